This is an optimization exercise on Yosys and OpenROAD, whose aim is small area, not a production implementation. In this exercise RTL edits were held to simulation tests only and were not proved equivalent to the original. Order is by start time. A run may have started before the one above it ended, and the first run may already hold edits. Some runs may be left out. An edit can pass the tests and still lose a function that they never use. The clock cells of runs 20 to 25 come from the design's own scripts or RTL, not from TritonCTS. The clock port is modelled as an ideal driver, which makes a skipped or thinned clock tree look cheaper than it is; a real chip needs a root buffer or a tree.

File: flow/run.sh
#!/bin/bash
# synth_recipe.tcl (not shown) runs the flow's synth.tcl, then flattens the netlist and writes it again
# the make line also repeats each setting of config.mk as NAME=value (left out here)
make -C /OpenROAD-flow-scripts/flow DESIGN_CONFIG=/design/flow/config.mk WORK_HOME=/design/flow/orfs CLKGATE_MAP_FILE= SYNTH_SCRIPT=/design/flow/synth_recipe.tcl finish
File: flow/constraint.sdc
create_clock -name core_clock -period 10.0 [get_ports {clk}]
set_input_delay 2.0000 -clock core_clock [delete_from_list [all_inputs] [get_ports {clk}]]
set_output_delay 2.0000 -clock core_clock [all_outputs]
set_load 0.01 [all_outputs]
File: flow/config.mk
export PLATFORM = sky130hd
export DESIGN_NAME = termostato_sig
export DESIGN_NICKNAME = termostato_sig
export VERILOG_FILES = /design/flow/design.v
export SDC_FILE = /design/flow/constraint.sdc
export NUM_CORES = 4
export LEC_CHECK = 0
export CAP_MARGIN = 20
export CORE_MARGIN = 2
export CORE_UTILIZATION = 40
export SLEW_MARGIN = 20
File: flow/design.v
`default_nettype none
module termostato_sig #(
    parameter integer T_BIT_CYC      = 20,    
    parameter integer T0H_CYC        = 6,     
    parameter integer T1H_CYC        = 13,    
    parameter integer T_RESET_CYC    = 800,   
    parameter integer TICK_CYC       = 4,     
    parameter integer FRAME_LEN      = 20,    
    parameter integer FRAMES_PER_SEC = 3      
) (
    input  wire        clk,
    input  wire        rst,         
    input  wire        cmd_valid,   
    input  wire [31:0] cmd,
    output wire        cmd_ready,   
    output wire        rsp_valid,   
    output wire [31:0] rsp,
    output reg         led_dout,
    output reg         servo_out
);
    localparam integer W_TPH     = (TICK_CYC > 1) ? $clog2(TICK_CYC) : 1;
    localparam integer W_FRM     = (FRAMES_PER_SEC > 1) ? $clog2(FRAMES_PER_SEC) : 1;
    localparam integer W_BITC    = $clog2(T_BIT_CYC);
    localparam integer W_LOWRUN  = $clog2(T_RESET_CYC + 1);
    localparam [W_LOWRUN-1:0] LOWRUN_MAX = T_RESET_CYC;
    reg [15:0]          pw;         
    reg [15:0]          ft;         
    reg [15:0]          sec;        
    reg [W_FRM-1:0]     frm;        
    reg                 tick_en;    
    reg [W_TPH-1:0]     tph;        
    reg                 tpend;      
    reg                 tovr;       
    reg                 gapv;       
    reg                 ill;        
    reg                 busy;       
    reg [23:0]          frame;      
    reg [4:0]           bit_k;      
    reg [W_BITC-1:0]    bit_c;      
    reg [W_LOWRUN-1:0]  lowrun;     
    wire [3:0] op  = cmd[31:28];
    wire [3:0] sel = cmd[27:24];
    wire is_nop   = (cmd == 32'h0000_0000);
    wire is_send  = (cmd[31:24] == 8'h10);
    wire is_wrpw  = (cmd[31:16] == 16'h2000);
    wire is_wrctl = (cmd[31:1]  == 31'h1800_0000);
    wire is_rd    = (op == 4'h4) && (cmd[23:0] == 24'h0) && (sel <= 4'd4);
    wire is_ill   = !(is_nop || is_send || is_wrpw || is_wrctl || is_rd);
    assign cmd_ready = !busy && !rst;
    wire   accept    = cmd_valid && cmd_ready;
    wire tick_ev = tick_en && (tph == TICK_CYC - 1);
    wire        svc       = tpend && !busy;
    wire [16:0] ft_inc    = {1'b0, ft} + 17'd1;
    wire [15:0] ft_next   = (ft_inc == FRAME_LEN) ? 16'd0 : ft_inc[15:0];
    wire [15:0] ft_p2     = svc ? ft_next : ft;
    wire        frame_end = svc && (ft_next == 16'd0);
    wire        sec_step  = frame_end && (frm == FRAMES_PER_SEC - 1);
    wire [15:0] sec_p2    = sec_step ? sec + 16'd1 : sec;
    wire tpend_p2 = tpend && !svc;
    wire tpend_p3 = tpend_p2 || tick_ev;
    wire tovr_p3  = tovr || (tick_ev && tpend_p2);
    reg [31:0] rd_data;
    always @(*) begin
        case (sel)
            4'd0:    rd_data = {28'd0, ill, gapv, tovr_p3, tpend_p3};
            4'd1:    rd_data = {16'd0, ft_p2};
            4'd2:    rd_data = {16'd0, pw};
            4'd3:    rd_data = {31'd0, tick_en};
            4'd4:    rd_data = {16'd0, sec_p2};
            default: rd_data = 32'd0;
        endcase
    end
    assign rsp_valid = accept && is_rd;
    assign rsp       = rsp_valid ? rd_data : 32'd0;
    wire do_send  = accept && is_send;
    wire do_wrpw  = accept && is_wrpw;
    wire do_wrctl = accept && is_wrctl;
    wire do_ill   = accept && is_ill;
    wire             last_c  = (bit_c == T_BIT_CYC - 1);
    wire [4:0]       nxt_k   = last_c ? bit_k + 5'd1 : bit_k;
    wire [W_BITC-1:0] nxt_c  = last_c ? {W_BITC{1'b0}} : bit_c + 1'b1;
    wire             frame_done = (bit_k == 5'd23) && last_c;
    wire             nxt_bit = frame[5'd23 - nxt_k];
    wire             nxt_lvl = nxt_bit ? (nxt_c < T1H_CYC) : (nxt_c < T0H_CYC);
    always @(posedge clk) begin
        if (rst) begin
            pw        <= 16'd0;
            ft        <= 16'd0;
            sec       <= 16'd0;
            frm       <= {W_FRM{1'b0}};
            tick_en   <= 1'b0;
            tph       <= {W_TPH{1'b0}};
            tpend     <= 1'b0;
            tovr      <= 1'b0;
            gapv      <= 1'b0;
            ill       <= 1'b0;
            busy      <= 1'b0;
            frame     <= 24'd0;
            bit_k     <= 5'd0;
            bit_c     <= {W_BITC{1'b0}};
            lowrun    <= LOWRUN_MAX;
            led_dout  <= 1'b0;
            servo_out <= 1'b0;
        end else begin
            if (tick_en)
                tph <= tick_ev ? {W_TPH{1'b0}} : tph + 1'b1;
            if (svc) begin
                ft        <= ft_next;
                servo_out <= (ft_next <= pw);
                if (frame_end) begin
                    if (frm == FRAMES_PER_SEC - 1)
                        frm <= {W_FRM{1'b0}};
                    else
                        frm <= frm + 1'b1;
                end
                sec <= sec_p2;
            end
            tpend <= tpend_p3;
            tovr  <= tovr_p3;
            if (do_wrpw)
                pw <= cmd[15:0];
            if (do_wrctl) begin
                tick_en <= cmd[0];
                if (!cmd[0]) begin
                    tph   <= {W_TPH{1'b0}};
                    tpend <= 1'b0;
                end
            end
            if (do_ill)
                ill <= 1'b1;
            if (do_send) begin
                if (lowrun < LOWRUN_MAX)
                    gapv <= 1'b1;
                frame    <= {cmd[15:8], cmd[23:16], cmd[7:0]};
                busy     <= 1'b1;
                bit_k    <= 5'd0;
                bit_c    <= {W_BITC{1'b0}};
                led_dout <= 1'b1;               
                lowrun   <= {W_LOWRUN{1'b0}};
            end else if (busy) begin
                if (frame_done) begin
                    busy     <= 1'b0;
                    led_dout <= 1'b0;
                    lowrun   <= {{(W_LOWRUN-1){1'b0}}, 1'b1};
                end else begin
                    bit_k    <= nxt_k;
                    bit_c    <= nxt_c;
                    led_dout <= nxt_lvl;
                end
            end else if (lowrun < LOWRUN_MAX) begin
                lowrun <= lowrun + 1'b1;
            end
        end
    end
endmodule
`default_nettype wire
==> results of run 1 <==
-- final timing paths --
path                            depth (start not counted)  slack (ns)      start        end
worst min register to register                          2        0.45  frame[19]  frame[19]
worst max-delay path                                    9        1.79     cmd[1]     rsp[1]
worst min-delay path                                    2        0.45  frame[19]  frame[19]
worst max register to register                         15        5.38      ft[4]  servo_out
-- area by class of cell --
type                            count  area [um^2]
Clock buffer                       13          270
Clock inverter                      3         25.0
Fill cell                        1569         8480
Inverter                           25         93.8
Multi-Input combinational cell    643         3920
Sequential cell                   104         2080
Tap cell                          216          270
Timing Repair Buffer               59          573
-- critical path: cells and delay by family --
family,cells,cell delay [ns]
AND/OR/NAND/NOR,5,2.36
AO/OA/AOI/OAI,1,0.46
buffers and inverters,3,1.38
-- sequential cells by signal, summed over array words and instances, names as in the netlist --
register,cells
bit_c,5
bit_k,5
busy,1
frame,24
frm,2
ft,16
gapv,1
ill,1
led_dout,1
lowrun,10
pw,16
sec,16
servo_out,1
tick_en,1
tovr,1
tpend,1
tph,2
-- placed cells by master (no fill, tap or decap), drive strengths merged, types with 7 or more instances in the layout --
cell	netlist	final
dfxtp	104	104
nor2	85	85
and2	7	7
nand3	22	22
o21ai	25	25
o21a	10	10
xor2	27	27
clkbuf	40	13
or3	8	8
and3	13	13
conb	1	16
nor4	13	13
xnor2	31	31
mux2i	23	23
o22ai	14	14
clkdlybuf4s50	0	53
nand4	26	26
nand2	132	132
ha	23	23
a21oi	79	79
nor3	25	25
inv	24	24
-- routing by layer --
metal	wire length [um]	part of all wire	GRT usage
met3	850	0.049	0.0406
met1	8570	0.50	0.308
met5	0	0	0
met2	7580	0.44	0.316
met4	242	0.014	0.0506
-- per-stage QoR --
| stage | hold slack [ns] | std cells | setup WS (ns) | instance area [um^2] |
|---|---|---|---|---|
| after floorplan | 0.424 | 839 | 4.38 | 6410 |
| after global placement | 0.438 | 1047 | 2.09 | 6930 |
| after detailed placement | 0.443 | 1047 | 1.92 | 6930 |
| after CTS | 0.453 | 1063 | 1.88 | 7230 |
| after global routing | 0.470 | 1063 | 1.55 | 7230 |
| final | 0.454 | 1063 | 1.79 | 7230 |
-- cells by family (layout without fill, tap and decap cells) --
| logic type | Yosys count | in the layout |
|---|---|---|
| multiplexers | 30 | 30 |
| buffers and inverters | 92 | 100 |
| other | 1 | 16 |
| AND/OR/NAND/NOR | 362 | 362 |
| AO/OA/AOI/OAI | 154 | 154 |
| adder cells (fa/ha/maj) | 23 | 23 |
| flip-flops | 104 | 104 |
| XOR/XNOR | 58 | 58 |
==> summary.log, run 1 <==
[grt] wire length of the first global-routing pass 27600 um
[grt] gr usage total 0.209
[logic_synthesis] synth cell count leaders 132 x nand2_1, 104 x dfxtp_1, 85 x nor2_1
[floorplan] starting density of the core 0.405
[logic_synthesis] leading post-synthesis cells by cell area dfxtp_1 33%, nand2_1 7.8%, a21oi_1 6.2%
[critical_path] Critical Path Sink Type output pin
[route] number of design rule violations left after detail routing 0
[critical_path] stage delay of the slowest cell on the critical path 0.63 ns
[cells_and_area] share of post-route cells with drive strength above 1 0.0543
[clocking] hold-fix buffers at CTS 0
[timing] worst slew pin tran 1.02 ns
[logic_synthesis] dominant cell type by area after synthesis dfxtp_1
[place] dpl hpwl 12700 um
[cells_and_area] antenna diode count 0
[clocking] insertion delay of the later-clocked pin in the worst-skew pair 0.36 ns
[floorplan] Die Ht 130 um
[timing] Hold Violations, Final 0
[critical_path] arrival time of the worst setup path 6.21 ns
[critical_path] most used cell along the critical path nand4_1
[logic_synthesis] Cells after Synth 824
[clocking] CTS H-Tree Depth 3
[place] final weighted congestion in routability-driven placement 0.930
[critical_path] type of the worst setup path in2out
[critical_path] CP Max Fanout 15
[logic_synthesis] simple-gate area share of the yosys netlist 0.278
[cells_and_area] Util after Layout 0.460
[timing] Final setup viols 0
[timing] Setup Total Neg Slack 0 ns
[timing] post-route fraction of the period consumed by the critical path 0.821
[clocking] total of cells resized after clock tree synthesis 0
[timing] Max Clk Rate 122 MHz
[logic_synthesis] synthesis-stage register bit count 104
[clocking] number of buffers added by the clock tree synthesis step 9
[logic_synthesis] fraction of post-synthesis cell area in the top cell type by area 0.327
[place] count of port buffers added during placement 54
[logic_synthesis] Synth Flop Type dfxtp_1
[grt] number of global-route vias before repair 5186
[logic_synthesis] number of warnings reported in the yosys synthesis log 1
[logic_synthesis] netlist area before placement 6360 um^2
[route] number of violations reported at the end of detailed-routing iteration 0 488
[route] vias per inst 5.36
[job] max capacitance violation total 0
[run_status] outcome no timing/DRC/antenna violations
[logic_synthesis] post-synthesis share of cell area spent on full adders, half adders and majority gates 0.0453
[clocking] TritonCTS clock tree built
[floorplan] die width 130 um
[clocking] TritonCTS sink count 104
[clocking] post-CTS setup buffer count 0
[logic_synthesis] fraction of the mapped netlist area in compound gates 0.140
[timing] unrepaired setup endpoints after global routing no
[route] via count 5697
[clocking] number of buffers between clock root and the deepest sink 2
[critical_path] category of the worst setup path launch point input pin
[logic_synthesis] multiplexer share of the synthesized area 0.0592
[min_path] class of the tightest hold or removal check reg2reg
[critical_path] chain of cells forming the critical path clkdlybuf4s50_1 > nor4_1 > nand4_1 > nor2_1 > nand4_1 > inv_1 > nand4_1 > o22ai_1 > clkdlybuf4s50_1
[floorplan] count of standard-cell rows 46
[floorplan] floorplan die area 16900 um^2
[critical_path] slowest stage cell on the critical path nor4_1
[critical_path] Worst Path Required 8.00 ns
[cells_and_area] number of nets in the final layout 900
[grt] total congestion overflow 0
[logic_synthesis] portion of the post-synthesis area used by sequential elements 0.327
[grt] initial antenna violation count 0
[timing] Max-slew headroom 0.318
[logic_synthesis] Post-synth EDFFs 0
[floorplan] count of boundary I/O pins 71
[cells_and_area] area overhead of the layout relative to synthesis 13.7%
[route] Routed wire per std cell 16.2 um
[route] residual antenna-violating net count after detailed routing 0
[route] number of search-and-repair iterations in the first detailed-routing pass 5
[timing] clock tree skew after final layout 0.00623 ns
[logic_synthesis] distinct cell type count of the synthesized netlist 61
[timing] max-slew violations 0
[timing] Period minus WS final 8.21 ns
[logic_synthesis] largest family of logic cells by synthesized area simple AND/OR/NAND/NOR gates
[route] detailed-route wire length 17200 um
[logic_synthesis] mean area per synthesized cell 7.72 um^2
[grt] pin count of the biggest net entering global routing 76
[logic_synthesis] most repeated cell in the gate-level netlist after synthesis nand2_1
[clocking] Root Buffer Master clkbuf_16
[logic_synthesis] xor/xnor share of the synthesized area 0.0799
[floorplan] area of the placeable core 15700 um^2
[clocking] clock slew at the register clock pins of the worst setup and hold paths 0.07 ns
[logic_synthesis] async set-reset flop share out of synthesis 0
Power of run 1 is not shown: the default activity estimate is doubtful for this run.
==> run 2: changes to the inputs <==
==> flow/design.v (replaced) <==
`default_nettype none
module termostato_sig (
    input  wire        clk,
    input  wire        rst,         
    input  wire        cmd_valid,   
    input  wire [31:0] cmd,
    output wire        cmd_ready,   
    output wire        rsp_valid,   
    output wire [31:0] rsp,
    output reg         led_dout,
    output reg         servo_out
);
    reg [15:0] pw;         
    reg [4:0]  ft;         
    reg [15:0] sec;        
    reg [1:0]  frm;        
    reg        tick_en;    
    reg [1:0]  tph;        
    reg        tpend;      
    reg        tovr;       
    reg        gapv;       
    reg        ill;        
    reg [23:0] frame;      
    reg [5:0]  pk;         
    reg [4:0]  pd;         
    wire busy = !pk[5] && !(pk[4] && pk[3]);         
    wire sat  = (pk == 6'd24) && (pd == 5'd0);       
    wire z23 = (cmd[23:0] == 24'h0);
    wire is_nop   = (cmd[31:24] == 8'h00) && z23;
    wire is_send  = (cmd[31:24] == 8'h10);
    wire is_wrpw  = (cmd[31:16] == 16'h2000);
    wire is_wrctl = (cmd[31:24] == 8'h30) && (cmd[23:1] == 23'h0);
    wire is_rd    = (cmd[31:28] == 4'h4) && z23 && (cmd[27:24] <= 4'd4);
    assign cmd_ready = !busy && !rst;
    wire   accept    = cmd_valid && cmd_ready;
    wire       tick_ev   = tick_en && (tph == 2'd3);
    wire       svc       = tpend && !busy;
    wire       ft_wrap   = (ft == 5'd19);
    wire [4:0] ft_p2     = svc ? (ft_wrap ? 5'd0 : ft + 5'd1) : ft;
    wire       sec_step  = svc && ft_wrap && frm[1];
    wire [15:0] sec_p2   = sec + {15'd0, sec_step};
    wire       tpend_p2  = tpend && !svc;
    wire       tpend_p3  = tpend_p2 || tick_ev;
    wire       tovr_p3   = tovr || (tick_ev && tpend_p2);
    wire [3:0] sel = cmd[27:24];
    assign rsp_valid = accept && is_rd;
    assign rsp[31:16] = 16'd0;
    assign rsp[15:0] =
        sel[2]               ? sec_p2 :
        (sel[1:0] == 2'd0)   ? {12'd0, ill, gapv, tovr_p3, tpend_p3} :
        (sel[1:0] == 2'd1)   ? {11'd0, ft_p2} :
        (sel[1:0] == 2'd2)   ? pw :
                               {15'd0, tick_en};
    wire do_send  = accept && is_send;
    wire do_wrpw  = accept && is_wrpw;
    wire do_wrctl = accept && is_wrctl;
    wire do_ill   = accept && !(is_nop || is_send || is_wrpw || is_wrctl || is_rd);
    wire pd_zero = (pd == 5'd0);
    wire [5:0] pk_dec = pd_zero ? pk - 6'd1 : pk;
    wire [4:0] pd_dec = pd_zero ? 5'd19 : pd - 5'd1;
    wire lvl = pd_zero ? (pk != 6'd0)
                       : ((pd >= 5'd15) || ((pd >= 5'd8) && frame[pk[4:0]]));
    always @(posedge clk) begin
        if (do_send)
            frame <= {cmd[15:8], cmd[23:16], cmd[7:0]};
        if (rst) begin
            pw        <= 16'd0;
            ft        <= 5'd0;
            sec       <= 16'd0;
            frm       <= 2'd0;
            tick_en   <= 1'b0;
            tph       <= 2'd0;
            tpend     <= 1'b0;
            tovr      <= 1'b0;
            gapv      <= 1'b0;
            ill       <= 1'b0;
            pk        <= 6'd24;
            pd        <= 5'd0;
            led_dout  <= 1'b0;
            servo_out <= 1'b0;
        end else begin
            tph <= tick_en ? tph + 2'd1 : 2'd0;
            ft  <= ft_p2;
            sec <= sec_p2;
            if (svc) begin
                servo_out <= (pw[15:5] != 11'd0) || (ft_p2 <= pw[4:0]);
                if (ft_wrap)
                    frm <= frm[1] ? 2'd0 : frm + 2'd1;
            end
            tpend <= tpend_p3;
            tovr  <= tovr_p3;
            if (do_wrpw)
                pw <= cmd[15:0];
            if (do_wrctl) begin
                tick_en <= cmd[0];
                if (!cmd[0]) begin
                    tph   <= 2'd0;
                    tpend <= 1'b0;
                end
            end
            if (do_ill)
                ill <= 1'b1;
            if (do_send) begin
                if (!sat)
                    gapv <= 1'b1;
                pk       <= 6'd23;
                pd       <= 5'd19;
                led_dout <= 1'b1;
            end else begin
                if (!sat) begin
                    pk <= pk_dec;
                    pd <= pd_dec;
                end
                led_dout <= busy && lvl;
            end
        end
    end
endmodule
`default_nettype wire
==> summary.log, run 2 <==
[place] count of port buffers added during placement 54 [unchanged]
[timing] clock tree skew after final layout 0.00770 ns [+0.00147 ns]
[min_path] class of the tightest hold or removal check reg2reg
[timing] max-slew violations 0 [unchanged]
[timing] fin worst setup slack 3.74 ns [+1.95 ns]
[clocking] insertion delay of the later-clocked pin in the worst-skew pair 0.35 ns [about the same]
[timing] Hold Violations, Final 0 [unchanged]
[critical_path] Crit path max-delay family buffers and inverters
[timing] unrepaired setup endpoints after global routing no
[logic_synthesis] most repeated cell in the gate-level netlist after synthesis dfxtp_1
[cells_and_area] area overhead of the layout relative to synthesis 17.7%
[critical_path] slowest stage cell on the critical path clkdlybuf4s50_1
[place] pre-CTS setup slack 3.78 ns [+1.86 ns]
[timing] Final setup viols 0 [unchanged]
[critical_path] stage delay of the slowest cell on the critical path 0.84 ns [+0.21 ns]
[timing] Setup Total Neg Slack 0 ns [unchanged]
[place] final weighted congestion in routability-driven placement 0.845 [-9.2%]
[logic_synthesis] synthesis-stage register bit count 83 [-20%]
[clocking] clock slew at the register clock pins of the worst setup and hold paths 0.09 ns [+0.02 ns]
[floorplan] floorplan die area 11400 um^2 [-33%]
[grt] gr busiest metal met2
[logic_synthesis] dominant cell type by area after synthesis dfxtp_1
[clocking] total of cells resized after clock tree synthesis 0 [unchanged]
[grt] global routing usage on met3 0.0365 [-0.00412]
[logic_synthesis] async set-reset flop share out of synthesis 0 [unchanged]
[route] residual antenna-violating net count after detailed routing 0 [unchanged]
[logic_synthesis] Cells after Synth 423 [-49%]
[logic_synthesis] mean area per synthesized cell 9.99 um^2 [+29%]
[clocking] post-CTS setup buffer count 0 [unchanged]
[grt] total congestion overflow 0 [unchanged]
[cells_and_area] commonest non-fill, non-tap cells in the layout 59 x dfxtp_1, 54 x clkdlybuf4s50_1, 35 x nor2_1, 24 x edfxtp_1, 23 x nand2_1
[route] Routed wire per std cell 16.0 um [-1.5%]
[timing] worst slew pin tran 0.835 ns [-0.188 ns]
[floorplan] area of the placeable core 10300 um^2 [-35%]
[critical_path] chain of cells forming the critical path clkdlybuf4s50_1 > nor2_2 > o21ai_0 > a21oi_1 > a221o_1 > clkdlybuf4s50_1
[floorplan] count of standard-cell rows 37 [-20%]
[critical_path] arrival time of the worst setup path 4.26 ns [-1.95 ns]
[critical_path] Critical Path Sink Type output pin
[floorplan] Die Ht 107 um [-18%]
[route] number of design rule violations left after detail routing 0 [unchanged]
[floorplan] starting density of the core 0.411 [+0.00632]
[grt] pin count of the biggest net entering global routing 45 [-41%]
[clocking] Root Buffer Master clkbuf_8
[route] via count 3232 [-43%]
[logic_synthesis] fraction of post-synthesis cell area in the top cell type by area 0.280 [-0.0478]
[critical_path] most used cell along the critical path clkdlybuf4s50_1
[cells_and_area] antenna diode count 0 [unchanged]
[grt] global routing met1 resource utilization 0.247 [-0.0601]
[logic_synthesis] Post-synth EDFFs 24 [+24]
[cells_and_area] share of post-route cells with drive strength above 1 0.0714 [+0.0171]
[clocking] TritonCTS clock tree built
[logic_synthesis] netlist area before placement 4220 um^2 [-34%]
[critical_path] category of the worst setup path launch point input pin
[place] dpl hpwl 7070 um [-44%]
[cells_and_area] number of nets in the final layout 518 [-42%]
[route] vias per inst 5.28 [-1.5%]
[critical_path] type of the worst setup path in2out
[logic_synthesis] distinct cell type count of the synthesized netlist 61 [unchanged]
[logic_synthesis] synth cell count leaders 59 x dfxtp_1, 35 x nor2_1, 24 x edfxtp_1
[logic_synthesis] portion of the post-synthesis area used by sequential elements 0.450 [+0.123]
[timing] Max Clk Rate 160 MHz [+31%]
[grt] gr usage total 0.180 [-0.0291]
[cells_and_area] Regs by FF count frame (24), pw (16), sec (16)
[run_status] outcome no timing/DRC/antenna violations
[route] number of violations reported at the end of detailed-routing iteration 0 170 [-65%]
[timing] Max-slew headroom 0.442 [+0.124]
[min_path] Worst Hold Depth 1 [-1]
[critical_path] Reg-to-Reg End sec[14]
[clocking] CTS H-Tree Depth 3 [unchanged]
[clocking] TritonCTS sink count 83 [-20%]
[min_path] worst hold start tph[0]
[critical_path] FF-to-FF setup slack 7.07 ns [+1.69 ns]
[min_path] hold endpoint tph[0]
[critical_path] combined buffer and inverter count along the critical path 2 [-1]
[grt] met2 demand-to-capacity share in global routing 0.278 [-0.0379]
[cells_and_area] register with the most flip-flops frame
[logic_synthesis] Synth Flop Type dfxtp_1
[logic_synthesis] leading post-synthesis cells by cell area dfxtp_1 28%, edfxtp_1 17%, mux2i_1 4.5%
[clocking] number of buffers between clock root and the deepest sink 2 [unchanged]
[clocking] number of buffers added by the clock tree synthesis step 9 [unchanged]
[route] detailed-route wire length 9780 um [-43%]
[grt] number of global-route vias before repair 3195 [-38%]
[timing] Worst Hold Margin 0.435 ns [-0.0186 ns]
[timing] Period minus WS final 6.26 ns [-1.95 ns]
[cells_and_area] leading cell type in the layout, fill and taps excluded dfxtp_1
[job] max capacitance violation total 0 [unchanged]
[floorplan] count of boundary I/O pins 71 [unchanged]
[grt] initial antenna violation count 0 [unchanged]
[floorplan] die width 107 um [-18%]
[cells_and_area] number of flip-flops in the largest register 24 [unchanged]
[critical_path] Worst Path Required 8.00 ns [about the same]
[route] number of search-and-repair iterations in the first detailed-routing pass 5 [unchanged]
[critical_path] depth of the worst register-to-register path 9 [-6]
[clocking] hold-fix buffers at CTS 0 [unchanged]
[critical_path] CP Max Fanout 22 [+7]
[logic_synthesis] number of warnings reported in the yosys synthesis log 1 [unchanged]
[timing] post-route fraction of the period consumed by the critical path 0.626 [-0.195]
[grt] wire length of the first global-routing pass 16200 um [-41%]
[critical_path] beginning of the worst register-to-register path ft[0]
[run 2: changes by cell type after synthesis, moves of 21 or more]
cell / previous run / this run
nand2_1: 132 / 23
a21oi_1: 79 / 16
nor2_1: 85 / 35
dfxtp_1: 104 / 59
clkbuf_1: 40 / 11
edfxtp_1: 0 / 24
nand4_1: 26 / 2
xnor2_1: 31 / 10
[run 2: kinds of logic after synthesis]
logic type / share of synthesized area
other cells: 0.000888
xor+xnor: 0.0415
flops: 0.450
mux: 0.0723
buf+inv: 0.0696
fa+ha+maj: 0.0355
simple gates: 0.210
compound gates: 0.120
[run 2: area by class of cell]
cell class | instances | area, um^2
clock buffers | 9 | 124
clock inverters | 7 | 58.8
fillers | 993 | 5310
inverters | 18 | 67.6
multi-input cells | 302 | 2080
flip-flops and latches | 83 | 1900
well taps | 136 | 170
repair buffers | 57 | 563
[run 2: layer usage]
| layer | part of all wire | wire length, um |
|---|---|---|
| met1 | 0.47 | 4600 |
| met2 | 0.48 | 4650 |
| met3 | 0.038 | 367 |
| met4 | 0.016 | 159 |
| met5 | 0 | 0 |
[run 2: worst max-delay path by stage]
stage,from,slack (ns),to,depth (start not counted)
after CTS,cmd[26],3.79,rsp[1],6
final,cmd[26],3.74,rsp[2],6
after global placement,rst,3.78,rsp_valid,6
after global routing,cmd[26],3.63,rsp[1],6
after detailed placement,cmd[26],3.78,rsp[1],6
after floorplan,cmd[24],5.08,rsp[10],3
[run 2: metrics by stage]
| step | util | cells | area (um^2) |
|---|---|---|---|
| 6_report | 0.484 | 612 | 4970 |
| 5_1_grt | 0.484 | 612 | 4970 |
| 4_1_cts | 0.484 | 612 | 4970 |
| 3_5_place_dp | 0.466 | 596 | 4790 |
| 3_3_place_gp | 0.466 | 596 | 4790 |
| 2_1_floorplan | - | 438 | 4280 |
Power of run 2 is not shown: the default activity estimate is doubtful for this run.
==> run 3: changes to the inputs <==
--- a/flow/design.v
+++ b/flow/design.v
@@ -64,4 +64,5 @@
         if (do_send)
             frame <= {cmd[15:8], cmd[23:16], cmd[7:0]};
+        tph <= tick_en ? tph + 2'd1 : 2'd0;
         if (rst) begin
             pw        <= 16'd0;
@@ -70,5 +71,4 @@
             frm       <= 2'd0;
             tick_en   <= 1'b0;
-            tph       <= 2'd0;
             tpend     <= 1'b0;
             tovr      <= 1'b0;
@@ -80,5 +80,4 @@
             servo_out <= 1'b0;
         end else begin
-            tph <= tick_en ? tph + 2'd1 : 2'd0;
             ft  <= ft_p2;
             sec <= sec_p2;
@@ -94,8 +93,6 @@
             if (do_wrctl) begin
                 tick_en <= cmd[0];
-                if (!cmd[0]) begin
-                    tph   <= 2'd0;
+                if (!cmd[0])
                     tpend <= 1'b0;
-                end
             end
             if (do_ill)
==> flow/flow/run.sh (new file) <==
#!/bin/bash
set -euo pipefail
export BUFFER_PORTS_ARGS="-buffer_cell sky130_fd_sc_hd__buf_1"
export CTS_ARGS="-sink_clustering_enable -repair_clock_nets -dont_use_dummy_load"
bash standard.sh > standard.log 2>&1
==> flow/standard.sh (new file) <==
#!/bin/bash
# synth_recipe.tcl (not shown) runs the flow's synth.tcl, then flattens the netlist and writes it again
# the make line also repeats each setting of config.mk as NAME=value (left out here)
make -C /OpenROAD-flow-scripts/flow DESIGN_CONFIG=/design/flow/config.mk WORK_HOME=/design/flow/orfs CLKGATE_MAP_FILE= SYNTH_SCRIPT=/design/flow/synth_recipe.tcl "${@:-finish}"
removed: flow/run.sh
==> summary.log, run 3 <==
[run_status] outcome no timing/DRC/antenna violations
[route] number of violations reported at the end of detailed-routing iteration 0 90 [-47%]
[grt] initial antenna violation count 0 [unchanged]
[logic_synthesis] distinct cell type count of the synthesized netlist 52 [-15%]
[logic_synthesis] mean area per synthesized cell 9.83 um^2 [-1.6%]
[place] final weighted congestion in routability-driven placement 0.818 [-3.2%]
[min_path] hold endpoint tph[0]
[grt] total congestion overflow 0 [unchanged]
[cells_and_area] number of nets in the final layout 516 [-0.39%]
[cells_and_area] commonest non-fill, non-tap cells in the layout 59 x dfxtp_1, 53 x buf_1, 44 x nor2_1, 24 x mux2i_1, 24 x edfxtp_1
[clocking] TritonCTS clock tree built
[route] residual antenna-violating net count after detailed routing 0 [unchanged]
[logic_synthesis] Post-synth EDFFs 24 [unchanged]
[floorplan] Die Ht 106 um [-0.77%]
[cells_and_area] leading cell type in the layout, fill and taps excluded dfxtp_1
[clocking] hold-fix buffers at CTS 0 [unchanged]
[critical_path] CP Max Fanout 43 [+95%]
[critical_path] type of the worst setup path in2out
[cells_and_area] number of fillers in the final layout 1005 [+1.2%]
[logic_synthesis] leading post-synthesis cells by cell area dfxtp_1 28%, edfxtp_1 17%, mux2i_1 5.8%
[clocking] number of buffers between clock root and the deepest sink 2 [unchanged]
[cells_and_area] area overhead of the layout relative to synthesis 8.25%
[clocking] clock slew at the register clock pins of the worst setup and hold paths 0.08 ns [about the same]
[logic_synthesis] portion of the post-synthesis area used by sequential elements 0.458 [+0.00732]
[critical_path] Critical Path Sink Type output pin
[logic_synthesis] number of warnings reported in the yosys synthesis log 1 [unchanged]
[timing] Hold Violations, Final 0 [unchanged]
[route] vias per inst 5.06 [-4.1%]
[timing] Max Clk Rate 173 MHz [+8.5%]
[clocking] number of buffers added by the clock tree synthesis step 9 [unchanged]
[critical_path] Worst Path Required 8.00 ns [about the same]
[timing] post-route fraction of the period consumed by the critical path 0.577 [-0.0489]
[timing] max-slew violations 0 [unchanged]
[grt] number of global-route vias before repair 3049 [-4.6%]
[cells_and_area] share of post-route cells with drive strength above 1 0.0493 [-0.0222]
[min_path] Worst Hold Depth 1 [unchanged]
[route] number of search-and-repair iterations in the first detailed-routing pass 4 [-1]
[floorplan] count of boundary I/O pins 71 [unchanged]
[timing] worst slew pin tran 0.798 ns [-0.0371 ns]
[critical_path] FF-to-FF setup slack 7.21 ns [+0.14 ns]
[logic_synthesis] synth cell count leaders 59 x dfxtp_1, 44 x nor2_1, 24 x edfxtp_1, 24 x mux2i_1, 23 x nand2_1
[clocking] CTS H-Tree Depth 3 [unchanged]
[floorplan] starting density of the core 0.408 [-0.00290]
[place] dpl hpwl 6860 um [-3.0%]
[critical_path] category of the worst setup path launch point input pin
[logic_synthesis] netlist area before placement 4160 um^2 [-1.6%]
[cells_and_area] register with the most flip-flops frame
[clocking] total of cells resized after clock tree synthesis 0 [unchanged]
[route] Routed wire per std cell 15.5 um [-3.3%]
[floorplan] floorplan die area 11200 um^2 [-1.5%]
[min_path] class of the tightest hold or removal check reg2reg
[logic_synthesis] dominant cell type by area after synthesis dfxtp_1
[critical_path] depth of the worst register-to-register path 11 [+2]
[critical_path] arrival time of the worst setup path 3.77 ns [-0.49 ns]
[route] detailed-route wire length 9320 um [-4.7%]
[cells_and_area] antenna diode count 0 [unchanged]
[job] max capacitance violation total 0 [unchanged]
[floorplan] count of standard-cell rows 37 [unchanged]
[logic_synthesis] synthesis-stage register bit count 83 [unchanged]
[logic_synthesis] fraction of post-synthesis cell area in the top cell type by area 0.284 [+0.00455]
[cells_and_area] number of flip-flops in the largest register 24 [unchanged]
[clocking] Root Buffer Master clkbuf_8
[clocking] post-CTS setup buffer count 0 [unchanged]
[critical_path] Reg-to-Reg End servo_out
[floorplan] area of the placeable core 10200 um^2 [-0.90%]
[timing] Setup Total Neg Slack 0 ns [unchanged]
[timing] Period minus WS final 5.77 ns [-0.489 ns]
[clocking] TritonCTS sink count 83 [unchanged]
[route] number of design rule violations left after detail routing 0 [unchanged]
[logic_synthesis] async set-reset flop share out of synthesis 0 [unchanged]
[cells_and_area] Regs by FF count frame (24), pw (16), sec (16)
[timing] Max-slew headroom 0.464 [+0.0219]
[logic_synthesis] Synth Flop Type dfxtp_1
[grt] pin count of the biggest net entering global routing 44 [-2.2%]
[logic_synthesis] Cells after Synth 423 [unchanged]
[timing] Final setup viols 0 [unchanged]
[logic_synthesis] most repeated cell in the gate-level netlist after synthesis dfxtp_1
[route] via count 3054 [-5.5%]
[clocking] insertion delay of the later-clocked pin in the worst-skew pair 0.36 ns [about the same]
[grt] gr usage total 0.175 [-0.00528]
[min_path] worst hold start tph[0]
[place] count of port buffers added during placement 54 [unchanged]
[timing] clock tree skew after final layout 0.0243 ns [+0.0166 ns]
[critical_path] beginning of the worst register-to-register path pk[3]
[timing] unrepaired setup endpoints after global routing no
[grt] wire length of the first global-routing pass 15400 um [-5.1%]
[floorplan] die width 106 um [-0.77%]
==> run 3: cell types whose count changed in the layout (fill, tap and decap cells not counted), sizes merged, moves of 4 or more <==
cell           before  now
clkdlybuf4s50      54    0
buf                 3   55
nor2               36   44
nand3              18   11
a21oi              16   21
xnor2              10   15
inv                23   19
mux2i              20   24
nor4               15   11
or4                 0    4
xor2               10    6
==> run 3: final cells by class <==
cell class                      count  area, um^2  share of cell area
Sequential cell                    83        1900               0.423
Multi-Input combinational cell    300        2010               0.447
Inverter                           19        71.3              0.0159
Tap cell                          136         170              0.0378
Clock buffer                        9         124              0.0275
Timing Repair Buffer               56         223              0.0495
==> run 3: kinds of logic (layout without fill, tap and decap cells) <==
kind of cell | count (synthesis) | count (layout) | share of synthesized area
flip-flops | 83 | 83 | 0.458
multiplexers | 28 | 28 | 0.0795
buffers and inverters | 55 | 84 | 0.0725
adder cells (fa/ha/maj) | 13 | 13 | 0.0385
AO/OA/AOI/OAI | 66 | 66 | 0.108
other | 1 | 16 | 0.000902
AND/OR/NAND/NOR | 156 | 156 | 0.199
XOR/XNOR | 21 | 21 | 0.0443
==> run 3: how the worst max path moves through the flow <==
| stage | endpoint | depth (start not counted) | startpoint | slack, ns |
|---|---|---|---|---|
| 4_1_cts | rsp_valid | 7 | rst | 4.17 |
| 2_1_floorplan | rsp[0] | 4 | cmd[24] | 5.02 |
| 3_5_place_dp | rsp_valid | 7 | rst | 4.17 |
| 5_1_grt | rsp_valid | 7 | rst | 4.01 |
| 6_report | rsp_valid | 7 | rst | 4.23 |
| 3_3_place_gp | rsp[13] | 5 | cmd[26] | 4.24 |
==> run 3: routing by layer <==
metal,wire length [um],vias up,part of all wire,GRT usage
li1,-,1563,-,-
met1,4330,1423,0.46,0.222
met2,4490,57,0.48,0.294
met3,378,11,0.041,0.0490
met4,118,0,0.013,0.0470
met5,0,-,0,0
==> run 3: per-stage QoR <==
step            util  hold slack, ns  worst slack, ns  cell area, um^2  instances
2_1_floorplan      -           0.398             5.02             4210        438
3_3_place_gp   0.429           0.409             4.24             4360        593
3_5_place_dp   0.429           0.412             4.17             4360        593
4_1_cts        0.441           0.430             4.17             4490        602
5_1_grt        0.442           0.452             4.01             4500        603
6_report       0.442           0.432             4.23             4500        603
==> run 3: critical path, cell delays in order <==
cell      delay [ns]
clkbuf_2        0.08
buf_4           0.26
inv_1           0.46
nand3_1         0.12
nor4_1          0.39
o2111a_1        0.29
buf_1           0.16
Power of run 3 is not shown: the default activity estimate is doubtful for this run.
==> run 4: changes to the inputs <==
==> flow/flow/run.sh (replaced) <==
#!/bin/bash
# The standard layout, with three changes:
#  - after the standard synthesis, the combinational logic is remapped with an
#    area-oriented ABC script (flow/reopt.tcl); the registers are untouched;
#  - ports are buffered with sky130_fd_sc_hd__buf_1 instead of clkdlybuf4s50_1;
#  - constant outputs share one tie cell, and CTS inserts no dummy loads.
set -euo pipefail
W=$(pwd)
R=$W/orfs/results/$FLOW_PLATFORM/termostato_sig/base
export BUFFER_PORTS_ARGS="-buffer_cell sky130_fd_sc_hd__buf_1"
export SKIP_REPAIR_TIE_FANOUT=1
export CTS_ARGS="-sink_clustering_enable -repair_clock_nets -dont_use_dummy_load"

bash standard.sh $R/1_2_yosys.v > synth.log 2>&1
cp $R/1_2_yosys.v $W/1_2_yosys_standard.v
REOPT_LIB=$FLOW_HOME/platforms/sky130hd/lib/sky130_fd_sc_hd__tt_025C_1v80.lib \
REOPT_IN=$W/1_2_yosys_standard.v REOPT_OUT=$W/1_2_yosys_reopt.v REOPT_TOP=$FLOW_TOP \
  yosys -c $W/flow/reopt.tcl > reopt.log 2>&1
cp $W/1_2_yosys_reopt.v $R/1_2_yosys.v
bash standard.sh > standard.log 2>&1
==> flow/flow/reopt.tcl (new file) <==
# Re-optimise the combinational logic of the standard synthesis netlist with
# an area-oriented ABC script. Every flip-flop instance keeps its name, cell
# type and connections; only the logic between them is remapped.
yosys -import
set lib $::env(REOPT_LIB)
read_liberty -ignore_miss_func $lib
foreach m [list sky130_fd_sc_hd__dfxtp_1 sky130_fd_sc_hd__edfxtp_1 sky130_fd_sc_hd__conb_1] {
  setattr -mod -set keep_hierarchy 1 $m
}
read_verilog -defer $::env(REOPT_IN)
hierarchy -top $::env(REOPT_TOP)
flatten
opt -purge
set r2 "balance;rewrite;refactor;balance;rewrite;rewrite -z;balance;refactor -z;rewrite -z;balance"
abc -liberty $lib -dont_use sky130_fd_sc_hd__lpflow_* -dont_use sky130_fd_sc_hd__probe* \
  -script "+strash;dc2;$r2;dch -f;amap;topo"
opt_clean -purge
setundef -zero
hilomap -singleton -hicell sky130_fd_sc_hd__conb_1 HI -locell sky130_fd_sc_hd__conb_1 LO
insbuf -buf sky130_fd_sc_hd__buf_4 A X
opt_clean -purge
yosys rename -hide w:*
stat -liberty $lib
select $::env(REOPT_TOP)
write_verilog -noattr -nohex -nodec -selected $::env(REOPT_OUT)
==> summary.log, run 4 <==
[timing] Hold Violations, Final 0 [unchanged]
[job] max capacitance violation total 0 [unchanged]
[grt] total congestion overflow 0 [unchanged]
[route] routed length on met3 486 um [+29%]
[clocking] clock slew at the register clock pins of the worst setup and hold paths 0.07 ns [about the same]
[cells_and_area] leading cell type in the layout, fill and taps excluded nor2_1
[route] Routed wire per std cell 14.6 um [-5.4%]
[route] number of violations reported at the end of detailed-routing iteration 0 106 [+18%]
[cells_and_area] area overhead of the layout relative to synthesis 10.5%
[critical_path] CP Max Fanout 7 [-84%]
[critical_path] arrival time of the worst setup path 4.38 ns [+0.61 ns]
[critical_path] category of the worst setup path launch point flop
[route] number of design rule violations left after detail routing 0 [unchanged]
[clocking] Root Buffer Master clkbuf_8
[timing] Max Clk Rate 157 MHz [-9.6%]
[timing] Period minus WS final 6.38 ns [+0.611 ns]
[critical_path] Worst Path Required 8.00 ns [about the same]
[critical_path] stage delay of the slowest cell on the critical path 0.34 ns [-0.12 ns]
[clocking] number of buffers added by the clock tree synthesis step 9 [unchanged]
[clocking] CTS H-Tree Depth 3 [unchanged]
[grt] number of global-route vias before repair 2898 [-5.0%]
[timing] Setup Total Neg Slack 0 ns [unchanged]
[floorplan] Die Ht 98.8 um [-6.8%]
[timing] clock tree skew after final layout 0.0305 ns [+0.00621 ns]
[place] final weighted congestion in routability-driven placement 0.862 [+5.4%]
[cells_and_area] number of nets in the final layout 496 [-3.9%]
[clocking] insertion delay of the later-clocked pin in the worst-skew pair 0.35 ns [about the same]
[route] detailed-route wire length 8290 um [-11%]
[clocking] hold-fix buffers at CTS 0 [unchanged]
[timing] unrepaired setup endpoints after global routing no
[critical_path] Critical Path Sink Type output pin
[route] residual antenna-violating net count after detailed routing 0 [unchanged]
[logic_synthesis] Cells after Synth 409 [-3.3%]
[cells_and_area] commonest non-fill, non-tap cells in the layout 74 x nor2_1, 59 x dfxtp_1, 53 x buf_1, 47 x clkinv_1, 31 x nand2_1
[run_status] outcome no timing/DRC/antenna violations
[route] vias per inst 5.38 [+6.3%]
[grt] gr usage total 0.180 [+0.00470]
[cells_and_area] share of post-route cells with drive strength above 1 0.0327 [-0.0166]
[clocking] total of cells resized after clock tree synthesis 0 [unchanged]
[timing] max-slew violations 0 [unchanged]
[cells_and_area] number of fillers in the final layout 872 [-13%]
[place] count of port buffers added during placement 54 [unchanged]
[floorplan] floorplan die area 9760 um^2 [-13%]
[min_path] class of the tightest hold or removal check reg2reg
[grt] wire length of the first global-routing pass 13900 um [-9.9%]
[timing] Final setup viols 0 [unchanged]
[floorplan] starting density of the core 0.412 [+0.00394]
[logic_synthesis] netlist area before placement 3590 um^2 [-14%]
[route] met1 routed wirelength after detailed routing 3870 um [-11%]
[route] number of search-and-repair iterations in the first detailed-routing pass 5 [+1]
[clocking] TritonCTS sink count 83 [unchanged]
[logic_synthesis] mean area per synthesized cell 8.79 um^2 [-11%]
[timing] Max-slew headroom 0.544 [+0.0804]
[cells_and_area] Regs by FF count frame (24), pw (16), sec (16)
[critical_path] type of the worst setup path reg2out
[critical_path] slowest stage cell on the critical path dfxtp_1
[timing] post-route fraction of the period consumed by the critical path 0.638 [+0.0611]
[critical_path] most used cell along the critical path nand2_1
[logic_synthesis] number of warnings reported in the yosys synthesis log 1 [unchanged]
[floorplan] count of standard-cell rows 34 [-8.1%]
[route] DR top layer met4
[grt] initial antenna violation count 0 [unchanged]
[route] Detail Route met2 WL 3860 um [-14%]
[cells_and_area] number of flip-flops in the largest register 24 [unchanged]
[clocking] TritonCTS clock tree built
[clocking] post-CTS setup buffer count 0 [unchanged]
[cells_and_area] antenna diode count 0 [unchanged]
[clocking] number of buffers between clock root and the deepest sink 2 [unchanged]
[floorplan] area of the placeable core 8720 um^2 [-14%]
[timing] worst slew pin tran 0.667 ns [-0.131 ns]
[floorplan] die width 98.8 um [-6.8%]
[place] dpl hpwl 6090 um [-11%]
[floorplan] count of boundary I/O pins 71 [unchanged]
[route] via count 3052 [-0.065%]
[cells_and_area] register with the most flip-flops frame
[grt] pin count of the biggest net entering global routing 50 [+14%]
[run 4: changes by cell type in the layout (fill, tap and decap cells not counted), sizes merged, moves of 18 or more]
cell	previous run	this run
clkinv	0	47
nor2	44	74
mux2i	24	0
inv	19	0
o21ai	8	27
a22oi	0	18
and2	19	1
[run 4: area by class of cell]
| class | count | area (um^2) | area share |
|---|---|---|---|
| flip-flops and latches | 83 | 1900 | 0.479 |
| multi-input cells | 263 | 1410 | 0.354 |
| inverters | 47 | 176 | 0.0444 |
| clock buffers | 9 | 124 | 0.0312 |
| well taps | 108 | 135 | 0.0340 |
| repair buffers | 57 | 226 | 0.0570 |
[run 4: final timing paths]
path                            slack (ns)  startpoint  depth (start not counted)       to
worst min register to register        0.45      tph[1]                          1   tph[1]
worst max register to register        6.04       pk[4]                         39  sec[15]
worst max-delay path                  3.62       pk[4]                         40  rsp[15]
worst min-delay path                  0.45      tph[1]                          1   tph[1]
[run 4: through the flow]
step	instances	area, um^2	util	setup slack, ns	hold WS (ns)
4_1_cts	567	3970	0.455	3.59	0.449
3_3_place_gp	558	3850	0.441	4.12	0.432
3_5_place_dp	558	3850	0.441	3.96	0.433
2_1_floorplan	409	3590	-	4.16	0.418
6_report	567	3970	0.455	3.62	0.450
5_1_grt	567	3970	0.455	2.85	0.490
[run 4: critical path: cells and delay by family, from the launching register on]
kind	cells	cell delay (ns)
and+or+nand+nor	20	1.80
buffers and inverters	17	1.39
AOI/OAI and AO/OA	3	0.52
DFF	1	0.34
[run 4: routing by layer]
metal  track usage  up-vias
li1              -     1561
met3        0.0645        4
met5             0        -
met2         0.285       81
met4        0.0411        0
met1         0.237     1406
Power of run 4 is not shown: the default activity estimate is doubtful for this run.
==> run 5: changes to the inputs <==
--- a/flow/flow/run.sh
+++ b/flow/flow/run.sh
@@ -10,5 +10,5 @@
 export BUFFER_PORTS_ARGS="-buffer_cell sky130_fd_sc_hd__buf_1"
 export SKIP_REPAIR_TIE_FANOUT=1
-export CTS_ARGS="-sink_clustering_enable -repair_clock_nets -dont_use_dummy_load"
+export CTS_ARGS="-sink_clustering_enable -repair_clock_nets -dont_use_dummy_load -buf_list {sky130_fd_sc_hd__clkbuf_4 sky130_fd_sc_hd__clkbuf_8} -root_buf sky130_fd_sc_hd__clkbuf_8"
 
 bash standard.sh $R/1_2_yosys.v > synth.log 2>&1
==> summary.log, run 5 <==
[run_status] outcome no timing/DRC/antenna violations
[floorplan] die width 98.8 um [unchanged]
[critical_path] stage delay of the slowest cell on the critical path 0.34 ns [about the same]
[timing] unrepaired setup endpoints after global routing no
[route] Routed wire per std cell 14.6 um [unchanged]
[critical_path] Critical Path Sink Type output pin
[grt] gr usage total 0.180 [unchanged]
[critical_path] slowest stage cell on the critical path dfxtp_1
[grt] pin count of the biggest net entering global routing 50 [unchanged]
[clocking] clock slew at the register clock pins of the worst setup and hold paths 0.07 ns [about the same]
[timing] max-slew violations 0 [unchanged]
[cells_and_area] commonest non-fill, non-tap cells in the layout 74 x nor2_1, 59 x dfxtp_1, 53 x buf_1, 47 x clkinv_1, 31 x nand2_1
[critical_path] type of the worst setup path reg2out
[cells_and_area] antenna diode count 0 [unchanged]
[route] number of design rule violations left after detail routing 0 [unchanged]
[route] number of violations reported at the end of detailed-routing iteration 0 106 [unchanged]
[grt] gr busiest metal met2
[cells_and_area] Regs by FF count frame (24), pw (16), sec (16)
[floorplan] Die Ht 98.8 um [unchanged]
[logic_synthesis] number of warnings reported in the yosys synthesis log 1 [unchanged]
[clocking] number of buffers between clock root and the deepest sink 2 [unchanged]
[route] via count 3052 [unchanged]
[route] residual antenna-violating net count after detailed routing 0 [unchanged]
[route] detailed-route wire length 8290 um [unchanged]
[timing] Max Clk Rate 157 MHz [unchanged]
[clocking] post-CTS setup buffer count 0 [unchanged]
[place] dpl hpwl 6090 um [unchanged]
[floorplan] floorplan die area 9760 um^2 [unchanged]
[grt] global routing usage on met3 0.0645 [unchanged]
[timing] Hold Violations, Final 0 [unchanged]
[route] vias per inst 5.38 [unchanged]
[grt] initial antenna violation count 0 [unchanged]
[grt] total congestion overflow 0 [unchanged]
[clocking] hold-fix buffers at CTS 0 [unchanged]
[floorplan] starting density of the core 0.412 [unchanged]
[critical_path] category of the worst setup path launch point flop
[timing] clock tree skew after final layout 0.0305 ns [unchanged]
[critical_path] most used cell along the critical path nand2_1
[clocking] number of buffers added by the clock tree synthesis step 9 [unchanged]
[clocking] TritonCTS clock tree built
[logic_synthesis] Cells after Synth 409 [unchanged]
[clocking] total of cells resized after clock tree synthesis 0 [unchanged]
[min_path] class of the tightest hold or removal check reg2reg
[place] final weighted congestion in routability-driven placement 0.862 [unchanged]
[route] number of search-and-repair iterations in the first detailed-routing pass 5 [unchanged]
[grt] wire length of the first global-routing pass 13900 um [unchanged]
[critical_path] arrival time of the worst setup path 4.38 ns [about the same]
[clocking] insertion delay of the later-clocked pin in the worst-skew pair 0.35 ns [about the same]
[cells_and_area] number of flip-flops in the largest register 24 [unchanged]
[cells_and_area] leading cell type in the layout, fill and taps excluded nor2_1
[cells_and_area] area overhead of the layout relative to synthesis 10.5% [unchanged]
[critical_path] Worst Path Required 8.00 ns [about the same]
[cells_and_area] register with the most flip-flops frame
[logic_synthesis] mean area per synthesized cell 8.79 um^2 [unchanged]
[timing] Max-slew headroom 0.544 [unchanged]
[clocking] CTS H-Tree Depth 3 [unchanged]
[grt] global routing met1 resource utilization 0.237 [unchanged]
[critical_path] Crit path max-delay family simple AND/OR/NAND/NOR gates
[critical_path] CP Max Fanout 7 [unchanged]
[job] max capacitance violation total 0 [unchanged]
[clocking] TritonCTS sink count 83 [unchanged]
[place] count of port buffers added during placement 54 [unchanged]
[clocking] Root Buffer Master clkbuf_8
[timing] post-route fraction of the period consumed by the critical path 0.638 [unchanged]
[critical_path] combined buffer and inverter count along the critical path 17 [unchanged]
[floorplan] count of standard-cell rows 34 [unchanged]
[cells_and_area] share of post-route cells with drive strength above 1 0.0327 [unchanged]
[timing] worst slew pin tran 0.667 ns [unchanged]
[timing] Setup Total Neg Slack 0 ns [unchanged]
[floorplan] count of boundary I/O pins 71 [unchanged]
[timing] Period minus WS final 6.38 ns [unchanged]
[floorplan] area of the placeable core 8720 um^2 [unchanged]
[cells_and_area] number of nets in the final layout 496 [unchanged]
[timing] Final setup viols 0 [unchanged]
[grt] met2 demand-to-capacity share in global routing 0.285 [unchanged]
[logic_synthesis] netlist area before placement 3590 um^2 [unchanged]
[grt] number of global-route vias before repair 2898 [unchanged]
-- run 5: final timing paths --
path                            slack (ns)      end  cells after the start  startpoint
worst max-delay path                  3.62  rsp[15]                     40       pk[4]
worst min register to register        0.45   tph[1]                      1      tph[1]
worst max register to register        6.04  sec[15]                     39       pk[4]
worst min-delay path                  0.45   tph[1]                      1      tph[1]
-- run 5: cell type report --
cell class              count  area (um^2)
clock buffers               9          124
well taps                 108          135
inverters                  47          176
multi-input cells         263         1410
flip-flops and latches     83         1900
repair buffers             57          226
fillers                   872         4750
-- run 5: per-layer routing --
metal  vias to the layer above  share of wire
li1                       1561              -
met5                         -              0
met2                        81           0.47
met1                      1406           0.47
met4                         0         0.0084
met3                         4          0.059
-- run 5: stage by stage --
stage,worst slack [ns],cells,cell area (um^2),hold slack [ns],util
6_report,3.62,567,3970,0.450,0.455
5_1_grt,2.85,567,3970,0.490,0.455
4_1_cts,3.59,567,3970,0.449,0.455
3_5_place_dp,3.96,558,3850,0.433,0.441
3_3_place_gp,4.12,558,3850,0.432,0.441
2_1_floorplan,4.16,409,3590,0.418,-
Power of run 5 is not shown: the default activity estimate is doubtful for this run.
==> run 6: changes to the inputs <==
--- a/flow/flow/run.sh
+++ b/flow/flow/run.sh
@@ -10,5 +10,5 @@
 export BUFFER_PORTS_ARGS="-buffer_cell sky130_fd_sc_hd__buf_1"
 export SKIP_REPAIR_TIE_FANOUT=1
-export CTS_ARGS="-sink_clustering_enable -repair_clock_nets -dont_use_dummy_load -buf_list {sky130_fd_sc_hd__clkbuf_4 sky130_fd_sc_hd__clkbuf_8} -root_buf sky130_fd_sc_hd__clkbuf_8"
+export CTS_ARGS="-sink_clustering_enable -repair_clock_nets -dont_use_dummy_load -buf_list {sky130_fd_sc_hd__clkbuf_4} -root_buf sky130_fd_sc_hd__clkbuf_16 -sink_clustering_size 8"
 
 bash standard.sh $R/1_2_yosys.v > synth.log 2>&1
==> summary.log, run 6 <==
[route] vias per inst 5.41 [+0.43%]
[logic_synthesis] mean area per synthesized cell 8.79 um^2 [unchanged]
[cells_and_area] share of post-route cells with drive strength above 1 0.0327 [unchanged]
[critical_path] Crit path max-delay family simple AND/OR/NAND/NOR gates
[clocking] TritonCTS clock tree built
[floorplan] Die Ht 98.8 um [unchanged]
[logic_synthesis] number of warnings reported in the yosys synthesis log 1 [unchanged]
[clocking] insertion delay of the later-clocked pin in the worst-skew pair 0.34 ns [about the same]
[critical_path] FF-to-FF setup slack 6.04 ns [about the same]
[grt] total congestion overflow 0 [unchanged]
[route] number of design rule violations left after detail routing 0 [unchanged]
[clocking] total of cells resized after clock tree synthesis 0 [unchanged]
[route] Routed wire per std cell 14.7 um [+0.40%]
[critical_path] Reg-to-Reg End sec[15]
[floorplan] count of boundary I/O pins 71 [unchanged]
[floorplan] die width 98.8 um [unchanged]
[timing] Hold Violations, Final 0 [unchanged]
[cells_and_area] number of flip-flops in the largest register 24 [unchanged]
[place] count of port buffers added during placement 54 [unchanged]
[clocking] TritonCTS sink count 83 [unchanged]
[timing] unrepaired setup endpoints after global routing no
[critical_path] combined buffer and inverter count along the critical path 17 [unchanged]
[clocking] number of buffers added by the clock tree synthesis step 9 [unchanged]
[timing] Period minus WS final 6.37 ns [-0.0115 ns]
[critical_path] slowest stage cell on the critical path dfxtp_1
[min_path] worst hold start tph[1]
[cells_and_area] commonest non-fill, non-tap cells in the layout 74 x nor2_1, 59 x dfxtp_1, 53 x buf_1, 47 x clkinv_1, 31 x nand2_1
[clocking] clock slew at the register clock pins of the worst setup and hold paths 0.05 ns [-0.02 ns]
[floorplan] area of the placeable core 8720 um^2 [unchanged]
[min_path] Worst Hold Depth 1 [unchanged]
[critical_path] category of the worst setup path launch point flop
[clocking] CTS H-Tree Depth 3 [unchanged]
[min_path] class of the tightest hold or removal check reg2reg
[route] residual antenna-violating net count after detailed routing 0 [unchanged]
[route] detailed-route wire length 8320 um [+0.40%]
[cells_and_area] number of nets in the final layout 496 [unchanged]
[clocking] Root Buffer Master clkbuf_16
[clocking] number of buffers between clock root and the deepest sink 2 [unchanged]
[grt] pin count of the biggest net entering global routing 50 [unchanged]
[route] number of violations reported at the end of detailed-routing iteration 0 129 [+22%]
[critical_path] Worst Path Required 8.00 ns [about the same]
[grt] wire length of the first global-routing pass 13900 um [+0.40%]
[cells_and_area] Regs by FF count frame (24), pw (16), sec (16)
[route] via count 3065 [+0.43%]
[critical_path] beginning of the worst register-to-register path pk[4]
[grt] gr usage total 0.180 [+0.000299]
[job] max capacitance violation total 0 [unchanged]
[critical_path] stage delay of the slowest cell on the critical path 0.34 ns [about the same]
[critical_path] depth of the worst register-to-register path 39 [unchanged]
[critical_path] Critical Path Sink Type output pin
[logic_synthesis] netlist area before placement 3590 um^2 [unchanged]
[timing] Max-slew headroom 0.556 [+0.0118]
[cells_and_area] antenna diode count 0 [unchanged]
[clocking] hold-fix buffers at CTS 0 [unchanged]
[timing] Final setup viols 0 [unchanged]
[run_status] outcome no timing/DRC/antenna violations
[floorplan] floorplan die area 9760 um^2 [unchanged]
[clocking] post-CTS setup buffer count 0 [unchanged]
[min_path] hold endpoint tph[1]
[grt] number of global-route vias before repair 2905 [+0.24%]
[critical_path] most used cell along the critical path nand2_1
[route] number of search-and-repair iterations in the first detailed-routing pass 4 [-1]
[cells_and_area] register with the most flip-flops frame
[cells_and_area] leading cell type in the layout, fill and taps excluded nor2_1
[grt] initial antenna violation count 0 [unchanged]
[floorplan] starting density of the core 0.412 [unchanged]
[timing] worst slew pin tran 0.649 ns [-0.0173 ns]
[logic_synthesis] Cells after Synth 409 [unchanged]
[timing] clock tree skew after final layout 0.0210 ns [-0.00949 ns]
[timing] Setup Total Neg Slack 0 ns [unchanged]
[place] final weighted congestion in routability-driven placement 0.862 [unchanged]
[cells_and_area] area overhead of the layout relative to synthesis 13.3%
[timing] max-slew violations 0 [unchanged]
[critical_path] type of the worst setup path reg2out
[timing] Max Clk Rate 157 MHz [+0.18%]
[floorplan] count of standard-cell rows 34 [unchanged]
[place] dpl hpwl 6090 um [unchanged]
[critical_path] CP Max Fanout 7 [unchanged]
[critical_path] arrival time of the worst setup path 4.37 ns [about the same]
[timing] post-route fraction of the period consumed by the critical path 0.637 [-0.00115]
-- run 6: area by class of cell --
cell class              count  area, um^2
flip-flops and latches     83        1900
well taps                 108         135
clock buffers               9         225
fillers                   857        4650
multi-input cells         263        1410
repair buffers             57         226
inverters                  47         176
-- run 6: how the worst max path moves through the flow --
| stage | startpoint | slack (ns) | end | depth (start not counted) |
|---|---|---|---|---|
| global placement | pk[3] | 4.12 | rsp[15] | 40 |
| finish | pk[4] | 3.63 | rsp[15] | 40 |
| CTS | pk[4] | 3.61 | rsp[15] | 40 |
| floorplan | cmd[24] | 4.16 | pk[5] | 8 |
| global route | pk[4] | 2.88 | rsp[14] | 39 |
| detailed placement | pk[4] | 3.96 | rsp[15] | 40 |
-- run 6: layer usage --
layer | part of all wire | vias to the layer above | wire length, um | track usage
met2 | 0.47 | 69 | 3890 | 0.285
met4 | 0.011 | 0 | 95 | 0.0537
met1 | 0.47 | 1426 | 3890 | 0.238
met5 | 0 | - | 0 | 0
li1 | - | 1562 | - | -
met3 | 0.053 | 8 | 444 | 0.0560
-- run 6: per-stage QoR --
step / instance area, um^2 / util / worst slack [ns] / cells / hold WS (ns)
floorplan: 3590 / - / 4.16 / 409 / 0.418
global route: 4070 / 0.467 / 2.88 / 567 / 0.489
finish: 4070 / 0.467 / 3.63 / 567 / 0.448
global placement: 3850 / 0.441 / 4.12 / 558 / 0.432
CTS: 4070 / 0.467 / 3.61 / 567 / 0.447
detailed placement: 3850 / 0.441 / 3.96 / 558 / 0.433
Power of run 6 is not shown: the default activity estimate is doubtful for this run.
==> run 7: changes to the inputs <==
--- a/flow/design.v
+++ b/flow/design.v
@@ -46,5 +46,5 @@
     assign rsp_valid = accept && is_rd;
     assign rsp[31:16] = 16'd0;
-    assign rsp[15:0] =
+    assign rsp[15:0] = !rsp_valid ? 16'd0 :
         sel[2]               ? sec_p2 :
         (sel[1:0] == 2'd0)   ? {12'd0, ill, gapv, tovr_p3, tpend_p3} :
==> flow/flow/run.sh (replaced) <==
#!/bin/bash
# The standard layout, with three changes:
#  - after the standard synthesis, the combinational logic is remapped with
#    a few area-oriented ABC scripts (flow/reopt.tcl); each result is proved
#    equivalent to the standard netlist (flow/check.tcl) and the smallest
#    proven one is kept; the registers are untouched;
#  - ports are buffered with sky130_fd_sc_hd__buf_1 instead of clkdlybuf4s50_1;
#  - constant outputs share one tie cell, and CTS inserts no dummy loads.
set -euo pipefail
W=$(pwd)
R=$W/orfs/results/$FLOW_PLATFORM/termostato_sig/base
export BUFFER_PORTS_ARGS="-buffer_cell sky130_fd_sc_hd__buf_1"
export SKIP_REPAIR_TIE_FANOUT=1
export CTS_ARGS="-sink_clustering_enable -repair_clock_nets -dont_use_dummy_load"

bash standard.sh $R/1_2_yosys.v > synth.log 2>&1
cp $R/1_2_yosys.v $W/1_2_yosys_standard.v

export REOPT_LIB=$FLOW_HOME/platforms/sky130hd/lib/sky130_fd_sc_hd__tt_025C_1v80.lib
export REOPT_IN=$W/1_2_yosys_standard.v REOPT_TOP=$FLOW_TOP
R2="balance;rewrite;refactor;balance;rewrite;rewrite -z;balance;refactor -z;rewrite -z;balance"
SCRIPTS=(
  "+strash;dc2;$R2;dch -f;amap;topo"
  "+strash;dc2;$R2;dch -f;amap;strash;dch -f;amap;topo"
  "+strash;ifraig;dc2;$R2;dch -f;amap;topo"
  "+strash;dc2;$R2;dc2;$R2;dch -f;amap;topo"
  "+strash;dch -f;amap;topo"
  "+strash;dc2;$R2;&get -n;&dch -f;&nf -p -R 1000;&put;topo"
)
best=""; best_area=""
for i in "${!SCRIPTS[@]}"; do
  out=$W/1_2_yosys_reopt_$i.v
  REOPT_OUT=$out REOPT_SCRIPT="${SCRIPTS[$i]}" yosys -c $W/flow/reopt.tcl > reopt_$i.log 2>&1 || continue
  a=$(grep "Chip area for top module" reopt_$i.log | tail -1 | awk '{print $NF}')
  if REOPT_OUT=$out yosys -c $W/flow/check.tcl > check_$i.log 2>&1; then ok=proven; else ok=failed; fi
  echo "script $i: area $a, equivalence $ok" >> reopt_choice.log
  [[ $ok == proven && -n "$a" ]] || continue
  if [[ -z "$best_area" ]] || awk "BEGIN{exit !($a < $best_area)}"; then
    best=$i; best_area=$a
  fi
done
if [[ -n "$best" ]]; then
  echo "chosen: script $best, area $best_area" >> reopt_choice.log
  cp $W/1_2_yosys_reopt_$best.v $R/1_2_yosys.v
else
  echo "chosen: the standard netlist" >> reopt_choice.log
fi
bash standard.sh > standard.log 2>&1
==> flow/flow/check.tcl (new file) <==
# Prove that the remapped netlist (REOPT_OUT) is equivalent to the standard
# synthesis netlist (REOPT_IN). Both hold the same flip-flop instances: they
# are kept as black boxes and cut open into ports named after the instance,
# and the logic in between is compared combinationally.
yosys -import
set lib $::env(REOPT_LIB)
read_liberty -ignore_miss_func $lib
blackbox sky130_fd_sc_hd__dfxtp_1 sky130_fd_sc_hd__edfxtp_1
read_verilog $::env(REOPT_IN)
yosys rename $::env(REOPT_TOP) gold
read_verilog $::env(REOPT_OUT)
yosys rename $::env(REOPT_TOP) gate
hierarchy -check
flatten -noscopeinfo
opt_clean
yosys expose -evert {gold/t:sky130_fd_sc_hd__dfxtp_1} {gold/t:sky130_fd_sc_hd__edfxtp_1} {gate/t:sky130_fd_sc_hd__dfxtp_1} {gate/t:sky130_fd_sc_hd__edfxtp_1}
setundef -undriven -anyseq
miter -equiv -flatten -make_assert gold gate miter
hierarchy -top miter
sat -verify -prove-asserts miter
==> flow/flow/reopt.tcl (replaced) <==
# Re-optimise the combinational logic of the standard synthesis netlist with
# the ABC script in REOPT_SCRIPT. Every flip-flop instance keeps its name,
# cell type and connections; only the logic between them is remapped.
yosys -import
set lib $::env(REOPT_LIB)
read_liberty -ignore_miss_func $lib
foreach m [list sky130_fd_sc_hd__dfxtp_1 sky130_fd_sc_hd__edfxtp_1 sky130_fd_sc_hd__conb_1] {
  setattr -mod -set keep_hierarchy 1 $m
}
read_verilog -defer $::env(REOPT_IN)
hierarchy -top $::env(REOPT_TOP)
flatten
opt -purge
abc -liberty $lib -dont_use sky130_fd_sc_hd__lpflow_* -dont_use sky130_fd_sc_hd__probe* \
  -script $::env(REOPT_SCRIPT)
opt_clean -purge
setundef -zero
hilomap -singleton -hicell sky130_fd_sc_hd__conb_1 HI -locell sky130_fd_sc_hd__conb_1 LO
insbuf -buf sky130_fd_sc_hd__buf_4 A X
opt_clean -purge
yosys rename -hide w:*
stat -liberty $lib
# every cell must be a library cell (no unmapped logic left by ABC)
select -assert-none {*/t:$*}
select $::env(REOPT_TOP)
write_verilog -noattr -nohex -nodec -selected $::env(REOPT_OUT)
==> summary.log, run 7 <==
[critical_path] beginning of the worst register-to-register path pk[4]
[timing] unrepaired setup endpoints after global routing no
[place] final weighted congestion in routability-driven placement 0.863 [+0.16%]
[grt] total congestion overflow 0 [unchanged]
[logic_synthesis] distinct cell type count of the synthesized netlist 57
[floorplan] area of the placeable core 10300 um^2 [+18%]
[clocking] TritonCTS sink count 83 [unchanged]
[timing] Max-slew headroom 0.603 [+0.0468]
[logic_synthesis] synthesis-stage register bit count 83
[logic_synthesis] number of warnings reported in the yosys synthesis log 1 [unchanged]
[timing] post-route fraction of the period consumed by the critical path 0.613 [-0.0242]
[cells_and_area] number of nets in the final layout 521 [+5.0%]
[route] number of search-and-repair iterations in the first detailed-routing pass 4 [unchanged]
[cells_and_area] share of post-route cells with drive strength above 1 0.0572 [+0.0245]
[cells_and_area] antenna diode count 0 [unchanged]
[min_path] worst hold start tph[0]
[timing] Worst Hold Margin 0.425 ns [-0.0229 ns]
[logic_synthesis] dominant cell type by area after synthesis dfxtp_1
[critical_path] slowest stage cell on the critical path inv_1
[critical_path] category of the worst setup path launch point input pin
[floorplan] floorplan die area 11400 um^2 [+16%]
[clocking] TritonCTS clock tree built
[clocking] CTS H-Tree Depth 3 [unchanged]
[critical_path] Worst Path Required 8.00 ns [about the same]
[logic_synthesis] leading post-synthesis cells by cell area dfxtp_1 28%, edfxtp_1 17%, nor2_1 5.3%
[timing] Setup Total Neg Slack 0 ns [unchanged]
[floorplan] count of standard-cell rows 37 [+8.8%]
[logic_synthesis] most repeated cell in the gate-level netlist after synthesis nor2_1
[logic_synthesis] Post-synth EDFFs 24
[floorplan] die width 107 um [+7.9%]
[logic_synthesis] async set-reset flop share out of synthesis 0
[run_status] outcome no timing/DRC/antenna violations
[floorplan] starting density of the core 0.410 [-0.00226]
[clocking] post-CTS setup buffer count 0 [unchanged]
[floorplan] Die Ht 107 um [+7.9%]
[logic_synthesis] netlist area before placement 4210 um^2 [+17%]
[timing] Final setup viols 0 [unchanged]
[logic_synthesis] mean area per synthesized cell 9.51 um^2 [+8.2%]
[route] detailed-route wire length 9260 um [+11%]
[grt] wire length of the first global-routing pass 15300 um [+10%]
[timing] Hold Violations, Final 0 [unchanged]
[grt] initial antenna violation count 0 [unchanged]
[cells_and_area] register with the most flip-flops frame
[clocking] number of buffers added by the clock tree synthesis step 9 [unchanged]
[route] vias per inst 5.22 [-3.4%]
[grt] gr usage total 0.171 [-0.00905]
[route] number of violations reported at the end of detailed-routing iteration 0 134 [+3.9%]
[logic_synthesis] synth cell count leaders 60 x nor2_1, 59 x dfxtp_1, 26 x nand2_1
[critical_path] chain of cells forming the critical path clkbuf_2 > buf_4 > inv_1 > nand3_1 > nor4_1 > o2111ai_1 > buf_4 > a221oi_1 > buf_1
[clocking] total of cells resized after clock tree synthesis 0 [unchanged]
[clocking] hold-fix buffers at CTS 0 [unchanged]
[clocking] Root Buffer Master clkbuf_8
[critical_path] CP Launch Point rst
[timing] clock tree skew after final layout 0.0228 ns [+0.00177 ns]
[critical_path] Critical Path Sink Type output pin
[place] count of port buffers added during placement 54 [unchanged]
[critical_path] arrival time of the worst setup path 4.13 ns [-0.24 ns]
[clocking] insertion delay of the later-clocked pin in the worst-skew pair 0.35 ns [about the same]
[critical_path] combined buffer and inverter count along the critical path 5 [-12]
[route] Routed wire per std cell 15.2 um [+3.7%]
[clocking] clock slew at the register clock pins of the worst setup and hold paths 0.06 ns [about the same]
[cells_and_area] number of flip-flops in the largest register 24 [unchanged]
[timing] fin worst setup slack 3.87 ns [+0.242 ns]
[grt] pin count of the biggest net entering global routing 44 [-12%]
[cells_and_area] Util after Layout 0.438 [-0.0286]
[place] dpl hpwl 6830 um [+12%]
[route] number of design rule violations left after detail routing 0 [unchanged]
[min_path] class of the tightest hold or removal check reg2reg
[critical_path] CP Max Fanout 43 [+36]
[logic_synthesis] Cells after Synth 443 [+8.3%]
[critical_path] type of the worst setup path in2out
[critical_path] stage delay of the slowest cell on the critical path 0.44 ns [+0.10 ns]
[timing] Period minus WS final 6.13 ns [-0.242 ns]
[route] residual antenna-violating net count after detailed routing 0 [unchanged]
[clocking] number of buffers between clock root and the deepest sink 2 [unchanged]
[grt] number of global-route vias before repair 3052 [+5.1%]
[timing] max-slew violations 0 [unchanged]
[timing] worst slew pin tran 0.595 ns [-0.0542 ns]
[place] pre-CTS setup slack 3.81 ns [-0.150 ns]
[cells_and_area] area overhead of the layout relative to synthesis 6.95%
[cells_and_area] commonest non-fill, non-tap cells in the layout 60 x nor2_1, 59 x dfxtp_1, 53 x buf_1, 26 x nand2_1, 24 x edfxtp_1
[cells_and_area] Regs by FF count frame (24), pw (16), sec (16)
[logic_synthesis] portion of the post-synthesis area used by sequential elements 0.452
[critical_path] Crit path max-delay family buffers and inverters
[route] via count 3175 [+3.6%]
[floorplan] count of boundary I/O pins 71 [unchanged]
[critical_path] most used cell along the critical path buf_4
[logic_synthesis] fraction of post-synthesis cell area in the top cell type by area 0.280
[logic_synthesis] Synth Flop Type dfxtp_1
[cells_and_area] leading cell type in the layout, fill and taps excluded nor2_1
[job] max capacitance violation total 0 [unchanged]
[timing] Max Clk Rate 163 MHz [+3.9%]
-- run 7: layer usage --
layer,GRT usage,vias to the layer above,wire length [um]
li1,-,1604,-
met1,0.220,1518,4420
met2,0.293,47,4440
met3,0.0389,6,320
met4,0.0390,0,80
met5,0,-,0
-- run 7: layout make-up --
class,count,area [um^2]
timing repair buffer,57,226
clock buffer,9,124
fill,1017,5770
sequential,83,1900
inverter,22,82.6
tap,136,170
multi-input combinational,301,2000
-- run 7: per-stage QoR --
| step | cell area (um^2) | instances |
|---|---|---|
| finish | 4500 | 608 |
| global route | 4500 | 608 |
| CTS | 4500 | 608 |
| detailed placement | 4380 | 599 |
| global placement | 4380 | 599 |
| floorplan | 4210 | 443 |
-- run 7: cell families after synthesis --
family	after synthesis	synth area share
xor+xnor	20	0.0416
compound gates	69	0.111
buf+inv	59	0.0737
other cells	1	0.000890
fa+ha+maj	13	0.0380
flops	83	0.452
mux	26	0.0772
simple gates	172	0.206
-- run 7: final timing paths --
path,to,slack [ns],depth (start not counted)
worst max-delay path,rsp[0],3.87,9
worst min-delay path,tph[0],0.42,1
worst max register to register,servo_out,7.17,11
worst min register to register,tph[0],0.42,1
Power of run 7 is not shown: the default activity estimate is doubtful for this run.
==> run 8: changes to the inputs <==
--- a/flow/design.v
+++ b/flow/design.v
@@ -46,5 +46,5 @@
     assign rsp_valid = accept && is_rd;
     assign rsp[31:16] = 16'd0;
-    assign rsp[15:0] = !rsp_valid ? 16'd0 :
+    assign rsp[15:0] =
         sel[2]               ? sec_p2 :
         (sel[1:0] == 2'd0)   ? {12'd0, ill, gapv, tovr_p3, tpend_p3} :
==> flow/flow/run.sh (replaced) <==
#!/bin/bash
# The standard layout, with three changes:
#  - after the standard synthesis, the combinational logic is remapped with an
#    area-oriented ABC script (flow/reopt.tcl); the registers are untouched;
#  - ports are buffered with sky130_fd_sc_hd__buf_1 instead of clkdlybuf4s50_1;
#  - constant outputs share one tie cell, and CTS inserts no dummy loads.
set -euo pipefail
W=$(pwd)
R=$W/orfs/results/$FLOW_PLATFORM/termostato_sig/base
export BUFFER_PORTS_ARGS="-buffer_cell sky130_fd_sc_hd__buf_1"
export SKIP_REPAIR_TIE_FANOUT=1
export CTS_ARGS="-sink_clustering_enable -repair_clock_nets -dont_use_dummy_load -buf_list {sky130_fd_sc_hd__clkbuf_8} -root_buf sky130_fd_sc_hd__clkbuf_8 -sink_clustering_size 30"

bash standard.sh $R/1_2_yosys.v > synth.log 2>&1
cp $R/1_2_yosys.v $W/1_2_yosys_standard.v
REOPT_LIB=$FLOW_HOME/platforms/sky130hd/lib/sky130_fd_sc_hd__tt_025C_1v80.lib \
REOPT_IN=$W/1_2_yosys_standard.v REOPT_OUT=$W/1_2_yosys_reopt.v REOPT_TOP=$FLOW_TOP \
  yosys -c $W/flow/reopt.tcl > reopt.log 2>&1
cp $W/1_2_yosys_reopt.v $R/1_2_yosys.v
bash standard.sh > standard.log 2>&1
==> flow/flow/reopt.tcl (replaced) <==
# Re-optimise the combinational logic of the standard synthesis netlist with
# an area-oriented ABC script. Every flip-flop instance keeps its name, cell
# type and connections; only the logic between them is remapped.
yosys -import
set lib $::env(REOPT_LIB)
read_liberty -ignore_miss_func $lib
foreach m [list sky130_fd_sc_hd__dfxtp_1 sky130_fd_sc_hd__edfxtp_1 sky130_fd_sc_hd__conb_1] {
  setattr -mod -set keep_hierarchy 1 $m
}
read_verilog -defer $::env(REOPT_IN)
hierarchy -top $::env(REOPT_TOP)
flatten
opt -purge
set r2 "balance;rewrite;refactor;balance;rewrite;rewrite -z;balance;refactor -z;rewrite -z;balance"
abc -liberty $lib -dont_use sky130_fd_sc_hd__lpflow_* -dont_use sky130_fd_sc_hd__probe* \
  -script "+strash;dc2;$r2;dch -f;amap;topo"
opt_clean -purge
setundef -zero
hilomap -singleton -hicell sky130_fd_sc_hd__conb_1 HI -locell sky130_fd_sc_hd__conb_1 LO
insbuf -buf sky130_fd_sc_hd__buf_4 A X
opt_clean -purge
yosys rename -hide w:*
stat -liberty $lib
select $::env(REOPT_TOP)
write_verilog -noattr -nohex -nodec -selected $::env(REOPT_OUT)
removed: flow/flow/check.tcl
==> summary.log, run 8 <==
[run_status] outcome no timing/DRC/antenna violations
[timing] max-slew violations 0 [unchanged]
[cells_and_area] number of fillers in the final layout 872 [-14%]
[grt] pin count of the biggest net entering global routing 50 [+14%]
[clocking] number of buffers added by the clock tree synthesis step 9 [unchanged]
[clocking] clock slew at the register clock pins of the worst setup and hold paths 0.07 ns [about the same]
[route] detailed-route wire length 8290 um [-10%]
[critical_path] CP Max Fanout 7 [-84%]
[place] final weighted congestion in routability-driven placement 0.862 [-0.16%]
[critical_path] arrival time of the worst setup path 4.38 ns [+0.25 ns]
[critical_path] category of the worst setup path launch point flop
[floorplan] area of the placeable core 8720 um^2 [-15%]
[logic_synthesis] number of warnings reported in the yosys synthesis log 1 [unchanged]
[critical_path] type of the worst setup path reg2out
[cells_and_area] share of post-route cells with drive strength above 1 0.0327 [-0.0245]
[place] count of port buffers added during placement 54 [unchanged]
[cells_and_area] storage element area 1900 um^2 [unchanged]
[clocking] number of buffers between clock root and the deepest sink 2 [unchanged]
[cells_and_area] number of flip-flops in the largest register 24 [unchanged]
[grt] wire length of the first global-routing pass 13900 um [-9.4%]
[clocking] hold-fix buffers at CTS 0 [unchanged]
[cells_and_area] antenna diode count 0 [unchanged]
[route] number of violations reported at the end of detailed-routing iteration 0 106 [-21%]
[cells_and_area] area used by multi-input combinational logic 1410 um^2 [-30%]
[cells_and_area] commonest non-fill, non-tap cells in the layout 74 x nor2_1, 59 x dfxtp_1, 53 x buf_1, 47 x clkinv_1, 31 x nand2_1
[cells_and_area] Util after Layout 0.455 [+0.0170]
[grt] number of global-route vias before repair 2898 [-5.0%]
[floorplan] count of standard-cell rows 34 [-8.1%]
[place] pre-CTS setup slack 3.96 ns [+0.150 ns]
[grt] total congestion overflow 0 [unchanged]
[clocking] CTS H-Tree Depth 3 [unchanged]
[clocking] TritonCTS clock tree built
[logic_synthesis] Cells after Synth 409 [-7.7%]
[clocking] insertion delay of the later-clocked pin in the worst-skew pair 0.35 ns [about the same]
[floorplan] Die Ht 98.8 um [-7.3%]
[job] max capacitance violation total 0 [unchanged]
[route] number of design rule violations left after detail routing 0 [unchanged]
[timing] Final setup viols 0 [unchanged]
[place] dpl hpwl 6090 um [-11%]
[min_path] worst hold start tph[1]
[critical_path] FF-to-FF setup slack 6.04 ns [-1.13 ns]
[floorplan] count of boundary I/O pins 71 [unchanged]
[clocking] TritonCTS sink count 83 [unchanged]
[clocking] Root Buffer Master clkbuf_8
[critical_path] Critical Path Sink Type output pin
[critical_path] CP Launch Point pk[4]
[timing] Setup Total Neg Slack 0 ns [unchanged]
[critical_path] combined buffer and inverter count along the critical path 17 [+12]
[timing] worst slew pin tran 0.667 ns [+0.0715 ns]
[critical_path] stage delay of the slowest cell on the critical path 0.34 ns [-0.10 ns]
[route] residual antenna-violating net count after detailed routing 0 [unchanged]
[timing] Hold Violations, Final 0 [unchanged]
[timing] Period minus WS final 6.38 ns [+0.253 ns]
[timing] unrepaired setup endpoints after global routing no
[timing] fin worst setup slack 3.62 ns [-0.253 ns]
[floorplan] die width 98.8 um [-7.3%]
[min_path] class of the tightest hold or removal check reg2reg
[cells_and_area] area overhead of the layout relative to synthesis 10.5%
[clocking] post-CTS setup buffer count 0 [unchanged]
[logic_synthesis] netlist area before placement 3590 um^2 [-15%]
[critical_path] slowest stage cell on the critical path dfxtp_1
[critical_path] Worst Path Required 8.00 ns [about the same]
[route] Routed wire per std cell 14.6 um [-4.0%]
[route] via count 3052 [-3.9%]
[grt] gr usage total 0.180 [+0.00875]
[floorplan] floorplan die area 9760 um^2 [-14%]
[route] number of search-and-repair iterations in the first detailed-routing pass 5 [+1]
[clocking] total of cells resized after clock tree synthesis 0 [unchanged]
[critical_path] most used cell along the critical path nand2_1
[cells_and_area] Regs by FF count frame (24), pw (16), sec (16)
[timing] Max-slew headroom 0.544 [-0.0586]
[cells_and_area] number of nets in the final layout 496 [-4.8%]
[logic_synthesis] mean area per synthesized cell 8.79 um^2 [-7.6%]
[cells_and_area] leading cell type in the layout, fill and taps excluded nor2_1
[cells_and_area] register with the most flip-flops frame
[critical_path] beginning of the worst register-to-register path pk[4]
[critical_path] Crit path max-delay family simple AND/OR/NAND/NOR gates
[floorplan] starting density of the core 0.412 [+0.00226]
[timing] Max Clk Rate 157 MHz [-4.0%]
[grt] initial antenna violation count 0 [unchanged]
[route] vias per inst 5.38 [+3.1%]
[timing] clock tree skew after final layout 0.0305 ns [+0.00771 ns]
[timing] post-route fraction of the period consumed by the critical path 0.638 [+0.0253]
-- run 8: path summary, 6_finish.rpt --
| check | to | cells past startpoint |
|---|---|---|
| worst max-delay path | rsp[15] | 40 |
| worst min-delay path | tph[1] | 1 |
| worst max register to register | sec[15] | 39 |
| worst min register to register | tph[1] | 1 |
-- run 8: metrics by stage --
stage | cells | area [um^2] | hold WS, ns
2_1_floorplan | 409 | 3590 | 0.418
4_1_cts | 567 | 3970 | 0.449
3_5_place_dp | 558 | 3850 | 0.433
6_report | 567 | 3970 | 0.450
5_1_grt | 567 | 3970 | 0.490
3_3_place_gp | 558 | 3850 | 0.432
-- run 8: per-layer routing --
layer,vias up,global-route usage,part of all wire
met3,4,0.0645,0.059
met4,0,0.0411,0.0084
met5,-,0,0
li1,1561,-,-
met2,81,0.285,0.47
met1,1406,0.237,0.47
-- run 8: area by class of cell --
type                    instances  share of cell area
flip-flops and latches         83               0.479
well taps                     108              0.0340
repair buffers                 57              0.0570
clock buffers                   9              0.0312
multi-input cells             263               0.354
inverters                      47              0.0444
Power of run 8 is not shown: the default activity estimate is doubtful for this run.
==> run 9: changes to the inputs <==
--- a/flow/design.v
+++ b/flow/design.v
@@ -46,5 +46,5 @@
     assign rsp_valid = accept && is_rd;
     assign rsp[31:16] = 16'd0;
-    assign rsp[15:0] =
+    assign rsp[15:0] = !rsp_valid ? 16'd0 :
         sel[2]               ? sec_p2 :
         (sel[1:0] == 2'd0)   ? {12'd0, ill, gapv, tovr_p3, tpend_p3} :
==> flow/flow/run.sh (replaced) <==
#!/bin/bash
# The standard layout, with three changes:
#  - after the standard synthesis, the combinational logic is remapped with
#    a few area-oriented ABC scripts (flow/reopt.tcl); each result is proved
#    equivalent to the standard netlist (flow/check.tcl) and the smallest
#    proven one is kept; the registers are untouched;
#  - ports are buffered with sky130_fd_sc_hd__buf_1 instead of clkdlybuf4s50_1;
#  - constant outputs share one tie cell, and CTS inserts no dummy loads.
set -euo pipefail
W=$(pwd)
R=$W/orfs/results/$FLOW_PLATFORM/termostato_sig/base
export BUFFER_PORTS_ARGS="-buffer_cell sky130_fd_sc_hd__buf_1"
export SKIP_REPAIR_TIE_FANOUT=1
export CTS_ARGS="-sink_clustering_enable -repair_clock_nets -dont_use_dummy_load"

bash standard.sh $R/1_2_yosys.v > synth.log 2>&1
cp $R/1_2_yosys.v $W/1_2_yosys_standard.v

export REOPT_LIB=$FLOW_HOME/platforms/sky130hd/lib/sky130_fd_sc_hd__tt_025C_1v80.lib
export REOPT_IN=$W/1_2_yosys_standard.v REOPT_TOP=$FLOW_TOP
R2="balance;rewrite;refactor;balance;rewrite;rewrite -z;balance;refactor -z;rewrite -z;balance"
SCRIPTS=(
  "+strash;dc2;$R2;dch -f;amap;topo"
  "+strash;dc2;$R2;dch -f;amap;strash;dch -f;amap;topo"
  "+strash;ifraig;dc2;$R2;dch -f;amap;topo"
  "+strash;dc2;$R2;dc2;$R2;dch -f;amap;topo"
  "+strash;dch -f;amap;topo"
  "+strash;dc2;$R2;&get -n;&dch -f;&nf -p -R 1000;&put;topo"
)
best=""; best_area=""
for i in "${!SCRIPTS[@]}"; do
  out=$W/1_2_yosys_reopt_$i.v
  REOPT_OUT=$out REOPT_SCRIPT="${SCRIPTS[$i]}" yosys -c $W/flow/reopt.tcl > reopt_$i.log 2>&1 || continue
  a=$(grep "Chip area for top module" reopt_$i.log | tail -1 | awk '{print $NF}')
  if REOPT_OUT=$out yosys -c $W/flow/check.tcl > check_$i.log 2>&1; then ok=proven; else ok=failed; fi
  echo "script $i: area $a, equivalence $ok" >> reopt_choice.log
  [[ $ok == proven && -n "$a" ]] || continue
  if [[ -z "$best_area" ]] || awk "BEGIN{exit !($a < $best_area)}"; then
    best=$i; best_area=$a
  fi
done
if [[ -n "$best" ]]; then
  echo "chosen: script $best, area $best_area" >> reopt_choice.log
  cp $W/1_2_yosys_reopt_$best.v $R/1_2_yosys.v
else
  echo "chosen: the standard netlist" >> reopt_choice.log
fi
bash standard.sh > standard.log 2>&1
==> flow/flow/check.tcl (new file) <==
# Prove that the remapped netlist (REOPT_OUT) is equivalent to the standard
# synthesis netlist (REOPT_IN). Both hold the same flip-flop instances: they
# are kept as black boxes and cut open into ports named after the instance,
# and the logic in between is compared combinationally.
yosys -import
set lib $::env(REOPT_LIB)
read_liberty -ignore_miss_func $lib
blackbox sky130_fd_sc_hd__dfxtp_1 sky130_fd_sc_hd__edfxtp_1
read_verilog $::env(REOPT_IN)
yosys rename $::env(REOPT_TOP) gold
read_verilog $::env(REOPT_OUT)
yosys rename $::env(REOPT_TOP) gate
hierarchy -check
flatten -noscopeinfo
opt_clean
yosys expose -evert {gold/t:sky130_fd_sc_hd__dfxtp_1} {gold/t:sky130_fd_sc_hd__edfxtp_1} {gate/t:sky130_fd_sc_hd__dfxtp_1} {gate/t:sky130_fd_sc_hd__edfxtp_1}
setundef -undriven -anyseq
miter -equiv -flatten -make_assert gold gate miter
hierarchy -top miter
sat -verify -prove-asserts miter
==> flow/flow/reopt.tcl (replaced) <==
# Re-optimise the combinational logic of the standard synthesis netlist with
# the ABC script in REOPT_SCRIPT. Every flip-flop instance keeps its name,
# cell type and connections; only the logic between them is remapped.
yosys -import
set lib $::env(REOPT_LIB)
read_liberty -ignore_miss_func $lib
foreach m [list sky130_fd_sc_hd__dfxtp_1 sky130_fd_sc_hd__edfxtp_1 sky130_fd_sc_hd__conb_1] {
  setattr -mod -set keep_hierarchy 1 $m
}
read_verilog -defer $::env(REOPT_IN)
hierarchy -top $::env(REOPT_TOP)
flatten
opt -purge
abc -liberty $lib -dont_use sky130_fd_sc_hd__lpflow_* -dont_use sky130_fd_sc_hd__probe* \
  -script $::env(REOPT_SCRIPT)
opt_clean -purge
setundef -zero
hilomap -singleton -hicell sky130_fd_sc_hd__conb_1 HI -locell sky130_fd_sc_hd__conb_1 LO
insbuf -buf sky130_fd_sc_hd__buf_4 A X
opt_clean -purge
yosys rename -hide w:*
stat -liberty $lib
# every cell must be a library cell (no unmapped logic left by ABC)
set unmapped "$::env(REOPT_TOP)/t:\$*"
select -assert-none $unmapped
select $::env(REOPT_TOP)
write_verilog -noattr -nohex -nodec -selected $::env(REOPT_OUT)
==> summary.log, run 9 <==
[cells_and_area] number of flip-flops in the largest register 24 [unchanged]
[critical_path] category of the worst setup path launch point input pin
[cells_and_area] antenna diode count 0 [unchanged]
[critical_path] CP Launch Point cmd[10]
[timing] Hold Violations, Final 0 [unchanged]
[route] routed length on met3 503 um [+3.5%]
[cells_and_area] register with the most flip-flops frame
[cells_and_area] final standard cell area without fillers 4000 um^2 [+0.82%]
[grt] pin count of the biggest net entering global routing 51 [+2.0%]
[floorplan] count of standard-cell rows 34 [unchanged]
[floorplan] floorplan die area 9880 um^2 [+1.2%]
[route] number of violations reported at the end of detailed-routing iteration 0 226 [+110%]
[cells_and_area] leading cell type in the layout, fill and taps excluded nor2_1
[place] Area after DPL 3880 um^2 [+0.85%]
[cells_and_area] number of nets in the final layout 514 [+3.6%]
[route] detailed-route wire length 8770 um [+5.7%]
[grt] wire length of the first global-routing pass 14500 um [+4.7%]
[clocking] number of buffers between clock root and the deepest sink 2 [unchanged]
[grt] number of global-route vias before repair 2934 [+1.2%]
[min_path] worst hold start tph[0]
[floorplan] starting density of the core 0.415 [+0.00314]
[timing] worst slew pin tran 0.775 ns [+0.109 ns]
[critical_path] CP Max Fanout 16 [+9]
[timing] post-route fraction of the period consumed by the critical path 0.703 [+0.0655]
[place] count of port buffers added during placement 54 [unchanged]
[min_path] class of the tightest hold or removal check reg2reg
[timing] Final setup viols 0 [unchanged]
[clocking] Root Buffer Master clkbuf_8
[route] met1 routed wirelength after detailed routing 4180 um [+8.1%]
[cells_and_area] commonest non-fill, non-tap cells in the layout 104 x nor2_1, 59 x dfxtp_1, 53 x buf_1, 43 x clkinv_1, 33 x nand2_1
[clocking] post-CTS setup buffer count 0 [unchanged]
[logic_synthesis] Cells after Synth 428 [+4.6%]
[logic_synthesis] number of warnings reported in the yosys synthesis log 1 [unchanged]
[route] Routed wire per std cell 15.0 um [+2.5%]
[floorplan] Die Ht 99.4 um [+0.60%]
[place] final weighted congestion in routability-driven placement 0.889 [+3.2%]
[route] residual antenna-violating net count after detailed routing 0 [unchanged]
[job] max capacitance violation total 0 [unchanged]
[route] DR top layer met4
[clocking] hold-fix buffers at CTS 0 [unchanged]
[clocking] insertion delay of the later-clocked pin in the worst-skew pair 0.36 ns [about the same]
[timing] Setup Total Neg Slack 0 ns [unchanged]
[grt] gr usage total 0.186 [+0.00657]
[place] dpl hpwl 6450 um [+5.9%]
[cells_and_area] Regs by FF count frame (24), pw (16), sec (16)
[timing] Max Clk Rate 142 MHz [-9.3%]
[timing] max-slew violations 0 [unchanged]
[clocking] total of cells resized after clock tree synthesis 0 [unchanged]
[route] vias per inst 5.35 [-0.66%]
[timing] clock tree skew after final layout 0.0217 ns [-0.00872 ns]
[grt] total congestion overflow 0 [unchanged]
[route] via count 3128 [+2.5%]
[clocking] TritonCTS sink count 83 [unchanged]
[cells_and_area] area overhead of the layout relative to synthesis 10.0%
[clocking] number of buffers added by the clock tree synthesis step 9 [unchanged]
[clocking] TritonCTS clock tree built
[logic_synthesis] netlist area before placement 3640 um^2 [+1.3%]
[route] number of design rule violations left after detail routing 0 [unchanged]
[floorplan] count of boundary I/O pins 71 [unchanged]
[timing] unrepaired setup endpoints after global routing no
[grt] initial antenna violation count 0 [unchanged]
[timing] Max-slew headroom 0.481 [-0.0628]
[critical_path] arrival time of the worst setup path 5.03 ns [+0.65 ns]
[floorplan] area of the placeable core 8760 um^2 [+0.49%]
[critical_path] type of the worst setup path in2out
[timing] Period minus WS final 7.03 ns [+0.655 ns]
[critical_path] Critical Path Sink Type output pin
[run_status] outcome no timing/DRC/antenna violations
[clocking] CTS H-Tree Depth 3 [unchanged]
[floorplan] die width 99.4 um [+0.60%]
[cells_and_area] share of post-route cells with drive strength above 1 0.0273 [-0.00543]
[critical_path] beginning of the worst register-to-register path pk[3]
[clocking] clock slew at the register clock pins of the worst setup and hold paths 0.06 ns [about the same]
[logic_synthesis] mean area per synthesized cell 8.50 um^2 [-3.2%]
[route] number of search-and-repair iterations in the first detailed-routing pass 6 [+1]
[cells_and_area] Util after Layout 0.457 [+0.00150]
[route] Detail Route met2 WL 4010 um [+3.8%]
[critical_path] Worst Path Required 8.00 ns [about the same]
run 9: layout make-up:
type	instances	area, um^2
inverter	43	161
fill	897	4760
clock buffer	9	124
multi-input combinational	286	1460
tap	108	135
sequential	83	1900
timing repair buffer	56	219
run 9: worst max-delay path, stage by stage:
cell,delay [ns]
buf_1,0.10
or4_1,0.51
or4_1,0.44
nor4b_1,0.48
nor4bb_1,0.41
clkinv_1,0.51
a221oi_1,0.39
buf_1,0.19
run 9: stage by stage:
stage	worst slack [ns]	hold WS, ns	std cells
after floorplan	3.16	0.403	428
after global placement	3.12	0.418	576
after detailed placement	2.97	0.432	576
after CTS	2.95	0.445	585
after global routing	2.47	0.481	585
final	2.97	0.443	585
run 9: final timing paths:
path	end	slack (ns)	cells past startpoint
max	rsp[2]	2.97	8
min	tph[0]	0.44	1
min reg2reg	tph[0]	0.44	1
max reg2reg	sec[15]	5.83	41
run 9: per-layer routing:
metal,vias up,global-route usage
met5,-,0
met4,0,0.0348
met3,10,0.0506
met2,91,0.295
met1,1422,0.259
li1,1605,-
Power of run 9 is not shown: the default activity estimate is doubtful for this run.
==> run 10: changes to the inputs <==
--- a/flow/flow/run.sh
+++ b/flow/flow/run.sh
@@ -12,5 +12,5 @@
 export BUFFER_PORTS_ARGS="-buffer_cell sky130_fd_sc_hd__buf_1"
 export SKIP_REPAIR_TIE_FANOUT=1
-export CTS_ARGS="-sink_clustering_enable -repair_clock_nets -dont_use_dummy_load"
+export CTS_ARGS="-sink_clustering_enable -repair_clock_nets -dont_use_dummy_load -buf_list {sky130_fd_sc_hd__clkbuf_4} -root_buf sky130_fd_sc_hd__clkbuf_8 -sink_clustering_size 8 -sink_clustering_max_diameter 40"
 
 bash standard.sh $R/1_2_yosys.v > synth.log 2>&1
==> summary.log, run 10 <==
[grt] gr usage total 0.186 [unchanged]
[cells_and_area] register with the most flip-flops frame
[timing] Max Clk Rate 142 MHz [unchanged]
[floorplan] area of the placeable core 8760 um^2 [unchanged]
[route] detailed-route wire length 8770 um [unchanged]
[clocking] hold-fix buffers at CTS 0 [unchanged]
[cells_and_area] Regs by FF count frame (24), pw (16), sec (16)
[timing] Final setup viols 0 [unchanged]
[route] number of design rule violations left after detail routing 0 [unchanged]
[clocking] CTS H-Tree Depth 3 [unchanged]
[logic_synthesis] number of warnings reported in the yosys synthesis log 1 [unchanged]
[route] number of search-and-repair iterations in the first detailed-routing pass 6 [unchanged]
[clocking] number of buffers added by the clock tree synthesis step 9 [unchanged]
[job] max capacitance violation total 0 [unchanged]
[floorplan] die width 99.4 um [unchanged]
[place] count of port buffers added during placement 54 [unchanged]
[min_path] worst hold start tph[0]
[cells_and_area] area overhead of the layout relative to synthesis 10.0% [unchanged]
[grt] total congestion overflow 0 [unchanged]
[cells_and_area] leading cell type in the layout, fill and taps excluded nor2_1
[timing] Setup Total Neg Slack 0 ns [unchanged]
[cells_and_area] share of post-route cells with drive strength above 1 0.0273 [unchanged]
[timing] Max-slew headroom 0.481 [unchanged]
[route] via count 3128 [unchanged]
[route] residual antenna-violating net count after detailed routing 0 [unchanged]
[logic_synthesis] Cells after Synth 428 [unchanged]
[critical_path] category of the worst setup path launch point input pin
[floorplan] count of boundary I/O pins 71 [unchanged]
[clocking] clock slew at the register clock pins of the worst setup and hold paths 0.06 ns [about the same]
[timing] max-slew violations 0 [unchanged]
[critical_path] Critical Path Sink Type output pin
[critical_path] arrival time of the worst setup path 5.03 ns [about the same]
[critical_path] Reg-to-Reg End sec[15]
[critical_path] type of the worst setup path in2out
[critical_path] FF-to-FF setup slack 5.83 ns [about the same]
[route] vias per inst 5.35 [unchanged]
[clocking] TritonCTS sink count 83 [unchanged]
[clocking] Root Buffer Master clkbuf_8
[timing] clock tree skew after final layout 0.0217 ns [unchanged]
[route] Routed wire per std cell 15.0 um [unchanged]
[cells_and_area] number of nets in the final layout 514 [unchanged]
[place] dpl hpwl 6450 um [unchanged]
[clocking] insertion delay of the later-clocked pin in the worst-skew pair 0.36 ns [about the same]
[cells_and_area] antenna diode count 0 [unchanged]
[timing] worst slew pin tran 0.775 ns [unchanged]
[timing] Period minus WS final 7.03 ns [unchanged]
[cells_and_area] number of flip-flops in the largest register 24 [unchanged]
[grt] initial antenna violation count 0 [unchanged]
[clocking] number of buffers between clock root and the deepest sink 2 [unchanged]
[critical_path] CP Max Fanout 16 [unchanged]
[critical_path] CP Launch Point cmd[10]
[place] Area after DPL 3880 um^2 [unchanged]
[clocking] total of cells resized after clock tree synthesis 0 [unchanged]
[grt] number of global-route vias before repair 2934 [unchanged]
[route] number of violations reported at the end of detailed-routing iteration 0 226 [unchanged]
[cells_and_area] number of fillers in the final layout 897 [unchanged]
[floorplan] Die Ht 99.4 um [unchanged]
[grt] wire length of the first global-routing pass 14500 um [unchanged]
[clocking] post-CTS setup buffer count 0 [unchanged]
[min_path] Worst Hold Depth 1 [unchanged]
[timing] post-route fraction of the period consumed by the critical path 0.703 [unchanged]
[min_path] class of the tightest hold or removal check reg2reg
[run_status] outcome no timing/DRC/antenna violations
[grt] pin count of the biggest net entering global routing 51 [unchanged]
[min_path] hold endpoint tph[0]
[cells_and_area] final standard cell area without fillers 4000 um^2 [unchanged]
[logic_synthesis] mean area per synthesized cell 8.50 um^2 [unchanged]
[timing] Hold Violations, Final 0 [unchanged]
[critical_path] beginning of the worst register-to-register path pk[3]
[logic_synthesis] netlist area before placement 3640 um^2 [unchanged]
[place] final weighted congestion in routability-driven placement 0.889 [unchanged]
[critical_path] depth of the worst register-to-register path 41 [unchanged]
[floorplan] floorplan die area 9880 um^2 [unchanged]
[floorplan] starting density of the core 0.415 [unchanged]
[cells_and_area] Util after Layout 0.457 [unchanged]
[cells_and_area] commonest non-fill, non-tap cells in the layout 104 x nor2_1, 59 x dfxtp_1, 53 x buf_1, 43 x clkinv_1, 33 x nand2_1
[floorplan] count of standard-cell rows 34 [unchanged]
[critical_path] Worst Path Required 8.00 ns [about the same]
[timing] unrepaired setup endpoints after global routing no
[clocking] TritonCTS clock tree built
## run 10: worst max path at each step
stage | endpoint | slack, ns
final | rsp[2] | 2.97
after global routing | rsp[15] | 2.47
after CTS | rsp[2] | 2.95
after detailed placement | rsp[2] | 2.97
after global placement | rsp[3] | 3.12
after floorplan | pk[5] | 3.16
## run 10: critical path, stage by stage
cell and delay (ns):
buf_1 0.10, or4_1 0.51, or4_1 0.44, nor4b_1 0.48, nor4bb_1 0.41, clkinv_1 0.51
a221oi_1 0.39, buf_1 0.19
## run 10: routing by layer
layer / vias to the layer above / part of all wire / GRT usage
li1: 1605 / - / -
met1: 1422 / 0.48 / 0.259
met2: 91 / 0.46 / 0.295
met3: 10 / 0.057 / 0.0506
met4: 0 / 0.0081 / 0.0348
met5: - / 0 / 0
## run 10: layout make-up
| type | count | area (um^2) | share of cell area |
|---|---|---|---|
| Tap cell | 108 | 135 | 0.0338 |
| Multi-Input combinational cell | 286 | 1460 | 0.365 |
| Sequential cell | 83 | 1900 | 0.475 |
| Inverter | 43 | 161 | 0.0403 |
| Timing Repair Buffer | 56 | 219 | 0.0547 |
| Clock buffer | 9 | 124 | 0.0309 |
## run 10: metrics by stage
step	worst slack [ns]	hold WS, ns	cells
floorplan	3.16	0.403	428
global placement	3.12	0.418	576
detailed placement	2.97	0.432	576
CTS	2.95	0.445	585
global route	2.47	0.481	585
finish	2.97	0.443	585
Power of run 10 is not shown: the default activity estimate is doubtful for this run.
==> run 11: changes to the inputs <==
--- a/flow/flow/run.sh
+++ b/flow/flow/run.sh
@@ -12,5 +12,5 @@
 export BUFFER_PORTS_ARGS="-buffer_cell sky130_fd_sc_hd__buf_1"
 export SKIP_REPAIR_TIE_FANOUT=1
-export CTS_ARGS="-sink_clustering_enable -repair_clock_nets -dont_use_dummy_load -buf_list {sky130_fd_sc_hd__clkbuf_4} -root_buf sky130_fd_sc_hd__clkbuf_8 -sink_clustering_size 8 -sink_clustering_max_diameter 40"
+export CTS_ARGS="-sink_clustering_enable -repair_clock_nets -dont_use_dummy_load -buf_list {sky130_fd_sc_hd__clkbuf_4} -root_buf sky130_fd_sc_hd__clkbuf_8 -sink_clustering_size 10"
 
 bash standard.sh $R/1_2_yosys.v > synth.log 2>&1
==> summary.log, run 11 <==
[route] number of search-and-repair iterations in the first detailed-routing pass 6 [unchanged]
[critical_path] category of the worst setup path launch point input pin
[cells_and_area] final standard cell area without fillers 4000 um^2 [unchanged]
[grt] initial antenna violation count 0 [unchanged]
[critical_path] CP Max Fanout 16 [unchanged]
[cells_and_area] register with the most flip-flops frame
[route] detailed-route wire length 8770 um [unchanged]
[route] vias per inst 5.35 [unchanged]
[timing] clock tree skew after final layout 0.0217 ns [unchanged]
[route] number of design rule violations left after detail routing 0 [unchanged]
[timing] Period minus WS final 7.03 ns [unchanged]
[grt] pin count of the biggest net entering global routing 51 [unchanged]
[grt] total congestion overflow 0 [unchanged]
[grt] gr usage total 0.186 [unchanged]
[run_status] outcome no timing/DRC/antenna violations
[clocking] post-CTS setup buffer count 0 [unchanged]
[grt] number of global-route vias before repair 2934 [unchanged]
[cells_and_area] commonest non-fill, non-tap cells in the layout 104 x nor2_1, 59 x dfxtp_1, 53 x buf_1, 43 x clkinv_1, 33 x nand2_1
[floorplan] floorplan die area 9880 um^2 [unchanged]
[min_path] class of the tightest hold or removal check reg2reg
[place] dpl hpwl 6450 um [unchanged]
[cells_and_area] number of nets in the final layout 514 [unchanged]
[clocking] TritonCTS clock tree built
[route] via count 3128 [unchanged]
[logic_synthesis] mean area per synthesized cell 8.50 um^2 [unchanged]
[grt] met2 demand-to-capacity share in global routing 0.295 [unchanged]
[place] Area after DPL 3880 um^2 [unchanged]
[clocking] number of buffers added by the clock tree synthesis step 9 [unchanged]
[job] max capacitance violation total 0 [unchanged]
[timing] Final setup viols 0 [unchanged]
[clocking] number of buffers between clock root and the deepest sink 2 [unchanged]
[floorplan] count of standard-cell rows 34 [unchanged]
[cells_and_area] antenna diode count 0 [unchanged]
[logic_synthesis] Cells after Synth 428 [unchanged]
[timing] post-route fraction of the period consumed by the critical path 0.703 [unchanged]
[timing] Setup Total Neg Slack 0 ns [unchanged]
[clocking] total of cells resized after clock tree synthesis 0 [unchanged]
[critical_path] type of the worst setup path in2out
[timing] Max-slew headroom 0.481 [unchanged]
[floorplan] area of the placeable core 8760 um^2 [unchanged]
[clocking] insertion delay of the later-clocked pin in the worst-skew pair 0.36 ns [about the same]
[cells_and_area] Regs by FF count frame (24), pw (16), sec (16)
[cells_and_area] area used by multi-input combinational logic 1460 um^2 [unchanged]
[route] number of violations reported at the end of detailed-routing iteration 0 226 [unchanged]
[cells_and_area] share of post-route cells with drive strength above 1 0.0273 [unchanged]
[timing] Hold Violations, Final 0 [unchanged]
[clocking] TritonCTS sink count 83 [unchanged]
[floorplan] Die Ht 99.4 um [unchanged]
[critical_path] stage delay of the slowest cell on the critical path 0.51 ns [about the same]
[floorplan] starting density of the core 0.415 [unchanged]
[floorplan] die width 99.4 um [unchanged]
[cells_and_area] number of fillers in the final layout 897 [unchanged]
[cells_and_area] storage element area 1900 um^2 [unchanged]
[cells_and_area] number of flip-flops in the largest register 24 [unchanged]
[critical_path] Worst Path Required 8.00 ns [about the same]
[timing] max-slew violations 0 [unchanged]
[floorplan] count of boundary I/O pins 71 [unchanged]
[route] Routed wire per std cell 15.0 um [unchanged]
[cells_and_area] leading cell type in the layout, fill and taps excluded nor2_1
[critical_path] Critical Path Sink Type output pin
[logic_synthesis] netlist area before placement 3640 um^2 [unchanged]
[place] count of port buffers added during placement 54 [unchanged]
[critical_path] arrival time of the worst setup path 5.03 ns [about the same]
[place] final weighted congestion in routability-driven placement 0.889 [unchanged]
[clocking] CTS H-Tree Depth 3 [unchanged]
[grt] gr busiest metal met2
[critical_path] slowest stage cell on the critical path or4_1
[clocking] clock slew at the register clock pins of the worst setup and hold paths 0.06 ns [about the same]
[route] residual antenna-violating net count after detailed routing 0 [unchanged]
[critical_path] chain of cells forming the critical path buf_1 > or4_1 > or4_1 > nor4b_1 > nor4bb_1 > clkinv_1 > a221oi_1 > buf_1
[logic_synthesis] number of warnings reported in the yosys synthesis log 1 [unchanged]
[grt] wire length of the first global-routing pass 14500 um [unchanged]
[grt] global routing met1 resource utilization 0.259 [unchanged]
[timing] worst slew pin tran 0.775 ns [unchanged]
[grt] global routing usage on met3 0.0506 [unchanged]
[cells_and_area] area overhead of the layout relative to synthesis 10.0% [unchanged]
[clocking] hold-fix buffers at CTS 0 [unchanged]
[timing] unrepaired setup endpoints after global routing no
[timing] Max Clk Rate 142 MHz [unchanged]
[clocking] Root Buffer Master clkbuf_8
[run 11: cell counts in the layout (fill, tap and decap cells not counted)]
Identical to the previous run, type by type.
[run 11: final timing paths]
kind | slack (ns) | endpoint | startpoint | depth (start not counted)
max | 2.97 | rsp[2] | cmd[10] | 8
min | 0.44 | tph[0] | tph[0] | 1
max reg2reg | 5.83 | sec[15] | pk[3] | 41
min reg2reg | 0.44 | tph[0] | tph[0] | 1
[run 11: final cells by class]
cell class | count | area share
clock buffer | 9 | 0.0309
inverter | 43 | 0.0403
multi-input combinational | 286 | 0.365
sequential | 83 | 0.475
tap | 108 | 0.0338
timing repair buffer | 56 | 0.0547
[run 11: through the flow]
| stage | hold slack [ns] | worst slack, ns | std cells | utilization |
|---|---|---|---|---|
| CTS | 0.445 | 2.95 | 585 | 0.457 |
| finish | 0.443 | 2.97 | 585 | 0.457 |
| global route | 0.481 | 2.47 | 585 | 0.457 |
| detailed placement | 0.432 | 2.97 | 576 | 0.443 |
| global placement | 0.418 | 3.12 | 576 | 0.443 |
| floorplan | 0.403 | 3.16 | 428 | - |
[run 11: worst max-delay path: cells and delay by family]
kind	cells	cell delay [ns]
buffers and inverters	3	0.80
AO/OA/AOI/OAI	1	0.39
AND/OR/NAND/NOR	4	1.84
[run 11: per-layer routing]
metal  up-vias  part of all wire
met3        10             0.057
li1       1605                 -
met4         0            0.0081
met5         -                 0
met1      1422              0.48
met2        91              0.46
Power of run 11 is not shown: the default activity estimate is doubtful for this run.
==> run 12: changes to the inputs <==
--- a/flow/flow/run.sh
+++ b/flow/flow/run.sh
@@ -12,5 +12,5 @@
 export BUFFER_PORTS_ARGS="-buffer_cell sky130_fd_sc_hd__buf_1"
 export SKIP_REPAIR_TIE_FANOUT=1
-export CTS_ARGS="-sink_clustering_enable -repair_clock_nets -dont_use_dummy_load -buf_list {sky130_fd_sc_hd__clkbuf_4} -root_buf sky130_fd_sc_hd__clkbuf_8 -sink_clustering_size 10"
+export CTS_ARGS="-repair_clock_nets -dont_use_dummy_load -buf_list {sky130_fd_sc_hd__clkbuf_8} -root_buf sky130_fd_sc_hd__clkbuf_8"
 
 bash standard.sh $R/1_2_yosys.v > synth.log 2>&1
==> summary.log, run 12 <==
[run_status] outcome no timing/DRC/antenna violations
[floorplan] Die Ht 99.4 um [unchanged]
[route] detailed-route wire length 8770 um [unchanged]
[timing] worst slew pin tran 0.775 ns [unchanged]
[cells_and_area] share of post-route cells with drive strength above 1 0.0273 [unchanged]
[floorplan] die width 99.4 um [unchanged]
[cells_and_area] Util after Layout 0.457 [unchanged]
[place] count of port buffers added during placement 54 [unchanged]
[grt] pin count of the biggest net entering global routing 51 [unchanged]
[cells_and_area] Regs by FF count frame (24), pw (16), sec (16)
[cells_and_area] number of nets in the final layout 514 [unchanged]
[clocking] number of buffers added by the clock tree synthesis step 9 [unchanged]
[route] Routed wire per std cell 15.0 um [unchanged]
[critical_path] CP Max Fanout 16 [unchanged]
[route] number of design rule violations left after detail routing 0 [unchanged]
[grt] gr usage total 0.186 [unchanged]
[floorplan] starting density of the core 0.415 [unchanged]
[clocking] post-CTS setup buffer count 0 [unchanged]
[cells_and_area] antenna diode count 0 [unchanged]
[grt] wire length of the first global-routing pass 14500 um [unchanged]
[route] residual antenna-violating net count after detailed routing 0 [unchanged]
[min_path] Worst Hold Depth 1 [unchanged]
[critical_path] Reg-to-Reg End sec[15]
[logic_synthesis] number of warnings reported in the yosys synthesis log 1 [unchanged]
[grt] total congestion overflow 0 [unchanged]
[place] placed cell count 576 [unchanged]
[timing] Max Clk Rate 142 MHz [unchanged]
[timing] post-route fraction of the period consumed by the critical path 0.703 [unchanged]
[timing] unrepaired setup endpoints after global routing no
[cells_and_area] commonest non-fill, non-tap cells in the layout 104 x nor2_1, 59 x dfxtp_1, 53 x buf_1, 43 x clkinv_1, 33 x nand2_1
[cells_and_area] number of standard cells in the final layout excluding fillers 585 [unchanged]
[grt] number of global-route vias before repair 2934 [unchanged]
[critical_path] beginning of the worst register-to-register path pk[3]
[clocking] number of buffers between clock root and the deepest sink 2 [unchanged]
[place] dpl hpwl 6450 um [unchanged]
[timing] Hold Violations, Final 0 [unchanged]
[critical_path] type of the worst setup path in2out
[grt] initial antenna violation count 0 [unchanged]
[critical_path] FF-to-FF setup slack 5.83 ns [about the same]
[floorplan] count of standard-cell rows 34 [unchanged]
[critical_path] Critical Path Sink Type output pin
[critical_path] depth of the worst register-to-register path 41 [unchanged]
[logic_synthesis] mean area per synthesized cell 8.50 um^2 [unchanged]
[cells_and_area] leading cell type in the layout, fill and taps excluded nor2_1
[clocking] Root Buffer Master clkbuf_8
[logic_synthesis] netlist area before placement 3640 um^2 [unchanged]
[place] final weighted congestion in routability-driven placement 0.889 [unchanged]
[clocking] total of cells resized after clock tree synthesis 0 [unchanged]
[clocking] clock slew at the register clock pins of the worst setup and hold paths 0.06 ns [about the same]
[floorplan] floorplan die area 9880 um^2 [unchanged]
[route] vias per inst 5.35 [unchanged]
[critical_path] critical path capture point rsp[2]
[cells_and_area] register with the most flip-flops frame
[clocking] hold-fix buffers at CTS 0 [unchanged]
[critical_path] CP Launch Point cmd[10]
[critical_path] category of the worst setup path launch point input pin
[cells_and_area] number of fillers in the final layout 897 [unchanged]
[timing] Final setup viols 0 [unchanged]
[logic_synthesis] Cells after Synth 428 [unchanged]
[critical_path] Worst Path Required 8.00 ns [about the same]
[cells_and_area] number of flip-flops in the largest register 24 [unchanged]
[timing] max-slew violations 0 [unchanged]
[job] max capacitance violation total 0 [unchanged]
[clocking] CTS H-Tree Depth 3 [unchanged]
[timing] Setup Total Neg Slack 0 ns [unchanged]
[timing] clock tree skew after final layout 0.0217 ns [unchanged]
[min_path] class of the tightest hold or removal check reg2reg
[route] via count 3128 [unchanged]
[floorplan] area of the placeable core 8760 um^2 [unchanged]
[clocking] insertion delay of the later-clocked pin in the worst-skew pair 0.36 ns [about the same]
[route] number of search-and-repair iterations in the first detailed-routing pass 6 [unchanged]
[clocking] TritonCTS sink count 83 [unchanged]
[floorplan] count of boundary I/O pins 71 [unchanged]
[timing] Period minus WS final 7.03 ns [unchanged]
[clocking] TritonCTS clock tree built
[timing] Max-slew headroom 0.481 [unchanged]
[route] number of violations reported at the end of detailed-routing iteration 0 226 [unchanged]
[cells_and_area] area overhead of the layout relative to synthesis 10.0% [unchanged]
[critical_path] arrival time of the worst setup path 5.03 ns [about the same]
==> run 12: per-layer routing <==
layer	track usage	share of wire	wire, um
met5	0	0	0
met4	0.0348	0.0081	71
met3	0.0506	0.057	503
met2	0.295	0.46	4010
met1	0.259	0.48	4180
==> run 12: layout make-up <==
class / instances / area (um^2) / area share
flip-flops and latches: 83 / 1900 / 0.475
multi-input cells: 286 / 1460 / 0.365
well taps: 108 / 135 / 0.0338
clock buffers: 9 / 124 / 0.0309
inverters: 43 / 161 / 0.0403
repair buffers: 56 / 219 / 0.0547
==> run 12: worst min path at each step <==
stage	from	to	slack, ns
after floorplan	tph[0]	tph[0]	0.40
after global placement	tph[0]	tph[0]	0.42
after detailed placement	tph[0]	tph[0]	0.43
after CTS	tph[0]	tph[0]	0.45
after global routing	tph[0]	tph[0]	0.48
final	tph[0]	tph[0]	0.44
==> run 12: worst max-delay path, stage by stage <==
cell and delay [ns]:
buf_1 0.10, or4_1 0.51, or4_1 0.44, nor4b_1 0.48, nor4bb_1 0.41, clkinv_1 0.51, a221oi_1 0.39, buf_1 0.19
==> run 12: metrics by stage <==
stage	setup WS, ns	hold WS (ns)	instance area, um^2
after floorplan	3.16	0.403	3640
after detailed placement	2.97	0.432	3880
after CTS	2.95	0.445	4000
after global routing	2.47	0.481	4000
final	2.97	0.443	4000
after global placement	3.12	0.418	3880
Power of run 12 is not shown: the default activity estimate is doubtful for this run.
==> run 13: changes to the inputs <==
--- a/flow/flow/run.sh
+++ b/flow/flow/run.sh
@@ -12,5 +12,5 @@
 export BUFFER_PORTS_ARGS="-buffer_cell sky130_fd_sc_hd__buf_1"
 export SKIP_REPAIR_TIE_FANOUT=1
-export CTS_ARGS="-repair_clock_nets -dont_use_dummy_load -buf_list {sky130_fd_sc_hd__clkbuf_8} -root_buf sky130_fd_sc_hd__clkbuf_8"
+export CTS_ARGS="-sink_clustering_enable -repair_clock_nets -dont_use_dummy_load -buf_list {sky130_fd_sc_hd__clkbuf_16} -root_buf sky130_fd_sc_hd__clkbuf_16 -sink_clustering_size 21"
 
 bash standard.sh $R/1_2_yosys.v > synth.log 2>&1
==> summary.log, run 13 <==
[grt] total congestion overflow 0 [unchanged]
[clocking] hold-fix buffers at CTS 0 [unchanged]
[floorplan] starting density of the core 0.415 [unchanged]
[clocking] CTS H-Tree Depth 3 [unchanged]
[grt] gr usage total 0.189 [+0.00235]
[cells_and_area] leading cell type in the layout, fill and taps excluded nor2_1
[floorplan] count of standard-cell rows 34 [unchanged]
[timing] Setup Total Neg Slack 0 ns [unchanged]
[critical_path] type of the worst setup path in2out
[cells_and_area] number of nets in the final layout 514 [unchanged]
[clocking] number of buffers between clock root and the deepest sink 2 [unchanged]
[run_status] outcome no timing/DRC/antenna violations
[timing] Max-slew headroom 0.490 [+0.00906]
[timing] max-slew violations 0 [unchanged]
[critical_path] Critical Path Sink Type output pin
[clocking] insertion delay of the later-clocked pin in the worst-skew pair 0.34 ns [-0.02 ns]
[floorplan] count of boundary I/O pins 71 [unchanged]
[floorplan] die width 99.4 um [unchanged]
[logic_synthesis] netlist area before placement 3640 um^2 [unchanged]
[critical_path] CP Max Fanout 16 [unchanged]
[grt] initial antenna violation count 0 [unchanged]
[timing] worst slew pin tran 0.762 ns [-0.0130 ns]
[logic_synthesis] number of warnings reported in the yosys synthesis log 1 [unchanged]
[clocking] Root Buffer Master clkbuf_16
[grt] gr busiest metal met2
[timing] Hold Violations, Final 0 [unchanged]
[timing] clock tree skew after final layout 0.0129 ns [-0.00884 ns]
[route] detailed-route wire length 8830 um [+0.68%]
[floorplan] area of the placeable core 8760 um^2 [unchanged]
[route] number of design rule violations left after detail routing 0 [unchanged]
[grt] pin count of the biggest net entering global routing 51 [unchanged]
[clocking] number of buffers added by the clock tree synthesis step 9 [unchanged]
[grt] met2 demand-to-capacity share in global routing 0.293 [-0.00260]
[grt] number of global-route vias before repair 2930 [-0.14%]
[cells_and_area] antenna diode count 0 [unchanged]
[grt] global routing met1 resource utilization 0.258 [-0.000561]
[timing] Max Clk Rate 142 MHz [-0.23%]
[route] via count 3142 [+0.45%]
[floorplan] floorplan die area 9880 um^2 [unchanged]
[critical_path] Worst Path Required 8.00 ns [about the same]
[clocking] TritonCTS sink count 83 [unchanged]
[critical_path] arrival time of the worst setup path 5.05 ns [+0.02 ns]
[clocking] clock slew at the register clock pins of the worst setup and hold paths 0.05 ns [about the same]
[place] final weighted congestion in routability-driven placement 0.889 [unchanged]
[route] Routed wire per std cell 15.1 um [+0.68%]
[cells_and_area] register with the most flip-flops frame
[floorplan] Die Ht 99.4 um [unchanged]
[route] number of violations reported at the end of detailed-routing iteration 0 224 [-0.88%]
[cells_and_area] Util after Layout 0.468 [+0.0116]
[cells_and_area] commonest non-fill, non-tap cells in the layout 104 x nor2_1, 59 x dfxtp_1, 53 x buf_1, 43 x clkinv_1, 33 x nand2_1
[grt] global routing usage on met3 0.0555 [+0.00492]
[logic_synthesis] Cells after Synth 428 [unchanged]
[clocking] total of cells resized after clock tree synthesis 0 [unchanged]
[place] dpl hpwl 6450 um [unchanged]
[grt] wire length of the first global-routing pass 14600 um [+0.48%]
[critical_path] category of the worst setup path launch point input pin
[clocking] TritonCTS clock tree built
[timing] Period minus WS final 7.05 ns [+0.0166 ns]
[logic_synthesis] mean area per synthesized cell 8.50 um^2 [unchanged]
[clocking] post-CTS setup buffer count 0 [unchanged]
[route] residual antenna-violating net count after detailed routing 0 [unchanged]
[min_path] class of the tightest hold or removal check reg2reg
[cells_and_area] Regs by FF count frame (24), pw (16), sec (16)
[cells_and_area] area overhead of the layout relative to synthesis 12.8%
[cells_and_area] number of flip-flops in the largest register 24 [unchanged]
[route] vias per inst 5.37 [+0.45%]
[cells_and_area] share of post-route cells with drive strength above 1 0.0273 [unchanged]
[timing] post-route fraction of the period consumed by the critical path 0.705 [+0.00166]
[timing] Final setup viols 0 [unchanged]
[route] number of search-and-repair iterations in the first detailed-routing pass 6 [unchanged]
[place] count of port buffers added during placement 54 [unchanged]
[job] max capacitance violation total 0 [unchanged]
[timing] unrepaired setup endpoints after global routing no
[run 13: worst paths after layout]
kind	startpoint	to	slack [ns]	depth (start not counted)
setup reg to reg	pk[4]	sec[15]	5.85	41
setup / recovery	cmd[10]	rsp[2]	2.95	8
hold reg to reg	tph[0]	tph[0]	0.44	1
hold / removal	tph[0]	tph[0]	0.44	1
[run 13: final cells by class]
cell class	instances	area (um^2)
repair buffers	56	219
inverters	43	161
clock buffers	9	225
flip-flops and latches	83	1900
fillers	892	4660
well taps	108	135
multi-input cells	286	1460
[run 13: critical path: stages]
cell and delay [ns]:
buf_1 0.10, or4_1 0.51, or4_1 0.44, nor4b_1 0.48, nor4bb_1 0.42, clkinv_1 0.52, a221oi_1 0.39, buf_1 0.19
[run 13: per-stage QoR]
stage | std cells | worst slack (ns) | hold WS [ns] | area (um^2)
after floorplan | 428 | 3.16 | 0.403 | 3640
after global placement | 576 | 3.12 | 0.418 | 3880
after detailed placement | 576 | 2.97 | 0.432 | 3880
after CTS | 585 | 2.95 | 0.443 | 4100
after global routing | 585 | 2.51 | 0.477 | 4100
final | 585 | 2.95 | 0.438 | 4100
[run 13: per-layer routing]
layer / share of wire / vias up
met5: 0 / -
met4: 0.014 / 0
met3: 0.053 / 15
met2: 0.45 / 102
met1: 0.48 / 1421
li1: - / 1604
Power of run 13 is not shown: the default activity estimate is doubtful for this run.
==> run 14: changes to the inputs <==
--- a/flow/design.v
+++ b/flow/design.v
@@ -46,5 +46,5 @@
     assign rsp_valid = accept && is_rd;
     assign rsp[31:16] = 16'd0;
-    assign rsp[15:0] = !rsp_valid ? 16'd0 :
+    assign rsp[15:0] =
         sel[2]               ? sec_p2 :
         (sel[1:0] == 2'd0)   ? {12'd0, ill, gapv, tovr_p3, tpend_p3} :
--- a/flow/flow/run.sh
+++ b/flow/flow/run.sh
@@ -2,5 +2,5 @@
 # The standard layout, with three changes:
 #  - after the standard synthesis, the combinational logic is remapped with
-#    a few area-oriented ABC scripts (flow/reopt.tcl); each result is proved
+#    several area-oriented ABC scripts (flow/reopt.tcl); each result is proved
 #    equivalent to the standard netlist (flow/check.tcl) and the smallest
 #    proven one is kept; the registers are untouched;
@@ -12,5 +12,5 @@
 export BUFFER_PORTS_ARGS="-buffer_cell sky130_fd_sc_hd__buf_1"
 export SKIP_REPAIR_TIE_FANOUT=1
-export CTS_ARGS="-sink_clustering_enable -repair_clock_nets -dont_use_dummy_load -buf_list {sky130_fd_sc_hd__clkbuf_16} -root_buf sky130_fd_sc_hd__clkbuf_16 -sink_clustering_size 21"
+export CTS_ARGS="-sink_clustering_enable -repair_clock_nets -dont_use_dummy_load"
 
 bash standard.sh $R/1_2_yosys.v > synth.log 2>&1
@@ -27,12 +27,27 @@
   "+strash;dch -f;amap;topo"
   "+strash;dc2;$R2;&get -n;&dch -f;&nf -p -R 1000;&put;topo"
+  "+strash;&get -n;&deepsyn -T 30 -S 1;&put;dch -f;amap;topo"
+  "+strash;&get -n;&deepsyn -T 30 -S 2;&put;dch -f;amap;topo"
+  "+strash;&get -n;&deepsyn -T 30 -S 3;&put;&get -n;&dch -f;&nf -p -R 1000;&put;topo"
+  "+strash;&get -n;&deepsyn -T 30 -S 5;&put;&get -n;&dch -f;&nf -p -R 1000;&put;topo"
 )
+# remap and prove each candidate, up to NUM_CORES at a time
+candidate() {
+  local i=$1 out=$W/1_2_yosys_reopt_$1.v
+  REOPT_OUT=$out REOPT_SCRIPT="${SCRIPTS[$i]}" yosys -c $W/flow/reopt.tcl > reopt_$i.log 2>&1 || return 0
+  if REOPT_OUT=$out yosys -c $W/flow/check.tcl > check_$i.log 2>&1; then
+    echo proven > result_$i.txt
+  fi
+}
+for i in "${!SCRIPTS[@]}"; do
+  candidate $i &
+  while (( $(jobs -rp | wc -l) >= ${NUM_CORES:-4} )); do sleep 1; done
+done
+wait
 best=""; best_area=""
 for i in "${!SCRIPTS[@]}"; do
-  out=$W/1_2_yosys_reopt_$i.v
-  REOPT_OUT=$out REOPT_SCRIPT="${SCRIPTS[$i]}" yosys -c $W/flow/reopt.tcl > reopt_$i.log 2>&1 || continue
-  a=$(grep "Chip area for top module" reopt_$i.log | tail -1 | awk '{print $NF}')
-  if REOPT_OUT=$out yosys -c $W/flow/check.tcl > check_$i.log 2>&1; then ok=proven; else ok=failed; fi
-  echo "script $i: area $a, equivalence $ok" >> reopt_choice.log
+  a=$(grep "Chip area for top module" reopt_$i.log 2>/dev/null | tail -1 | awk '{print $NF}')
+  ok=failed; [[ -f result_$i.txt ]] && ok=proven
+  echo "script $i: area ${a:-none}, equivalence $ok" >> reopt_choice.log
   [[ $ok == proven && -n "$a" ]] || continue
   if [[ -z "$best_area" ]] || awk "BEGIN{exit !($a < $best_area)}"; then
==> summary.log, run 14 <==
[critical_path] category of the worst setup path launch point flop
[cells_and_area] share of post-route cells with drive strength above 1 0.0334 [+0.00617]
[route] via count 2706 [-14%]
[timing] Period minus WS final 7.12 ns [+0.0729 ns]
[floorplan] floorplan die area 9620 um^2 [-2.6%]
[logic_synthesis] netlist area before placement 3540 um^2 [-2.7%]
[logic_synthesis] mean area per synthesized cell 10.4 um^2 [+22%]
[critical_path] Reg-to-Reg End sec[15]
[cells_and_area] antenna diode count 0 [unchanged]
[clocking] insertion delay of the later-clocked pin in the worst-skew pair 0.35 ns [about the same]
[floorplan] Die Ht 98.1 um [-1.3%]
[place] final weighted congestion in routability-driven placement 0.802 [-9.8%]
[timing] max-slew violations 0 [unchanged]
[critical_path] arrival time of the worst setup path 5.12 ns [+0.07 ns]
[floorplan] count of boundary I/O pins 71 [unchanged]
[critical_path] slowest stage cell on the critical path nor4bb_1
[route] vias per inst 5.44 [+1.4%]
[critical_path] FF-to-FF setup slack 5.35 ns [-0.50 ns]
[cells_and_area] Regs by FF count frame (24), pw (16), sec (16)
[cells_and_area] register with the most flip-flops frame
[place] dpl hpwl 5860 um [-9.2%]
[critical_path] most used cell along the critical path nor2b_1
[critical_path] Worst Path Required 8.00 ns [about the same]
[floorplan] count of standard-cell rows 34 [unchanged]
[grt] pin count of the biggest net entering global routing 29 [-43%]
[critical_path] CP Max Fanout 8 [-8]
[min_path] hold endpoint tph[0]
[logic_synthesis] Cells after Synth 340 [-21%]
[min_path] worst hold start tph[0]
[critical_path] Crit path max-delay family simple AND/OR/NAND/NOR gates
[clocking] hold-fix buffers at CTS 0 [unchanged]
[route] detailed-route wire length 8110 um [-8.1%]
[logic_synthesis] number of warnings reported in the yosys synthesis log 1 [unchanged]
[run_status] outcome no timing/DRC/antenna violations
[grt] wire length of the first global-routing pass 12900 um [-11%]
[timing] Max Clk Rate 140 MHz [-1.0%]
[route] number of violations reported at the end of detailed-routing iteration 0 92 [-59%]
[critical_path] stage delay of the slowest cell on the critical path 0.77 ns [+0.25 ns]
[route] number of search-and-repair iterations in the first detailed-routing pass 4 [-2]
[floorplan] starting density of the core 0.410 [-0.00531]
[min_path] Worst Hold Depth 1 [unchanged]
[route] Routed wire per std cell 16.3 um [+8.1%]
[route] residual antenna-violating net count after detailed routing 0 [unchanged]
[clocking] Root Buffer Master clkbuf_8
[job] max capacitance violation total 0 [unchanged]
[place] count of port buffers added during placement 54 [unchanged]
[floorplan] die width 98.1 um [-1.3%]
[clocking] post-CTS setup buffer count 0 [unchanged]
[clocking] TritonCTS clock tree built
[clocking] clock slew at the register clock pins of the worst setup and hold paths 0.08 ns [+0.03 ns]
[route] number of design rule violations left after detail routing 0 [unchanged]
[cells_and_area] number of flip-flops in the largest register 24 [unchanged]
[clocking] number of buffers added by the clock tree synthesis step 9 [unchanged]
[critical_path] beginning of the worst register-to-register path pk[3]
[timing] worst slew pin tran 1.07 ns [+0.312 ns]
[critical_path] combined buffer and inverter count along the critical path 1 [-2]
[grt] number of global-route vias before repair 2594 [-11%]
[clocking] CTS H-Tree Depth 3 [unchanged]
[timing] clock tree skew after final layout 0.0234 ns [+0.0105 ns]
[timing] Hold Violations, Final 0 [unchanged]
[grt] total congestion overflow 0 [unchanged]
[critical_path] depth of the worst register-to-register path 16 [-61%]
[floorplan] area of the placeable core 8640 um^2 [-1.5%]
[clocking] total of cells resized after clock tree synthesis 0 [unchanged]
[critical_path] chain of cells forming the critical path a21oi_1 > nor2b_1 > and3_1 > nor4bb_1 > nand4_1 > nor2b_1 > nand3_1 > nor2b_1 > nand3_1 > nor2b_1 > nand3_1 > nor2b_1 > nand3_1 > nor2b_1 > xor2_1 > a22o_1 > buf_1
[timing] unrepaired setup endpoints after global routing no
[cells_and_area] commonest non-fill, non-tap cells in the layout 59 x dfxtp_1, 54 x buf_1, 28 x a22o_1, 24 x edfxtp_1, 23 x nor2_1
[cells_and_area] leading cell type in the layout, fill and taps excluded dfxtp_1
[cells_and_area] number of nets in the final layout 426 [-17%]
[critical_path] type of the worst setup path reg2out
[timing] Setup Total Neg Slack 0 ns [unchanged]
[min_path] class of the tightest hold or removal check reg2reg
[grt] gr usage total 0.169 [-0.0196]
[timing] post-route fraction of the period consumed by the critical path 0.712 [+0.00729]
[cells_and_area] area overhead of the layout relative to synthesis 10.3%
[clocking] TritonCTS sink count 83 [unchanged]
[critical_path] Critical Path Sink Type output pin
[clocking] number of buffers between clock root and the deepest sink 2 [unchanged]
[timing] Max-slew headroom 0.281 [-0.209]
[grt] initial antenna violation count 0 [unchanged]
[timing] Final setup viols 0 [unchanged]
run 14: how the worst max path moves through the flow:
| stage | from | endpoint | cells past startpoint |
|---|---|---|---|
| finish | pk[3] | rsp[15] | 17 |
| CTS | pk[3] | rsp[15] | 17 |
| detailed placement | pk[3] | rsp[15] | 17 |
| global route | pk[3] | rsp[15] | 17 |
| global placement | pk[3] | rsp[15] | 17 |
| floorplan | pk[3] | rsp[15] | 16 |
run 14: layer usage:
metal | wire [um] | track usage
met2 | 3830 | 0.272
met1 | 3810 | 0.225
met4 | 47 | 0.0353
met3 | 426 | 0.0537
met5 | 0 | 0
run 14: cell type report:
type	instances	area (um^2)
inverters	6	22.5
repair buffers	56	218
well taps	108	135
fillers	846	4730
flip-flops and latches	83	1900
clock buffers	9	124
multi-input cells	235	1500
run 14: metrics by stage:
step | worst slack [ns] | cells | instance area (um^2) | util | hold slack, ns
2_1_floorplan | 4.04 | 340 | 3540 | - | 0.403
3_3_place_gp | 3.43 | 488 | 3780 | 0.438 | 0.411
3_5_place_dp | 3.24 | 488 | 3780 | 0.438 | 0.420
4_1_cts | 2.83 | 497 | 3900 | 0.452 | 0.434
5_1_grt | 2.27 | 497 | 3910 | 0.452 | 0.443
6_report | 2.88 | 497 | 3910 | 0.452 | 0.430
Power of run 14 is not shown: the default activity estimate is doubtful for this run.
==> run 15: changes to the inputs <==
--- a/flow/design.v
+++ b/flow/design.v
@@ -46,5 +46,5 @@
     assign rsp_valid = accept && is_rd;
     assign rsp[31:16] = 16'd0;
-    assign rsp[15:0] =
+    assign rsp[15:0] = !rsp_valid ? 16'd0 :
         sel[2]               ? sec_p2 :
         (sel[1:0] == 2'd0)   ? {12'd0, ill, gapv, tovr_p3, tpend_p3} :
==> summary.log, run 15 <==
[clocking] hold-fix buffers at CTS 0 [unchanged]
[timing] unrepaired setup endpoints after global routing no
[grt] gr usage total 0.168 [-0.000733]
[clocking] TritonCTS sink count 83 [unchanged]
[clocking] number of buffers between clock root and the deepest sink 2 [unchanged]
[timing] clock tree skew after final layout 0.0254 ns [+0.00202 ns]
[grt] met2 demand-to-capacity share in global routing 0.274 [+0.00211]
[place] count of port buffers added during placement 54 [unchanged]
[grt] total congestion overflow 0 [unchanged]
[critical_path] depth of the worst register-to-register path 18 [+2]
[critical_path] type of the worst setup path reg2out
[floorplan] starting density of the core 0.408 [-0.00203]
[critical_path] critical path capture point rsp[15]
[critical_path] Worst Path Required 8.00 ns [about the same]
[critical_path] beginning of the worst register-to-register path pk[4]
[grt] global routing met1 resource utilization 0.221 [-0.00475]
[clocking] CTS H-Tree Depth 3 [unchanged]
[critical_path] CP Launch Point pk[4]
[critical_path] stage delay of the slowest cell on the critical path 0.41 ns [-0.36 ns]
[run_status] outcome no timing/DRC/antenna violations
[cells_and_area] number of nets in the final layout 446 [+4.7%]
[critical_path] category of the worst setup path launch point flop
[logic_synthesis] netlist area before placement 3520 um^2 [-0.49%]
[critical_path] slowest stage cell on the critical path a21oi_1
[floorplan] floorplan die area 9570 um^2 [-0.48%]
[clocking] clock slew at the register clock pins of the worst setup and hold paths 0.08 ns [about the same]
[clocking] TritonCTS clock tree built
[min_path] class of the tightest hold or removal check reg2reg
[timing] Max Clk Rate 148 MHz [+5.2%]
[grt] initial antenna violation count 0 [unchanged]
[timing] worst slew pin tran 1.04 ns [-0.0331 ns]
[logic_synthesis] Cells after Synth 359 [+5.6%]
[grt] wire length of the first global-routing pass 13000 um [+0.53%]
[timing] Hold Violations, Final 0 [unchanged]
[place] dpl hpwl 5780 um [-1.3%]
[timing] max-slew violations 0 [unchanged]
[cells_and_area] register with the most flip-flops frame
[place] Area after DPL 3770 um^2 [-0.20%]
[cells_and_area] antenna diode count 0 [unchanged]
[logic_synthesis] mean area per synthesized cell 9.81 um^2 [-5.8%]
[logic_synthesis] number of warnings reported in the yosys synthesis log 1 [unchanged]
[cells_and_area] leading cell type in the layout, fill and taps excluded dfxtp_1
[cells_and_area] number of standard cells in the final layout excluding fillers 517 [+4.0%]
[route] number of search-and-repair iterations in the first detailed-routing pass 4 [unchanged]
[timing] Final setup viols 0 [unchanged]
[cells_and_area] final standard cell area without fillers 3890 um^2 [-0.26%]
[clocking] post-CTS setup buffer count 0 [unchanged]
[floorplan] Die Ht 97.8 um [-0.24%]
[critical_path] FF-to-FF setup slack 5.78 ns [+0.43 ns]
[grt] global routing usage on met3 0.0422 [-0.0115]
[clocking] total of cells resized after clock tree synthesis 0 [unchanged]
[grt] number of global-route vias before repair 2676 [+3.2%]
[critical_path] arrival time of the worst setup path 4.77 ns [-0.35 ns]
[route] via count 2725 [+0.70%]
[floorplan] area of the placeable core 8640 um^2 [unchanged]
[cells_and_area] number of fillers in the final layout 833 [-1.5%]
[clocking] Root Buffer Master clkbuf_8
[job] max capacitance violation total 0 [unchanged]
[timing] Setup Total Neg Slack 0 ns [unchanged]
[cells_and_area] number of flip-flops in the largest register 24 [unchanged]
[route] residual antenna-violating net count after detailed routing 0 [unchanged]
[floorplan] count of standard-cell rows 34 [unchanged]
[critical_path] CP Max Fanout 6 [-2]
[grt] pin count of the biggest net entering global routing 40 [+38%]
[timing] Max-slew headroom 0.303 [+0.0222]
[critical_path] chain of cells forming the critical path a21oi_1 > nor2b_1 > and3_1 > a21oi_1 > and2_0 > nand3_1 > nor2b_1 > nand3_1 > nor2b_1 > nand3_1 > nor2b_1 > nand3_1 > nor2b_1 > nand3_1 > nor2b_1 > nand2_1 > xor2_1 > o21ai_0 > buf_1
[clocking] number of buffers added by the clock tree synthesis step 9 [unchanged]
[cells_and_area] commonest non-fill, non-tap cells in the layout 59 x dfxtp_1, 54 x buf_1, 42 x nor2_1, 38 x nand2_1, 27 x o21ai_0
[clocking] insertion delay of the later-clocked pin in the worst-skew pair 0.35 ns [about the same]
[place] final weighted congestion in routability-driven placement 0.826 [+3.0%]
[cells_and_area] Regs by FF count frame (24), pw (16), sec (16)
[critical_path] Critical Path Sink Type output pin
[route] Routed wire per std cell 15.3 um [-6.4%]
[route] number of design rule violations left after detail routing 0 [unchanged]
[route] number of violations reported at the end of detailed-routing iteration 0 267 [+190%]
[cells_and_area] area overhead of the layout relative to synthesis 10.6%
[route] vias per inst 5.27 [-3.2%]
[timing] Period minus WS final 6.77 ns [-0.350 ns]
[critical_path] Reg-to-Reg End sec[15]
[grt] gr busiest metal met2
[route] detailed-route wire length 7890 um [-2.7%]
[place] placed cell count 508 [+4.1%]
[floorplan] count of boundary I/O pins 71 [unchanged]
[cells_and_area] share of post-route cells with drive strength above 1 0.0342 [+0.000811]
[floorplan] die width 97.8 um [-0.24%]
[critical_path] most used cell along the critical path nor2b_1
[timing] post-route fraction of the period consumed by the critical path 0.677 [-0.0350]
run 15: cell types whose count changed in the layout (fill, tap and decap cells not counted), sizes merged, moves of 4 or more:
cell	delta
nand2	+17
a31oi	-7
a22o	-11
o21ai	+13
a21o	+4
nor2b	-5
and2	-9
nor2	+19
run 15: per-layer routing:
layer / wire length (um) / vias to the layer above
li1: - / 1402
met1: 3700 / 1270
met2: 3780 / 42
met3: 287 / 11
met4: 116 / 0
met5: 0 / -
run 15: worst max-delay path: cells and delay by family (launching register included):
kind	cells	cell delay [ns]
AND/OR/NAND/NOR	14	2.93
AO/OA/AOI/OAI	3	0.78
flip-flops	1	0.37
buffers and inverters	1	0.20
XOR/XNOR	1	0.15
run 15: worst min path at each step:
stage / from / to / cells past startpoint
2_1_floorplan: tph[1] / tph[1] / 1
3_3_place_gp: tph[1] / tph[1] / 1
3_5_place_dp: tph[0] / tph[0] / 1
4_1_cts: tph[0] / tph[0] / 1
5_1_grt: tph[1] / tph[1] / 1
6_report: tph[1] / tph[1] / 1
run 15: stage by stage:
step / hold slack [ns] / setup slack [ns] / utilization
3_5_place_dp: 0.442 / 3.31 / 0.437
6_report: 0.454 / 3.23 / 0.451
2_1_floorplan: 0.419 / 3.77 / -
3_3_place_gp: 0.433 / 3.39 / 0.437
5_1_grt: 0.485 / 2.81 / 0.451
4_1_cts: 0.450 / 3.13 / 0.451
run 15: layout make-up:
type | count | area [um^2] | share of cell area
Sequential cell | 83 | 1900 | 0.488
Multi-Input combinational cell | 257 | 1500 | 0.385
Timing Repair Buffer | 57 | 225 | 0.0578
Tap cell | 108 | 135 | 0.0347
Clock buffer | 9 | 124 | 0.0318
Inverter | 3 | 11.3 | 0.00289
Power of run 15 is not shown: the default activity estimate is doubtful for this run.
==> run 16: changes to the inputs <==
--- a/flow/config.mk
+++ b/flow/config.mk
@@ -6,6 +6,6 @@
 export NUM_CORES = 4
 export LEC_CHECK = 0
-export CAP_MARGIN = 20
+export CAP_MARGIN = 0
 export CORE_MARGIN = 2
 export CORE_UTILIZATION = 40
-export SLEW_MARGIN = 20
+export SLEW_MARGIN = 0
==> summary.log, run 16 <==
[run_status] outcome no timing/DRC/antenna violations
[cells_and_area] commonest non-fill, non-tap cells in the layout 59 x dfxtp_1, 54 x buf_1, 42 x nor2_1, 38 x nand2_1, 27 x o21ai_0
[logic_synthesis] number of warnings reported in the yosys synthesis log 1 [unchanged]
[route] detailed-route wire length 7890 um [unchanged]
[timing] clock tree skew after final layout 0.0254 ns [unchanged]
[critical_path] Crit path max-delay family simple AND/OR/NAND/NOR gates
[cells_and_area] number of nets in the final layout 446 [unchanged]
[critical_path] Worst Path Required 8.00 ns [about the same]
[cells_and_area] antenna diode count 0 [unchanged]
[clocking] post-CTS setup buffer count 0 [unchanged]
[timing] Max-slew headroom 0.303 [unchanged]
[critical_path] slowest stage cell on the critical path a21oi_1
[floorplan] Die Ht 97.8 um [unchanged]
[cells_and_area] number of flip-flops in the largest register 24 [unchanged]
[cells_and_area] area overhead of the layout relative to synthesis 10.6% [unchanged]
[timing] Period minus WS final 6.77 ns [unchanged]
[timing] worst slew pin tran 1.04 ns [unchanged]
[route] Routed wire per std cell 15.3 um [unchanged]
[clocking] hold-fix buffers at CTS 0 [unchanged]
[clocking] clock slew at the register clock pins of the worst setup and hold paths 0.08 ns [about the same]
[timing] post-route fraction of the period consumed by the critical path 0.677 [unchanged]
[timing] max-slew violations 0 [unchanged]
[cells_and_area] leading cell type in the layout, fill and taps excluded dfxtp_1
[grt] wire length of the first global-routing pass 13000 um [unchanged]
[place] dpl hpwl 5780 um [unchanged]
[critical_path] most used cell along the critical path nor2b_1
[floorplan] starting density of the core 0.408 [unchanged]
[clocking] number of buffers between clock root and the deepest sink 2 [unchanged]
[cells_and_area] register with the most flip-flops frame
[place] final weighted congestion in routability-driven placement 0.826 [unchanged]
[cells_and_area] Regs by FF count frame (24), pw (16), sec (16)
[route] via count 2725 [unchanged]
[clocking] insertion delay of the later-clocked pin in the worst-skew pair 0.35 ns [about the same]
[grt] gr usage total 0.168 [unchanged]
[timing] Worst Hold Margin 0.454 ns [unchanged]
[critical_path] stage delay of the slowest cell on the critical path 0.41 ns [about the same]
[route] residual antenna-violating net count after detailed routing 0 [unchanged]
[cells_and_area] share of post-route cells with drive strength above 1 0.0342 [unchanged]
[clocking] TritonCTS sink count 83 [unchanged]
[clocking] CTS H-Tree Depth 3 [unchanged]
[timing] unrepaired setup endpoints after global routing no
[logic_synthesis] mean area per synthesized cell 9.81 um^2 [unchanged]
[route] vias per inst 5.27 [unchanged]
[timing] fin worst setup slack 3.23 ns [unchanged]
[grt] number of global-route vias before repair 2676 [unchanged]
[min_path] class of the tightest hold or removal check reg2reg
[clocking] number of buffers added by the clock tree synthesis step 9 [unchanged]
[route] number of violations reported at the end of detailed-routing iteration 0 267 [unchanged]
[critical_path] chain of cells forming the critical path a21oi_1 > nor2b_1 > and3_1 > a21oi_1 > and2_0 > nand3_1 > nor2b_1 > nand3_1 > nor2b_1 > nand3_1 > nor2b_1 > nand3_1 > nor2b_1 > nand3_1 > nor2b_1 > nand2_1 > xor2_1 > o21ai_0 > buf_1
[critical_path] combined buffer and inverter count along the critical path 1 [unchanged]
[timing] Hold Violations, Final 0 [unchanged]
[route] number of design rule violations left after detail routing 0 [unchanged]
[cells_and_area] number of fillers in the final layout 833 [unchanged]
[floorplan] die width 97.8 um [unchanged]
[floorplan] area of the placeable core 8640 um^2 [unchanged]
[place] pre-CTS setup slack 3.31 ns [unchanged]
[floorplan] floorplan die area 9570 um^2 [unchanged]
[floorplan] count of standard-cell rows 34 [unchanged]
[logic_synthesis] Cells after Synth 359 [unchanged]
[timing] Setup Total Neg Slack 0 ns [unchanged]
[place] count of port buffers added during placement 54 [unchanged]
[route] number of search-and-repair iterations in the first detailed-routing pass 4 [unchanged]
[floorplan] count of boundary I/O pins 71 [unchanged]
[clocking] total of cells resized after clock tree synthesis 0 [unchanged]
[place] placed cell count 508 [unchanged]
[clocking] TritonCTS clock tree built
[clocking] Root Buffer Master clkbuf_8
[timing] Final setup viols 0 [unchanged]
[timing] Max Clk Rate 148 MHz [unchanged]
[critical_path] category of the worst setup path launch point flop
[critical_path] type of the worst setup path reg2out
[grt] pin count of the biggest net entering global routing 40 [unchanged]
[critical_path] CP Max Fanout 6 [unchanged]
[critical_path] arrival time of the worst setup path 4.77 ns [about the same]
[critical_path] Critical Path Sink Type output pin
[logic_synthesis] netlist area before placement 3520 um^2 [unchanged]
[cells_and_area] number of standard cells in the final layout excluding fillers 517 [unchanged]
[job] max capacitance violation total 0 [unchanged]
[grt] total congestion overflow 0 [unchanged]
[grt] initial antenna violation count 0 [unchanged]
-- run 16: worst paths after layout --
check	from	to	slack, ns	cells past startpoint
setup / recovery	pk[4]	rsp[15]	3.23	19
hold / removal	tph[1]	tph[1]	0.45	1
hold reg to reg	tph[1]	tph[1]	0.45	1
setup reg to reg	pk[4]	sec[15]	5.78	18
-- run 16: layout make-up --
| cell class | count | area [um^2] | share of cell area |
|---|---|---|---|
| tap | 108 | 135 | 0.0347 |
| sequential | 83 | 1900 | 0.488 |
| clock buffer | 9 | 124 | 0.0318 |
| inverter | 3 | 11.3 | 0.00289 |
| timing repair buffer | 57 | 225 | 0.0578 |
| multi-input combinational | 257 | 1500 | 0.385 |
-- run 16: per-stage QoR --
stage	instance area (um^2)	utilization
after floorplan	3520	-
after global placement	3770	0.437
after detailed placement	3770	0.437
after CTS	3890	0.451
after global routing	3890	0.451
final	3890	0.451
-- run 16: routing by layer --
metal | vias to the layer above | GRT usage | part of all wire
li1 | 1402 | - | -
met1 | 1270 | 0.221 | 0.47
met2 | 42 | 0.274 | 0.48
met3 | 11 | 0.0422 | 0.036
met4 | 0 | 0.0534 | 0.015
met5 | - | 0 | 0
Power of run 16 is not shown: the default activity estimate is doubtful for this run.
==> run 17: changes to the inputs <==
--- a/flow/flow/run.sh
+++ b/flow/flow/run.sh
@@ -20,16 +20,12 @@
 export REOPT_IN=$W/1_2_yosys_standard.v REOPT_TOP=$FLOW_TOP
 R2="balance;rewrite;refactor;balance;rewrite;rewrite -z;balance;refactor -z;rewrite -z;balance"
+NF="&dch -f;&nf -p -R 1000 -F 10 -A 10 -C 32"
 SCRIPTS=(
   "+strash;dc2;$R2;dch -f;amap;topo"
   "+strash;dc2;$R2;dch -f;amap;strash;dch -f;amap;topo"
-  "+strash;ifraig;dc2;$R2;dch -f;amap;topo"
-  "+strash;dc2;$R2;dc2;$R2;dch -f;amap;topo"
-  "+strash;dch -f;amap;topo"
-  "+strash;dc2;$R2;&get -n;&dch -f;&nf -p -R 1000;&put;topo"
-  "+strash;&get -n;&deepsyn -T 30 -S 1;&put;dch -f;amap;topo"
-  "+strash;&get -n;&deepsyn -T 30 -S 2;&put;dch -f;amap;topo"
-  "+strash;&get -n;&deepsyn -T 30 -S 3;&put;&get -n;&dch -f;&nf -p -R 1000;&put;topo"
-  "+strash;&get -n;&deepsyn -T 30 -S 5;&put;&get -n;&dch -f;&nf -p -R 1000;&put;topo"
 )
+for seed in 1 3 5 7 9 11 13 15; do
+  SCRIPTS+=("+strash;&get -n;&deepsyn -T 30 -S $seed;&put;&get -n;$NF;&put;topo")
+done
 # remap and prove each candidate, up to NUM_CORES at a time
 candidate() {
--- a/flow/config.mk
+++ b/flow/config.mk
@@ -6,6 +6,6 @@
 export NUM_CORES = 4
 export LEC_CHECK = 0
-export CAP_MARGIN = 0
+export CAP_MARGIN = 20
 export CORE_MARGIN = 2
 export CORE_UTILIZATION = 40
-export SLEW_MARGIN = 0
+export SLEW_MARGIN = 20
==> summary.log, run 17 <==
[timing] max-slew violations 0 [unchanged]
[clocking] total of cells resized after clock tree synthesis 0 [unchanged]
[critical_path] type of the worst setup path reg2out
[critical_path] Critical Path Sink Type output pin
[timing] Period minus WS final 6.87 ns [+0.0967 ns]
[cells_and_area] area overhead of the layout relative to synthesis 10.3%
[logic_synthesis] netlist area before placement 3510 um^2 [-0.25%]
[critical_path] stage delay of the slowest cell on the critical path 0.48 ns [+0.07 ns]
[timing] Final setup viols 0 [unchanged]
[place] count of port buffers added during placement 54 [unchanged]
[route] number of search-and-repair iterations in the first detailed-routing pass 5 [+1]
[critical_path] arrival time of the worst setup path 4.87 ns [+0.10 ns]
[clocking] insertion delay of the later-clocked pin in the worst-skew pair 0.35 ns [about the same]
[cells_and_area] leading cell type in the layout, fill and taps excluded dfxtp_1
[cells_and_area] Regs by FF count frame (24), pw (16), sec (16)
[timing] post-route fraction of the period consumed by the critical path 0.687 [+0.00967]
[timing] Hold Violations, Final 0 [unchanged]
[critical_path] most used cell along the critical path nor2b_1
[route] vias per inst 5.40 [+2.5%]
[clocking] TritonCTS sink count 83 [unchanged]
[critical_path] Worst Path Required 8.00 ns [about the same]
[critical_path] slowest stage cell on the critical path a21oi_1
[floorplan] floorplan die area 9550 um^2 [-0.23%]
[critical_path] CP Max Fanout 8 [+2]
[clocking] Root Buffer Master clkbuf_8
[clocking] number of buffers between clock root and the deepest sink 2 [unchanged]
[route] detailed-route wire length 8120 um [+2.8%]
[grt] gr usage total 0.174 [+0.00529]
[logic_synthesis] Cells after Synth 355 [-1.1%]
[timing] Max Clk Rate 146 MHz [-1.4%]
[job] max capacitance violation total 0 [unchanged]
[timing] Setup Total Neg Slack 0 ns [unchanged]
[critical_path] FF-to-FF setup slack 5.61 ns [-0.17 ns]
[floorplan] starting density of the core 0.407 [-0.00101]
[floorplan] count of standard-cell rows 34 [unchanged]
[route] number of violations reported at the end of detailed-routing iteration 0 122 [-54%]
[min_path] class of the tightest hold or removal check reg2reg
[cells_and_area] number of nets in the final layout 441 [-1.1%]
[clocking] clock slew at the register clock pins of the worst setup and hold paths 0.07 ns [about the same]
[clocking] CTS H-Tree Depth 3 [unchanged]
[grt] wire length of the first global-routing pass 13200 um [+1.3%]
[clocking] number of buffers added by the clock tree synthesis step 9 [unchanged]
[critical_path] category of the worst setup path launch point flop
[route] number of design rule violations left after detail routing 0 [unchanged]
[logic_synthesis] number of warnings reported in the yosys synthesis log 1 [unchanged]
[place] dpl hpwl 5950 um [+2.9%]
[route] via count 2767 [+1.5%]
[cells_and_area] register with the most flip-flops frame
[cells_and_area] antenna diode count 0 [unchanged]
[floorplan] die width 97.7 um [-0.12%]
[logic_synthesis] mean area per synthesized cell 9.90 um^2 [+0.88%]
[grt] initial antenna violation count 0 [unchanged]
[run_status] outcome no timing/DRC/antenna violations
[critical_path] chain of cells forming the critical path a21oi_1 > nor2b_1 > and3_1 > nand2_1 > and4_1 > nand3_1 > nor2b_1 > nand3_1 > nor2b_1 > nand3_1 > nor2b_1 > nand3_1 > nor2b_1 > nand3_1 > nor2b_1 > nand2_1 > xor2_1 > o21ai_0 > buf_1
[route] residual antenna-violating net count after detailed routing 0 [unchanged]
[timing] Max-slew headroom 0.312 [+0.00930]
[grt] number of global-route vias before repair 2673 [-0.11%]
[floorplan] count of boundary I/O pins 71 [unchanged]
[route] Routed wire per std cell 15.9 um [+3.8%]
[timing] unrepaired setup endpoints after global routing no
[place] final weighted congestion in routability-driven placement 0.828 [+0.27%]
[timing] clock tree skew after final layout 0.0183 ns [-0.00711 ns]
[grt] pin count of the biggest net entering global routing 31 [-23%]
[cells_and_area] number of flip-flops in the largest register 24 [unchanged]
[clocking] hold-fix buffers at CTS 0 [unchanged]
[floorplan] area of the placeable core 8640 um^2 [unchanged]
[cells_and_area] number of fillers in the final layout 873 [+4.8%]
[floorplan] Die Ht 97.7 um [-0.12%]
[cells_and_area] share of post-route cells with drive strength above 1 0.0297 [-0.00453]
[clocking] TritonCTS clock tree built
[cells_and_area] commonest non-fill, non-tap cells in the layout 59 x dfxtp_1, 54 x buf_1, 41 x nor2_1, 38 x nand2_1, 26 x o21ai_0
[clocking] post-CTS setup buffer count 0 [unchanged]
[grt] total congestion overflow 0 [unchanged]
[timing] worst slew pin tran 1.03 ns [-0.0139 ns]
-- run 17: cell type report --
type / count / area (um^2) / share of cell area
inverters: 6 / 22.5 / 0.00581
clock buffers: 9 / 124 / 0.0320
multi-input cells: 250 / 1480 / 0.381
flip-flops and latches: 83 / 1900 / 0.491
repair buffers: 56 / 218 / 0.0562
well taps: 108 / 135 / 0.0349
-- run 17: worst max-delay path, delay by kind of cell (launching register included) --
family	cells	cell delay, ns
flip-flops	1	0.40
buffers and inverters	1	0.18
AO/OA/AOI/OAI	2	0.62
AND/OR/NAND/NOR	15	3.18
XOR/XNOR	1	0.15
-- run 17: worst paths after layout --
kind,to,start,cells after the start
hold reg to reg,tph[1],tph[1],1
setup reg to reg,sec[15],pk[4],18
setup / recovery,rsp[15],pk[4],19
hold / removal,tph[1],tph[1],1
-- run 17: metal layers --
| layer | track usage | vias up | part of all wire |
|---|---|---|---|
| li1 | - | 1395 | - |
| met1 | 0.215 | 1317 | 0.46 |
| met2 | 0.301 | 50 | 0.49 |
| met3 | 0.0482 | 5 | 0.039 |
| met4 | 0.0417 | 0 | 0.0089 |
| met5 | 0 | - | 0 |
-- run 17: through the flow --
step,setup slack [ns],instance area (um^2),std cells,hold slack (ns),utilization
finish,3.13,3880,512,0.456,0.449
global route,2.64,3880,512,0.481,0.449
CTS,3.11,3880,512,0.456,0.449
detailed placement,3.44,3750,503,0.447,0.435
global placement,3.48,3750,503,0.421,0.435
floorplan,4.14,3510,355,0.403,-
Power of run 17 is not shown: the default activity estimate is doubtful for this run.
==> run 18: changes to the inputs <==
--- a/flow/flow/run.sh
+++ b/flow/flow/run.sh
@@ -20,12 +20,16 @@
 export REOPT_IN=$W/1_2_yosys_standard.v REOPT_TOP=$FLOW_TOP
 R2="balance;rewrite;refactor;balance;rewrite;rewrite -z;balance;refactor -z;rewrite -z;balance"
-NF="&dch -f;&nf -p -R 1000 -F 10 -A 10 -C 32"
 SCRIPTS=(
   "+strash;dc2;$R2;dch -f;amap;topo"
   "+strash;dc2;$R2;dch -f;amap;strash;dch -f;amap;topo"
+  "+strash;ifraig;dc2;$R2;dch -f;amap;topo"
+  "+strash;dc2;$R2;dc2;$R2;dch -f;amap;topo"
+  "+strash;dch -f;amap;topo"
+  "+strash;dc2;$R2;&get -n;&dch -f;&nf -p -R 1000;&put;topo"
+  "+strash;&get -n;&deepsyn -T 30 -S 1;&put;dch -f;amap;topo"
+  "+strash;&get -n;&deepsyn -T 30 -S 2;&put;dch -f;amap;topo"
+  "+strash;&get -n;&deepsyn -T 30 -S 3;&put;&get -n;&dch -f;&nf -p -R 1000;&put;topo"
+  "+strash;&get -n;&deepsyn -T 30 -S 5;&put;&get -n;&dch -f;&nf -p -R 1000;&put;topo"
 )
-for seed in 1 3 5 7 9 11 13 15; do
-  SCRIPTS+=("+strash;&get -n;&deepsyn -T 30 -S $seed;&put;&get -n;$NF;&put;topo")
-done
 # remap and prove each candidate, up to NUM_CORES at a time
 candidate() {
--- a/flow/config.mk
+++ b/flow/config.mk
@@ -8,4 +8,4 @@
 export CAP_MARGIN = 20
 export CORE_MARGIN = 2
-export CORE_UTILIZATION = 40
+export CORE_UTILIZATION = 70
 export SLEW_MARGIN = 20
==> summary.log, run 18 <==
[clocking] Root Buffer Master clkbuf_8
[timing] max-slew violations 0 [unchanged]
[clocking] TritonCTS sink count 83 [unchanged]
[route] Routed wire per std cell 16.1 um [+1.6%]
[route] number of search-and-repair iterations in the first detailed-routing pass 5 [unchanged]
[route] residual antenna-violating net count after detailed routing 0 [unchanged]
[grt] initial antenna violation count 0 [unchanged]
[logic_synthesis] number of warnings reported in the yosys synthesis log 1 [unchanged]
[cells_and_area] antenna diode count 0 [unchanged]
[floorplan] count of boundary I/O pins 71 [unchanged]
[timing] Max Clk Rate 149 MHz [+2.5%]
[clocking] TritonCTS clock tree built
[timing] post-route fraction of the period consumed by the critical path 0.670 [-0.0166]
[route] detailed-route wire length 7650 um [-5.8%]
[cells_and_area] storage element area 1900 um^2 [unchanged]
[place] dpl hpwl 5440 um [-8.5%]
[cells_and_area] number of fillers in the final layout 322 [-63%]
[grt] number of global-route vias before repair 2538 [-5.1%]
[timing] Final setup viols 0 [unchanged]
[grt] pin count of the biggest net entering global routing 40 [+29%]
[timing] worst slew pin tran 1.05 ns [+0.0261 ns]
[floorplan] area of the placeable core 4790 um^2 [-45%]
[cells_and_area] area overhead of the layout relative to synthesis 9.06%
[clocking] number of buffers between clock root and the deepest sink 2 [unchanged]
[clocking] post-CTS setup buffer count 0 [unchanged]
[floorplan] Die Ht 74.9 um [-23%]
[cells_and_area] number of flip-flops in the largest register 24 [unchanged]
[floorplan] starting density of the core 0.736 [+0.329]
[cells_and_area] Util after Layout 0.803 [+0.354]
[cells_and_area] register with the most flip-flops frame
[floorplan] count of standard-cell rows 25 [-26%]
[place] count of port buffers added during placement 54 [unchanged]
[grt] wire length of the first global-routing pass 12000 um [-9.1%]
[cells_and_area] Regs by FF count frame (24), pw (16), sec (16)
[min_path] class of the tightest hold or removal check reg2reg
[clocking] CTS H-Tree Depth 3 [unchanged]
[clocking] hold-fix buffers at CTS 0 [unchanged]
[route] DR top layer met4
[timing] Setup Total Neg Slack 0 ns [unchanged]
[route] routed length on met3 499 um [+57%]
[critical_path] category of the worst setup path launch point input pin
[logic_synthesis] Cells after Synth 359 [+1.1%]
[floorplan] floorplan die area 5620 um^2 [-41%]
[clocking] total of cells resized after clock tree synthesis 0 [unchanged]
[cells_and_area] leading cell type in the layout, fill and taps excluded dfxtp_1
[route] vias per inst 6.01 [+11%]
[clocking] clock slew at the register clock pins of the worst setup and hold paths 0.07 ns [about the same]
[grt] total congestion overflow 0 [unchanged]
[critical_path] type of the worst setup path in2out
[timing] Hold Violations, Final 0 [unchanged]
[route] number of violations reported at the end of detailed-routing iteration 0 195 [+60%]
[floorplan] die width 74.9 um [-23%]
[run_status] outcome no timing/DRC/antenna violations
[grt] gr usage total 0.286 [+0.112]
[timing] Max-slew headroom 0.295 [-0.0175]
[timing] clock tree skew after final layout 0.0272 ns [+0.00887 ns]
[cells_and_area] commonest non-fill, non-tap cells in the layout 59 x dfxtp_1, 54 x buf_1, 42 x nor2_1, 38 x nand2_1, 27 x o21ai_0
[critical_path] Worst Path Required 8.00 ns [about the same]
[logic_synthesis] netlist area before placement 3520 um^2 [+0.25%]
[route] number of design rule violations left after detail routing 0 [unchanged]
[critical_path] arrival time of the worst setup path 4.70 ns [-0.17 ns]
[timing] unrepaired setup endpoints after global routing no
[place] final weighted congestion in routability-driven placement 0.853 [+3.1%]
[route] met1 routed wirelength after detailed routing 3280 um [-13%]
[logic_synthesis] mean area per synthesized cell 9.81 um^2 [-0.87%]
[cells_and_area] share of post-route cells with drive strength above 1 0.0319 [+0.00216]
[route] via count 2856 [+3.2%]
[critical_path] Critical Path Sink Type output pin
[clocking] insertion delay of the later-clocked pin in the worst-skew pair 0.35 ns [about the same]
[cells_and_area] area used by multi-input combinational logic 1500 um^2 [+1.9%]
[job] max capacitance violation total 0 [unchanged]
[route] Detail Route met2 WL 3790 um [-4.6%]
[clocking] number of buffers added by the clock tree synthesis step 9 [unchanged]
[timing] Period minus WS final 6.70 ns [-0.166 ns]
[cells_and_area] number of nets in the final layout 445 [+0.91%]
[critical_path] CP Max Fanout 39 [+31]
## run 18: stage by stage
step | hold slack [ns] | cells | cell area, um^2 | setup WS (ns)
floorplan | 0.419 | 359 | 3520 | 3.77
global placement | 0.434 | 466 | 3710 | 3.37
detailed placement | 0.432 | 466 | 3720 | 3.35
CTS | 0.450 | 475 | 3840 | 3.30
global route | 0.468 | 475 | 3840 | 2.88
finish | 0.451 | 475 | 3840 | 3.30
## run 18: final timing paths
kind	start	endpoint	slack [ns]	cells past startpoint
min reg2reg	tph[1]	tph[1]	0.45	1
min	tph[1]	tph[1]	0.45	1
max	rst	rsp[3]	3.30	10
max reg2reg	pk[4]	sec[15]	5.77	18
## run 18: final cells by class
| type | count | share of cell area |
|---|---|---|
| inverters | 3 | 0.00293 |
| well taps | 67 | 0.0218 |
| clock buffers | 9 | 0.0322 |
| repair buffers | 56 | 0.0567 |
| multi-input cells | 257 | 0.391 |
| flip-flops and latches | 83 | 0.495 |
## run 18: per-layer routing
layer	GRT usage	vias up
li1	-	1401
met1	0.394	1337
met2	0.456	107
met3	0.0549	11
met4	0.0992	0
met5	0	-
## run 18: worst max-delay path, cell delays in order
cell	delay, ns
buf_1	0.07
buf_4	0.25
nor2_1	0.23
nand2_1	0.19
nor4_1	0.63
nand2_1	0.14
nor2_1	0.72
a221oi_1	0.17
o21ai_0	0.13
buf_1	0.17
Power of run 18 is not shown: the default activity estimate is doubtful for this run.
==> run 19: changes to the inputs <==
--- a/flow/flow/run.sh
+++ b/flow/flow/run.sh
@@ -1,4 +1,4 @@
 #!/bin/bash
-# The standard layout, with three changes:
+# The standard layout, with four changes:
 #  - after the standard synthesis, the combinational logic is remapped with
 #    several area-oriented ABC scripts (flow/reopt.tcl); each result is proved
@@ -6,5 +6,8 @@
 #    proven one is kept; the registers are untouched;
 #  - ports are buffered with sky130_fd_sc_hd__buf_1 instead of clkdlybuf4s50_1;
-#  - constant outputs share one tie cell, and CTS inserts no dummy loads.
+#  - constant outputs share one tie cell;
+#  - after CTS, the clock tree is rebuilt flat (flow/clock_tree.tcl): the
+#    clock port drives 3 or 4 leaf buffers, each driving one balanced cluster
+#    of flip-flops, with the worst clock-pin slew kept under CLOCK_SLEW_TARGET.
 set -euo pipefail
 W=$(pwd)
@@ -13,4 +16,5 @@
 export SKIP_REPAIR_TIE_FANOUT=1
 export CTS_ARGS="-sink_clustering_enable -repair_clock_nets -dont_use_dummy_load"
+export POST_CTS_TCL=$W/flow/clock_tree.tcl CLOCK_PORT=clk CLOCK_SLEW_TARGET=0.115
 
 bash standard.sh $R/1_2_yosys.v > synth.log 2>&1
@@ -20,16 +24,12 @@
 export REOPT_IN=$W/1_2_yosys_standard.v REOPT_TOP=$FLOW_TOP
 R2="balance;rewrite;refactor;balance;rewrite;rewrite -z;balance;refactor -z;rewrite -z;balance"
+NF="&dch -f;&nf -p -R 1000 -F 10 -A 10 -C 32"
 SCRIPTS=(
   "+strash;dc2;$R2;dch -f;amap;topo"
   "+strash;dc2;$R2;dch -f;amap;strash;dch -f;amap;topo"
-  "+strash;ifraig;dc2;$R2;dch -f;amap;topo"
-  "+strash;dc2;$R2;dc2;$R2;dch -f;amap;topo"
-  "+strash;dch -f;amap;topo"
-  "+strash;dc2;$R2;&get -n;&dch -f;&nf -p -R 1000;&put;topo"
-  "+strash;&get -n;&deepsyn -T 30 -S 1;&put;dch -f;amap;topo"
-  "+strash;&get -n;&deepsyn -T 30 -S 2;&put;dch -f;amap;topo"
-  "+strash;&get -n;&deepsyn -T 30 -S 3;&put;&get -n;&dch -f;&nf -p -R 1000;&put;topo"
-  "+strash;&get -n;&deepsyn -T 30 -S 5;&put;&get -n;&dch -f;&nf -p -R 1000;&put;topo"
 )
+for seed in 1 3 5 7 9 11 13 15; do
+  SCRIPTS+=("+strash;&get -n;&deepsyn -T 30 -S $seed;&put;&get -n;$NF;&put;topo")
+done
 # remap and prove each candidate, up to NUM_CORES at a time
 candidate() {
==> flow/flow/clock_tree.tcl (new file) <==
set slew_target [expr {[info exists ::env(CLOCK_SLEW_TARGET)] ? $::env(CLOCK_SLEW_TARGET) : 0.110}]
set configs {
  {4 sky130_fd_sc_hd__clkbuf_8}
  {3 sky130_fd_sc_hd__clkbuf_16}
  {4 sky130_fd_sc_hd__clkbuf_16}
}
set db [ord::get_db]
set block [ord::get_db_block]
set root_net [[$block findBTerm $::env(CLOCK_PORT)] getNet]

# the clock pins of all flip-flops, and the cells of the old tree
set sinks {}
set tree {}
set todo [list $root_net]
while {[llength $todo] > 0} {
  set net [lindex $todo 0]
  set todo [lrange $todo 1 end]
  foreach it [$net getITerms] {
    if {![$it isInputSignal]} { continue }
    set inst [$it getInst]
    if {[[$inst getMaster] isSequential]} {
      lappend sinks $it
    } else {
      lappend tree $inst
      foreach o [$inst getITerms] {
        if {[$o isOutputSignal] && [$o getNet] ne "NULL"} { lappend todo [$o getNet] }
      }
    }
  }
}
puts "clock_tree: [llength $sinks] clock pins, [llength $tree] cells in the CTS tree"

# remove the old tree
set old_nets {}
foreach inst $tree {
  foreach it [$inst getITerms] {
    set n [$it getNet]
    if {$n ne "NULL"} {
      if {$n ne $root_net} { lappend old_nets $n }
      $it disconnect
    }
  }
  odb::dbInst_destroy $inst
}
foreach it $sinks { $it disconnect }
foreach n [lsort -unique $old_nets] { odb::dbNet_destroy $n }

set pts {}
foreach it $sinks {
  set b [[$it getInst] getBBox]
  lappend pts [list [expr {([$b xMin] + [$b xMax]) / 2.0}] [expr {([$b yMin] + [$b yMax]) / 2.0}]]
}
set n [llength $pts]

proc dist {p c} { expr {abs([lindex $p 0] - [lindex $c 0]) + abs([lindex $p 1] - [lindex $c 1])} }
proc centres {pts assign leaves old} {
  set new {}
  for {set k 0} {$k < $leaves} {incr k} {
    set sx 0; set sy 0; set c 0
    foreach p $pts a $assign {
      if {$a == $k} { set sx [expr {$sx + [lindex $p 0]}]; set sy [expr {$sy + [lindex $p 1]}]; incr c }
    }
    if {$c > 0} { lappend new [list [expr {$sx / $c}] [expr {$sy / $c}]] } else { lappend new [lindex $old $k] }
  }
  return $new
}
# balanced k-means: start from the x-sorted split, then assign points greedily
# by distance with at most ceil(n / leaves) per cluster
proc clusters {pts leaves} {
  set n [llength $pts]
  set order [lsort -real -index 0 $pts]
  set cent {}
  for {set k 0} {$k < $leaves} {incr k} {
    set part [lrange $order [expr {$k * $n / $leaves}] [expr {($k + 1) * $n / $leaves - 1}]]
    lappend cent [lindex [centres $part [lrepeat [llength $part] 0] 1 {{0 0}}] 0]
  }
  set cap [expr {($n + $leaves - 1) / $leaves}]
  for {set iter 0} {$iter < 20} {incr iter} {
    set pairs {}
    set i 0
    foreach p $pts {
      for {set k 0} {$k < $leaves} {incr k} { lappend pairs [list [dist $p [lindex $cent $k]] $i $k] }
      incr i
    }
    set assign [lrepeat $n -1]
    set size [lrepeat $leaves 0]
    foreach pr [lsort -real -index 0 $pairs] {
      lassign $pr d i k
      if {[lindex $assign $i] >= 0 || [lindex $size $k] >= $cap} { continue }
      lset assign $i $k
      lset size $k [expr {[lindex $size $k] + 1}]
    }
    set cent [centres $pts $assign $leaves $cent]
  }
  return [list $assign $cent]
}

proc build {leaves cell} {
  global block db root_net sinks pts
  lassign [clusters $pts $leaves] assign cent
  set made {}
  for {set k 0} {$k < $leaves} {incr k} {
    set inst [odb::dbInst_create $block [$db findMaster $cell] "clkleaf_$k"]
    set net [odb::dbNet_create $block "clknet_leaf_$k"]
    $net setSigType CLOCK
    [$inst findITerm A] connect $root_net
    [$inst findITerm X] connect $net
    set c [lindex $cent $k]
    $inst setLocation [expr {int([lindex $c 0])}] [expr {int([lindex $c 1])}]
    $inst setPlacementStatus PLACED
    foreach it $sinks a $assign {
      if {$a == $k} { $it connect $net }
    }
    lappend made $inst $net
  }
  return $made
}
proc unbuild {made} {
  global sinks
  foreach it $sinks { $it disconnect }
  foreach {inst net} $made {
    foreach it [$inst getITerms] { if {[$it getNet] ne "NULL"} { $it disconnect } }
    odb::dbInst_destroy $inst
    odb::dbNet_destroy $net
  }
}
proc worst_clock_slew {} {
  global sinks
  estimate_parasitics -placement
  set worst 0
  foreach it $sinks {
    set pin [get_pins "[[$it getInst] getName]/[[$it getMTerm] getName]"]
    set s [get_property $pin slew_max]
    if {$s > $worst} { set worst $s }
  }
  return $worst
}

$root_net setSigType CLOCK
set last [expr {[llength $configs] - 1}]
set i 0
foreach cfg $configs {
  lassign $cfg leaves cell
  set made [build $leaves $cell]
  set s [worst_clock_slew]
  puts "clock_tree: $leaves x $cell: worst clock-pin slew $s ns (target $slew_target)"
  if {$s <= $slew_target || $i == $last} { break }
  unbuild $made
  incr i
}
puts "clock_tree: kept $leaves x $cell"

detailed_placement
check_placement -verbose
estimate_parasitics -placement
puts "clock_tree: worst clock-pin slew after legalisation [worst_clock_slew] ns"
--- a/flow/config.mk
+++ b/flow/config.mk
@@ -8,4 +8,4 @@
 export CAP_MARGIN = 20
 export CORE_MARGIN = 2
-export CORE_UTILIZATION = 70
+export CORE_UTILIZATION = 40
 export SLEW_MARGIN = 20
==> summary.log, run 19 <==
[run_status] outcome did not finish
[run_status] stopping stage clock tree synthesis
[run_status] run-stopping error Error: cts.tcl, 90 can't read "pts": no such variable
[floorplan] count of standard-cell rows 34 [+36%]
[floorplan] die width 97.7 um [+30%]
[place] dpl hpwl 5950 um [+9.3%]
[floorplan] Die Ht 97.7 um [+30%]
[logic_synthesis] mean area per synthesized cell 9.90 um^2 [+0.88%]
[place] count of port buffers added during placement 54 [unchanged]
[floorplan] count of boundary I/O pins 71 [unchanged]
[floorplan] starting density of the core 0.407 [-0.329]
[place] placed cell count 503 [+7.9%]
[place] final weighted congestion in routability-driven placement 0.828 [-3.0%]
[logic_synthesis] Cells after Synth 355 [-1.1%]
[logic_synthesis] number of warnings reported in the yosys synthesis log 1 [unchanged]
[logic_synthesis] netlist area before placement 3510 um^2 [-0.25%]
-- run 19: worst min path at each step --
stage | endpoint | slack, ns | cells past startpoint
2_1_floorplan | tph[0] | 0.40 | 1
3_3_place_gp | tph[0] | 0.42 | 1
3_5_place_dp | tph[1] | 0.45 | 1
-- run 19: per-stage QoR --
stage / worst slack (ns) / hold slack (ns) / area, um^2
3_3_place_gp: 3.48 / 0.421 / 3750
2_1_floorplan: 4.14 / 0.403 / 3510
3_5_place_dp: 3.44 / 0.447 / 3750
==> run 20: changes to the inputs <==
--- a/flow/flow/clock_tree.tcl
+++ b/flow/flow/clock_tree.tcl
@@ -96,6 +96,5 @@
 }
 
-proc build {leaves cell} {
-  global block db root_net sinks pts
+proc build {block db root_net sinks pts leaves cell} {
   lassign [clusters $pts $leaves] assign cent
   set made {}
@@ -116,6 +115,5 @@
   return $made
 }
-proc unbuild {made} {
-  global sinks
+proc unbuild {sinks made} {
   foreach it $sinks { $it disconnect }
   foreach {inst net} $made {
@@ -125,6 +123,5 @@
   }
 }
-proc worst_clock_slew {} {
-  global sinks
+proc worst_clock_slew {sinks} {
   estimate_parasitics -placement
   set worst 0
@@ -142,9 +139,9 @@
 foreach cfg $configs {
   lassign $cfg leaves cell
-  set made [build $leaves $cell]
-  set s [worst_clock_slew]
+  set made [build $block $db $root_net $sinks $pts $leaves $cell]
+  set s [worst_clock_slew $sinks]
   puts "clock_tree: $leaves x $cell: worst clock-pin slew $s ns (target $slew_target)"
   if {$s <= $slew_target || $i == $last} { break }
-  unbuild $made
+  unbuild $sinks $made
   incr i
 }
@@ -154,3 +151,3 @@
 check_placement -verbose
 estimate_parasitics -placement
-puts "clock_tree: worst clock-pin slew after legalisation [worst_clock_slew] ns"
+puts "clock_tree: worst clock-pin slew after legalisation [worst_clock_slew $sinks] ns"
==> summary.log, run 20 <==
[timing] worst slew pin tran 1.01 ns
[logic_synthesis] Cells after Synth 360 [+1.4%]
[route] Routed wire per std cell 14.8 um
[clocking] insertion delay of the later-clocked pin in the worst-skew pair 0.17 ns
[critical_path] category of the worst setup path launch point flop
[cells_and_area] number of flip-flops in the largest register 24
[route] DR top layer met4
[cells_and_area] antenna diode count 0
[floorplan] die width 97.6 um [-0.12%]
[route] number of search-and-repair iterations in the first detailed-routing pass 4
[place] dpl hpwl 5790 um [-2.7%]
[route] via count 2711
[route] number of violations reported at the end of detailed-routing iteration 0 131
[cells_and_area] Util after Layout 0.444
[critical_path] type of the worst setup path reg2out
[route] vias per inst 5.31
[cells_and_area] Regs by FF count frame (24), pw (16), sec (16)
[cells_and_area] leading cell type in the layout, fill and taps excluded dfxtp_1
[floorplan] Die Ht 97.6 um [-0.12%]
[timing] Period minus WS final 6.87 ns
[min_path] class of the tightest hold or removal check reg2reg
[route] residual antenna-violating net count after detailed routing 0
[grt] initial antenna violation count 0
[logic_synthesis] netlist area before placement 3500 um^2 [-0.25%]
[logic_synthesis] mean area per synthesized cell 9.74 um^2 [-1.6%]
[floorplan] floorplan die area 9530 um^2
[timing] Max-slew headroom 0.322
[logic_synthesis] number of warnings reported in the yosys synthesis log 1 [unchanged]
[critical_path] FF-to-FF setup slack 5.41 ns
[route] number of design rule violations left after detail routing 0
[timing] Final setup viols 0
[route] routed length on met3 210 um
[floorplan] count of boundary I/O pins 71 [unchanged]
[cells_and_area] share of post-route cells with drive strength above 1 0.0149
[critical_path] arrival time of the worst setup path 4.87 ns
[floorplan] starting density of the core 0.408 [+0.000995]
[cells_and_area] commonest non-fill, non-tap cells in the layout 59 x dfxtp_1, 54 x buf_1, 45 x nor2_1, 35 x nand2_1, 26 x o21ai_0
[timing] unrepaired setup endpoints after global routing no
[clocking] clock slew at the register clock pins of the worst setup and hold paths 0.10 ns
[grt] total congestion overflow 0
[grt] gr usage total 0.158
[critical_path] Worst Path Required 8.00 ns
[job] max capacitance violation total 0
[floorplan] area of the placeable core 8590 um^2
[timing] clock tree skew after final layout 0.00771 ns
[timing] post-route fraction of the period consumed by the critical path 0.687
[grt] number of global-route vias before repair 2559
[timing] Hold Violations, Final 0
[cells_and_area] register with the most flip-flops frame
[clocking] TritonCTS sink count 83
[timing] Worst Hold Margin 0.457 ns
[timing] max-slew violations 0
[grt] pin count of the biggest net entering global routing 38
[cells_and_area] number of nets in the final layout 440
[place] final weighted congestion in routability-driven placement 0.834 [+0.76%]
[route] Detail Route met2 WL 3730 um
[critical_path] Critical Path Sink Type output pin
[floorplan] count of standard-cell rows 34 [unchanged]
[run_status] outcome no timing/DRC/antenna violations
[route] met1 routed wirelength after detailed routing 3520 um
[timing] Max Clk Rate 145 MHz
[route] detailed-route wire length 7580 um
[place] count of port buffers added during placement 54 [unchanged]
[cells_and_area] area overhead of the layout relative to synthesis 8.96%
[grt] wire length of the first global-routing pass 12400 um
[critical_path] CP Max Fanout 7
[timing] Setup Total Neg Slack 0 ns
==> run 20: path summary, 6_finish.rpt <==
path / startpoint / cells after the start / to
worst max-delay path: pk[3] / 20 / rsp[15]
worst min register to register: tph[1] / 1 / tph[1]
worst max register to register: pk[3] / 19 / sec[15]
worst min-delay path: tph[1] / 1 / tph[1]
==> run 20: layer usage <==
metal  GRT usage  vias up
met1       0.203     1259
met4      0.0438        0
li1            -     1398
met2       0.276       46
met5           0        -
met3      0.0266        8
==> run 20: final cells by class <==
cell class | count | area (um^2)
Buffer | 3 | 75.1
Timing Repair Buffer | 56 | 218
Multi-Input combinational cell | 257 | 1470
Tap cell | 108 | 135
Fill cell | 860 | 4770
Inverter | 4 | 15.0
Sequential cell | 83 | 1900
==> run 20: critical path, stage by stage, from the launching register on <==
cell      delay (ns)
dfxtp_1         0.46
a21oi_1         0.19
nor2b_1         0.34
and3_1          0.29
nand2_1         0.11
xor2_1          0.34
nand3_1         0.17
nor2_1          0.30
nand4_1         0.20
nand2b_1        0.21
nor2b_1         0.21
nand3_1         0.17
nor2b_1         0.24
nand3_1         0.17
nor2b_1         0.24
nand3_1         0.17
nor2b_1         0.25
nand3_1         0.15
xor2_1          0.17
o21ai_0         0.14
buf_1           0.17
==> run 20: stage by stage <==
step                setup WS [ns]  instance area [um^2]  instances
finish                       3.13                  3820        511
global route                 2.51                  3820        511
detailed placement           3.20                  3740        508
global placement             3.18                  3740        508
floorplan                    3.90                  3500        360
Power of run 20 is not shown: the default activity estimate is doubtful for this run.
==> run 21: changes to the inputs <==
--- a/flow/flow/run.sh
+++ b/flow/flow/run.sh
@@ -17,4 +17,5 @@
 export CTS_ARGS="-sink_clustering_enable -repair_clock_nets -dont_use_dummy_load"
 export POST_CTS_TCL=$W/flow/clock_tree.tcl CLOCK_PORT=clk CLOCK_SLEW_TARGET=0.115
+export PRE_GLOBAL_PLACE_TCL=$W/flow/pre_gpl.tcl
 
 bash standard.sh $R/1_2_yosys.v > synth.log 2>&1
==> flow/flow/pre_gpl.tcl (new file) <==
# PRE_GLOBAL_PLACE_TCL hook: remove the buffers synthesis put on the constant
# outputs, as timing-driven global placement would (it is off here).
remove_buffers
--- a/flow/config.mk
+++ b/flow/config.mk
@@ -9,3 +9,4 @@
 export CORE_MARGIN = 2
 export CORE_UTILIZATION = 40
+export GPL_TIMING_DRIVEN = 0
 export SLEW_MARGIN = 20
==> summary.log, run 21 <==
[run_status] outcome no timing/DRC/antenna violations
[grt] gr usage total 0.166 [+0.00735]
[route] via count 2724 [+0.48%]
[cells_and_area] antenna diode count 0 [unchanged]
[clocking] clock slew at the register clock pins of the worst setup and hold paths 0.10 ns [about the same]
[floorplan] starting density of the core 0.407 [-0.000995]
[logic_synthesis] mean area per synthesized cell 9.90 um^2 [+1.7%]
[grt] pin count of the biggest net entering global routing 31 [-18%]
[timing] Max-slew headroom 0.311 [-0.0111]
[cells_and_area] area overhead of the layout relative to synthesis 9.12%
[cells_and_area] Util after Layout 0.444 [-0.000451]
[timing] Period minus WS final 6.62 ns [-0.256 ns]
[cells_and_area] leading cell type in the layout, fill and taps excluded dfxtp_1
[floorplan] count of standard-cell rows 34 [unchanged]
[cells_and_area] commonest non-fill, non-tap cells in the layout 59 x dfxtp_1, 53 x buf_1, 41 x nor2_1, 38 x nand2_1, 26 x o21ai_0
[floorplan] floorplan die area 9550 um^2 [+0.24%]
[cells_and_area] register with the most flip-flops frame
[place] dpl hpwl 5870 um [+1.4%]
[timing] Setup Total Neg Slack 0 ns [unchanged]
[job] max capacitance violation total 0 [unchanged]
[place] final weighted congestion in routability-driven placement 0.784 [-6.0%]
[cells_and_area] share of post-route cells with drive strength above 1 0.0151 [+0.000225]
[cells_and_area] Regs by FF count frame (24), pw (16), sec (16)
[route] detailed-route wire length 7880 um [+3.9%]
[route] number of search-and-repair iterations in the first detailed-routing pass 4 [unchanged]
[logic_synthesis] Cells after Synth 355 [-1.4%]
[timing] Hold Violations, Final 0 [unchanged]
[grt] wire length of the first global-routing pass 13100 um [+5.8%]
[timing] Worst Hold Margin 0.451 ns [-0.00649 ns]
[floorplan] count of boundary I/O pins 71 [unchanged]
[critical_path] type of the worst setup path in2out
[grt] number of global-route vias before repair 2701 [+5.5%]
[timing] max-slew violations 0 [unchanged]
[cells_and_area] number of nets in the final layout 434 [-1.4%]
[floorplan] area of the placeable core 8640 um^2 [+0.50%]
[cells_and_area] number of flip-flops in the largest register 24 [unchanged]
[critical_path] CP Max Fanout 15 [+8]
[clocking] insertion delay of the later-clocked pin in the worst-skew pair 0.17 ns [about the same]
[min_path] class of the tightest hold or removal check reg2reg
[critical_path] category of the worst setup path launch point input pin
[timing] post-route fraction of the period consumed by the critical path 0.662 [-0.0256]
[route] number of design rule violations left after detail routing 0 [unchanged]
[logic_synthesis] number of warnings reported in the yosys synthesis log 1 [unchanged]
[cells_and_area] final standard cell area without fillers 3830 um^2 [+0.39%]
[critical_path] Critical Path Sink Type output pin
[route] residual antenna-violating net count after detailed routing 0 [unchanged]
[grt] total congestion overflow 0 [unchanged]
[route] number of violations reported at the end of detailed-routing iteration 0 148 [+13%]
[timing] Final setup viols 0 [unchanged]
[route] Routed wire per std cell 15.6 um [+5.1%]
[clocking] TritonCTS sink count 83 [unchanged]
[floorplan] die width 97.7 um [+0.12%]
[route] vias per inst 5.39 [+1.7%]
[timing] worst slew pin tran 1.03 ns [+0.0166 ns]
[place] count of port buffers added during placement 54 [unchanged]
[floorplan] Die Ht 97.7 um [+0.12%]
[logic_synthesis] netlist area before placement 3510 um^2 [+0.25%]
[timing] Max Clk Rate 151 MHz [+3.9%]
[timing] unrepaired setup endpoints after global routing no
[grt] initial antenna violation count 0 [unchanged]
[timing] clock tree skew after final layout 0.0159 ns [+0.00819 ns]
[critical_path] arrival time of the worst setup path 4.62 ns [-0.25 ns]
[place] Area after DPL 3760 um^2 [+0.40%]
[critical_path] Worst Path Required 8.00 ns [about the same]
## run 21: cell types whose count changed in the layout (fill, tap and decap cells not counted), moves of 3 or more
cell,change
nand3_1,-7
nand4_1,-4
nand2b_1,-4
a221oi_1,+3
nand2_1,+3
nor2_1,-4
## run 21: worst max-delay path: stages
cell and delay, ns:
buf_1 0.13, nor4_1 0.35, nand4_1 0.26, nor4_1 0.28
and3_1 0.31, nand2_1 0.10, nor2_1 0.66, a221oi_1 0.22
o21ai_0 0.13, buf_1 0.18
## run 21: cell type report
type	count	area, um^2
fillers	873	4800
flip-flops and latches	83	1900
multi-input cells	250	1480
repair buffers	55	215
well taps	108	135
plain buffers	3	75.1
inverters	6	22.5
## run 21: worst paths after layout
check | startpoint | slack [ns] | to | cells after the start
worst max-delay path | cmd[3] | 3.38 | rsp[2] | 10
worst min-delay path | tph[0] | 0.45 | tph[0] | 1
worst max register to register | pk[4] | 5.71 | sec[15] | 18
worst min register to register | tph[0] | 0.45 | tph[0] | 1
## run 21: metrics by stage
stage	cells	setup WS (ns)
final	505	3.38
after global routing	505	2.89
after detailed placement	502	3.30
after global placement	501	2.98
after floorplan	355	4.14
## run 21: per-layer routing
metal	share of wire	vias to the layer above	routed length, um	track usage
li1	-	1381	-	-
met1	0.48	1310	3770	0.220
met2	0.48	29	3800	0.283
met3	0.030	4	240	0.0266
met4	0.0089	0	70	0.0427
met5	0	-	0	0
Power of run 21 is not shown: the default activity estimate is doubtful for this run.
==> run 22: changes to the inputs <==
--- a/flow/flow/run.sh
+++ b/flow/flow/run.sh
@@ -17,5 +17,4 @@
 export CTS_ARGS="-sink_clustering_enable -repair_clock_nets -dont_use_dummy_load"
 export POST_CTS_TCL=$W/flow/clock_tree.tcl CLOCK_PORT=clk CLOCK_SLEW_TARGET=0.115
-export PRE_GLOBAL_PLACE_TCL=$W/flow/pre_gpl.tcl
 
 bash standard.sh $R/1_2_yosys.v > synth.log 2>&1
--- a/flow/flow/clock_tree.tcl
+++ b/flow/flow/clock_tree.tcl
@@ -1,6 +1,10 @@
 set slew_target [expr {[info exists ::env(CLOCK_SLEW_TARGET)] ? $::env(CLOCK_SLEW_TARGET) : 0.110}]
 set configs {
+  {4 sky130_fd_sc_hd__buf_6}
   {4 sky130_fd_sc_hd__clkbuf_8}
+  {3 sky130_fd_sc_hd__buf_12}
+  {4 sky130_fd_sc_hd__buf_8}
   {3 sky130_fd_sc_hd__clkbuf_16}
+  {4 sky130_fd_sc_hd__buf_12}
   {4 sky130_fd_sc_hd__clkbuf_16}
 }
--- a/flow/config.mk
+++ b/flow/config.mk
@@ -9,4 +9,3 @@
 export CORE_MARGIN = 2
 export CORE_UTILIZATION = 40
-export GPL_TIMING_DRIVEN = 0
 export SLEW_MARGIN = 20
removed: flow/flow/pre_gpl.tcl
==> summary.log, run 22 <==
[run_status] outcome no timing/DRC/antenna violations
[timing] Max-slew headroom 0.301 [-0.00998]
[grt] total congestion overflow 0 [unchanged]
[critical_path] chain of cells forming the critical path a21oi_1 > nor2b_1 > and3_1 > nand2_1 > and4_1 > nand3_1 > nor2b_1 > nand3_1 > nor2b_1 > nand3_1 > nor2b_1 > nand3_1 > nor2b_1 > nand3_1 > nor2b_1 > nand2_1 > xor2_1 > o21ai_0 > buf_1
[timing] post-route fraction of the period consumed by the critical path 0.670 [+0.00784]
[route] via count 2720 [-0.15%]
[route] Routed wire per std cell 15.8 um [+1.5%]
[route] detailed-route wire length 8010 um [+1.7%]
[logic_synthesis] Cells after Synth 355 [unchanged]
[grt] initial antenna violation count 0 [unchanged]
[grt] number of global-route vias before repair 2644 [-2.1%]
[floorplan] area of the placeable core 8640 um^2 [unchanged]
[cells_and_area] antenna diode count 0 [unchanged]
[critical_path] Critical Path Sink Type output pin
[min_path] Worst Hold Depth 1 [unchanged]
[timing] Period minus WS final 6.70 ns [+0.0784 ns]
[clocking] insertion delay of the later-clocked pin in the worst-skew pair 0.17 ns [about the same]
[logic_synthesis] number of warnings reported in the yosys synthesis log 1 [unchanged]
[timing] clock tree skew after final layout 0.0113 ns [-0.00457 ns]
[cells_and_area] area overhead of the layout relative to synthesis 8.94%
[critical_path] category of the worst setup path launch point flop
[grt] pin count of the biggest net entering global routing 31 [unchanged]
[place] count of port buffers added during placement 54 [unchanged]
[timing] unrepaired setup endpoints after global routing no
[floorplan] floorplan die area 9550 um^2 [unchanged]
[critical_path] combined buffer and inverter count along the critical path 1 [-1]
[cells_and_area] share of post-route cells with drive strength above 1 0.0151 [-0.0000380]
[route] number of violations reported at the end of detailed-routing iteration 0 126 [-15%]
[route] number of design rule violations left after detail routing 0 [unchanged]
[cells_and_area] Regs by FF count frame (24), pw (16), sec (16)
[timing] Hold Violations, Final 0 [unchanged]
[min_path] class of the tightest hold or removal check reg2reg
[critical_path] CP Max Fanout 8 [-7]
[timing] max-slew violations 0 [unchanged]
[critical_path] most used cell along the critical path nor2b_1
[floorplan] starting density of the core 0.407 [unchanged]
[floorplan] die width 97.7 um [unchanged]
[place] dpl hpwl 5950 um [+1.3%]
[grt] wire length of the first global-routing pass 13000 um [-0.63%]
[job] max capacitance violation total 0 [unchanged]
[critical_path] Worst Path Required 8.00 ns [about the same]
[cells_and_area] commonest non-fill, non-tap cells in the layout 59 x dfxtp_1, 54 x buf_1, 41 x nor2_1, 38 x nand2_1, 26 x o21ai_0
[floorplan] Die Ht 97.7 um [unchanged]
[cells_and_area] number of flip-flops in the largest register 24 [unchanged]
[cells_and_area] leading cell type in the layout, fill and taps excluded dfxtp_1
[timing] worst slew pin tran 1.04 ns [+0.0149 ns]
[timing] Setup Total Neg Slack 0 ns [unchanged]
[logic_synthesis] netlist area before placement 3510 um^2 [unchanged]
[route] number of search-and-repair iterations in the first detailed-routing pass 5 [+1]
[critical_path] Crit path max-delay family simple AND/OR/NAND/NOR gates
[clocking] clock slew at the register clock pins of the worst setup and hold paths 0.10 ns [about the same]
[cells_and_area] number of nets in the final layout 435 [+0.23%]
[place] final weighted congestion in routability-driven placement 0.828 [+5.6%]
[critical_path] type of the worst setup path reg2out
[floorplan] count of boundary I/O pins 71 [unchanged]
[critical_path] arrival time of the worst setup path 4.70 ns [+0.08 ns]
[cells_and_area] register with the most flip-flops frame
[clocking] TritonCTS sink count 83 [unchanged]
[grt] gr usage total 0.168 [+0.00194]
[logic_synthesis] mean area per synthesized cell 9.90 um^2 [unchanged]
[critical_path] depth of the worst register-to-register path 18 [unchanged]
[route] vias per inst 5.38 [-0.34%]
[route] residual antenna-violating net count after detailed routing 0 [unchanged]
[floorplan] count of standard-cell rows 34 [unchanged]
[timing] Final setup viols 0 [unchanged]
[critical_path] slowest stage cell on the critical path a21oi_1
[critical_path] stage delay of the slowest cell on the critical path 0.47 ns [-0.19 ns]
[timing] Max Clk Rate 149 MHz [-1.2%]
[critical_path] stages on the worst setup path 19 [+9]
## run 22: area by class of cell
class / count / area [um^2]
fillers: 881 / 4810
flip-flops and latches: 83 / 1900
multi-input cells: 250 / 1480
repair buffers: 56 / 218
well taps: 108 / 135
plain buffers: 3 / 75.1
inverters: 6 / 22.5
## run 22: final timing paths
check / startpoint / end / slack [ns]
min reg2reg: tph[1] / tph[1] / 0.46
max: pk[4] / rsp[15] / 3.30
min: tph[1] / tph[1] / 0.46
max reg2reg: pk[4] / sec[15] / 5.60
## run 22: per-layer routing
metal  wire length (um)  global-route usage  vias to the layer above
met1               3730               0.217                     1286
met3                316              0.0266                        4
met5                  0                   0                        -
met2               3890               0.298                       49
met4                 78              0.0353                        0
li1                   -                   -                     1381
## run 22: worst reg2reg max path: stages, from the launching register on
cell and delay, ns:
dfxtp_1 0.41, a21oi_1 0.47, nor2b_1 0.22, and3_1 0.31, nand2_1 0.14, and4_1 0.32, nand3_1 0.15, nor2b_1 0.27
nand3_1 0.18, nor2b_1 0.26, nand3_1 0.17, nor2b_1 0.26, nand3_1 0.17, nor2b_1 0.25, nand3_1 0.18, nor2b_1 0.21
nand2_1 0.09, xor2_1 0.18, nor2_1 0.05
## run 22: metrics by stage
stage	worst slack (ns)	utilization	hold slack [ns]	instance area, um^2	std cells
after global placement	3.48	0.435	0.421	3750	503
final	3.30	0.443	0.465	3830	506
after global routing	2.81	0.443	0.489	3830	506
after detailed placement	3.44	0.435	0.447	3750	503
after floorplan	4.14	-	0.403	3510	355
Power of run 22 is not shown: the default activity estimate is doubtful for this run.
==> run 23: changes to the inputs <==
--- a/flow/design.v
+++ b/flow/design.v
@@ -54,4 +54,5 @@
     wire do_send  = accept && is_send;
     wire do_wrpw  = accept && is_wrpw;
+    wire pw_hold  = !do_wrpw && !rst;
     wire do_wrctl = accept && is_wrctl;
     wire do_ill   = accept && !(is_nop || is_send || is_wrpw || is_wrctl || is_rd);
@@ -64,7 +65,7 @@
         if (do_send)
             frame <= {cmd[15:8], cmd[23:16], cmd[7:0]};
+        pw <= ({16{do_wrpw}} & cmd[15:0]) | ({16{pw_hold}} & pw);
         tph <= tick_en ? tph + 2'd1 : 2'd0;
         if (rst) begin
-            pw        <= 16'd0;
             ft        <= 5'd0;
             sec       <= 16'd0;
@@ -89,6 +90,4 @@
             tpend <= tpend_p3;
             tovr  <= tovr_p3;
-            if (do_wrpw)
-                pw <= cmd[15:0];
             if (do_wrctl) begin
                 tick_en <= cmd[0];
==> summary.log, run 23 <==
[min_path] worst hold start tph[1]
[route] residual antenna-violating net count after detailed routing 0 [unchanged]
[route] detailed-route wire length 8150 um [+1.7%]
[place] final weighted congestion in routability-driven placement 0.885 [+6.9%]
[grt] total congestion overflow 0 [unchanged]
[timing] clock tree skew after final layout 0.00720 ns [-0.00413 ns]
[timing] Max-slew headroom 0.325 [+0.0235]
[grt] initial antenna violation count 0 [unchanged]
[floorplan] area of the placeable core 8640 um^2 [unchanged]
[cells_and_area] leading cell type in the layout, fill and taps excluded dfxtp_1
[timing] Final setup viols 0 [unchanged]
[timing] unrepaired setup endpoints after global routing no
[floorplan] starting density of the core 0.407 [about the same]
[critical_path] type of the worst setup path reg2out
[floorplan] count of standard-cell rows 34 [unchanged]
[critical_path] Critical Path Sink Type output pin
[logic_synthesis] netlist area before placement 3510 um^2 [about the same]
[floorplan] count of boundary I/O pins 71 [unchanged]
[critical_path] FF-to-FF setup slack 5.21 ns [-0.39 ns]
[critical_path] Reg-to-Reg End sec[15]
[route] number of search-and-repair iterations in the first detailed-routing pass 4 [-1]
[route] Routed wire per std cell 15.8 um [about the same]
[logic_synthesis] number of warnings reported in the yosys synthesis log 1 [unchanged]
[critical_path] depth of the worst register-to-register path 19 [+1]
[floorplan] die width 97.7 um [about the same]
[cells_and_area] antenna diode count 0 [unchanged]
[timing] max-slew violations 0 [unchanged]
[critical_path] beginning of the worst register-to-register path pk[4]
[grt] number of global-route vias before repair 2730 [+3.3%]
[critical_path] arrival time of the worst setup path 5.07 ns [+0.37 ns]
[clocking] insertion delay of the later-clocked pin in the worst-skew pair 0.12 ns [-0.05 ns]
[logic_synthesis] mean area per synthesized cell 9.68 um^2 [-2.2%]
[cells_and_area] Regs by FF count frame (24), pw (16), sec (16)
[critical_path] CP Max Fanout 7 [-1]
[timing] Hold Violations, Final 0 [unchanged]
[cells_and_area] storage element area 1900 um^2 [unchanged]
[cells_and_area] area used by multi-input combinational logic 1460 um^2 [-1.3%]
[place] dpl hpwl 6010 um [+1.1%]
[timing] Max Clk Rate 142 MHz [-5.2%]
[clocking] clock slew at the register clock pins of the worst setup and hold paths 0.09 ns [about the same]
[cells_and_area] number of fillers in the final layout 883 [+0.23%]
[cells_and_area] area overhead of the layout relative to synthesis 8.91% [about the same]
[timing] post-route fraction of the period consumed by the critical path 0.707 [+0.0370]
[grt] pin count of the biggest net entering global routing 34 [+9.7%]
[cells_and_area] share of post-route cells with drive strength above 1 0.0147 [-0.000333]
[job] max capacitance violation total 0 [unchanged]
[min_path] hold endpoint tph[1]
[run_status] outcome no timing/DRC/antenna violations
[critical_path] category of the worst setup path launch point flop
[route] number of violations reported at the end of detailed-routing iteration 0 176 [+40%]
[floorplan] Die Ht 97.7 um [about the same]
[cells_and_area] register with the most flip-flops frame
[timing] Period minus WS final 7.07 ns [+0.370 ns]
[cells_and_area] number of flip-flops in the largest register 24 [unchanged]
[critical_path] Worst Path Required 8.00 ns [about the same]
[min_path] class of the tightest hold or removal check reg2reg
[route] number of design rule violations left after detail routing 0 [unchanged]
[clocking] TritonCTS sink count 83 [unchanged]
[grt] gr usage total 0.173 [+0.00528]
[floorplan] floorplan die area 9550 um^2 [about the same]
[cells_and_area] number of nets in the final layout 444 [+2.1%]
[logic_synthesis] Cells after Synth 363 [+2.3%]
[route] vias per inst 5.45 [+1.3%]
[cells_and_area] commonest non-fill, non-tap cells in the layout 59 x dfxtp_1, 54 x buf_1, 45 x nor2_1, 33 x nand2_1, 30 x o21ai_0
[timing] worst slew pin tran 1.01 ns [-0.0352 ns]
[grt] wire length of the first global-routing pass 13400 um [+2.7%]
[place] count of port buffers added during placement 54 [unchanged]
[route] via count 2805 [+3.1%]
[timing] Setup Total Neg Slack 0 ns [unchanged]
[min_path] Worst Hold Depth 1 [unchanged]
[run 23: cell types whose count changed in the layout (fill, tap and decap cells not counted), sizes merged, moves of 4 or more]
cell	delta
nand2	-5
buf	+4
nor2	+4
o21ai	+4
a21oi	+6
o22ai	+6
[run 23: routing by layer]
layer  share of wire  track usage  up-vias
met4           0.026       0.0609        0
li1                -            -     1413
met2            0.48        0.293       61
met1            0.46        0.225     1312
met3           0.032       0.0273       19
met5               0            0        -
[run 23: worst max path at each step]
stage | startpoint | end | cells past startpoint
after floorplan | pk[4] | rsp[15] | 19
after global placement | pk[4] | rsp[15] | 20
after detailed placement | pk[4] | rsp[15] | 20
after global routing | pk[4] | rsp[15] | 20
final | pk[4] | rsp[15] | 20
[run 23: cell type report]
type / count / share of cell area
Multi-Input combinational cell: 255 / 0.381
Inverter: 9 / 0.00883
Sequential cell: 83 / 0.497
Buffer: 4 / 0.0209
Timing Repair Buffer: 56 / 0.0569
Tap cell: 108 / 0.0353
[run 23: worst max-delay path, stage by stage (launching register included)]
cell and delay [ns]:
dfxtp_1 0.42, a21oi_1 0.19, nor2b_1 0.37, and3_1 0.32
nand2_1 0.11, xor2_1 0.34, nand3_1 0.18, nor2_1 0.35
nand3_1 0.19, nand3b_1 0.25, nor2b_1 0.25, nand3_1 0.17
nor2b_1 0.23, nand3_1 0.17, nor2b_1 0.26, nand3_1 0.18
nor2b_1 0.27, nand3_1 0.16, xor2_1 0.17, o21ai_0 0.15
buf_1 0.18
[run 23: metrics by stage]
step,util,area (um^2),hold slack (ns),instances,worst slack [ns]
floorplan,-,3510,0.419,363,3.94
global placement,0.434,3740,0.433,511,3.22
detailed placement,0.434,3740,0.439,511,3.07
global route,0.443,3820,0.484,515,2.22
finish,0.443,3820,0.450,515,2.93
Power of run 23 is not shown: the default activity estimate is doubtful for this run.
==> run 24: changes to the inputs <==
--- a/flow/design.v
+++ b/flow/design.v
@@ -54,5 +54,4 @@
     wire do_send  = accept && is_send;
     wire do_wrpw  = accept && is_wrpw;
-    wire pw_hold  = !do_wrpw && !rst;
     wire do_wrctl = accept && is_wrctl;
     wire do_ill   = accept && !(is_nop || is_send || is_wrpw || is_wrctl || is_rd);
@@ -65,7 +64,7 @@
         if (do_send)
             frame <= {cmd[15:8], cmd[23:16], cmd[7:0]};
-        pw <= ({16{do_wrpw}} & cmd[15:0]) | ({16{pw_hold}} & pw);
         tph <= tick_en ? tph + 2'd1 : 2'd0;
         if (rst) begin
+            pw        <= 16'd0;
             ft        <= 5'd0;
             sec       <= 16'd0;
@@ -90,4 +89,6 @@
             tpend <= tpend_p3;
             tovr  <= tovr_p3;
+            if (do_wrpw)
+                pw <= cmd[15:0];
             if (do_wrctl) begin
                 tick_en <= cmd[0];
--- a/flow/flow/run.sh
+++ b/flow/flow/run.sh
@@ -16,5 +16,5 @@
 export SKIP_REPAIR_TIE_FANOUT=1
 export CTS_ARGS="-sink_clustering_enable -repair_clock_nets -dont_use_dummy_load"
-export POST_CTS_TCL=$W/flow/clock_tree.tcl CLOCK_PORT=clk CLOCK_SLEW_TARGET=0.115
+export POST_CTS_TCL=$W/flow/clock_tree.tcl CLOCK_PORT=clk CLOCK_SLEW_TARGET=0.120
 
 bash standard.sh $R/1_2_yosys.v > synth.log 2>&1
@@ -29,5 +29,5 @@
   "+strash;dc2;$R2;dch -f;amap;strash;dch -f;amap;topo"
 )
-for seed in 1 3 5 7 9 11 13 15; do
+for seed in 1 2 3 4 5 6 7 8 9 10 11 12 13 14 15 16; do
   SCRIPTS+=("+strash;&get -n;&deepsyn -T 30 -S $seed;&put;&get -n;$NF;&put;topo")
 done
==> summary.log, run 24 <==
[timing] Period minus WS final 6.81 ns [-0.254 ns]
[timing] unrepaired setup endpoints after global routing no
[timing] clock tree skew after final layout 0.00875 ns [+0.00155 ns]
[logic_synthesis] netlist area before placement 3500 um^2 [-0.28%]
[clocking] insertion delay of the later-clocked pin in the worst-skew pair 0.14 ns [+0.02 ns]
[clocking] clock slew at the register clock pins of the worst setup and hold paths 0.11 ns [+0.02 ns]
[route] residual antenna-violating net count after detailed routing 0 [unchanged]
[floorplan] floorplan die area 9520 um^2 [-0.28%]
[floorplan] count of standard-cell rows 34 [unchanged]
[critical_path] chain of cells forming the critical path a21oi_1 > nor2b_1 > and3_1 > nand2_1 > xor2_1 > nand3_1 > nor2_1 > nand4_1 > nand2b_1 > nor2b_1 > nand3_1 > nor2b_1 > nand3_1 > nor2b_1 > nand3_1 > nor2b_1 > nand3_1 > xor2_1 > o21ai_0 > buf_1
[logic_synthesis] mean area per synthesized cell 9.95 um^2 [+2.8%]
[grt] met2 demand-to-capacity share in global routing 0.271 [-0.0228]
[timing] Final setup viols 0 [unchanged]
[cells_and_area] antenna diode count 0 [unchanged]
[cells_and_area] number of flip-flops in the largest register 24 [unchanged]
[logic_synthesis] Cells after Synth 352 [-3.0%]
[place] dpl hpwl 5800 um [-3.5%]
[floorplan] die width 97.6 um [-0.14%]
[floorplan] count of boundary I/O pins 71 [unchanged]
[grt] total congestion overflow 0 [unchanged]
[cells_and_area] number of nets in the final layout 433 [-2.5%]
[grt] initial antenna violation count 0 [unchanged]
[route] detailed-route wire length 7820 um [-4.1%]
[critical_path] stage delay of the slowest cell on the critical path 0.49 ns [+0.07 ns]
[critical_path] category of the worst setup path launch point flop
[min_path] class of the tightest hold or removal check reg2reg
[cells_and_area] commonest non-fill, non-tap cells in the layout 59 x dfxtp_1, 54 x buf_1, 41 x nor2_1, 35 x nand2_1, 25 x o21ai_0
[timing] post-route fraction of the period consumed by the critical path 0.681 [-0.0254]
[cells_and_area] share of post-route cells with drive strength above 1 0.0202 [+0.00546]
[grt] number of global-route vias before repair 2553 [-6.5%]
[route] vias per inst 5.41 [-0.66%]
[route] Routed wire per std cell 15.5 um [-2.0%]
[critical_path] slowest stage cell on the critical path dfxtp_1
[route] number of violations reported at the end of detailed-routing iteration 0 226 [+28%]
[cells_and_area] Util after Layout 0.444 [+0.000591]
[critical_path] CP Max Fanout 8 [+1]
[place] final weighted congestion in routability-driven placement 0.811 [-8.4%]
[timing] worst slew pin tran 1.01 ns [+0.000993 ns]
[route] number of search-and-repair iterations in the first detailed-routing pass 5 [+1]
[timing] Hold Violations, Final 0 [unchanged]
[cells_and_area] Regs by FF count frame (24), pw (16), sec (16)
[logic_synthesis] number of warnings reported in the yosys synthesis log 1 [unchanged]
[timing] Setup Total Neg Slack 0 ns [unchanged]
[critical_path] type of the worst setup path reg2out
[place] count of port buffers added during placement 54 [unchanged]
[route] number of design rule violations left after detail routing 0 [unchanged]
[timing] max-slew violations 0 [unchanged]
[floorplan] area of the placeable core 8590 um^2 [-0.49%]
[timing] Max Clk Rate 147 MHz [+3.7%]
[job] max capacitance violation total 0 [unchanged]
[cells_and_area] register with the most flip-flops frame
[grt] gr usage total 0.164 [-0.00905]
[clocking] TritonCTS sink count 83 [unchanged]
[cells_and_area] leading cell type in the layout, fill and taps excluded dfxtp_1
[cells_and_area] area overhead of the layout relative to synthesis 8.82% [about the same]
[grt] global routing usage on met3 0.0288 [+0.00144]
[critical_path] arrival time of the worst setup path 4.81 ns [-0.26 ns]
[route] via count 2727 [-2.8%]
[critical_path] Critical Path Sink Type output pin
[floorplan] starting density of the core 0.408 [+0.000849]
[floorplan] Die Ht 97.6 um [-0.14%]
[grt] global routing met1 resource utilization 0.229 [+0.00347]
[critical_path] Worst Path Required 8.00 ns [about the same]
[grt] pin count of the biggest net entering global routing 37 [+8.8%]
[grt] wire length of the first global-routing pass 12900 um [-3.8%]
[run_status] outcome no timing/DRC/antenna violations
[grt] gr busiest metal met2
[timing] Max-slew headroom 0.324 [-0.000664]
## run 24: layout make-up
cell class / count / area [um^2]
Tap cell: 108 / 135
Fill cell: 867 / 4780
Sequential cell: 83 / 1900
Multi-Input combinational cell: 250 / 1480
Timing Repair Buffer: 57 / 225
Buffer: 3 / 60.1
Inverter: 3 / 11.3
## run 24: final timing paths
check / endpoint / from / slack (ns) / cells after the start
setup / recovery: rsp[15] / pk[3] / 3.19 / 20
hold / removal: tph[0] / tph[0] / 0.47 / 1
setup reg to reg: sec[15] / pk[3] / 5.45 / 19
hold reg to reg: tph[0] / tph[0] / 0.47 / 1
## run 24: critical path: cells and delay by family (launching register included)
family,cells,cell delay (ns)
buf+inv,1,0.17
simple gates,15,3.16
xor+xnor,2,0.50
compound gates,2,0.35
flops,1,0.49
## run 24: routing by layer
metal	vias up	share of wire
met5	-	0
met4	0	0.014
met3	6	0.048
met2	65	0.46
met1	1265	0.48
li1	1391	-
## run 24: per-stage QoR
stage	std cells	hold WS, ns	setup slack (ns)	cell area, um^2
6_report	504	0.467	3.19	3810
5_1_grt	504	0.512	2.39	3810
3_5_place_dp	501	0.449	3.20	3750
3_3_place_gp	501	0.429	3.23	3750
2_1_floorplan	352	0.419	3.77	3500
Power of run 24 is not shown: the default activity estimate is doubtful for this run.
==> run 25: changes to the inputs <==
--- a/flow/design.v
+++ b/flow/design.v
@@ -54,4 +54,5 @@
     wire do_send  = accept && is_send;
     wire do_wrpw  = accept && is_wrpw;
+    wire pw_hold  = !do_wrpw && !rst;
     wire do_wrctl = accept && is_wrctl;
     wire do_ill   = accept && !(is_nop || is_send || is_wrpw || is_wrctl || is_rd);
@@ -64,7 +65,7 @@
         if (do_send)
             frame <= {cmd[15:8], cmd[23:16], cmd[7:0]};
+        pw <= ({16{do_wrpw}} & cmd[15:0]) | ({16{pw_hold}} & pw);
         tph <= tick_en ? tph + 2'd1 : 2'd0;
         if (rst) begin
-            pw        <= 16'd0;
             ft        <= 5'd0;
             sec       <= 16'd0;
@@ -89,6 +90,4 @@
             tpend <= tpend_p3;
             tovr  <= tovr_p3;
-            if (do_wrpw)
-                pw <= cmd[15:0];
             if (do_wrctl) begin
                 tick_en <= cmd[0];
==> summary.log, run 25 <==
[floorplan] area of the placeable core 8640 um^2 [+0.50%]
[grt] pin count of the biggest net entering global routing 34 [-8.1%]
[timing] Final setup viols 0 [unchanged]
[route] number of violations reported at the end of detailed-routing iteration 0 132 [-42%]
[logic_synthesis] number of warnings reported in the yosys synthesis log 1 [unchanged]
[grt] wire length of the first global-routing pass 13400 um [+3.8%]
[cells_and_area] Regs by FF count frame (24), pw (16), sec (16)
[grt] total congestion overflow 0 [unchanged]
[timing] Setup Total Neg Slack 0 ns [unchanged]
[critical_path] beginning of the worst register-to-register path pk[4]
[cells_and_area] number of nets in the final layout 444 [+2.5%]
[critical_path] depth of the worst register-to-register path 19 [unchanged]
[min_path] worst hold start tph[1]
[cells_and_area] number of fillers in the final layout 884 [+2.0%]
[floorplan] floorplan die area 9550 um^2 [+0.28%]
[min_path] hold endpoint tph[1]
[critical_path] arrival time of the worst setup path 5.09 ns [+0.28 ns]
[timing] post-route fraction of the period consumed by the critical path 0.709 [+0.0278]
[run_status] outcome no timing/DRC/antenna violations
[place] count of port buffers added during placement 54 [unchanged]
[timing] Period minus WS final 7.09 ns [+0.278 ns]
[route] number of design rule violations left after detail routing 0 [unchanged]
[timing] unrepaired setup endpoints after global routing no
[logic_synthesis] mean area per synthesized cell 9.68 um^2 [-2.8%]
[critical_path] Worst Path Required 8.00 ns [about the same]
[route] via count 2789 [+2.3%]
[min_path] class of the tightest hold or removal check reg2reg
[critical_path] category of the worst setup path launch point flop
[timing] Hold Violations, Final 0 [unchanged]
[logic_synthesis] netlist area before placement 3510 um^2 [+0.29%]
[min_path] Worst Hold Depth 1 [unchanged]
[route] Routed wire per std cell 15.8 um [+2.0%]
[cells_and_area] leading cell type in the layout, fill and taps excluded dfxtp_1
[place] dpl hpwl 6010 um [+3.7%]
[cells_and_area] area used by multi-input combinational logic 1460 um^2 [-1.4%]
[timing] worst slew pin tran 1.02 ns [+0.00825 ns]
[place] final weighted congestion in routability-driven placement 0.885 [+9.2%]
[route] vias per inst 5.42 [about the same]
[floorplan] count of standard-cell rows 34 [unchanged]
[critical_path] type of the worst setup path reg2out
[route] residual antenna-violating net count after detailed routing 0 [unchanged]
[clocking] insertion delay of the later-clocked pin in the worst-skew pair 0.14 ns [about the same]
[grt] number of global-route vias before repair 2718 [+6.5%]
[timing] max-slew violations 0 [unchanged]
[route] detailed-route wire length 8140 um [+4.2%]
[cells_and_area] register with the most flip-flops frame
[cells_and_area] area overhead of the layout relative to synthesis 8.34%
[cells_and_area] share of post-route cells with drive strength above 1 0.0147 [-0.00546]
[cells_and_area] storage element area 1900 um^2 [unchanged]
[route] number of search-and-repair iterations in the first detailed-routing pass 4 [-1]
[clocking] clock slew at the register clock pins of the worst setup and hold paths 0.11 ns [about the same]
[floorplan] die width 97.7 um [+0.14%]
[cells_and_area] number of flip-flops in the largest register 24 [unchanged]
[timing] Max Clk Rate 141 MHz [-3.9%]
[timing] Max-slew headroom 0.318 [-0.00552]
[critical_path] Reg-to-Reg End sec[15]
[job] max capacitance violation total 0 [unchanged]
[timing] clock tree skew after final layout 0.00943 ns [+0.000684 ns]
[grt] gr usage total 0.172 [+0.00844]
[floorplan] Die Ht 97.7 um [+0.14%]
[clocking] TritonCTS sink count 83 [unchanged]
[cells_and_area] commonest non-fill, non-tap cells in the layout 59 x dfxtp_1, 54 x buf_1, 45 x nor2_1, 33 x nand2_1, 30 x o21ai_0
[critical_path] Critical Path Sink Type output pin
[floorplan] starting density of the core 0.407 [-0.000849]
[cells_and_area] Util after Layout 0.441 [-0.00291]
[critical_path] CP Max Fanout 7 [-1]
[critical_path] FF-to-FF setup slack 5.20 ns [-0.25 ns]
[cells_and_area] antenna diode count 0 [unchanged]
[grt] initial antenna violation count 0 [unchanged]
[floorplan] count of boundary I/O pins 71 [unchanged]
[logic_synthesis] Cells after Synth 363 [+3.1%]
[run 25: changes by cell type in the layout (fill, tap and decap cells not counted), moves of 4 or more]
cell      delta
a21oi_1      +6
o22ai_1      +6
clkinv_1     +6
buf_8        +4
nor2_1       +4
a222oi_1     -5
o21ai_0      +5
nor4_1       -4
nand3_1      -4
[run 25: cell type report]
class / instances / area share
tap: 108 / 0.0355
timing repair buffer: 56 / 0.0572
buffer: 4 / 0.0158
inverter: 9 / 0.00888
sequential: 83 / 0.500
multi-input combinational: 255 / 0.383
[run 25: routing by layer]
| layer | global-route usage | up-vias | share of wire |
|---|---|---|---|
| met5 | 0 | - | 0 |
| met1 | 0.227 | 1294 | 0.46 |
| met4 | 0.0609 | 0 | 0.025 |
| met2 | 0.290 | 68 | 0.48 |
| met3 | 0.0273 | 17 | 0.037 |
| li1 | - | 1410 | - |
[run 25: stage by stage]
stage	hold slack, ns	cell area, um^2	setup WS (ns)	std cells
after floorplan	0.419	3510	3.94	363
after global placement	0.433	3740	3.22	511
after detailed placement	0.439	3740	3.07	511
after global routing	0.489	3800	2.18	515
final	0.454	3800	2.91	515
[run 25: worst max-delay path: stages (launching register included)]
cell,delay [ns]
dfxtp_1,0.43
a21oi_1,0.19
nor2b_1,0.37
and3_1,0.32
nand2_1,0.11
xor2_1,0.34
nand3_1,0.19
nor2_1,0.35
nand3_1,0.19
nand3b_1,0.25
nor2b_1,0.25
nand3_1,0.17
nor2b_1,0.23
nand3_1,0.17
nor2b_1,0.25
nand3_1,0.18
nor2b_1,0.27
nand3_1,0.16
xor2_1,0.17
o21ai_0,0.15
buf_1,0.18
[run 25: worst max-delay path by stage]
stage,endpoint,depth (start not counted),slack [ns],start
after floorplan,rsp[15],19,3.94,pk[4]
after global placement,rsp[15],20,3.22,pk[4]
final,rsp[15],20,2.91,pk[4]
after detailed placement,rsp[15],20,3.07,pk[4]
after global routing,rsp[15],20,2.18,pk[4]
Power of run 25 is not shown: the default activity estimate is doubtful for this run.

-- separate check: timing with driven ports --
In the flow no input, the clock included, has a driving cell. The finished layouts below were timed again as built, in two steps. Step 1 (the two cells are an assumption about what drives the block):
set clk [get_ports {clk}]
set_driving_cell -lib_cell sky130_fd_sc_hd__clkbuf_16 $clk
set_driving_cell -lib_cell sky130_fd_sc_hd__buf_2 [delete_from_list [all_inputs] $clk]
Step 2 moves the port delays by t, midway between the first and last clock arrival at a register: inputs arrive t later, outputs are due t later. That takes back most of the time a late clock gives input paths. Three values: no drivers, after step 1, after step 2; two values: the first two.
run | shift t [ns] | setup WS [ns] | worst slew at a driven data input, ns | cell pins on the clock port's net
run 1 | 0.398 | 1.792 / 1.769 / 1.769 | 0.04 | 1
run 2 | 0.378 | 3.743 / 3.716 / 3.716 | 0.04 | 1
run 3 | 0.378 | 4.232 / 4.211 / 4.211 | 0.04 | 1
run 4 | 0.373 | 3.621 / 3.587 / 3.960 | 0.04 | 1
run 5 | 0.373 | 3.621 / 3.587 / 3.960 | 0.04 | 1
run 6 | 0.364 | 3.632 / 3.595 / 3.959 | 0.04 | 1
run 7 | 0.371 | 3.874 / 3.853 / 3.853 | 0.03 | 1
run 8 | 0.373 | 3.621 / 3.587 / 3.960 | 0.04 | 1
run 9 | 0.376 | 2.966 / 2.946 / 2.946 | 0.04 | 1
run 10 | 0.376 | 2.966 / 2.946 / 2.946 | 0.04 | 1
run 11 | 0.376 | 2.966 / 2.946 / 2.946 | 0.04 | 1
run 12 | 0.376 | 2.966 / 2.946 / 2.946 | 0.04 | 1
run 13 | 0.365 | 2.949 / 2.929 / 2.929 | 0.04 | 1
run 14 | 0.364 | 2.876 / 2.846 / 3.210 | 0.04 | 1
run 15 | 0.363 | 3.226 / 3.197 / 3.280 | 0.03 | 1
run 16 | 0.363 | 3.226 / 3.197 / 3.280 | 0.03 | 1
run 17 | 0.372 | 3.129 / 3.097 / 3.401 | 0.04 | 1
run 18 | 0.366 | 3.295 / 3.276 / 3.276 | 0.04 | 1
run 20 | 0.223 | 3.126 / 3.066 / 3.154 | 0.03 | 3
run 21 | 0.231 | 3.382 / 3.332 / 3.363 | 0.03 | 3
run 22 | 0.227 | 3.304 / 3.238 / 3.418 | 0.04 | 3
run 23 | 0.204 | 2.934 / 2.851 / 3.055 | 0.04 | 4
run 24 | 0.202 | 3.188 / 3.123 / 3.198 | 0.03 | 3
run 25 | 0.211 | 2.910 / 2.834 / 3.045 | 0.04 | 4
After both steps every run listed still meets setup and hold. For run 2, which loses most, drivers alone change the setup slack by -0.027 ns; drivers and shift together by -0.027 ns.
